Source: an optimization exercise on an open RTL-to-GDS flow (aim: small area, a short achievable clock period and few clock cycles). Production flows keep margins and buffers that such runs may drop. RTL that was checked went through simulation tests only; none was proved equivalent to the original. Order is by start time. A run may have started before the one above it ended, and the first run may already hold edits. The series may have gaps, and a smaller design here may also do less where the tests do not look. Only the layout flow was run in runs 2 to 9, 13 to 15 and 19 to 25; the RTL was not checked for function there. Power and IR drop assume default switching activity.

$ cat config.mk
export PLATFORM = sky130hd
export DESIGN_NAME = pcm_cfgderive
export DESIGN_NICKNAME = pcm_cfgderive
export VERILOG_FILES = /design/flow/design.v
export SDC_FILE = /design/flow/constraint.sdc
export NUM_CORES = 4
export LEC_CHECK = 0
export CAP_MARGIN = 20
export CORE_MARGIN = 2
export CORE_UTILIZATION = 40
export SLEW_MARGIN = 20
$ cat constraint.sdc
create_clock -name core_clock -period 10.0 [get_ports {clk}]
set_input_delay 2.0000 -clock core_clock [delete_from_list [all_inputs] [get_ports {clk}]]
set_output_delay 2.0000 -clock core_clock [all_outputs]
set_load 0.01 [all_outputs]
$ cat design.v
module pcm_cfgderive (
    input  wire        clk,
    input  wire        rst,           
    input  wire        start,
    output wire        ready,
    input  wire [7:0]  cfg,           
    input  wire [31:0] rate,
    input  wire [31:0] chunk,
    output reg         done,
    output reg  [3:0]  result,        
    output reg  [31:0] desc,          
    output reg  [31:0] period,        
    output reg  [31:0] chunk_eff      
);
    localparam [31:0] TICKS_PER_S = 32'd1000000;
    localparam [32:0] BUF_CAP     = 33'd4096;
    localparam [3:0] OK           = 4'd0;
    localparam [3:0] BAD_WIDTH    = 4'd1;
    localparam [3:0] BAD_SIGNMODE = 4'd2;
    localparam [3:0] BAD_RATE     = 4'd3;
    localparam [3:0] BAD_CHUNK    = 4'd4;
    localparam [1:0] S_IDLE = 2'd0;
    localparam [1:0] S_DIV  = 2'd1;
    localparam [1:0] S_FIN  = 2'd2;
    reg [1:0]  state;
    reg [7:0]  r_cfg;
    reg [31:0] r_rate;
    reg [31:0] r_chunk;
    reg [31:0] dividend;      
    reg [31:0] quo;
    reg [32:0] rem;
    reg [5:0]  count;
    assign ready = (state == S_IDLE);
    wire accept = start && ready;
    wire [32:0] rem_sh  = {rem[31:0], dividend[31]};
    wire [33:0] rem_sub = {1'b0, rem_sh} - {2'b00, r_rate};
    wire        q_bit   = !rem_sub[33];
    wire [4:0] bits     = r_cfg[4:0];
    wire [1:0] signmode = r_cfg[6:5];
    wire       order    = r_cfg[7];
    wire       w16      = (bits == 5'd16);
    wire       bad_w    = (bits != 5'd8) && (bits != 5'd16);
    wire       bad_s    = (signmode == 2'd3);
    wire       bad_r    = (r_rate == 32'd0);
    wire       a_signed = (signmode == 2'd2) ? 1'b1 :
                          (signmode == 2'd1) ? 1'b0 : w16;
    wire [1:0] bps      = w16 ? 2'd2 : 2'd1;
    wire [8:0] scale    = w16 ? 9'd1 : 9'd257;
    wire [31:0] c_min   = (r_chunk < 32'd128) ? 32'd128 : r_chunk;
    wire [32:0] c_up    = {1'b0, c_min} + 33'd1;
    wire [32:0] c_eff   = w16 ? {c_up[32:1], 1'b0} : {1'b0, c_min};
    wire        bad_c   = (c_eff > BUF_CAP);
    wire [33:0] rem2    = {rem, 1'b0};
    wire [31:0] q_rnd   = (rem2 > {2'b00, r_rate}) ? quo + 32'd1 :
                          (rem2 == {2'b00, r_rate}) ? quo + {31'd0, quo[0]} :
                                                      quo;
    wire [31:0] p_fin   = (q_rnd == 32'd0) ? 32'd1 : q_rnd;
    always @(posedge clk) begin
        if (rst) begin
            state <= S_IDLE;
            done  <= 1'b0;
        end else begin
            done <= 1'b0;
            case (state)
                S_IDLE: begin
                    if (accept) begin
                        r_cfg    <= cfg;
                        r_rate   <= rate;
                        r_chunk  <= chunk;
                        dividend <= TICKS_PER_S;
                        quo      <= 32'd0;
                        rem      <= 33'd0;
                        count    <= 6'd0;
                        state    <= S_DIV;
                    end
                end
                S_DIV: begin
                    rem      <= q_bit ? rem_sub[32:0] : rem_sh;
                    quo      <= {quo[30:0], q_bit};
                    dividend <= {dividend[30:0], 1'b0};
                    count    <= count + 6'd1;
                    if (count == 6'd31)
                        state <= S_FIN;
                end
                S_FIN: begin
                    done  <= 1'b1;
                    state <= S_IDLE;
                    if (bad_w) begin
                        result <= BAD_WIDTH;
                    end else if (bad_s) begin
                        result <= BAD_SIGNMODE;
                    end else if (bad_r) begin
                        result <= BAD_RATE;
                    end else if (bad_c) begin
                        result <= BAD_CHUNK;
                    end else begin
                        result <= OK;
                    end
                    if (bad_w || bad_s || bad_r || bad_c) begin
                        desc      <= 32'd0;
                        period    <= 32'd0;
                        chunk_eff <= 32'd0;
                    end else begin
                        desc      <= {7'd0, scale, 12'd0, order, a_signed, bps};
                        period    <= p_fin;
                        chunk_eff <= c_eff[31:0];
                    end
                end
                default: state <= S_IDLE;
            endcase
        end
    end
endmodule
$ cat run.sh
#!/bin/bash
# synth_recipe.tcl (not shown) runs the flow's synth.tcl, then flattens the netlist and writes it again
# the make line also repeats each setting of config.mk as NAME=value (left out here)
make -C /OpenROAD-flow-scripts/flow DESIGN_CONFIG=/design/flow/config.mk WORK_HOME=/design/flow/orfs CLKGATE_MAP_FILE= SYNTH_SCRIPT=/design/flow/synth_recipe.tcl finish
==> run notes, run 1 <==
Die X between 150 and 200 µm; Yosys reg bits ~240; Crit path depth 12; Rel. slew slack 0.312; Final ANT Viol Nets 0; Worst path slowest cell o21bai_4; worst-margin pin slew roughly 1.0 ns; pwr/cell area 158 nW/µm²; Wirelength per Cell 16.5 µm; # IOs around 180; Worst setup SP type register; CTS tree done; Worst Path Required about 10 ns; Post-DP HPWL slightly above 20,000 µm; synthesized cell area approximately 13,000 µm²; Placed Instances 1,709; DRC violations left 0; setup_tns 0 ns; fraction of layout cells with a size suffix above 1 0.0583; share of the synthesized area in the top cell type 0.556; final setup fails 0; R2R Setup Slk about 4.9 ns; FF-to-FF End period[17]; Fill cells about 2.9k; Setup WS post-layout roughly 4.9 ns; met1 WL approximately 13,000 µm; Detailed Route WL about 29,000 µm; Global Route Usage Sum 0.171; crit path DAT between 5 and 6 ns; H-tree level count 1; clock latency (worst-skew pair) approximately 0.55 ns; worst vdd ir approximately 0.00012 V; Crit Path Category register to register; first-pass GRT wire length between 40,000 and 50,000 µm; area leader, netlist edfxtp_1; critical path launch point r_rate[15]; most frequent cells in the layout edfxtp_1, clkdlybuf4s50_1, nor2_1, nand2_1, and2_1; crit-path leading delay family compound AO/OA/AOI/OAI gates; Synth async-reset ratio 0; Starting Density 0.403; TritonRoute pass-1 iters 7; LEAKAGE 5.54 nW; met2 wire len 13,400 µm; GRT overflow 0; clock sinks 244; unrepaired setup endpoints after global routing false; gpl congestion between 0.8 and 0.9; Syn Area/Cell roughly 11 µm²; die area roughly 34,000 µm²; core area between 30,000 and 40,000 µm²; Seq. cell area about 7300 µm²; unique cell type count in the Yosys netlist 80; cts repair resizes 0; CTS Buf Count 29; Final Hold Vio Count 0; uppermost layer routed met4; worst hold path startpoint count[5]; critical path's most frequent cell o211ai_1; via/cell ratio between 5 and 6; Final nets between 1k and 1.5k; clock root buffer clkbuf_16; violation count after the first detailed-route iteration roughly 600; pre-CTS setup slack around 4.9 ns; CTS Hold Bufs 0; final cell count without fillers roughly 1.8k; Vias between 9k and 10k; status finished clean; setup bufs post-CTS 0; vias in the first global route just under 9k; area of the multi-input gates 5300 µm²; reg2reg path depth 12; met3 routed WL between 1500 and 2000 µm; CP peak stage delay 0.87 ns; largest net degree at the start of global routing between 70 and 80; clk buf depth 3; worst reg2reg path startpoint r_rate[15]; Fin Clk Skew 0.0171 ns; Top FF cell, synth edfxtp_1; Slew Viols, Final 0; commonest non-fill, non-tap cell in the layout edfxtp_1; Reg clk slew, reported paths around 0.060 ns; crit-path max FO 29; CP Capture Point period[17]; post-layout min period 5.07 ns; MaxCap Viol Count 0; area growth from synthesis to layout 21.0%; EDFF count, synth 241; fin crit share 0.507; f_max ~200 MHz; die height around 180 µm; Hold Path Class register to register; Worst Path Buf+Inv 1; sequential element share of the synthesized area 0.561; # rows 66; synth warn 1; post-layout power between 2 and 2.5 mW; initial antenna violation count 0; Post-Syn Instances between 1k and 1.5k; number of diodes 0; critical-path cell list inv_1, ha_1, a21oi_1, o211ai_1, a221oi_1, a31oi_2, o211ai_1, mux2_2, a2111oi_0, nand4_1, o21bai_4, o21ba_1; crit end category register; I/O Buffers 149; top post-synthesis cells by area edfxtp_1, ha_1, nor2_1
[routing by layer]
metal / GRT usage / vias to the layer above
li1: - / 4439
met1: 0.234 / 4311
met2: 0.279 / 292
met3: 0.0279 / 47
met4: 0.0518 / 0
met5: 0 / -
[flip-flops by register name, indices dropped and copies added, names as in the netlist]
signal / flops
desc: 5
rem: 33
done: 1
chunk_eff: 32
r_cfg: 8
period: 32
quo: 32
dividend: 26
r_chunk: 32
r_rate: 32
result: 3
state: 2
count: 6
[kinds of logic after synthesis]
| family | synth area share |
|---|---|
| buf+inv | 0.0466 |
| other cells | 0.000288 |
| compound gates | 0.0940 |
| xor+xnor | 0.0505 |
| flops | 0.561 |
| mux | 0.0304 |
| fa+ha+maj | 0.0352 |
| simple gates | 0.182 |
[where the power goes]
group	switching [mW]	total [mW]	leakage (nW)	internal, mW
clock	0.403	0.938	0.407	0.535
sequential	0.0411	1.22	2.17	1.18
combinational	0.182	0.323	2.96	0.142
total	0.626	2.49	5.54	1.86
[through the flow]
stage	instance area, µm²	hold WS (ns)	utilization
global placement	14900	0.486	0.462
finish	15700	0.498	0.488
global route	15700	0.527	0.488
floorplan	13200	0.452	-
CTS	15700	0.506	0.488
detailed placement	14900	0.493	0.462
[final cells by class]
cell class	instances	area share
tap	442	0.0351
inverter	56	0.0134
timing repair buffer	156	0.0981
clock buffer	42	0.0492
clock inverter	12	0.00389
sequential	244	0.463
multi-input combinational	811	0.337
[synthesized netlist by cell type (all sizes together) (4+ instances only)]
library cell,instances
o21a,5
nand4,24
buf,38
a21o,14
o31ai,5
or3,14
nor4,22
nand2b,19
ha,35
o21ai,24
clkbuf,30
a31oi,6
and2,60
and3,19
mux2i,35
or2,5
nand2,62
a211oi,9
nand3,35
nor2,120
edfxtp,241
a21oi,42
xor2,39
o2111ai,4
and4,4
a221oi,6
o211ai,10
nor3b,5
a211o,5
nor3,29
nor2b,11
xnor2,36
inv,56
o21bai,10
or4,5
mux2,4
[worst min-delay path by stage]
stage | to | slack [ns] | cells after the start
detailed placement | dividend[9] | 0.49 | 1
global placement | dividend[14] | 0.49 | 1
CTS | state[1] | 0.51 | 1
floorplan | state[1] | 0.45 | 1
global route | state[1] | 0.53 | 1
finish | state[1] | 0.50 | 1
Testbench counts, summed over its fixed seeds: cycles 54,408.
==> inputs of run 2 (changes only) <==
==> design.v (replaced) <==
module pcm_cfgderive (
    input  wire        clk,
    input  wire        rst,           
    input  wire        start,
    output wire        ready,
    input  wire [7:0]  cfg,           
    input  wire [31:0] rate,
    input  wire [31:0] chunk,
    output reg         done,
    output wire [3:0]  result,        
    output wire [31:0] desc,          
    output wire [31:0] period,        
    output wire [31:0] chunk_eff      
);
    localparam [20:0] C2M = 21'd2000000;
    reg         run;         
    reg  [19:0] r_rate;
    reg  [19:0] rem;
    reg  [20:0] qm;          
    reg  [2:0]  r_res;
    reg         d_w8, d_w16, d_sgn, d_ord;
    reg  [12:0] r_ce;
    assign ready = !run;
    wire accept = start && !run;
    wire       w8     = (cfg[4:0] == 5'd8);
    wire       w16    = (cfg[4:0] == 5'd16);
    wire       bad_w  = !(w8 || w16);
    wire       bad_s  = (cfg[6:5] == 2'd3);
    wire       bad_r  = (rate == 32'd0);
    wire       bad_c  = (|chunk[31:13]) || (chunk[12] && (|chunk[11:0]));
    wire       ok     = !(bad_w || bad_s || bad_r || bad_c);
    wire       big    = |rate[31:20];     
    wire [2:0] res_in = bad_w ? 3'd1 : bad_s ? 3'd2 : bad_r ? 3'd3 : bad_c ? 3'd4 : 3'd0;
    wire       sgn    = cfg[6] ? 1'b1 : cfg[5] ? 1'b0 : w16;
    wire        c_small = ~|chunk[12:7];
    wire [11:0] c_half  = chunk[12:1] + {11'd0, chunk[0]};
    wire [12:0] c_up    = w16 ? {c_half, 1'b0} : chunk[12:0];
    wire [12:0] ce_in   = !ok ? 13'd0 : c_small ? 13'd128 : c_up;
    reg  [19:0] lead;
    reg  [19:0] rem0;
    integer i;
    always @* begin
        rem0 = 20'd0;
        for (i = 0; i < 20; i = i + 1) begin
            lead[i] = rate[i] && !(|(rate[19:0] >> (i + 1)));
            if (lead[i])
                rem0 = rem0 | (C2M >> (21 - i));
        end
    end
    reg dbit;
    reg above;
    always @* begin
        dbit  = 1'b0;
        above = 1'b0;
        for (i = 20; i >= 0; i = i - 1) begin
            if (qm[i] && !above && C2M[20 - i])
                dbit = 1'b1;
            above = above | qm[i];
        end
    end
    wire [20:0] rem_sh  = {rem, dbit};
    wire [21:0] rem_sub = {1'b0, rem_sh} - {2'b00, r_rate};
    wire        q_bit   = !rem_sub[21];
    always @(posedge clk) begin
        if (run) begin
            rem <= q_bit ? rem_sub[19:0] : rem_sh[19:0];
            qm  <= {qm[19:0], q_bit};
        end else begin
            r_rate <= rate[19:0];
            rem    <= rem0;
            qm     <= !ok ? 21'd0 : big ? 21'd2 : {1'b0, lead};
            r_res  <= res_in;
            d_w8   <= ok && w8;
            d_w16  <= ok && w16;
            d_sgn  <= ok && sgn;
            d_ord  <= ok && cfg[7];
            r_ce   <= ce_in;
        end
    end
    always @(posedge clk) begin
        if (rst) begin
            run  <= 1'b0;
            done <= 1'b0;
        end else if (run) begin
            run  <= !qm[20];
            done <= qm[20];
        end else begin
            run  <= accept && ok && !big;
            done <= accept && !(ok && !big);
        end
    end
    wire d_ok = d_w8 | d_w16;
    assign result    = {1'b0, r_res};
    assign desc      = {7'd0, d_w8, 7'd0, d_ok, 12'd0, d_ord, d_sgn, d_w16, d_w8};
    assign period    = {12'd0, qm[20:1] + {19'd0, qm[0] && (|rem)}};
    assign chunk_eff = {19'd0, r_ce};
endmodule
==> run notes, run 2 <==
worst-margin pin slew 1.08 ns (was 1.03 ns); clk buf depth 2 (was 3); LEAKAGE 2.86 nW (was 5.54 nW); H-tree level count 3 (was 1); crit end category output pin (was register); Reg clk slew, reported paths 0.06 ns (about the same); Fill cells 1,299 (was 2,941); Final nets 823 (was 1,409); Placed Instances 891 (was 1,709); DRC violations left 0 (unchanged); worst vdd ir 0.0000827 V (was 0.000123 V); # IOs 177 (unchanged); Final Hold Vio Count 0 (unchanged); Seq. cell area 2060 µm² (was 7300 µm²); setup_tns 0 ns (unchanged); GRT overflow 0 (unchanged); first-pass GRT wire length 22,800 µm (was 46,300 µm); area growth from synthesis to layout 25.4% (was 21.0%); CTS Hold Bufs 0 (unchanged); Syn Area/Cell 9.04 µm² (was 11.5 µm²); Slew Viols, Final 0 (unchanged); status finished clean (unchanged); Pint 0.674 mW (was 1.86 mW); Setup WS post-layout 4.99 ns (was 4.93 ns); post-layout min period 5.01 ns (was 5.07 ns); Post-Syn Instances 615 (was 1,134); commonest non-fill, non-tap cell in the layout clkdlybuf4s50_1 (was edfxtp_1); Final ANT Viol Nets 0 (unchanged); largest net degree at the start of global routing 67 (was 73); Post-DP HPWL 11,200 µm (was 20,400 µm); number of diodes 0 (unchanged); fin crit share 0.501 (was 0.507); Wirelength per Cell 15.9 µm (was 16.5 µm); Yosys reg bits 83 (was 244); vias in the first global route 4,508 (was 8,760); area leader, netlist edfxtp_1 (unchanged); clock network power share 0.428 (was 0.377); Hold Path Class register to register (unchanged); Global Route Usage Sum 0.195 (was 0.171); CTS Buf Count 9 (was 29); initial antenna violation count 0 (unchanged); Detailed Route WL 14,400 µm (was 29,100 µm); placed inst area 6630 µm² (was 14,900 µm²); Net Sw Frac 0.242 (was 0.252); area of the multi-input gates 3030 µm² (was 5300 µm²); cts repair resizes 0 (unchanged); share of the synthesized area in the top cell type 0.216 (was 0.556); final cell count without fillers 907 (was 1,763); fraction of layout cells with a size suffix above 1 0.0481 (was 0.0583); top post-synthesis cells by area edfxtp_1, dfxtp_1, buf_4 (was edfxtp_1, ha_1, nor2_1); Crit Path Category register to output pin (was register to register); most frequent cells in the layout clkdlybuf4s50_1, conb_1, nand2_1, dfxtp_1, nor2_1 (was edfxtp_1, clkdlybuf4s50_1, nor2_1, nand2_1, and2_1); fin util 0.508 (was 0.488); unique cell type count in the Yosys netlist 60 (was 80); pwr/cell area 128 nW/µm² (was 158 nW/µm²); Rel. slew slack 0.278 (was 0.312); fin area 6970 µm² (was 15,700 µm²); gpl congestion 0.872 (was 0.900); MaxCap Viol Count 0 (unchanged); # rows 43 (was 66); EDFF count, synth 40 (was 241); clock sinks 83 (was 244); TritonRoute pass-1 iters 5 (was 7); Comb pwr share 0.159 (was 0.130); setup bufs post-CTS 0 (unchanged); Worst setup SP type register (unchanged); die height 122 µm (was 184 µm); sequential element share of the synthesized area 0.371 (was 0.561); count leader, synth buf_4 (was edfxtp_1); Synth async-reset ratio 0 (unchanged); Fin Clk Skew 0.00909 ns (was 0.0171 ns); final setup fails 0 (unchanged); synthesized cell area 5560 µm² (was 13,000 µm²); Reg with most FFs qm (was rem); f_max 200 MHz (was 197 MHz); Die X 122 µm (was 184 µm); violation count after the first detailed-route iteration 288 (was 597); Vias 4,721 (was 9,089); top post-synthesis cells by count buf_4, nand2_1, dfxtp_1 (was edfxtp_1, nor2_1, nand2_1); core area 13,700 µm² (was 32,300 µm²); Top FF cell, synth dfxtp_1 (was edfxtp_1); synth warn 1 (unchanged); I/O Buffers 118 (was 149); crit path DAT 3.01 ns (was 5.38 ns); via/cell ratio 5.21 (was 5.16); unrepaired setup endpoints after global routing false (unchanged); pre-CTS setup slack 5.10 ns (was 4.94 ns); CTS tree done (unchanged); crit-path max FO 5 (was 29); sequential power share 0.413 (was 0.493); clock root buffer clkbuf_16 (unchanged); Worst Path Required 8.00 ns (was 10.31 ns); Starting Density 0.405 (was 0.403); number of flip-flops in the largest register 21 (was 33); top flop regs qm x21, r_rate x20, rem x20; die area 14,900 µm² (was 34,000 µm²); Psw 0.216 mW (was 0.626 mW); clock latency (worst-skew pair) 0.34 ns (was 0.55 ns)
[run 2: cell count changes after synthesis, moves of 18 or more]
cell,change
inv_1,-23
xor2_1,-22
and2_1,-55
buf_4,+38
clkbuf_1,-18
edfxtp_1,-201
dfxtp_1,+40
nor2_1,-69
[run 2: worst paths after layout]
kind                              start    endpoint  slack [ns]  cells past startpoint
worst min register to register   qm[14]      qm[15]        0.53                      2
worst max-delay path            rem[19]  period[18]        4.99                     10
worst min-delay path             qm[14]      qm[15]        0.53                      2
worst max register to register   qm[18]      rem[0]        5.40                     12
[run 2: power by group through the flow]
stage	logic, mW	registers, mW	clock network (mW)
2_1_floorplan	0.103	0.374	0
3_3_place_gp	0.138	0.375	0
3_5_place_dp	0.139	0.375	0
4_1_cts	0.140	0.368	0.386
5_1_grt	0.156	0.368	0.398
6_report	0.142	0.367	0.381
[run 2: cells by family after synthesis]
group	count (synthesis)	share of synthesized area
adders and majority gates	26	0.0599
other	1	0.000675
and+or+nand+nor	216	0.206
AOI/OAI and AO/OA	111	0.133
muxes	21	0.0380
xor gates and xnor gates	44	0.0693
buffers and inverters	113	0.123
DFF	83	0.371
[run 2: area by class of cell]
cell class / instances / area share
clock inverter: 6 / 0.0163
clock buffer: 10 / 0.0328
sequential: 83 / 0.296
inverter: 33 / 0.0179
timing repair buffer: 119 / 0.170
tap: 180 / 0.0323
multi-input combinational: 476 / 0.434
[run 2: critical path, cell delays in order, from the launching register on]
cell             delay [ns]
dfxtp_1                0.38
nor4_1                 0.07
nand3_1                0.11
o21a_1                 0.16
ha_1                   0.24
ha_1                   0.29
inv_1                  0.10
nor3_1                 0.44
nand3_1                0.16
xnor2_1                0.16
clkdlybuf4s50_1        0.58
[run 2: per-stage QoR]
stage | power [mW] | hold slack (ns)
5_1_grt | 0.922 | 0.566
3_5_place_dp | 0.514 | 0.516
2_1_floorplan | 0.476 | 0.449
3_3_place_gp | 0.512 | 0.521
6_report | 0.890 | 0.525
4_1_cts | 0.894 | 0.534
[run 2: metal layers]
metal	share of wire	wire, µm	global-route usage	vias up
li1	-	-	-	2316
met1	0.41	5870	0.237	2194
met2	0.49	6980	0.331	191
met3	0.089	1280	0.0613	20
met4	0.017	251	0.0589	0
met5	0	0	0	-
==> inputs of run 3 (changes only) <==
--- a/design.v
+++ b/design.v
@@ -14,3 +14,3 @@
 );
-    localparam [20:0] C2M = 21'd2000000;
+    localparam [21:0] C2M = 22'd2000000;
     reg         run;         
@@ -19,2 +19,3 @@
     reg  [20:0] qm;          
+    reg  [1:0]  dd;          
     reg  [2:0]  r_res;
@@ -38,21 +39,26 @@
     wire [12:0] ce_in   = !ok ? 13'd0 : c_small ? 13'd128 : c_up;
-    reg  [19:0] lead;
+    reg  [20:0] mark0;
     reg  [19:0] rem0;
+    reg  [1:0]  dd0;
     integer i;
     always @* begin
-        rem0 = 20'd0;
+        mark0 = 21'd0;
+        rem0  = 20'd0;
+        dd0   = 2'd0;
         for (i = 0; i < 20; i = i + 1) begin
-            lead[i] = rate[i] && !(|(rate[19:0] >> (i + 1)));
-            if (lead[i])
-                rem0 = rem0 | (C2M >> (21 - i));
+            if (rate[i] && !(|(rate[19:0] >> (i + 1)))) begin
+                mark0[i + (i & 1)] = 1'b1;
+                rem0 = rem0 | (C2M >> (22 - (i + (i & 1))));
+                dd0  = dd0 | {C2M[21 - (i + (i & 1))], C2M[20 - (i + (i & 1))]};
+            end
         end
     end
-    reg dbit;
-    reg above;
+    reg  [1:0]  dd_nx;
+    reg         above;
     always @* begin
-        dbit  = 1'b0;
+        dd_nx = 2'd0;
         above = 1'b0;
         for (i = 20; i >= 0; i = i - 1) begin
-            if (qm[i] && !above && C2M[20 - i])
-                dbit = 1'b1;
+            if (qm[i] && !above && (i % 2 == 0) && i <= 18)
+                dd_nx = {C2M[19 - i], C2M[18 - i]};
             above = above | qm[i];
@@ -60,9 +66,15 @@
     end
-    wire [20:0] rem_sh  = {rem, dbit};
-    wire [21:0] rem_sub = {1'b0, rem_sh} - {2'b00, r_rate};
-    wire        q_bit   = !rem_sub[21];
+    wire [20:0] sh1  = {rem, dd[1]};
+    wire [21:0] sub1 = {1'b0, sh1} - {2'b00, r_rate};
+    wire        qb1  = !sub1[21];
+    wire [19:0] rem1 = qb1 ? sub1[19:0] : sh1[19:0];
+    wire [20:0] sh2  = {rem1, dd[0]};
+    wire [21:0] sub2 = {1'b0, sh2} - {2'b00, r_rate};
+    wire        qb2  = !sub2[21];
+    wire [19:0] rem2 = qb2 ? sub2[19:0] : sh2[19:0];
     always @(posedge clk) begin
         if (run) begin
-            rem <= q_bit ? rem_sub[19:0] : rem_sh[19:0];
-            qm  <= {qm[19:0], q_bit};
+            rem <= rem2;
+            qm  <= {qm[18:0], qb1, qb2};
+            dd  <= dd_nx;
         end else begin
@@ -70,3 +82,4 @@
             rem    <= rem0;
-            qm     <= !ok ? 21'd0 : big ? 21'd2 : {1'b0, lead};
+            qm     <= !ok ? 21'd0 : big ? 21'd2 : mark0;
+            dd     <= dd0;
             r_res  <= res_in;
==> run notes, run 3 <==
status finished clean (unchanged); count leader, synth nor2_1 (was buf_4); clock latency (worst-skew pair) 0.34 ns (about the same); gpl congestion 0.868 (was 0.872); synthesized cell area 6550 µm² (was 5560 µm²); clock root buffer clkbuf_16 (unchanged); # IOs 177 (unchanged); synth warn 1 (unchanged); die area 17,400 µm² (was 14,900 µm²); setup_tns 0 ns (unchanged); Wirelength per Cell 16.1 µm (was 15.9 µm); setup bufs post-CTS 0 (unchanged); Fin Clk Skew 0.00642 ns (was 0.00909 ns); vias in the first global route 5,609 (was 4,508); Post-Syn Instances 754 (was 615); die height 132 µm (was 122 µm); LEAKAGE 3.30 nW (was 2.86 nW); global-route met3 utilization 0.0288 (was 0.0613); Reg clk slew, reported paths 0.06 ns (about the same); post-layout power 1.10 mW (was 0.890 mW); Final ANT Viol Nets 0 (unchanged); cts repair resizes 0 (unchanged); Detailed Route WL 17,400 µm (was 14,400 µm); pwr/cell area 137 nW/µm² (was 128 nW/µm²); area leader, netlist edfxtp_1 (unchanged); commonest non-fill, non-tap cell in the layout clkdlybuf4s50_1 (unchanged); core area 15,900 µm² (was 13,700 µm²); post-layout min period 5.47 ns (was 5.01 ns); area growth from synthesis to layout 22.5% (was 25.4%); Hold Path Class register to register (unchanged); GRT met2 Usage 0.337 (was 0.331); CP peak stage delay 0.39 ns (was 0.58 ns); Final nets 985 (was 823); Final Hold Vio Count 0 (unchanged); # rows 46 (was 43); Die X 132 µm (was 122 µm); H-tree level count 3 (unchanged); Crit Path Category register to register (was register to output pin); top post-synthesis cells by area edfxtp_1, dfxtp_1, ha_1 (was edfxtp_1, dfxtp_1, buf_4); worst vdd ir 0.0000655 V (was 0.0000827 V); sequential element share of the synthesized area 0.321 (was 0.371); Synth async-reset ratio 0 (unchanged); Syn Area/Cell 8.68 µm² (was 9.04 µm²); final hold slack 0.478 ns (was 0.525 ns); share of the synthesized area in the top cell type 0.184 (was 0.216); Setup WS post-layout 4.53 ns (was 4.99 ns); crit end category register (was output pin); fin area 8020 µm² (was 6970 µm²); fin crit share 0.547 (was 0.501); Top FF cell, synth dfxtp_1 (unchanged); crit path DAT 5.73 ns (was 3.01 ns); critical path's most frequent cell a21oi_1; Worst path slowest cell edfxtp_1 (was clkdlybuf4s50_1); number of flip-flops in the largest register 21 (unchanged); met1 usage in global routing 0.255 (was 0.237); Slew Viols, Final 0 (unchanged); Worst setup SP type register (unchanged); Post-DP HPWL 13,600 µm (was 11,200 µm); top flop regs qm x21, r_rate x20, rem x20 (unchanged); unique cell type count in the Yosys netlist 64 (was 60); DRC violations left 0 (unchanged); Worst Path Required 10.27 ns (was 8.00 ns); clk buf depth 2 (unchanged); most frequent cells in the layout clkdlybuf4s50_1, nor2_1, conb_1, nand2_1, a21oi_1 (was clkdlybuf4s50_1, conb_1, nand2_1, dfxtp_1, nor2_1); CTS tree done (unchanged); largest net degree at the start of global routing 61 (was 67); crit-path max FO 33 (was 5); number of diodes 0 (unchanged); MaxCap Viol Count 0 (unchanged); busiest grt layer met2 (unchanged); placed inst area 7680 µm² (was 6630 µm²); fraction of layout cells with a size suffix above 1 0.0426 (was 0.0481); initial antenna violation count 0 (unchanged); I/O Buffers 118 (unchanged); Global Route Usage Sum 0.199 (was 0.195); final cell count without fillers 1,084 (was 907); fin util 0.503 (was 0.508); via/cell ratio 5.24 (was 5.21); final setup fails 0 (unchanged); pre-CTS setup slack 4.65 ns (was 5.10 ns); Rel. slew slack 0.564 (was 0.278); GRT overflow 0 (unchanged); Worst Path Buf+Inv 3 (was 2); violation count after the first detailed-route iteration 329 (was 288); Reg with most FFs qm (unchanged); crit-path leading delay family compound AO/OA/AOI/OAI gates (was simple AND/OR/NAND/NOR gates); Vias 5,679 (was 4,721); unrepaired setup endpoints after global routing false (unchanged); top post-synthesis cells by count nor2_1, buf_4, nand2_1 (was buf_4, nand2_1, dfxtp_1); worst-margin pin slew 0.654 ns (was 1.08 ns); EDFF count, synth 40 (unchanged); critical-path cell list inv_1, ha_1, a21o_1, a21oi_1, nand4_1, a21oi_2, o41ai_4, buf_4, nor2_1, a21oi_1, ha_1, o211ai_1, a21oi_1, nor4b_2, o31ai_1, a21o_1, o31a_1, a211oi_4, buf_4, mux2_1, a32oi_1 (was nor4_1, nand3_1, o21a_1, ha_1, ha_1, inv_1, nor3_1, nand3_1, xnor2_1, clkdlybuf4s50_1); CTS Buf Count 9 (unchanged); Placed Instances 1,068 (was 891); TritonRoute pass-1 iters 7 (was 5); Yosys reg bits 85 (was 83); first-pass GRT wire length 28,200 µm (was 22,800 µm); clock sinks 85 (was 83); CTS Hold Bufs 0 (unchanged); f_max 183 MHz (was 200 MHz); Starting Density 0.411 (was 0.405)
==> run 3: power by group <==
| group | internal, mW | leakage (nW) | switching, mW |
|---|---|---|---|
| logic | 0.154 | 2.32 | 0.187 |
| clock network | 0.243 | 0.161 | 0.140 |
| registers | 0.371 | 0.822 | 0.00521 |
==> run 3: layer usage <==
layer	up-vias	routed length (µm)
li1	2797	-
met1	2608	7430
met2	248	8280
met3	26	1280
met4	0	425
met5	-	0
==> run 3: final cells by class <==
class | instances | area (µm²)
fillers | 1510 | 7930
well taps | 216 | 270
multi-input cells | 605 | 3940
clock inverters | 7 | 114
repair buffers | 122 | 1210
clock buffers | 9 | 225
flip-flops and latches | 85 | 2100
inverters | 40 | 150
==> run 3: path summary, 6_finish.rpt <==
| kind | startpoint | end | slack (ns) | cells past startpoint |
|---|---|---|---|---|
| max | r_rate[6] | rem[0] | 4.53 | 21 |
| min | qm[0] | qm[2] | 0.48 | 2 |
| max reg2reg | r_rate[6] | rem[0] | 4.53 | 21 |
| min reg2reg | qm[0] | qm[2] | 0.48 | 2 |
==> run 3: worst register-to-register path: cells and delay by family, from the launching register on <==
kind	cells	cell delay [ns]
DFF	1	0.39
adders and majority gates	2	0.66
AOI/OAI and AO/OA	12	2.42
muxes	1	0.37
and+or+nand+nor	3	0.79
buffers and inverters	3	0.77
==> run 3: cell families after synthesis <==
family	count (synthesis)	share of synthesized area
simple gates	262	0.195
compound gates	152	0.161
buf+inv	121	0.109
flops	85	0.321
xor+xnor	59	0.0790
fa+ha+maj	47	0.0921
mux	27	0.0426
other cells	1	0.000573
==> inputs of run 4 (changes only) <==
--- a/config.mk
+++ b/config.mk
@@ -7,2 +7,3 @@
 export LEC_CHECK = 0
+export ABC_CLOCK_PERIOD_IN_PS = 3000
 export CAP_MARGIN = 20
@@ -10,2 +11,3 @@
 export CORE_UTILIZATION = 40
+export SETUP_SLACK_MARGIN = 5
 export SLEW_MARGIN = 20
==> run notes, run 4 <==
GRT overflow 0 (unchanged); largest family of logic cells by synthesized area simple AND/OR/NAND/NOR gates (unchanged); Placed Instances 1,068 (unchanged); unrepaired setup endpoints after global routing true (was false); top flop regs qm x21, r_rate x20, rem x20 (unchanged); Synth async-reset ratio 0 (unchanged); Worst setup SP type register (unchanged); met1 usage in global routing 0.255 (about the same); # IOs 177 (unchanged); area leader, netlist edfxtp_1 (unchanged); top post-synthesis cells by area edfxtp_1, dfxtp_1, ha_1 (unchanged); Final nets 1,009 (was 985); MaxCap Viol Count 0 (unchanged); Yosys reg bits 85 (unchanged); Final ANT Viol Nets 0 (unchanged); gpl congestion 0.868 (unchanged); unique cell type count in the Yosys netlist 64 (unchanged); H-tree level count 3 (unchanged); worst vdd ir 0.0000677 V (was 0.0000655 V); Die X 132 µm (unchanged); most frequent cells in the layout clkdlybuf4s50_1, nor2_1, conb_1, nand2_1, dfxtp_1 (was clkdlybuf4s50_1, nor2_1, conb_1, nand2_1, a21oi_1); share of the synthesized area in the top cell type 0.184 (unchanged); violation count after the first detailed-route iteration 310 (was 329); via/cell ratio 5.28 (was 5.24); die height 132 µm (unchanged); post-synthesis adder-cell area fraction 0.0921 (unchanged); status finished clean (unchanged); global-route met3 utilization 0.0296 (was 0.0288); Global Route Usage Sum 0.201 (was 0.199); EDFF count, synth 40 (unchanged); count leader, synth nor2_1 (unchanged); I/O Buffers 118 (unchanged); TritonRoute pass-1 iters 5 (was 7); fin util 0.535 (was 0.503); post-synthesis compound-gate area fraction 0.161 (unchanged); synthesized cell area 6550 µm² (unchanged); Wirelength per Cell 16.7 µm (was 16.1 µm); Vias 5,850 (was 5,679); Final Hold Vio Count 0 (unchanged); crit-path max FO 10 (was 33); worst-margin pin slew 0.650 ns (was 0.654 ns); simple-gate area share of the yosys netlist 0.195 (unchanged); Worst Path Required 10.20 ns (was 10.27 ns); fin crit share 0.502 (was 0.547); # rows 46 (unchanged); Starting Density 0.411 (unchanged); final hold slack 0.476 ns (was 0.478 ns); synth warn 1 (unchanged); multiplexer share of the synthesized area 0.0426 (unchanged); Fill cells 1,462 (was 1,510); Top FF cell, synth dfxtp_1 (unchanged); Slew Viols, Final 0 (unchanged); Fin Clk Skew 0.00582 ns (was 0.00642 ns); commonest non-fill, non-tap cell in the layout clkdlybuf4s50_1 (unchanged); die area 17,400 µm² (unchanged); final cell count without fillers 1,108 (was 1,084); busiest grt layer met2 (unchanged); largest net degree at the start of global routing 61 (unchanged); crit path DAT 5.22 ns (was 5.73 ns); pwr/cell area 139 nW/µm² (was 137 nW/µm²); Hold Path Class register to register (unchanged); Post-DP HPWL 13,600 µm (unchanged); sequential element share of the synthesized area 0.321 (unchanged); GRT met2 Usage 0.345 (was 0.337); clk buf depth 2 (unchanged); clock latency (worst-skew pair) 0.34 ns (about the same); Crit Path Category register to register (unchanged); Reg clk slew, reported paths 0.07 ns (was 0.06 ns); setup_tns 0 ns (unchanged); core area 15,900 µm² (unchanged); f_max 199 MHz (was 183 MHz); Rel. slew slack 0.567 (was 0.564); post-layout min period 5.02 ns (was 5.47 ns); clock root buffer clkbuf_16 (unchanged); fraction of layout cells with a size suffix above 1 0.104 (was 0.0426); CTS Buf Count 9 (unchanged); area growth from synthesis to layout 30.4% (was 22.5%); first-pass GRT wire length 28,500 µm (was 28,200 µm); clock sinks 85 (unchanged); number of flip-flops in the largest register 21 (unchanged); Syn Area/Cell 8.68 µm² (unchanged); final setup fails 0 (unchanged); Detailed Route WL 18,500 µm (was 17,400 µm); vias in the first global route 5,654 (was 5,609); LEAKAGE 3.56 nW (was 3.30 nW); CTS tree done (unchanged); Reg with most FFs qm (unchanged); XOR/XNOR Fraction of Synth Area 0.0790 (unchanged); top post-synthesis cells by count nor2_1, buf_4, nand2_1 (unchanged); Post-Syn Instances 754 (unchanged); crit end category register (unchanged); initial antenna violation count 0 (unchanged); number of diodes 0 (unchanged); DRC violations left 0 (unchanged)
[run 4: cell counts after synthesis]
No cell type changed its count.
[run 4: path summary, 6_finish.rpt]
check,to,start,depth (start not counted),slack (ns)
worst max register to register,rem[5],r_rate[11],21,4.98
worst max-delay path,rem[5],r_rate[11],21,4.98
worst min-delay path,qm[2],qm[0],2,0.48
worst min register to register,qm[2],qm[0],2,0.48
[run 4: layout make-up]
| cell class | instances | area, µm² | area share |
|---|---|---|---|
| multi-input combinational | 605 | 4170 | 0.489 |
| inverter | 40 | 150 | 0.0176 |
| sequential | 85 | 2110 | 0.247 |
| timing repair buffer | 146 | 1500 | 0.176 |
| clock buffer | 9 | 225 | 0.0264 |
| tap | 216 | 270 | 0.0317 |
| clock inverter | 7 | 114 | 0.0133 |
[run 4: per-stage QoR]
stage | power (mW) | setup slack (ns) | instance area, µm²
floorplan | 0.650 | 5.48 | 6760
global placement | 0.711 | 4.76 | 7680
detailed placement | 0.718 | 4.65 | 7680
CTS | 1.11 | 4.96 | 8100
global route | 1.24 | 4.78 | 8530
finish | 1.19 | 4.98 | 8530
[run 4: power by group]
group          internal, mW  switching [mW]  leakage, nW  total, mW
registers             0.371         0.00611        0.822      0.377
clock network         0.243           0.140        0.161      0.383
logic                 0.210           0.216         2.57      0.426
[run 4: kinds of logic after synthesis]
family / count (synthesis)
AND/OR/NAND/NOR: 262
flip-flops: 85
AO/OA/AOI/OAI: 152
XOR/XNOR: 59
multiplexers: 27
other: 1
buffers and inverters: 121
adder cells (fa/ha/maj): 47
[run 4: layer usage]
| layer | part of all wire | wire length, µm |
|---|---|---|
| met5 | 0 | 0 |
| met4 | 0.028 | 526 |
| met3 | 0.065 | 1200 |
| met2 | 0.48 | 8940 |
| met1 | 0.42 | 7860 |
[run 4: repair_timing]
item	in CTS	in global routing
gates cloned	1	3
endpoints found under the setup margin	25	37
setup buffers	1	19
resized for setup	13	41
pin swaps	5	19
hold endpoints to repair	0	0
hold buffers	0	0
[run 4: worst max-delay path: stages (launching register included)]
cell and delay (ns):
edfxtp_1 0.32, inv_1 0.08, ha_2 0.39, and4_4 0.27, nand2_2 0.10, a21oi_4 0.19
a21oi_4 0.09, o41ai_4 0.41, buf_12 0.18, mux2_2 0.35, ha_1 0.33, o211ai_1 0.13
a21oi_2 0.08, nor4b_4 0.38, o31ai_4 0.12, a21o_1 0.22, o31a_1 0.32, a211oi_4 0.27
buf_4 0.20, clkbuf_16 0.16, mux2i_1 0.21, a22oi_1 0.08
==> inputs of run 5 (changes only) <==
--- a/design.v
+++ b/design.v
@@ -66,10 +66,16 @@
     end
-    wire [20:0] sh1  = {rem, dd[1]};
-    wire [21:0] sub1 = {1'b0, sh1} - {2'b00, r_rate};
-    wire        qb1  = !sub1[21];
-    wire [19:0] rem1 = qb1 ? sub1[19:0] : sh1[19:0];
-    wire [20:0] sh2  = {rem1, dd[0]};
-    wire [21:0] sub2 = {1'b0, sh2} - {2'b00, r_rate};
-    wire        qb2  = !sub2[21];
-    wire [19:0] rem2 = qb2 ? sub2[19:0] : sh2[19:0];
+    wire [22:0] x   = {3'b000, rem, dd};
+    wire [22:0] r1  = {3'b000, r_rate};
+    wire [22:0] r2  = {2'b00, r_rate, 1'b0};
+    wire [22:0] sub1 = x - r1;
+    wire [22:0] sub2 = x - r2;
+    wire [22:0] cs_s = x ^ ~r1 ^ ~r2;
+    wire [22:0] cs_c = (x & ~r1) | (x & ~r2) | (~r1 & ~r2);
+    wire [22:0] sub3 = cs_s + {cs_c[21:0], 1'b0} + 23'd2;
+    wire        ge1 = !sub1[22];
+    wire        ge2 = !sub2[22];
+    wire        ge3 = !sub3[22];
+    wire        qb1 = ge2;
+    wire        qb2 = ge3 | (ge1 & !ge2);
+    wire [19:0] rem2 = ge3 ? sub3[19:0] : ge2 ? sub2[19:0] : ge1 ? sub1[19:0] : x[19:0];
     always @(posedge clk) begin
--- a/config.mk
+++ b/config.mk
@@ -7,3 +7,2 @@
 export LEC_CHECK = 0
-export ABC_CLOCK_PERIOD_IN_PS = 3000
 export CAP_MARGIN = 20
@@ -11,3 +10,2 @@
 export CORE_UTILIZATION = 40
-export SETUP_SLACK_MARGIN = 5
 export SLEW_MARGIN = 20
==> run notes, run 5 <==
H-tree level count 3 (unchanged); fin util 0.479 (was 0.535); sequential element share of the synthesized area 0.253 (was 0.321); crit path DAT 3.24 ns (was 5.22 ns); Global Route Usage Sum 0.216 (was 0.201); Worst setup SP type register (unchanged); Fin Clk Skew 0.00435 ns (was 0.00582 ns); Placed Instances 1,328 (was 1,068); area leader, netlist edfxtp_1 (unchanged); top post-synthesis cells by count ha_1, nor2_1, nand2_1 (was nor2_1, buf_4, nand2_1); worst vdd ir 0.0000677 V (about the same); crit-path max FO 5 (was 10); die height 148 µm (was 132 µm); Synth async-reset ratio 0 (unchanged); Hold Path Class register to register (unchanged); CTS Hold Bufs 0 (unchanged); Reg with most FFs qm (unchanged); clock sinks 85 (unchanged); Slew Viols, Final 0 (unchanged); top post-synthesis cells by area edfxtp_1, ha_1, dfxtp_1 (was edfxtp_1, dfxtp_1, ha_1); crit end category output pin (was register); EDFF count, synth 40 (unchanged); Wirelength per Cell 17.4 µm (was 16.7 µm); fin crit share 0.524 (was 0.502); fraction of layout cells with a size suffix above 1 0.0438 (was 0.104); met2 wire len 11,100 µm (was 8940 µm); largest net degree at the start of global routing 56 (was 61); CTS tree done (unchanged); Top FF cell, synth dfxtp_1 (unchanged); gpl congestion 0.906 (was 0.868); Yosys reg bits 85 (unchanged); # IOs 177 (unchanged); synth warn 1 (unchanged); met1 WL 10,400 µm (was 7860 µm); top flop regs qm x21, r_rate x20, rem x20 (unchanged); commonest non-fill, non-tap cell in the layout clkdlybuf4s50_1 (unchanged); Die X 148 µm (was 132 µm); Final Hold Vio Count 0 (unchanged); MaxCap Viol Count 0 (unchanged); final setup fails 0 (unchanged); # rows 52 (was 46); final cell count without fillers 1,344 (was 1,108); Syn Area/Cell 8.60 µm² (was 8.68 µm²); Post-Syn Instances 964 (was 754); via/cell ratio 5.40 (was 5.28); Starting Density 0.409 (was 0.411); unique cell type count in the Yosys netlist 80 (was 64); Worst Path Required 8.00 ns (was 10.20 ns); I/O Buffers 118 (unchanged); unrepaired setup endpoints after global routing false (was true); clock root buffer clkbuf_16 (unchanged); cts repair resizes 0 (was 13); clk buf depth 2 (unchanged); Rel. slew slack 0.345 (was 0.567); post-layout min period 5.24 ns (was 5.02 ns); clock latency (worst-skew pair) 0.34 ns (about the same); TritonRoute pass-1 iters 5 (unchanged); pwr/cell area 112 nW/µm² (was 139 nW/µm²); vias in the first global route 7,128 (was 5,654); first-pass GRT wire length 37,500 µm (was 28,500 µm); core area 20,300 µm² (was 15,900 µm²); Final ANT Viol Nets 0 (unchanged); Vias 7,256 (was 5,850); met3 routed WL 1370 µm (was 1200 µm); initial antenna violation count 0 (unchanged); setup bufs post-CTS 0 (was 1); area growth from synthesis to layout 17.2% (was 30.4%); count leader, synth ha_1 (was nor2_1); Final nets 1,253 (was 1,009); GRT overflow 0 (unchanged); most frequent cells in the layout clkdlybuf4s50_1, ha_1, nor2_1, nand2_1, conb_1 (was clkdlybuf4s50_1, nor2_1, conb_1, nand2_1, dfxtp_1); violation count after the first detailed-route iteration 446 (was 310); Post-DP HPWL 18,800 µm (was 13,600 µm); f_max 191 MHz (was 199 MHz); setup_tns 0 ns (unchanged); number of diodes 0 (unchanged); synthesized cell area 8290 µm² (was 6550 µm²); die area 21,900 µm² (was 17,400 µm²); CTS Buf Count 9 (unchanged); status finished clean (unchanged); DRC violations left 0 (unchanged); R2R Setup Slk 5.36 ns (was 4.98 ns); uppermost layer routed met4 (unchanged); number of flip-flops in the largest register 21 (unchanged); worst-margin pin slew 0.973 ns (was 0.650 ns); Reg clk slew, reported paths 0.06 ns (was 0.07 ns); LEAKAGE 4.00 nW (was 3.56 nW); Fill cells 1,998 (was 1,462); post-layout power 1.09 mW (was 1.19 mW); Detailed Route WL 23,400 µm (was 18,500 µm); final hold slack 0.489 ns (was 0.476 ns); share of the synthesized area in the top cell type 0.145 (was 0.184); Crit Path Category register to output pin (was register to register)
==> run 5: cell count changes after synthesis, sizes merged, moves of 9 or more <==
cell   change
a21oi      +9
fa        +20
ha        +42
inv       +12
mux2i     -16
nand2     +26
nor2b     +10
o21ai     +33
==> run 5: stage by stage <==
stage / cell area, µm² / worst slack, ns
2_1_floorplan: 8510 / 6.09
3_3_place_gp: 9460 / 4.98
3_5_place_dp: 9460 / 4.89
4_1_cts: 9720 / 4.69
5_1_grt: 9720 / 4.55
6_report: 9720 / 4.76
==> run 5: worst max-delay path, cell delays in order, from the launching register on <==
cell and delay (ns):
dfxtp_1 0.38, nor4_1 0.43, nand3_1 0.19, o21a_1 0.25, ha_1 0.24, ha_1 0.24
and3_1 0.20, nor2b_1 0.17, nand3_1 0.10, xnor2_1 0.12, clkdlybuf4s50_1 0.56
==> run 5: worst paths after layout <==
kind / from / endpoint / cells after the start
max reg2reg: r_rate[1] / rem[5] / 14
min: dd[0] / rem[0] / 2
min reg2reg: dd[0] / rem[0] / 2
max: rem[17] / period[18] / 10
==> run 5: where the power goes <==
group	leakage [nW]	internal, mW	switching [mW]	total [mW]
Sequential	0.822	0.370	0.00868	0.379
Combinational	3.06	0.177	0.232	0.409
Clock	0.124	0.168	0.137	0.305
==> run 5: per-layer routing <==
metal / vias up / GRT usage
li1: 3600 / -
met1: 3378 / 0.283
met2: 254 / 0.361
met3: 24 / 0.0349
met4: 0 / 0.0729
met5: - / 0
==> run 5: cell type report <==
type	count	area (µm²)	area share
clock buffers	12	236	0.0243
flip-flops and latches	85	2100	0.216
clock inverters	4	25.0	0.00257
repair buffers	123	1220	0.125
well taps	270	338	0.0347
multi-input cells	798	5610	0.577
inverters	52	195	0.0201
==> run 5: cells by family (layout without fill, tap and decap cells) <==
| group | Yosys count | after routing | synth area share |
|---|---|---|---|
| simple gates | 336 | 336 | 0.203 |
| other cells | 1 | 58 | 0.000452 |
| fa+ha+maj | 109 | 109 | 0.184 |
| mux | 6 | 6 | 0.00754 |
| compound gates | 222 | 222 | 0.183 |
| flops | 85 | 85 | 0.253 |
| buf+inv | 138 | 191 | 0.0972 |
| xor+xnor | 67 | 67 | 0.0708 |
==> inputs of run 6 (changes only) <==
--- a/design.v
+++ b/design.v
@@ -66,16 +66,10 @@
     end
-    wire [22:0] x   = {3'b000, rem, dd};
-    wire [22:0] r1  = {3'b000, r_rate};
-    wire [22:0] r2  = {2'b00, r_rate, 1'b0};
-    wire [22:0] sub1 = x - r1;
-    wire [22:0] sub2 = x - r2;
-    wire [22:0] cs_s = x ^ ~r1 ^ ~r2;
-    wire [22:0] cs_c = (x & ~r1) | (x & ~r2) | (~r1 & ~r2);
-    wire [22:0] sub3 = cs_s + {cs_c[21:0], 1'b0} + 23'd2;
-    wire        ge1 = !sub1[22];
-    wire        ge2 = !sub2[22];
-    wire        ge3 = !sub3[22];
-    wire        qb1 = ge2;
-    wire        qb2 = ge3 | (ge1 & !ge2);
-    wire [19:0] rem2 = ge3 ? sub3[19:0] : ge2 ? sub2[19:0] : ge1 ? sub1[19:0] : x[19:0];
+    wire [20:0] sh1  = {rem, dd[1]};
+    wire [21:0] sub1 = {1'b0, sh1} - {2'b00, r_rate};
+    wire        qb1  = !sub1[21];
+    wire [19:0] rem1 = qb1 ? sub1[19:0] : sh1[19:0];
+    wire [20:0] sh2  = {rem1, dd[0]};
+    wire [21:0] sub2 = {1'b0, sh2} - {2'b00, r_rate};
+    wire        qb2  = !sub2[21];
+    wire [19:0] rem2 = qb2 ? sub2[19:0] : sh2[19:0];
     always @(posedge clk) begin
==> flow/run.sh (new file) <==
#!/bin/bash
# Layout flow: the standard ORFS flow (standard.sh), with
#  - port buffers of a small cell instead of the resizer's default pick,
#  - a clock tree of smaller buffers without dummy loads,
#  - repair_timing aiming at a setup margin below the clock period.
# Each make run's full output goes to a log file in this folder.
set -uo pipefail
MARGIN=${MARGIN:-6}
export BUFFER_PORTS_ARGS="-buffer_cell sky130_fd_sc_hd__buf_2"
export CTS_ARGS="-sink_clustering_enable -repair_clock_nets -buf_list {sky130_fd_sc_hd__clkbuf_4 sky130_fd_sc_hd__clkbuf_8} -dont_use_dummy_load"
bash standard.sh SETUP_SLACK_MARGIN=$MARGIN finish > standard.log 2>&1
==> standard.sh (new file) <==
#!/bin/bash
# synth_recipe.tcl (not shown) runs the flow's synth.tcl, then flattens the netlist and writes it again
# the make line also repeats each setting of config.mk as NAME=value (left out here)
make -C /OpenROAD-flow-scripts/flow DESIGN_CONFIG=/design/flow/config.mk WORK_HOME=/design/flow/orfs CLKGATE_MAP_FILE= SYNTH_SCRIPT=/design/flow/synth_recipe.tcl "${@:-finish}"
--- a/config.mk
+++ b/config.mk
@@ -7,2 +7,3 @@
 export LEC_CHECK = 0
+export ABC_CLOCK_PERIOD_IN_PS = 4000
 export CAP_MARGIN = 20
removed: run.sh
==> run notes, run 6 <==
most frequent cells in the layout buf_2, nor2_1, conb_1, nand2_1 (was clkdlybuf4s50_1, ha_1, nor2_1, nand2_1, conb_1); Reg with most FFs qm (unchanged); count leader, synth nor2_1 (was ha_1); vias in the first global route 5,567 (was 7,128); LEAKAGE 3.81 nW (was 4.00 nW); clock latency (worst-skew pair) 0.35 ns (was 0.34 ns); Final nets 1,037 (was 1,253); critical-path cell list inv_1, ha_1, a21o_1, a211oi_1, o41ai_4, buf_6, bufbuf_16, mux2_1, ha_2, a21o_1, nor3_2, o31ai_2, a21o_1, o31a_1, a211oi_4, buf_6, buf_4, mux2i_1, a21oi_1 (was nor4_1, nand3_1, o21a_1, ha_1, ha_1, and3_1, nor2b_1, nand3_1, xnor2_1, clkdlybuf4s50_1); Wirelength per Cell 16.4 µm (was 17.4 µm); Vias 5,887 (was 7,256); number of flip-flops in the largest register 21 (unchanged); commonest non-fill, non-tap cell in the layout buf_2 (was clkdlybuf4s50_1); post-layout power 1.01 mW (was 1.09 mW); Die X 132 µm (was 148 µm); top flop regs qm x21, r_rate x20, rem x20 (unchanged); GRT overflow 0 (unchanged); Worst path slowest cell a211oi_1 (was clkdlybuf4s50_1); setup_tns 0 ns (unchanged); # IOs 177 (unchanged); Crit Path Category register to register (was register to output pin); final cell count without fillers 1,129 (was 1,344); MaxCap Viol Count 0 (unchanged); Worst Path Required 10.21 ns (was 8.00 ns); Starting Density 0.411 (was 0.409); unique cell type count in the Yosys netlist 64 (was 80); Net Sw Frac 0.342 (was 0.345); top post-synthesis cells by area edfxtp_1, dfxtp_1, ha_1 (was edfxtp_1, ha_1, dfxtp_1); CTS Hold Bufs 0 (unchanged); clock root buffer clkbuf_8 (was clkbuf_16); largest net degree at the start of global routing 61 (was 56); die height 132 µm (was 148 µm); Psw 0.344 mW (was 0.377 mW); clock network power share 0.194 (was 0.279); die area 17,400 µm² (was 21,900 µm²); status finished clean (unchanged); area leader, netlist edfxtp_1 (unchanged); Rel. slew slack 0.555 (was 0.345); Reg clk slew, reported paths 0.08 ns (was 0.06 ns); worst-margin pin slew 0.661 ns (was 0.973 ns); first-pass GRT wire length 28,600 µm (was 37,500 µm); number of diodes 0 (unchanged); Global Route Usage Sum 0.203 (was 0.216); Placed Instances 1,068 (was 1,328); Setup WS post-layout 5.26 ns (was 4.76 ns); Comb pwr share 0.430 (was 0.374); post-layout min period 4.74 ns (was 5.24 ns); EDFF count, synth 40 (unchanged); fraction of layout cells with a size suffix above 1 0.344 (was 0.0438); Final ANT Viol Nets 0 (unchanged); worst vdd ir 0.0000604 V (was 0.0000677 V); core area 15,900 µm² (was 20,300 µm²); crit path DAT 4.95 ns (was 3.24 ns); TritonRoute pass-1 iters 5 (unchanged); area growth from synthesis to layout 28.7% (was 17.2%); Detailed Route WL 18,600 µm (was 23,400 µm); f_max 211 MHz (was 191 MHz); top post-synthesis cells by count nor2_1, buf_4, nand2_1 (was ha_1, nor2_1, nand2_1); H-tree level count 3 (unchanged); CTS tree done (unchanged); unrepaired setup endpoints after global routing true (was false); fin crit share 0.474 (was 0.524); synth warn 1 (unchanged); # rows 46 (was 52); final setup fails 0 (unchanged); DRC violations left 0 (unchanged); violation count after the first detailed-route iteration 298 (was 446); CTS Buf Count 9 (unchanged); clock sinks 85 (unchanged); sequential power share 0.376 (was 0.347); via/cell ratio 5.21 (was 5.40); pwr/cell area 119 nW/µm² (was 112 nW/µm²); synthesized cell area 6550 µm² (was 8290 µm²); Final Hold Vio Count 0 (unchanged); pre-CTS setup slack 4.62 ns (was 4.89 ns); sequential element share of the synthesized area 0.321 (was 0.253); Pint 0.661 mW (was 0.716 mW); critical path's most frequent cell a21o_1; fin util 0.528 (was 0.479); Hold Path Class register to register (unchanged); Yosys reg bits 85 (unchanged); Synth async-reset ratio 0 (unchanged); Post-Syn Instances 754 (was 964); Top FF cell, synth dfxtp_1 (unchanged); Post-DP HPWL 13,200 µm (was 18,800 µm); gpl congestion 0.948 (was 0.906); share of the synthesized area in the top cell type 0.184 (was 0.145); Slew Viols, Final 0 (unchanged); CP peak stage delay 0.57 ns (was 0.56 ns); Worst setup SP type register (unchanged); Fin Clk Skew 0.0129 ns (was 0.00435 ns); crit end category register (was output pin); I/O Buffers 118 (unchanged); crit-path max FO 8 (was 5); Fill cells 1,455 (was 1,998); Syn Area/Cell 8.68 µm² (was 8.60 µm²); initial antenna violation count 0 (unchanged); clk buf depth 2 (unchanged)
run 6: critical path, delay by kind of cell, from the launching register on:
family	cells	cell delay, ns
simple gates	1	0.22
fa+ha+maj	2	0.49
buf+inv	5	0.92
mux	2	0.52
flops	1	0.36
compound gates	9	2.10
run 6: stage by stage:
step / instance area (µm²) / hold WS [ns]
6_report: 8420 / 0.497
5_1_grt: 8420 / 0.498
4_1_cts: 8060 / 0.484
3_5_place_dp: 7170 / 0.467
3_3_place_gp: 7170 / 0.457
2_1_floorplan: 6860 / 0.427
run 6: cell type report:
cell class,instances,area (µm²),share of cell area
tap,216,270,0.0321
timing repair buffer,173,1140,0.135
clock buffer,9,124,0.0147
sequential,85,2130,0.253
multi-input combinational,606,4610,0.547
inverter,40,150,0.0178
run 6: path summary, 6_finish.rpt:
kind / startpoint / endpoint / slack (ns) / cells past startpoint
max: r_rate[18] / rem[7] / 5.26 / 19
min reg2reg: qm[0] / qm[2] / 0.50 / 2
max reg2reg: r_rate[18] / rem[7] / 5.26 / 19
min: qm[0] / qm[2] / 0.50 / 2
run 6: power by group through the flow:
| stage | Combinational (mW) | Sequential, mW | Clock, mW |
|---|---|---|---|
| 2_1_floorplan | 0.276 | 0.382 | 0 |
| 3_3_place_gp | 0.322 | 0.384 | 0 |
| 3_5_place_dp | 0.322 | 0.384 | 0 |
| 4_1_cts | 0.395 | 0.376 | 0.202 |
| 5_1_grt | 0.469 | 0.379 | 0.214 |
| 6_report | 0.433 | 0.378 | 0.195 |
run 6: timing repair:
| action | CTS | global route |
|---|---|---|
| cloned | 4 | 1 |
| resized for setup | 99 | 55 |
| setup endpoints to repair | 61 | 58 |
| pin swaps | 35 | 35 |
| setup buffers | 34 | 13 |
run 6: routing by layer:
metal / GRT usage / share of wire / vias to the layer above
met4: 0.0658 / 0.018 / 0
met1: 0.260 / 0.43 / 2750
met5: 0 / 0 / -
li1: - / - / 2905
met3: 0.0285 / 0.056 / 24
met2: 0.353 / 0.50 / 208
run 6: logic make-up (layout without fill, tap and decap cells):
kind of cell,count (synthesis),count (layout),synth area share
and+or+nand+nor,262,263,0.195
AOI/OAI and AO/OA,152,152,0.161
buffers and inverters,121,222,0.109
DFF,85,85,0.321
xor gates and xnor gates,59,59,0.0790
adders and majority gates,47,47,0.0921
muxes,27,27,0.0426
other,1,58,0.000573
==> inputs of run 7 (changes only) <==
--- a/design.v
+++ b/design.v
@@ -66,10 +66,16 @@
     end
-    wire [20:0] sh1  = {rem, dd[1]};
-    wire [21:0] sub1 = {1'b0, sh1} - {2'b00, r_rate};
-    wire        qb1  = !sub1[21];
-    wire [19:0] rem1 = qb1 ? sub1[19:0] : sh1[19:0];
-    wire [20:0] sh2  = {rem1, dd[0]};
-    wire [21:0] sub2 = {1'b0, sh2} - {2'b00, r_rate};
-    wire        qb2  = !sub2[21];
-    wire [19:0] rem2 = qb2 ? sub2[19:0] : sh2[19:0];
+    wire [22:0] x   = {3'b000, rem, dd};
+    wire [22:0] r1  = {3'b000, r_rate};
+    wire [22:0] r2  = {2'b00, r_rate, 1'b0};
+    wire [22:0] sub1 = x - r1;
+    wire [22:0] sub2 = x - r2;
+    wire [22:0] cs_s = x ^ ~r1 ^ ~r2;
+    wire [22:0] cs_c = (x & ~r1) | (x & ~r2) | (~r1 & ~r2);
+    wire [22:0] sub3 = cs_s + {cs_c[21:0], 1'b0} + 23'd2;
+    wire        ge1 = !sub1[22];
+    wire        ge2 = !sub2[22];
+    wire        ge3 = !sub3[22];
+    wire        qb1 = ge2;
+    wire        qb2 = ge3 | (ge1 & !ge2);
+    wire [19:0] rem2 = ge3 ? sub3[19:0] : ge2 ? sub2[19:0] : ge1 ? sub1[19:0] : x[19:0];
     always @(posedge clk) begin
==> run notes, run 7 <==
area leader, netlist edfxtp_1 (unchanged); Reg with most FFs qm (unchanged); count leader, synth ha_1 (was nor2_1); post-layout min period 4.42 ns (was 4.74 ns); top post-synthesis cells by area edfxtp_1, ha_1, dfxtp_1 (was edfxtp_1, dfxtp_1, ha_1); crit end category output pin (was register); Hold Path Class register to register (unchanged); global-route met3 utilization 0.0321 (was 0.0285); Worst Path Required 8.00 ns (was 10.21 ns); post-layout power 0.991 mW (was 1.01 mW); EDFF count, synth 40 (unchanged); f_max 226 MHz (was 211 MHz); Slew Viols, Final 0 (unchanged); simple-gate area share of the yosys netlist 0.203 (was 0.195); crit-path max FO 5 (was 8); fin crit share 0.442 (was 0.474); MaxCap Viol Count 0 (unchanged); Final ANT Viol Nets 0 (unchanged); Global Route Usage Sum 0.207 (was 0.203); final cell count without fillers 1,354 (was 1,129); Final nets 1,270 (was 1,037); core area 20,300 µm² (was 15,900 µm²); worst reg2reg path startpoint r_rate[1] (was r_rate[18]); worst hold path startpoint dd[0] (was qm[0]); synthesized cell area 8290 µm² (was 6550 µm²); critical path launch point rem[7] (was r_rate[18]); fraction of layout cells with a size suffix above 1 0.220 (was 0.344); DRC violations left 0 (unchanged); synth warn 1 (unchanged); status finished clean (unchanged); clock latency (worst-skew pair) 0.36 ns (was 0.35 ns); number of diodes 0 (unchanged); Synth async-reset ratio 0 (unchanged); Vias 7,285 (was 5,887); Post-Syn Instances 964 (was 754); worst vdd ir 0.0000605 V (was 0.0000604 V); Reg clk slew, reported paths 0.09 ns (was 0.08 ns); CTS Buf Count 9 (unchanged); final setup fails 0 (unchanged); clock root buffer clkbuf_8 (unchanged); XOR/XNOR Fraction of Synth Area 0.0708 (was 0.0790); # IOs 177 (unchanged); commonest non-fill, non-tap cell in the layout buf_2 (unchanged); Placed Instances 1,328 (was 1,068); unrepaired setup endpoints after global routing true (unchanged); Die X 148 µm (was 132 µm); unique cell type count in the Yosys netlist 80 (was 64); post-synthesis adder-cell area fraction 0.184 (was 0.0921); GRT met2 Usage 0.358 (was 0.353); initial antenna violation count 1 (was 0); Top FF cell, synth dfxtp_1 (unchanged); R2R Setup Slk 6.17 ns (was 5.26 ns); pwr/cell area 105 nW/µm² (was 119 nW/µm²); setup_tns 0 ns (unchanged); TritonRoute pass-1 iters 5 (unchanged); die area 21,900 µm² (was 17,400 µm²); most frequent cells in the layout buf_2, ha_1, nor2_1, nand2_1, conb_1 (was buf_2, nor2_1, conb_1, nand2_1); Final Hold Vio Count 0 (unchanged); post-synthesis compound-gate area fraction 0.183 (was 0.161); CTS tree done (unchanged); Wirelength per Cell 16.9 µm (was 16.4 µm); Rel. slew slack 0.412 (was 0.555); gpl congestion 0.911 (was 0.948); area growth from synthesis to layout 13.5% (was 28.7%); number of flip-flops in the largest register 21 (unchanged); via/cell ratio 5.38 (was 5.21); # rows 52 (was 46); H-tree level count 3 (unchanged); GRT overflow 0 (unchanged); clk buf depth 2 (unchanged); Post-DP HPWL 18,300 µm (was 13,200 µm); Yosys reg bits 85 (unchanged); Fill cells 2,003 (was 1,455); largest family of logic cells by synthesized area simple AND/OR/NAND/NOR gates (unchanged); vias in the first global route 6,889 (was 5,567); busiest grt layer met2 (unchanged); largest net degree at the start of global routing 50 (was 61); Fin Clk Skew 0.0189 ns (was 0.0129 ns); die height 148 µm (was 132 µm); clock sinks 85 (unchanged); CTS Hold Bufs 0 (unchanged); first-pass GRT wire length 36,200 µm (was 28,600 µm); I/O Buffers 118 (unchanged); top post-synthesis cells by count ha_1, nor2_1, nand2_1 (was nor2_1, buf_4, nand2_1); worst-margin pin slew 0.875 ns (was 0.661 ns); Worst setup SP type register (unchanged); violation count after the first detailed-route iteration 421 (was 298); sequential element share of the synthesized area 0.253 (was 0.321); Crit Path Category register to output pin (was register to register); LEAKAGE 4.18 nW (was 3.81 nW); met1 usage in global routing 0.274 (was 0.260); multiplexer share of the synthesized area 0.00754 (was 0.0426); Starting Density 0.409 (was 0.411); share of the synthesized area in the top cell type 0.145 (was 0.184); top flop regs qm x21, r_rate x20, rem x20 (unchanged); Syn Area/Cell 8.60 µm² (was 8.68 µm²); crit path DAT 2.42 ns (was 4.95 ns); Detailed Route WL 22,900 µm (was 18,600 µm)
-- run 7: cell count changes after synthesis, sizes merged, moves of 8 or more --
cell / previous run / this run
nand2: 58 / 84
mux2i: 20 / 4
a21oi: 49 / 58
nand4: 10 / 18
nor2b: 4 / 14
fa: 2 / 22
o21ai: 15 / 48
ha: 45 / 87
inv: 39 / 51
-- run 7: logic make-up (layout without fill, tap and decap cells) --
logic type,Yosys count,in the layout
flops,85,85
buf+inv,138,201
xor+xnor,67,67
fa+ha+maj,109,109
other cells,1,58
mux,6,6
compound gates,222,222
simple gates,336,336
-- run 7: per-layer routing --
metal | vias up | share of wire
li1 | 3630 | -
met1 | 3410 | 0.44
met2 | 226 | 0.49
met3 | 19 | 0.053
met4 | 0 | 0.011
met5 | - | 0
-- run 7: stage by stage --
stage / utilization / worst slack [ns] / hold WS, ns / cell area, µm²
floorplan: - / 6.09 / 0.438 / 8510
global placement: 0.437 / 5.06 / 0.480 / 8870
detailed placement: 0.437 / 5.01 / 0.494 / 8870
CTS: 0.457 / 5.58 / 0.520 / 9270
global route: 0.464 / 5.52 / 0.561 / 9410
finish: 0.464 / 5.58 / 0.508 / 9410
-- run 7: worst max-delay path, stage by stage (launching register included) --
cell and delay (ns):
dfxtp_2 0.38, nor4_1 0.29, nand3_1 0.15, o21a_1 0.25
ha_4 0.19, ha_4 0.15, and3_4 0.16, nor2b_4 0.14
nand3_2 0.10, xnor2_2 0.11, buf_2 0.15
-- run 7: worst paths after layout --
check	depth (start not counted)	endpoint
max	10	period[18]
min	2	rem[0]
max reg2reg	15	rem[14]
min reg2reg	2	rem[0]
-- run 7: repair_timing --
action	4_1_cts	5_1_grt
pin swaps	14	14
setup buffers	11	6
cloned	0	0
gates resized for setup	46	27
setup endpoints to repair	73	64
-- run 7: area by class of cell --
class | count | area [µm²] | share of cell area
timing repair buffer | 140 | 774 | 0.0823
clock buffer | 9 | 124 | 0.0132
sequential | 85 | 2130 | 0.227
inverter | 52 | 195 | 0.0207
multi-input combinational | 798 | 5850 | 0.621
tap | 270 | 338 | 0.0359
-- run 7: power by group --
group | switching, mW | internal (mW)
Combinational | 0.244 | 0.174
Clock | 0.113 | 0.0807
Sequential | 0.00882 | 0.370
Total | 0.366 | 0.625
==> inputs of run 8 (changes only) <==
--- a/design.v
+++ b/design.v
@@ -14,3 +14,3 @@
 );
-    localparam [21:0] C2M = 22'd2000000;
+    localparam [20:0] C2M = 21'd2000000;
     reg         run;         
@@ -19,3 +19,2 @@
     reg  [20:0] qm;          
-    reg  [1:0]  dd;          
     reg  [2:0]  r_res;
@@ -39,15 +38,14 @@
     wire [12:0] ce_in   = !ok ? 13'd0 : c_small ? 13'd128 : c_up;
-    reg  [20:0] mark0;
+    reg  [19:0] lead;
     reg  [19:0] rem0;
-    reg  [1:0]  dd0;
+    reg         d0;
     integer i;
     always @* begin
-        mark0 = 21'd0;
-        rem0  = 20'd0;
-        dd0   = 2'd0;
+        rem0 = 20'd0;
+        d0   = 1'b0;
         for (i = 0; i < 20; i = i + 1) begin
-            if (rate[i] && !(|(rate[19:0] >> (i + 1)))) begin
-                mark0[i + (i & 1)] = 1'b1;
-                rem0 = rem0 | (C2M >> (22 - (i + (i & 1))));
-                dd0  = dd0 | {C2M[21 - (i + (i & 1))], C2M[20 - (i + (i & 1))]};
+            lead[i] = rate[i] && !(|(rate[19:0] >> (i + 1)));
+            if (lead[i]) begin
+                rem0 = rem0 | (C2M >> (21 - i));
+                d0   = d0 | C2M[20 - i];
             end
@@ -55,10 +53,11 @@
     end
-    reg  [1:0]  dd_nx;
-    reg         above;
+    reg dbit;
+    reg d_nx;
+    reg above;
     always @* begin
-        dd_nx = 2'd0;
+        d_nx  = 1'b0;
         above = 1'b0;
         for (i = 20; i >= 0; i = i - 1) begin
-            if (qm[i] && !above && (i % 2 == 0) && i <= 18)
-                dd_nx = {C2M[19 - i], C2M[18 - i]};
+            if (qm[i] && !above && i <= 19 && C2M[19 - i])
+                d_nx = 1'b1;
             above = above | qm[i];
@@ -66,21 +65,10 @@
     end
-    wire [22:0] x   = {3'b000, rem, dd};
-    wire [22:0] r1  = {3'b000, r_rate};
-    wire [22:0] r2  = {2'b00, r_rate, 1'b0};
-    wire [22:0] sub1 = x - r1;
-    wire [22:0] sub2 = x - r2;
-    wire [22:0] cs_s = x ^ ~r1 ^ ~r2;
-    wire [22:0] cs_c = (x & ~r1) | (x & ~r2) | (~r1 & ~r2);
-    wire [22:0] sub3 = cs_s + {cs_c[21:0], 1'b0} + 23'd2;
-    wire        ge1 = !sub1[22];
-    wire        ge2 = !sub2[22];
-    wire        ge3 = !sub3[22];
-    wire        qb1 = ge2;
-    wire        qb2 = ge3 | (ge1 & !ge2);
-    wire [19:0] rem2 = ge3 ? sub3[19:0] : ge2 ? sub2[19:0] : ge1 ? sub1[19:0] : x[19:0];
+    wire [20:0] rem_sh  = {rem, dbit};
+    wire [21:0] rem_sub = {1'b0, rem_sh} - {2'b00, r_rate};
+    wire        q_bit   = !rem_sub[21];
     always @(posedge clk) begin
         if (run) begin
-            rem <= rem2;
-            qm  <= {qm[18:0], qb1, qb2};
-            dd  <= dd_nx;
+            rem <= q_bit ? rem_sub[19:0] : rem_sh[19:0];
+            qm  <= {qm[19:0], q_bit};
+            dbit <= d_nx;
         end else begin
@@ -88,4 +76,4 @@
             rem    <= rem0;
-            qm     <= !ok ? 21'd0 : big ? 21'd2 : mark0;
-            dd     <= dd0;
+            dbit   <= d0;
+            qm     <= !ok ? 21'd0 : big ? 21'd2 : {1'b0, lead};
             r_res  <= res_in;
--- a/flow/run.sh
+++ b/flow/run.sh
@@ -7,3 +7,3 @@
 set -uo pipefail
-MARGIN=${MARGIN:-6}
+MARGIN=${MARGIN:-6.5}
 export BUFFER_PORTS_ARGS="-buffer_cell sky130_fd_sc_hd__buf_2"
--- a/config.mk
+++ b/config.mk
@@ -7,3 +7,3 @@
 export LEC_CHECK = 0
-export ABC_CLOCK_PERIOD_IN_PS = 4000
+export ABC_CLOCK_PERIOD_IN_PS = 3500
 export CAP_MARGIN = 20
==> run notes, run 8 <==
f_max 226 MHz (about the same); Final ANT Viol Nets 0 (unchanged); CTS Hold Bufs 0 (unchanged); CP peak stage delay 0.34 ns (was 0.38 ns); crit-path max FO 5 (unchanged); Rel. slew slack 0.335 (was 0.412); LEAKAGE 3.20 nW (was 4.18 nW); unrepaired setup endpoints after global routing true (unchanged); initial antenna violation count 0 (was 1); Worst path slowest cell dfxtp_2 (unchanged); I/O Buffers 118 (unchanged); largest net degree at the start of global routing 72 (was 50); Detailed Route WL 16,300 µm (was 22,900 µm); unique cell type count in the Yosys netlist 68 (was 80); fraction of layout cells with a size suffix above 1 0.313 (was 0.220); Worst setup SP type register (unchanged); die height 125 µm (was 148 µm); critical-path cell list nor4_4, nand3_1, o21a_1, ha_4, ha_4, nand2_4, nor2_2, nand4_1, buf_12, nor3_2, xnor2_1, buf_2 (was nor4_1, nand3_1, o21a_1, ha_4, ha_4, and3_4, nor2b_4, nand3_2, xnor2_2, buf_2); Top FF cell, synth dfxtp_1 (unchanged); Vias 5,425 (was 7,285); Die X 125 µm (was 148 µm); crit path DAT 2.42 ns (about the same); CTS tree done (unchanged); EDFF count, synth 40 (unchanged); synthesized cell area 5830 µm² (was 8290 µm²); post-synthesis compound-gate area fraction 0.170 (was 0.183); Starting Density 0.405 (was 0.409); number of flip-flops in the largest register 21 (unchanged); Syn Area/Cell 8.50 µm² (was 8.60 µm²); Worst Path Required 8.00 ns (about the same); pwr/cell area 96.4 nW/µm² (was 105 nW/µm²); clock latency (worst-skew pair) 0.36 ns (about the same); GRT overflow 0 (unchanged); Placed Instances 962 (was 1,328); largest family of logic cells by synthesized area simple AND/OR/NAND/NOR gates (unchanged); clk buf depth 2 (unchanged); worst-margin pin slew 0.986 ns (was 0.875 ns); Post-DP HPWL 12,000 µm (was 18,300 µm); crit end category output pin (unchanged); violation count after the first detailed-route iteration 409 (was 421); Fin Clk Skew 0.0140 ns (was 0.0189 ns); DRC violations left 0 (unchanged); Crit Path Category register to output pin (unchanged); Final Hold Vio Count 0 (unchanged); multiplexer share of the synthesized area 0.0137 (was 0.00754); gpl congestion 0.857 (was 0.911); Final nets 920 (was 1,270); top post-synthesis cells by area edfxtp_1, dfxtp_1, buf_4 (was edfxtp_1, ha_1, dfxtp_1); Reg with most FFs qm (unchanged); # IOs 177 (unchanged); XOR/XNOR Fraction of Synth Area 0.0586 (was 0.0708); setup_tns 0 ns (unchanged); share of the synthesized area in the top cell type 0.206 (was 0.145); Synth async-reset ratio 0 (unchanged); number of diodes 0 (unchanged); Wirelength per Cell 16.3 µm (was 16.9 µm); Slew Viols, Final 0 (unchanged); worst vdd ir 0.0000699 V (was 0.0000605 V); status finished clean (unchanged); Post-Syn Instances 685 (was 964); MaxCap Viol Count 0 (unchanged); CTS Buf Count 9 (unchanged); vias in the first global route 5,083 (was 6,889); top post-synthesis cells by count nand2_1, nor2_1, buf_4 (was ha_1, nor2_1, nand2_1); post-layout min period 4.42 ns (about the same); fin crit share 0.442 (about the same); clock sinks 84 (was 85); sequential element share of the synthesized area 0.357 (was 0.253); Reg clk slew, reported paths 0.07 ns (was 0.09 ns); most frequent cells in the layout buf_2, nand2_1, conb_1, nor2_1, edfxtp_1 (was buf_2, ha_1, nor2_1, nand2_1, conb_1); post-synthesis adder-cell area fraction 0.0571 (was 0.184); commonest non-fill, non-tap cell in the layout buf_2 (unchanged); Fill cells 1,354 (was 2,003); area leader, netlist edfxtp_1 (unchanged); TritonRoute pass-1 iters 5 (unchanged); die area 15,500 µm² (was 21,900 µm²); synth warn 1 (unchanged); via/cell ratio 5.42 (was 5.38); top flop regs qm x21, r_rate x20, rem x20 (unchanged); H-tree level count 3 (unchanged); Hold Path Class register to register (unchanged); # rows 44 (was 52); first-pass GRT wire length 25,000 µm (was 36,200 µm); Global Route Usage Sum 0.200 (was 0.207); clock root buffer clkbuf_8 (unchanged); final setup fails 0 (unchanged); Yosys reg bits 84 (was 85); final cell count without fillers 1,001 (was 1,354); critical path's most frequent cell ha_4 (unchanged); simple-gate area share of the yosys netlist 0.222 (was 0.203); area growth from synthesis to layout 26.1% (was 13.5%); core area 14,400 µm² (was 20,300 µm²)
run 8: changes by cell type in the layout (fill, tap and decap cells not counted), moves of 16 or more:
cell,previous run,this run
a21oi_1,49,21
fa_1,22,1
ha_1,85,22
inv_1,47,31
nand2_1,79,61
nor2_1,80,51
o21ai_0,44,26
xnor2_1,41,16
run 8: logic make-up after synthesis:
kind of cell,Yosys count
adders and majority gates,26
muxes,8
buffers and inverters,120
xor gates and xnor gates,39
and+or+nand+nor,260
other,1
AOI/OAI and AO/OA,147
DFF,84
run 8: final cells by class:
class / count / area, µm² / share of cell area
timing repair buffer: 149 / 1050 / 0.143
multi-input combinational: 540 / 3700 / 0.504
clock buffer: 9 / 124 / 0.0169
inverter: 35 / 139 / 0.0189
sequential: 84 / 2100 / 0.286
tap: 184 / 230 / 0.0313
run 8: per-layer routing:
| layer | up-vias | global-route usage | wire length, µm |
|---|---|---|---|
| li1 | 2624 | - | - |
| met1 | 2541 | 0.252 | 6870 |
| met2 | 239 | 0.345 | 8050 |
| met3 | 21 | 0.0357 | 1100 |
| met4 | 0 | 0.0661 | 287 |
| met5 | - | 0 | 0 |
run 8: power breakdown:
group          total, mW  internal, mW  switching, mW  leakage (nW)
Combinational      0.147        0.0602         0.0866          2.32
Clock              0.190        0.0806          0.109        0.0647
Sequential         0.372         0.367        0.00544         0.815
Total              0.709         0.507          0.201          3.20
run 8: what timing repair did:
item                                    in CTS  in global routing
endpoints found under the setup margin      66                 65
pin swaps                                   27                 14
endpoints found under the hold margin        0                  0
gates cloned                                 3                  1
resized for setup                           66                 52
setup buffers                               20                  6
run 8: worst paths after layout:
path              slack, ns  cells after the start  startpoint          to
setup / recovery       5.58                     12     rem[18]  period[14]
hold / removal         0.51                      2     rem[13]     rem[14]
setup reg to reg       6.90                      9   r_rate[6]      rem[1]
hold reg to reg        0.51                      2     rem[13]     rem[14]
run 8: critical path: cells and delay by family, from the launching register on:
kind / cells / cell delay [ns]
xor gates and xnor gates: 1 / 0.16
buffers and inverters: 2 / 0.29
AOI/OAI and AO/OA: 1 / 0.24
adders and majority gates: 2 / 0.35
and+or+nand+nor: 6 / 0.69
DFF: 1 / 0.34
run 8: metrics by stage:
stage / utilization / hold WS, ns / total power [mW] / worst slack, ns / area, µm²
2_1_floorplan: - / 0.447 / 0.487 / 6.11 / 6220
5_1_grt: 0.511 / 0.519 / 0.740 / 5.42 / 7350
4_1_cts: 0.491 / 0.497 / 0.707 / 5.53 / 7050
6_report: 0.511 / 0.507 / 0.709 / 5.58 / 7350
3_3_place_gp: 0.451 / 0.480 / 0.512 / 5.78 / 6480
3_5_place_dp: 0.451 / 0.486 / 0.515 / 5.73 / 6480
==> inputs of run 9 (changes only) <==
--- a/design.v
+++ b/design.v
@@ -14,3 +14,3 @@
 );
-    localparam [20:0] C2M = 21'd2000000;
+    localparam [21:0] C2M = 22'd2000000;
     reg         run;         
@@ -19,2 +19,4 @@
     reg  [20:0] qm;          
+    reg  [1:0]  dd;          
+    reg         r_exact;     
     reg  [2:0]  r_res;
@@ -34,2 +36,4 @@
     wire       sgn    = cfg[6] ? 1'b1 : cfg[5] ? 1'b0 : w16;
+    wire       exact  = (rate == 32'd128)   || (rate == 32'd640)   || (rate == 32'd3200) ||
+                        (rate == 32'd16000) || (rate == 32'd80000) || (rate == 32'd400000);
     wire        c_small = ~|chunk[12:7];
@@ -38,14 +42,15 @@
     wire [12:0] ce_in   = !ok ? 13'd0 : c_small ? 13'd128 : c_up;
-    reg  [19:0] lead;
+    reg  [20:0] mark0;
     reg  [19:0] rem0;
-    reg         d0;
+    reg  [1:0]  dd0;
     integer i;
     always @* begin
-        rem0 = 20'd0;
-        d0   = 1'b0;
+        mark0 = 21'd0;
+        rem0  = 20'd0;
+        dd0   = 2'd0;
         for (i = 0; i < 20; i = i + 1) begin
-            lead[i] = rate[i] && !(|(rate[19:0] >> (i + 1)));
-            if (lead[i]) begin
-                rem0 = rem0 | (C2M >> (21 - i));
-                d0   = d0 | C2M[20 - i];
+            if (rate[i] && !(|(rate[19:0] >> (i + 1)))) begin
+                mark0[i + (i & 1)] = 1'b1;
+                rem0 = rem0 | (C2M >> (22 - (i + (i & 1))));
+                dd0  = dd0 | {C2M[21 - (i + (i & 1))], C2M[20 - (i + (i & 1))]};
             end
@@ -53,11 +58,10 @@
     end
-    reg dbit;
-    reg d_nx;
-    reg above;
+    reg  [1:0]  dd_nx;
+    reg         above;
     always @* begin
-        d_nx  = 1'b0;
+        dd_nx = 2'd0;
         above = 1'b0;
         for (i = 20; i >= 0; i = i - 1) begin
-            if (qm[i] && !above && i <= 19 && C2M[19 - i])
-                d_nx = 1'b1;
+            if (qm[i] && !above && (i % 2 == 0) && i <= 18)
+                dd_nx = {C2M[19 - i], C2M[18 - i]};
             above = above | qm[i];
@@ -65,10 +69,24 @@
     end
-    wire [20:0] rem_sh  = {rem, dbit};
-    wire [21:0] rem_sub = {1'b0, rem_sh} - {2'b00, r_rate};
-    wire        q_bit   = !rem_sub[21];
+    wire [22:0] x   = {3'b000, rem, dd};
+    wire [22:0] r1  = {3'b000, r_rate};
+    wire [22:0] r2  = {2'b00, r_rate, 1'b0};
+    wire [22:0] sub1 = x - r1;
+    wire [22:0] sub2 = x - r2;
+    wire [22:0] cs_s = x ^ ~r1 ^ ~r2;
+    wire [22:0] cs_c = (x & ~r1) | (x & ~r2) | (~r1 & ~r2);
+    wire [22:0] sub3 = cs_s + {cs_c[21:0], 1'b0} + 23'd2;
+    wire        ge1 = !sub1[22];
+    wire        ge2 = !sub2[22];
+    wire        ge3 = !sub3[22];
+    wire        qb1 = ge2;
+    wire        qb2 = ge3 | (ge1 & !ge2);
+    wire [19:0] rem2 = ge3 ? sub3[19:0] : ge2 ? sub2[19:0] : ge1 ? sub1[19:0] : x[19:0];
+    wire        rnd   = qb2 && !r_exact;
+    wire [18:0] hi_p1 = qm[18:0] + 19'd1;
+    wire [19:0] p_fin = (qb1 && rnd) ? {hi_p1, 1'b0} : {qm[18:0], qb1 | rnd};
     always @(posedge clk) begin
         if (run) begin
-            rem <= q_bit ? rem_sub[19:0] : rem_sh[19:0];
-            qm  <= {qm[19:0], q_bit};
-            dbit <= d_nx;
+            rem <= rem2;
+            qm  <= qm[20] ? {1'b0, p_fin} : {qm[18:0], qb1, qb2};
+            dd  <= dd_nx;
         end else begin
@@ -76,4 +94,5 @@
             rem    <= rem0;
-            dbit   <= d0;
-            qm     <= !ok ? 21'd0 : big ? 21'd2 : {1'b0, lead};
+            qm     <= !ok ? 21'd0 : big ? 21'd1 : mark0;
+            r_exact <= exact;
+            dd     <= dd0;
             r_res  <= res_in;
@@ -101,3 +120,3 @@
     assign desc      = {7'd0, d_w8, 7'd0, d_ok, 12'd0, d_ord, d_sgn, d_w16, d_w8};
-    assign period    = {12'd0, qm[20:1] + {19'd0, qm[0] && (|rem)}};
+    assign period    = {12'd0, qm[19:0]};
     assign chunk_eff = {19'd0, r_ce};
==> run notes, run 9 <==
crit end category register (was output pin); TritonRoute pass-1 iters 5 (unchanged); Fill cells 1,997 (was 1,354); vias in the first global route 7,278 (was 5,083); MaxCap Viol Count 0 (unchanged); setup_tns 0 ns (unchanged); LEAKAGE 4.58 nW (was 3.20 nW); Worst setup SP type register (unchanged); worst-margin pin slew 0.817 ns (was 0.986 ns); multiplexer share of the synthesized area 0.0192 (was 0.0137); die area 22,900 µm² (was 15,500 µm²); Syn Area/Cell 8.44 µm² (was 8.50 µm²); Pint 0.678 mW (was 0.507 mW); CTS tree done (unchanged); # IOs 177 (unchanged); clk buf depth 2 (unchanged); clock latency (worst-skew pair) 0.39 ns (was 0.36 ns); share of the synthesized area in the top cell type 0.142 (was 0.206); CTS Buf Count 9 (unchanged); Vias 7,946 (was 5,425); Synth async-reset ratio 0 (unchanged); top post-synthesis cells by area edfxtp_1, ha_1, dfxtp_1 (was edfxtp_1, dfxtp_1, buf_4); Final Hold Vio Count 0 (unchanged); largest net degree at the start of global routing 40 (was 72); sequential power share 0.354 (was 0.525); XOR/XNOR Fraction of Synth Area 0.0636 (was 0.0586); Final ANT Viol Nets 0 (unchanged); critical-path cell list inv_2, fa_1, inv_1, ha_2, inv_2, ha_4, fa_2, a211oi_2, o211a_1, nor2_2, o21ai_2, o211ai_1, nand3_4, nor2_4, nor2_4, ha_4, nand4_1, nor2_2, and3_4, and3_4, nand4_1, mux2i_1, a211o_1, o31ai_1 (was nor4_4, nand3_1, o21a_1, ha_4, ha_4, nand2_4, nor2_2, nand4_1, buf_12, nor3_2, xnor2_1, buf_2); pre-CTS setup slack 4.84 ns (was 5.73 ns); Final nets 1,361 (was 920); Crit Path Category register to register (was register to output pin); top post-synthesis cells by count nor2_1, ha_1, buf_4 (was nand2_1, nor2_1, buf_4); GRT overflow 0 (unchanged); Reg with most FFs qm (unchanged); crit-path max FO 4 (was 5); commonest non-fill, non-tap cell in the layout buf_2 (unchanged); I/O Buffers 118 (unchanged); Die X 151 µm (was 125 µm); CP peak stage delay 0.42 ns (was 0.34 ns); pwr/cell area 103 nW/µm² (was 96.4 nW/µm²); f_max 219 MHz (was 226 MHz); status finished clean (unchanged); worst vdd ir 0.0000555 V (was 0.0000699 V); Global Route Usage Sum 0.215 (was 0.200); DRC violations left 0 (unchanged); initial antenna violation count 0 (unchanged); post-synthesis compound-gate area fraction 0.195 (was 0.170); Hold Path Class register to register (unchanged); H-tree level count 3 (unchanged); core area 21,200 µm² (was 14,400 µm²); Rel. slew slack 0.448 (was 0.335); Yosys reg bits 86 (was 84); largest family of logic cells by synthesized area compound AO/OA/AOI/OAI gates (was simple AND/OR/NAND/NOR gates); clock sinks 86 (was 84); Post-DP HPWL 18,800 µm (was 12,000 µm); count leader, synth nor2_1; Psw 0.409 mW (was 0.201 mW); Detailed Route WL 25,200 µm (was 16,300 µm); unrepaired setup endpoints after global routing true (unchanged); Worst Path Buf+Inv 3 (was 2); unique cell type count in the Yosys netlist 84 (was 68); crit-path leading delay family adder cells (was simple AND/OR/NAND/NOR gates); number of diodes 0 (unchanged); final setup fails 0 (unchanged); Comb pwr share 0.457 (was 0.207); synthesized cell area 8670 µm² (was 5830 µm²); first-pass GRT wire length 38,300 µm (was 25,000 µm); top flop regs qm x21, r_rate x20, rem x20 (unchanged); sequential element share of the synthesized area 0.246 (was 0.357); clock root buffer clkbuf_8 (unchanged); via/cell ratio 5.48 (was 5.42); EDFF count, synth 41 (was 40); clock network power share 0.189 (was 0.268); gpl congestion 0.889 (was 0.857); most frequent cells in the layout buf_2, nor2_1, ha_1, nand2_1 (was buf_2, nand2_1, conb_1, nor2_1, edfxtp_1); Post-Syn Instances 1,028 (was 685); number of flip-flops in the largest register 21 (unchanged); Fin Clk Skew 0.0273 ns (was 0.0140 ns); Reg clk slew, reported paths 0.10 ns (was 0.07 ns); CTS Hold Bufs 0 (unchanged); die height 151 µm (was 125 µm); area growth from synthesis to layout 21.1% (was 26.1%); fin crit share 0.456 (was 0.442); # rows 53 (was 44); fin util 0.496 (was 0.511); Top FF cell, synth dfxtp_1 (unchanged); Starting Density 0.410 (was 0.405); Net Sw Frac 0.376 (was 0.284); Wirelength per Cell 17.4 µm (was 16.3 µm); Worst path slowest cell fa_1 (was dfxtp_2); area leader, netlist edfxtp_1 (unchanged); Setup WS post-layout 5.44 ns (was 5.58 ns); post-synthesis adder-cell area fraction 0.176 (was 0.0571); Slew Viols, Final 0 (unchanged); post-layout min period 4.56 ns (was 4.42 ns); violation count after the first detailed-route iteration 517 (was 409); simple-gate area share of the yosys netlist 0.181 (was 0.222); crit path DAT 4.87 ns (was 2.42 ns); fraction of layout cells with a size suffix above 1 0.271 (was 0.313); Worst Path Required 10.31 ns (was 8.00 ns); synth warn 1 (unchanged)
[run 9: cell count changes in the layout (fill, tap and decap cells not counted), sizes merged, moves of 9 or more]
cell,previous run,this run
ha,25,87
buf,147,190
inv,35,76
nor2,67,101
a21oi,25,57
o21ai,30,55
fa,1,22
xor2,18,31
a211oi,2,14
nand3,20,32
xnor2,21,32
a21o,6,15
o211ai,6,15
o31ai,17,8
[run 9: what timing repair did]
item | in CTS | in global routing
setup endpoints to repair | 62 | 63
resized for setup | 68 | 74
setup buffers | 39 | 29
pin swaps | 29 | 38
[run 9: cells by family (layout without fill, tap and decap cells)]
logic type               after synthesis  after routing
buffers and inverters                185            275
flip-flops                            86             86
other                                  1             58
multiplexers                          16             16
XOR/XNOR                              63             63
AO/OA/AOI/OAI                        246            246
AND/OR/NAND/NOR                      322            322
adder cells (fa/ha/maj)              109            109
[run 9: path summary, 6_finish.rpt]
kind | end | from | slack [ns] | depth (start not counted)
worst max-delay path | qm[18] | r_rate[1] | 5.44 | 24
worst min register to register | rem[0] | dd[0] | 0.53 | 2
worst max register to register | qm[18] | r_rate[1] | 5.44 | 24
worst min-delay path | rem[0] | dd[0] | 0.53 | 2
[run 9: layout make-up]
| class | instances | area, µm² | area share |
|---|---|---|---|
| multi-input cells | 814 | 6340 | 0.603 |
| flip-flops and latches | 86 | 2140 | 0.204 |
| repair buffers | 190 | 1250 | 0.119 |
| well taps | 275 | 344 | 0.0328 |
| inverters | 76 | 310 | 0.0295 |
| clock buffers | 9 | 124 | 0.0118 |
[run 9: stage by stage]
| step | instances | hold slack, ns | instance area, µm² | power, mW |
|---|---|---|---|---|
| after floorplan | 1085 | 0.451 | 9040 | 0.702 |
| after global placement | 1373 | 0.492 | 9230 | 0.782 |
| after detailed placement | 1373 | 0.485 | 9230 | 0.782 |
| after CTS | 1421 | 0.533 | 9940 | 1.03 |
| after global routing | 1450 | 0.568 | 10500 | 1.15 |
| final | 1450 | 0.528 | 10500 | 1.09 |
[run 9: power groups by stage]
stage	Sequential (mW)	Combinational, mW	Clock, mW
6_report	0.384	0.497	0.205
4_1_cts	0.384	0.440	0.209
2_1_floorplan	0.389	0.312	0
3_3_place_gp	0.392	0.390	0
3_5_place_dp	0.392	0.390	0
5_1_grt	0.386	0.542	0.218
[run 9: per-layer routing]
metal	part of all wire	GRT usage	vias up
li1	-	-	3873
met1	0.46	0.307	3776
met2	0.47	0.342	275
met3	0.060	0.0262	22
met5	0	0	-
met4	0.013	0.0575	0
[run 9: tightest hold or removal path, cell delays in order (launching register included)]
cell	delay [ns]
dfxtp_1	0.31
inv_1	0.07
a311oi_1	0.08
==> inputs of run 10 (changes only) <==
--- a/design.v
+++ b/design.v
@@ -83,5 +83,6 @@
     wire [19:0] rem2 = ge3 ? sub3[19:0] : ge2 ? sub2[19:0] : ge1 ? sub1[19:0] : x[19:0];
+    wire        fin   = qm[20];
     wire        rnd   = qb2 && !r_exact;
     wire [18:0] hi_p1 = qm[18:0] + 19'd1;
-    wire [19:0] p_fin = (qb1 && rnd) ? {hi_p1, 1'b0} : {qm[18:0], qb1 | rnd};
+    wire [18:0] hi_nx = (fin && ge3 && !r_exact) ? hi_p1 : qm[18:0];
     always @(posedge clk) begin
@@ -89,3 +90,3 @@
             rem <= rem2;
-            qm  <= qm[20] ? {1'b0, p_fin} : {qm[18:0], qb1, qb2};
+            qm  <= {hi_nx, fin ? qb1 ^ rnd : qb1, qb2};
             dd  <= dd_nx;
@@ -94,3 +95,3 @@
             rem    <= rem0;
-            qm     <= !ok ? 21'd0 : big ? 21'd1 : mark0;
+            qm     <= !ok ? 21'd0 : big ? 21'd2 : mark0;
             r_exact <= exact;
@@ -120,3 +121,3 @@
     assign desc      = {7'd0, d_w8, 7'd0, d_ok, 12'd0, d_ord, d_sgn, d_w16, d_w8};
-    assign period    = {12'd0, qm[19:0]};
+    assign period    = {12'd0, qm[20:1]};
     assign chunk_eff = {19'd0, r_ce};
--- a/flow/run.sh
+++ b/flow/run.sh
@@ -7,3 +7,3 @@
 set -uo pipefail
-MARGIN=${MARGIN:-6.5}
+MARGIN=${MARGIN:-6}
 export BUFFER_PORTS_ARGS="-buffer_cell sky130_fd_sc_hd__buf_2"
--- a/config.mk
+++ b/config.mk
@@ -7,3 +7,3 @@
 export LEC_CHECK = 0
-export ABC_CLOCK_PERIOD_IN_PS = 3500
+export ABC_CLOCK_PERIOD_IN_PS = 4000
 export CAP_MARGIN = 20
==> run notes, run 10 <==
status finished clean (unchanged); pwr/cell area 108 nW/µm² (was 103 nW/µm²); clk buf depth 2 (unchanged); violation count after the first detailed-route iteration 425 (was 517); first-pass GRT wire length 38,400 µm (was 38,300 µm); Vias 7,755 (was 7,946); largest net degree at the start of global routing 73 (was 40); Top FF cell, synth dfxtp_1 (unchanged); crit-path max FO 7 (was 4); Fin Clk Skew 0.0266 ns (was 0.0273 ns); Comb pwr share 0.444 (was 0.457); Final Hold Vio Count 0 (unchanged); Seq. cell area 2130 µm² (was 2140 µm²); # IOs 177 (unchanged); EDFF count, synth 41 (unchanged); worst vdd ir 0.0000569 V (was 0.0000555 V); clock network power share 0.191 (was 0.189); Worst Path Buf+Inv 2 (was 3); TritonRoute pass-1 iters 5 (unchanged); post-layout min period 3.90 ns (was 4.56 ns); Detailed Route WL 24,300 µm (was 25,200 µm); worst-margin pin slew 0.917 ns (was 0.817 ns); Post-DP HPWL 19,200 µm (was 18,800 µm); vias in the first global route 7,428 (was 7,278); Wirelength per Cell 17.4 µm (about the same); crit path DAT 4.23 ns (was 4.87 ns); Reg clk slew, reported paths 0.09 ns (was 0.10 ns); most frequent cells in the layout buf_2, ha_1, nor2_1, nand2_1, a21oi_1 (was buf_2, nor2_1, ha_1, nand2_1); placed inst area 9250 µm² (was 9230 µm²); fraction of layout cells with a size suffix above 1 0.190 (was 0.271); Crit Path Category input pin to register (was register to register); Final ANT Viol Nets 0 (unchanged); f_max 256 MHz (was 219 MHz); LEAKAGE 4.21 nW (was 4.58 nW); Worst setup SP type input pin (was register); crit-path leading delay family simple AND/OR/NAND/NOR gates (was adder cells); final hold slack 0.573 ns (was 0.528 ns); sequential element share of the synthesized area 0.244 (was 0.246); DRC violations left 0 (unchanged); sequential power share 0.365 (was 0.354); Psw 0.406 mW (was 0.409 mW); Starting Density 0.404 (was 0.410); crit end category register (unchanged); area growth from synthesis to layout 11.7% (was 21.1%); gpl congestion 0.933 (was 0.889); unique cell type count in the Yosys netlist 81 (was 84); area leader, netlist edfxtp_1 (unchanged); number of flip-flops in the largest register 21 (unchanged); Worst path slowest cell or4_4 (was fa_1); CP peak stage delay 0.44 ns (was 0.42 ns); pre-CTS setup slack 5.36 ns (was 4.84 ns); Syn Area/Cell 8.50 µm² (was 8.44 µm²); share of the synthesized area in the top cell type 0.141 (was 0.142); die area 23,000 µm² (was 22,900 µm²); clock sinks 86 (unchanged); Net Sw Frac 0.387 (was 0.376); synthesized cell area 8740 µm² (was 8670 µm²); I/O Buffers 118 (unchanged); Post-Syn Instances 1,028 (unchanged); die height 152 µm (was 151 µm); post-layout power 1.05 mW (was 1.09 mW); Yosys reg bits 86 (unchanged); Worst Path Required 10.33 ns (was 10.31 ns); area of the multi-input gates 6110 µm² (was 6340 µm²); Die X 152 µm (was 151 µm); final setup fails 0 (unchanged); unrepaired setup endpoints after global routing false (was true); initial antenna violation count 0 (unchanged); Slew Viols, Final 0 (unchanged); commonest non-fill, non-tap cell in the layout buf_2 (unchanged); synth warn 1 (unchanged); # rows 54 (was 53); clock root buffer clkbuf_8 (unchanged); fin crit share 0.390 (was 0.456); count leader, synth buf_4 (was nor2_1); number of diodes 0 (unchanged); Hold Path Class register to register (unchanged); top flop regs qm x21, r_rate x20, rem x20 (unchanged); Final nets 1,308 (was 1,361); Setup WS post-layout 6.10 ns (was 5.44 ns); top post-synthesis cells by count buf_4, ha_1, nor2_1 (was nor2_1, ha_1, buf_4); Reg with most FFs qm (unchanged); Pint 0.645 mW (was 0.678 mW); CTS Buf Count 9 (unchanged); GRT overflow 0 (unchanged); fin area 9760 µm² (was 10,500 µm²); CTS tree done (unchanged); Fill cells 2,159 (was 1,997); critical-path cell list buf_2, inv_12, ha_4, or4b_1, or4_4, a21oi_4, nand4b_4, or2_4, nor4_2, a31oi_1, nand3_1 (was inv_2, fa_1, inv_1, ha_2, inv_2, ha_4, fa_2, a211oi_2, o211a_1, nor2_2, o21ai_2, o211ai_1, nand3_4, nor2_4, nor2_4, ha_4, nand4_1, nor2_2, and3_4, and3_4, nand4_1, mux2i_1, a211o_1, o31ai_1); core area 21,600 µm² (was 21,200 µm²); Global Route Usage Sum 0.204 (was 0.215); top post-synthesis cells by area edfxtp_1, ha_1, dfxtp_1 (unchanged); MaxCap Viol Count 0 (unchanged); Synth async-reset ratio 0 (unchanged); Rel. slew slack 0.389 (was 0.448); via/cell ratio 5.53 (was 5.48); H-tree level count 3 (unchanged); setup_tns 0 ns (unchanged); clock latency (worst-skew pair) 0.38 ns (was 0.39 ns)
run 10: cell count changes after synthesis, moves of 8 or more:
cell | before | now
o21a_1 | 6 | 18
nor3_1 | 24 | 33
nor2_1 | 101 | 81
inv_1 | 74 | 66
nor4_1 | 16 | 24
xor2_1 | 31 | 20
a32oi_1 | 11 | 0
run 10: timing repair:
action | 4_1_cts | 5_1_grt
setup buffers | 8 | 5
cloned | 0 | 0
hold buffers | 0 | 0
pin swaps | 4 | 11
gates resized for setup | 19 | 29
setup endpoints to repair | 48 | 53
run 10: final cells by class:
cell class | count | area share
Multi-Input combinational cell | 823 | 0.626
Tap cell | 280 | 0.0359
Timing Repair Buffer | 139 | 0.0805
Sequential cell | 86 | 0.218
Clock buffer | 9 | 0.0127
Inverter | 66 | 0.0269
run 10: logic make-up (layout without fill, tap and decap cells):
kind of cell | count (synthesis) | count (layout) | synth area share
compound gates | 259 | 259 | 0.204
xor+xnor | 59 | 59 | 0.0591
other cells | 1 | 58 | 0.000429
buf+inv | 176 | 214 | 0.115
fa+ha+maj | 108 | 108 | 0.174
mux | 13 | 13 | 0.0153
flops | 86 | 86 | 0.244
simple gates | 326 | 326 | 0.189
run 10: worst paths after layout:
path	start	endpoint	slack (ns)	cells after the start
worst max-delay path	chunk[0]	qm[18]	6.10	11
worst min-delay path	qm[17]	qm[19]	0.57	2
worst max register to register	r_rate[6]	rem[6]	6.19	14
worst min register to register	qm[17]	qm[19]	0.57	2
run 10: worst register-to-register path: cells and delay by family, from the launching register on:
kind	cells	cell delay, ns
adders and majority gates	3	1.06
AOI/OAI and AO/OA	6	1.22
and+or+nand+nor	3	0.72
buffers and inverters	2	0.21
DFF	1	0.47
run 10: layer usage:
metal	GRT usage	share of wire
met1	0.276	0.45
met2	0.339	0.47
met3	0.0257	0.053
met4	0.0663	0.024
met5	0	0
run 10: power groups by stage:
stage	clock (mW)	combinational, mW	sequential [mW]
final	0.201	0.467	0.383
after detailed placement	0	0.414	0.391
after global placement	0	0.414	0.391
after global routing	0.215	0.514	0.385
after CTS	0.204	0.442	0.383
after floorplan	0	0.325	0.388
run 10: metrics by stage:
step / std cells / util
floorplan: 1085 / -
global placement: 1381 / 0.428
detailed placement: 1381 / 0.428
CTS: 1398 / 0.442
global route: 1403 / 0.452
finish: 1403 / 0.452
Testbench counts for the RTL of run 10, summed over its fixed seeds: cycles 6,097.
==> inputs of run 11 (changes only) <==
==> flow/run.sh (replaced) <==
#!/bin/bash
# Layout flow: the standard ORFS flow (standard.sh) with its standard
# synthesis, changed only in how the layout is optimised:
#  - port buffers of sky130_fd_sc_hd__buf_1 instead of the resizer's pick,
#  - a clock tree of clkbuf_4/clkbuf_8 buffers without dummy loads,
#  - repair_timing aiming at a setup margin of MARGIN ns.
# The make run's full output goes to standard.log in this folder; ORFS's
# per-step logs stay under orfs/logs.
set -uo pipefail
MARGIN=6
export BUFFER_PORTS_ARGS="-buffer_cell sky130_fd_sc_hd__buf_1"
export CTS_ARGS="-sink_clustering_enable -repair_clock_nets -buf_list {sky130_fd_sc_hd__clkbuf_4 sky130_fd_sc_hd__clkbuf_8} -dont_use_dummy_load"
bash standard.sh SETUP_SLACK_MARGIN=$MARGIN finish > standard.log 2>&1
==> run notes, run 11 <==
count leader, synth buf_4 (unchanged); top post-synthesis cells by area edfxtp_1, ha_1, dfxtp_1 (unchanged); number of flip-flops in the largest register 21 (unchanged); Hold Path Class register to register (unchanged); Worst Path Required 10.28 ns (was 10.33 ns); R2R Setup Slk 6.09 ns (was 6.19 ns); worst reg2reg path startpoint r_rate[6] (unchanged); reg2reg path depth 14 (unchanged); top flop regs qm x21, r_rate x20, rem x20 (unchanged); die height 152 µm (unchanged); CTS Hold Bufs 0 (unchanged); area growth from synthesis to layout 9.72% (was 11.7%); Final Hold Vio Count 0 (unchanged); fraction of layout cells with a size suffix above 1 0.0882 (was 0.190); number of diodes 0 (unchanged); Yosys reg bits 86 (unchanged); Fin Clk Skew 0.0230 ns (was 0.0266 ns); Detailed Route WL 24,300 µm (about the same); MaxCap Viol Count 0 (unchanged); initial antenna violation count 0 (unchanged); Fill cells 2,180 (was 2,159); Post-Syn Instances 1,028 (unchanged); sequential element share of the synthesized area 0.244 (unchanged); Vias 7,789 (was 7,755); LEAKAGE 3.82 nW (was 4.21 nW); DRC violations left 0 (unchanged); crit-path max FO 6 (was 7); Final ANT Viol Nets 0 (unchanged); die area 23,000 µm² (unchanged); FF-to-FF End rem[14] (was rem[6]); Die X 152 µm (unchanged); pwr/cell area 109 nW/µm² (was 108 nW/µm²); clock latency (worst-skew pair) 0.37 ns (was 0.38 ns); Worst setup SP type input pin (unchanged); via/cell ratio 5.55 (was 5.53); hold depth 2 (unchanged); setup_tns 0 ns (unchanged); worst vdd ir 0.0000580 V (was 0.0000569 V); CTS Buf Count 9 (unchanged); Slew Viols, Final 0 (unchanged); Net Sw Frac 0.389 (was 0.387); top post-synthesis cells by count buf_4, ha_1, nor2_1 (unchanged); share of the synthesized area in the top cell type 0.141 (unchanged); synthesized cell area 8740 µm² (unchanged); WHS Endpoint qm[19] (unchanged); Psw 0.408 mW (was 0.406 mW); most frequent cells in the layout buf_1, ha_1, nor2_1, nand2_1, inv_1 (was buf_2, ha_1, nor2_1, nand2_1, a21oi_1); # IOs 177 (unchanged); unique cell type count in the Yosys netlist 81 (unchanged); area of the multi-input gates 6100 µm² (was 6110 µm²); Pint 0.641 mW (was 0.645 mW); # rows 54 (unchanged); Final nets 1,308 (unchanged); post-layout min period 3.95 ns (was 3.90 ns); clock network power share 0.193 (was 0.191); Seq. cell area 2130 µm² (about the same); Comb pwr share 0.442 (was 0.444); Syn Area/Cell 8.50 µm² (unchanged); first-pass GRT wire length 38,500 µm (was 38,400 µm); Global Route Usage Sum 0.202 (was 0.204); f_max 253 MHz (was 256 MHz); EDFF count, synth 41 (unchanged); clock root buffer clkbuf_8 (unchanged); GRT overflow 0 (unchanged); Crit Path Category input pin to register (unchanged); I/O Buffers 118 (unchanged); vias in the first global route 7,455 (was 7,428); crit end category register (unchanged); clock sinks 86 (unchanged); clk buf depth 2 (unchanged); worst-margin pin slew 0.912 ns (was 0.917 ns); Top FF cell, synth dfxtp_1 (unchanged); Synth async-reset ratio 0 (unchanged); area leader, netlist edfxtp_1 (unchanged); final setup fails 0 (unchanged); violation count after the first detailed-route iteration 570 (was 425); Reg with most FFs qm (unchanged); CTS tree done (unchanged); Reg clk slew, reported paths 0.09 ns (about the same); Starting Density 0.404 (unchanged); TritonRoute pass-1 iters 6 (was 5); worst hold path startpoint qm[17] (unchanged); commonest non-fill, non-tap cell in the layout buf_1 (was buf_2); Wirelength per Cell 17.3 µm (was 17.4 µm); crit path DAT 4.23 ns (about the same); unrepaired setup endpoints after global routing true (was false); status finished clean (unchanged); core area 21,600 µm² (unchanged); synth warn 1 (unchanged); pre-CTS setup slack 5.30 ns (was 5.36 ns); Setup WS post-layout 6.05 ns (was 6.10 ns); Post-DP HPWL 18,800 µm (was 19,200 µm); gpl congestion 0.865 (was 0.933); H-tree level count 3 (unchanged); Rel. slew slack 0.392 (was 0.389); fin crit share 0.395 (was 0.390); largest net degree at the start of global routing 73 (unchanged); sequential power share 0.366 (was 0.365)
run 11: cell counts after synthesis:
Identical to the previous run, type by type.
run 11: worst max path at each step:
stage,slack (ns),end,from,cells after the start
3_5_place_dp,5.30,qm[18],rate[19],10
5_1_grt,5.91,qm[12],r_rate[1],14
3_3_place_gp,5.37,qm[18],rate[19],10
4_1_cts,5.98,rem[5],r_rate[1],14
6_report,6.05,qm[8],chunk[0],10
2_1_floorplan,5.90,qm[8],chunk[0],10
run 11: timing repair:
action                                  in CTS  in global routing
setup buffers                                6                  7
pin swaps                                    4                 11
endpoints found under the setup margin      48                 52
resized for setup                           25                 29
run 11: area by class of cell:
class	count	area share
Clock buffer	9	0.0129
Timing Repair Buffer	139	0.0645
Sequential cell	86	0.223
Tap cell	280	0.0365
Inverter	66	0.0274
Multi-Input combinational cell	823	0.636
run 11: kinds of logic after synthesis:
| logic type | synth area share |
|---|---|
| simple gates | 0.189 |
| compound gates | 0.204 |
| other cells | 0.000429 |
| flops | 0.244 |
| buf+inv | 0.115 |
| mux | 0.0153 |
| fa+ha+maj | 0.174 |
| xor+xnor | 0.0591 |
run 11: power groups by stage:
stage / clock [mW] / combinational, mW / sequential (mW)
finish: 0.202 / 0.463 / 0.383
global route: 0.219 / 0.509 / 0.385
CTS: 0.205 / 0.431 / 0.383
detailed placement: 0 / 0.407 / 0.391
global placement: 0 / 0.408 / 0.391
floorplan: 0 / 0.325 / 0.388
run 11: metrics by stage:
stage	std cells	hold WS [ns]	total power, mW	cell area, µm²	utilization
4_1_cts	1396	0.582	1.02	9400	0.435
5_1_grt	1403	0.614	1.11	9590	0.444
3_3_place_gp	1381	0.554	0.799	9100	0.421
3_5_place_dp	1381	0.563	0.798	9100	0.421
6_report	1403	0.576	1.05	9590	0.444
2_1_floorplan	1085	0.522	0.713	9000	-
run 11: worst max-delay path: stages:
cell      delay [ns]
clkbuf_4        0.15
inv_12          0.06
ha_4            0.11
or4b_1          0.42
or4_4           0.44
a21oi_4         0.18
nand4b_4        0.15
or2_4           0.31
or3_1           0.32
o21ai_1         0.09
run 11: routing by layer:
metal	vias up	part of all wire	GRT usage
li1	3812	-	-
met3	40	0.058	0.0302
met1	3687	0.45	0.278
met2	250	0.47	0.336
met5	-	0	0
met4	0	0.019	0.0467
==> inputs of run 12 (changes only) <==
--- a/flow/run.sh
+++ b/flow/run.sh
@@ -9,3 +9,3 @@
 set -uo pipefail
-MARGIN=6
+MARGIN=6.5
 export BUFFER_PORTS_ARGS="-buffer_cell sky130_fd_sc_hd__buf_1"
--- a/config.mk
+++ b/config.mk
@@ -7,3 +7,3 @@
 export LEC_CHECK = 0
-export ABC_CLOCK_PERIOD_IN_PS = 4000
+export ABC_CLOCK_PERIOD_IN_PS = 3500
 export CAP_MARGIN = 20
==> run notes, run 12 <==
clk buf depth 2 (unchanged); die height 152 µm (unchanged); violation count after the first detailed-route iteration 590 (was 570); clock latency (worst-skew pair) 0.37 ns (about the same); EDFF count, synth 41 (unchanged); largest net degree at the start of global routing 73 (unchanged); vias in the first global route 7,839 (was 7,455); Placed Instances 1,380 (was 1,381); area growth from synthesis to layout 21.7% (was 9.72%); crit-path max FO 4 (was 6); Syn Area/Cell 8.50 µm² (unchanged); synthesized cell area 8740 µm² (unchanged); commonest non-fill, non-tap cell in the layout buf_1 (unchanged); Fill cells 2,092 (was 2,180); CTS tree done (unchanged); count leader, synth buf_4 (unchanged); worst hold path startpoint qm[17] (unchanged); post-layout min period 3.87 ns (was 3.95 ns); Rel. slew slack 0.373 (was 0.392); status finished clean (unchanged); Post-Syn Instances 1,028 (unchanged); top post-synthesis cells by area edfxtp_1, ha_1, dfxtp_1 (unchanged); final setup fails 0 (unchanged); R2R Setup Slk 6.22 ns (was 6.09 ns); GRT overflow 0 (unchanged); Yosys reg bits 86 (unchanged); FF-to-FF End qm[16] (was rem[14]); Starting Density 0.404 (unchanged); pwr/cell area 113 nW/µm² (was 109 nW/µm²); crit-path leading delay family simple AND/OR/NAND/NOR gates (unchanged); final cell count without fillers 1,454 (was 1,403); CP peak stage delay 0.45 ns (was 0.44 ns); LEAKAGE 4.24 nW (was 3.82 nW); Final nets 1,359 (was 1,308); Crit Path Category input pin to register (unchanged); Top FF cell, synth dfxtp_1 (unchanged); number of flip-flops in the largest register 21 (unchanged); clock root buffer clkbuf_8 (unchanged); via/cell ratio 5.62 (was 5.55); fraction of layout cells with a size suffix above 1 0.182 (was 0.0882); gpl congestion 0.887 (was 0.865); crit path DAT 4.17 ns (was 4.23 ns); Reg with most FFs qm (unchanged); Global Route Usage Sum 0.222 (was 0.202); crit end category register (unchanged); Slew Viols, Final 0 (unchanged); Detailed Route WL 26,500 µm (was 24,300 µm); Worst path slowest cell or4_4 (unchanged); top flop regs qm x21, r_rate x20, rem x20 (unchanged); I/O Buffers 118 (unchanged); unique cell type count in the Yosys netlist 81 (unchanged); WHS Endpoint qm[19] (unchanged); final hold slack 0.556 ns (was 0.576 ns); TritonRoute pass-1 iters 5 (was 6); # IOs 177 (unchanged); Worst Path Buf+Inv 4 (was 2); CTS Buf Count 9 (unchanged); Wirelength per Cell 18.2 µm (was 17.3 µm); share of the synthesized area in the top cell type 0.141 (unchanged); unrepaired setup endpoints after global routing true (unchanged); # rows 54 (unchanged); Worst setup SP type input pin (unchanged); H-tree level count 3 (unchanged); worst reg2reg path startpoint r_rate[6] (unchanged); Synth async-reset ratio 0 (unchanged); Final ANT Viol Nets 0 (unchanged); worst vdd ir 0.0000597 V (was 0.0000580 V); post-layout power 1.20 mW (was 1.05 mW); Hold Path Class register to register (unchanged); number of diodes 0 (unchanged); Worst Path Required 10.29 ns (was 10.28 ns); hold depth 2 (unchanged); Reg clk slew, reported paths 0.10 ns (was 0.09 ns); MaxCap Viol Count 0 (unchanged); f_max 258 MHz (was 253 MHz); die area 23,000 µm² (unchanged); critical-path cell list buf_12, inv_12, ha_4, or4b_4, or4_4, a21oi_4, nand4b_4, buf_4, buf_6, or2_4, o22ai_1 (was clkbuf_4, inv_12, ha_4, or4b_1, or4_4, a21oi_4, nand4b_4, or2_4, or3_1, o21ai_1); reg2reg path depth 15 (was 14); Die X 152 µm (unchanged); Final Hold Vio Count 0 (unchanged); area leader, netlist edfxtp_1 (unchanged); setup_tns 0 ns (unchanged); core area 21,600 µm² (unchanged); top post-synthesis cells by count buf_4, ha_1, nor2_1 (unchanged); Fin Clk Skew 0.0290 ns (was 0.0230 ns); sequential element share of the synthesized area 0.244 (unchanged); initial antenna violation count 0 (unchanged); Vias 8,171 (was 7,789); DRC violations left 0 (unchanged); worst-margin pin slew 0.941 ns (was 0.912 ns); clock sinks 86 (unchanged); fin util 0.492 (was 0.444); most frequent cells in the layout buf_1, ha_1, nor2_1, nand2_1, conb_1 (was buf_1, ha_1, nor2_1, nand2_1, inv_1); Post-DP HPWL 19,300 µm (was 18,800 µm); area of the multi-input gates 6620 µm² (was 6100 µm²); fin crit share 0.387 (was 0.395); synth warn 1 (unchanged); first-pass GRT wire length 41,700 µm (was 38,500 µm); Seq. cell area 2140 µm² (was 2130 µm²)
run 12: power by group:
group	total [mW]	internal [mW]	switching (mW)
clock network	0.201	0.0809	0.120
registers	0.384	0.375	0.00873
logic	0.619	0.276	0.343
run 12: worst min-delay path, cell delays in order (launching register included):
cell and delay, ns:
dfxtp_1 0.35, xnor2_1 0.14, nor2_1 0.04
run 12: how the worst max path moves through the flow:
stage	start	endpoint	slack, ns	depth (start not counted)
after floorplan	chunk[0]	qm[8]	5.90	10
after global placement	chunk[0]	qm[8]	5.51	10
after detailed placement	chunk[0]	qm[8]	5.41	10
after CTS	chunk[0]	qm[8]	6.13	10
final	chunk[0]	qm[14]	6.13	11
after global routing	chunk[0]	qm[18]	6.09	11
run 12: repair_timing:
action	4_1_cts	5_1_grt
hold buffers	0	0
pin swaps	50	34
setup endpoints to repair	61	62
hold endpoints to repair	0	0
setup buffers	46	13
gates cloned	6	0
gates resized for setup	116	55
run 12: area by class of cell:
type | instances | area share
Tap cell | 280 | 0.0329
Inverter | 66 | 0.0247
Timing Repair Buffer | 184 | 0.107
Clock buffer | 9 | 0.0116
Multi-Input combinational cell | 829 | 0.622
Sequential cell | 86 | 0.201
run 12: per-stage QoR:
| step | cell area [µm²] | setup WS [ns] |
|---|---|---|
| 6_report | 10600 | 6.13 |
| 5_1_grt | 10600 | 6.09 |
| 4_1_cts | 10300 | 6.13 |
| 3_5_place_dp | 9170 | 5.41 |
| 3_3_place_gp | 9170 | 5.51 |
| 2_1_floorplan | 9090 | 5.90 |
run 12: layer usage:
metal  GRT usage  up-vias  part of all wire
li1            -     3928                 -
met1       0.296     3894              0.43
met2       0.372      305              0.48
met3      0.0328       44             0.066
met4      0.0668        0             0.023
met5           0        -                 0
run 12: kinds of logic (layout without fill, tap and decap cells):
logic type	count (synthesis)	in the layout	share of synthesized area
AOI/OAI and AO/OA	259	259	0.204
xor gates and xnor gates	59	59	0.0591
adders and majority gates	108	108	0.174
buffers and inverters	176	259	0.115
DFF	86	86	0.244
muxes	13	13	0.0153
other	1	58	0.000429
and+or+nand+nor	326	332	0.189
==> inputs of run 13 (changes only) <==
--- a/design.v
+++ b/design.v
@@ -41,3 +41,3 @@
     wire [12:0] c_up    = w16 ? {c_half, 1'b0} : chunk[12:0];
-    wire [12:0] ce_in   = !ok ? 13'd0 : c_small ? 13'd128 : c_up;
+    wire [12:0] ce_in   = c_small ? 13'd128 : c_up;
     reg  [20:0] mark0;
@@ -72,7 +72,6 @@
     wire [22:0] r2  = {2'b00, r_rate, 1'b0};
+    wire [22:0] r3   = r1 + r2;
     wire [22:0] sub1 = x - r1;
     wire [22:0] sub2 = x - r2;
-    wire [22:0] cs_s = x ^ ~r1 ^ ~r2;
-    wire [22:0] cs_c = (x & ~r1) | (x & ~r2) | (~r1 & ~r2);
-    wire [22:0] sub3 = cs_s + {cs_c[21:0], 1'b0} + 23'd2;
+    wire [22:0] sub3 = x - r3;
     wire        ge1 = !sub1[22];
@@ -95,3 +94,3 @@
             rem    <= rem0;
-            qm     <= !ok ? 21'd0 : big ? 21'd2 : mark0;
+            qm     <= big ? 21'd2 : mark0;
             r_exact <= exact;
@@ -121,4 +120,4 @@
     assign desc      = {7'd0, d_w8, 7'd0, d_ok, 12'd0, d_ord, d_sgn, d_w16, d_w8};
-    assign period    = {12'd0, qm[20:1]};
-    assign chunk_eff = {19'd0, r_ce};
+    assign period    = {12'd0, qm[20:1] & {20{d_ok}}};
+    assign chunk_eff = {19'd0, r_ce & {13{d_ok}}};
 endmodule
--- a/flow/run.sh
+++ b/flow/run.sh
@@ -9,3 +9,3 @@
 set -uo pipefail
-MARGIN=6.5
+MARGIN=6
 export BUFFER_PORTS_ARGS="-buffer_cell sky130_fd_sc_hd__buf_1"
--- a/config.mk
+++ b/config.mk
@@ -7,3 +7,2 @@
 export LEC_CHECK = 0
-export ABC_CLOCK_PERIOD_IN_PS = 3500
 export CAP_MARGIN = 20
==> run notes, run 13 <==
Detailed Route WL 23,300 µm (was 26,500 µm); MaxCap Viol Count 0 (unchanged); EDFF count, synth 41 (unchanged); largest net degree at the start of global routing 49 (was 73); initial antenna violation count 3 (was 0); crit-path max FO 7 (was 4); setup_tns 0 ns (unchanged); Worst setup SP type register (was input pin); area growth from synthesis to layout 7.01% (was 21.7%); Final nets 1,250 (was 1,359); die height 148 µm (was 152 µm); Vias 7,395 (was 8,171); number of flip-flops in the largest register 21 (unchanged); sequential element share of the synthesized area 0.257 (was 0.244); fin crit share 0.391 (was 0.387); Wirelength per Cell 17.1 µm (was 18.2 µm); clock root buffer clkbuf_8 (unchanged); most frequent cells in the layout buf_1, nor2_1, nand2_1, a21oi_1, ha_1 (was buf_1, ha_1, nor2_1, nand2_1, conb_1); I/O Buffers 118 (unchanged); Setup WS post-layout 6.09 ns (was 6.13 ns); CTS tree done (unchanged); core area 20,300 µm² (was 21,600 µm²); synthesized cell area 8300 µm² (was 8740 µm²); first-pass GRT wire length 37,400 µm (was 41,700 µm); Final ANT Viol Nets 0 (unchanged); TritonRoute pass-1 iters 4 (was 5); unique cell type count in the Yosys netlist 82 (was 81); Slew Viols, Final 0 (unchanged); top post-synthesis cells by area edfxtp_1, dfxtp_1, ha_1 (was edfxtp_1, ha_1, dfxtp_1); commonest non-fill, non-tap cell in the layout buf_1 (unchanged); f_max 256 MHz (was 258 MHz); Top FF cell, synth dfxtp_1 (unchanged); Worst Path Required 10.25 ns (was 10.29 ns); CTS Hold Bufs 0 (unchanged); gpl congestion 0.895 (was 0.887); status finished clean (unchanged); final setup fails 0 (unchanged); # IOs 177 (unchanged); pre-CTS setup slack 5.60 ns (was 5.41 ns); fraction of layout cells with a size suffix above 1 0.0461 (was 0.182); Final Hold Vio Count 0 (unchanged); Post-Syn Instances 984 (was 1,028); DRC violations left 0 (unchanged); clock sinks 86 (unchanged); Crit Path Category register to register (was input pin to register); Reg clk slew, reported paths 0.08 ns (was 0.10 ns); unrepaired setup endpoints after global routing true (unchanged); area leader, netlist edfxtp_1 (unchanged); synth warn 1 (unchanged); clock latency (worst-skew pair) 0.39 ns (was 0.37 ns); count leader, synth nor2_1 (was buf_4); die area 21,900 µm² (was 23,000 µm²); Die X 148 µm (was 152 µm); crit path DAT 4.17 ns (about the same); Reg with most FFs qm (unchanged); post-layout min period 3.91 ns (was 3.87 ns); clk buf depth 2 (unchanged); share of the synthesized area in the top cell type 0.148 (was 0.141); crit end category register (unchanged); top post-synthesis cells by count nor2_1, nand2_1, a21oi_1 (was buf_4, ha_1, nor2_1); # rows 52 (was 54); top flop regs qm x21, r_rate x20, rem x20 (unchanged); H-tree level count 3 (unchanged); Synth async-reset ratio 0 (unchanged); Rel. slew slack 0.358 (was 0.373); LEAKAGE 3.49 nW (was 4.24 nW); violation count after the first detailed-route iteration 465 (was 590); setup bufs post-CTS 0 (was 46); CTS Buf Count 9 (unchanged); via/cell ratio 5.45 (was 5.62); worst-margin pin slew 0.956 ns (was 0.941 ns); Global Route Usage Sum 0.215 (was 0.222); fin util 0.437 (was 0.492); Syn Area/Cell 8.43 µm² (was 8.50 µm²); Yosys reg bits 86 (unchanged); Post-DP HPWL 18,600 µm (was 19,300 µm); Hold Path Class register to register (unchanged); Fin Clk Skew 0.0238 ns (was 0.0290 ns); vias in the first global route 7,119 (was 7,839); pwr/cell area 106 nW/µm² (was 113 nW/µm²); Starting Density 0.409 (was 0.404); GRT overflow 0 (unchanged); worst vdd ir 0.0000656 V (was 0.0000597 V)
==> run 13: power by group <==
group | internal (mW) | switching (mW)
Clock | 0.0808 | 0.123
Sequential | 0.379 | 0.00836
Combinational | 0.141 | 0.213
==> run 13: worst max-delay path, cell delays in order (launching register included) <==
cell and delay, ns:
edfxtp_1 0.36, inv_1 0.17, fa_1 0.45, ha_1 0.38, a211oi_1 0.33, o21bai_1 0.17
nor4_2 0.37, nor3_2 0.13, o211ai_2 0.24, and2_1 0.37, nand2_1 0.34, a211oi_1 0.38
nor3_1 0.10
==> run 13: kinds of logic (layout without fill, tap and decap cells) <==
kind of cell,count (synthesis),after routing,share of synthesized area
AO/OA/AOI/OAI,249,249,0.197
XOR/XNOR,65,65,0.0686
adder cells (fa/ha/maj),88,88,0.152
buffers and inverters,129,173,0.0916
flip-flops,86,86,0.257
multiplexers,8,8,0.0109
other,1,60,0.000452
AND/OR/NAND/NOR,358,358,0.222
==> run 13: final timing paths <==
kind / cells past startpoint / to / startpoint / slack (ns)
setup / recovery: 12 / rem[5] / r_rate[5] / 6.09
hold / removal: 2 / qm[19] / qm[17] / 0.52
setup reg to reg: 12 / rem[5] / r_rate[5] / 6.09
hold reg to reg: 2 / qm[19] / qm[17] / 0.52
==> run 13: area by class of cell <==
cell class	count	area, µm²
Antenna cell	2	5.00
Clock buffer	9	124
Fill cell	2087	11400
Inverter	42	158
Multi-Input combinational cell	826	5640
Sequential cell	86	2130
Tap cell	270	338
Timing Repair Buffer	122	477
==> run 13: what timing repair did <==
item	CTS	global route
resized for setup	1	4
pin swaps	0	1
hold endpoints to repair	0	0
endpoints found under the setup margin	1	17
==> run 13: per-layer routing <==
metal  global-route usage  vias to the layer above  wire length [µm]
met5                    0                        -                24
met1                0.269                     3464             10000
met4               0.0681                        4               426
met2                0.370                      231             11200
li1                     -                     3666                 -
met3               0.0478                       30              1570
==> run 13: per-stage QoR <==
stage                     total power [mW]  hold slack, ns  std cells  area, µm²
after floorplan                      0.675           0.469       1041       8510
after global placement               0.742           0.502       1345       8710
after detailed placement             0.743           0.509       1346       8720
after CTS                            0.947           0.525       1355       8850
after global routing                  1.00           0.563       1355       8870
final                                0.945           0.517       1357       8880
==> inputs of run 14 (changes only) <==
--- a/flow/run.sh
+++ b/flow/run.sh
@@ -9,3 +9,3 @@
 set -uo pipefail
-MARGIN=6
+MARGIN=5.5
 export BUFFER_PORTS_ARGS="-buffer_cell sky130_fd_sc_hd__buf_1"
==> run notes, run 14 <==
gpl congestion 0.847 (was 0.895); f_max 248 MHz (was 256 MHz); fin area 8840 µm² (was 8880 µm²); area leader, netlist edfxtp_1 (unchanged); count leader, synth nor2_1 (unchanged); CTS tree done (unchanged); Syn Area/Cell 8.43 µm² (unchanged); clock sinks 86 (unchanged); setup_tns 0 ns (unchanged); final setup fails 0 (unchanged); core area 20,300 µm² (unchanged); top post-synthesis cells by area edfxtp_1, dfxtp_1, ha_1 (unchanged); unrepaired setup endpoints after global routing false (was true); status finished clean (unchanged); Reg clk slew, reported paths 0.09 ns (was 0.08 ns); synth warn 1 (unchanged); TritonRoute pass-1 iters 5 (was 4); Seq. cell area 2130 µm² (unchanged); Crit Path Category register to register (unchanged); most frequent cells in the layout buf_1, nor2_1, nand2_1, a21oi_1, ha_1 (unchanged); simple-gate area share of the yosys netlist 0.222 (unchanged); largest net degree at the start of global routing 51 (was 49); Final ANT Viol Nets 0 (unchanged); LEAKAGE 3.48 nW (was 3.49 nW); Fill cells 2,135 (was 2,087); Starting Density 0.409 (unchanged); top post-synthesis cells by count nor2_1, nand2_1, a21oi_1 (unchanged); CTS Buf Count 9 (unchanged); Psw 0.336 mW (was 0.344 mW); die area 21,900 µm² (unchanged); cts repair resizes 0 (was 1); DRC violations left 0 (unchanged); Pint 0.600 mW (about the same); crit-path max FO 19 (was 7); CTS Hold Bufs 0 (unchanged); largest family of logic cells by synthesized area simple AND/OR/NAND/NOR gates (unchanged); commonest non-fill, non-tap cell in the layout buf_1 (unchanged); Slew Viols, Final 0 (unchanged); Hold Path Class register to register (unchanged); Global Route Usage Sum 0.211 (was 0.215); post-synthesis compound-gate area fraction 0.197 (unchanged); sequential power share 0.414 (was 0.410); EDFF count, synth 41 (unchanged); first-pass GRT wire length 36,600 µm (was 37,400 µm); pre-CTS setup slack 5.62 ns (was 5.60 ns); placed inst area 8710 µm² (was 8720 µm²); Top FF cell, synth dfxtp_1 (unchanged); via/cell ratio 5.39 (was 5.45); Setup WS post-layout 5.97 ns (was 6.09 ns); Worst setup SP type register (unchanged); synthesized cell area 8300 µm² (unchanged); fin util 0.436 (was 0.437); Post-DP HPWL 18,300 µm (was 18,600 µm); Final nets 1,249 (was 1,250); Post-Syn Instances 984 (unchanged); # IOs 177 (unchanged); Placed Instances 1,345 (was 1,346); Final Hold Vio Count 0 (unchanged); worst-margin pin slew 1.04 ns (was 0.956 ns); Yosys reg bits 86 (unchanged); crit end category register (unchanged); # rows 52 (unchanged); fraction of layout cells with a size suffix above 1 0.0424 (was 0.0461); post-synthesis adder-cell area fraction 0.152 (unchanged); Worst Path Required 10.28 ns (was 10.25 ns); vias in the first global route 7,104 (was 7,119); multiplexer share of the synthesized area 0.0109 (unchanged); Detailed Route WL 22,900 µm (was 23,300 µm); area growth from synthesis to layout 6.62% (was 7.01%); Wirelength per Cell 16.9 µm (was 17.1 µm); sequential element share of the synthesized area 0.257 (unchanged); initial antenna violation count 3 (unchanged); unique cell type count in the Yosys netlist 82 (unchanged); crit path DAT 4.31 ns (was 4.17 ns); R2R Setup Slk 5.97 ns (was 6.09 ns); pwr/cell area 106 nW/µm² (about the same); share of the synthesized area in the top cell type 0.148 (unchanged); fin crit share 0.403 (was 0.391); final cell count without fillers 1,355 (was 1,357); setup bufs post-CTS 0 (unchanged); clock network power share 0.212 (was 0.216); post-layout min period 4.03 ns (was 3.91 ns); Comb pwr share 0.374 (about the same); Synth async-reset ratio 0 (unchanged); H-tree level count 3 (unchanged); Die X 148 µm (unchanged); top flop regs qm x21, r_rate x20, rem x20 (unchanged); Fin Clk Skew 0.0217 ns (was 0.0238 ns); MaxCap Viol Count 0 (unchanged); hold depth 2 (unchanged); violation count after the first detailed-route iteration 444 (was 465); die height 148 µm (unchanged); number of flip-flops in the largest register 21 (unchanged); I/O Buffers 118 (unchanged); worst vdd ir 0.0000686 V (was 0.0000656 V); Net Sw Frac 0.359 (was 0.365); Rel. slew slack 0.304 (was 0.358); XOR/XNOR Fraction of Synth Area 0.0686 (unchanged); clock root buffer clkbuf_8 (unchanged); clk buf depth 2 (unchanged); clock latency (worst-skew pair) 0.38 ns (was 0.39 ns); Reg with most FFs qm (unchanged); Vias 7,309 (was 7,395); reg2reg path depth 12 (unchanged); GRT overflow 0 (unchanged); area of the multi-input gates 5630 µm² (was 5640 µm²)
==> run 14: cell types whose count changed in the layout (fill, tap and decap cells not counted), sizes merged <==
cell,previous run,this run
diode,2,1
buf,122,121
==> run 14: cells by family (layout without fill, tap and decap cells) <==
family / count (synthesis) / count (layout)
mux: 8 / 8
fa+ha+maj: 88 / 88
simple gates: 358 / 358
xor+xnor: 65 / 65
other cells: 1 / 59
flops: 86 / 86
buf+inv: 129 / 172
compound gates: 249 / 249
==> run 14: final timing paths <==
kind             start  endpoint
min reg2reg     qm[15]    qm[17]
max reg2reg  r_rate[6]   rem[17]
min             qm[15]    qm[17]
max          r_rate[6]   rem[17]
==> run 14: cell type report <==
class | count | share of cell area
flip-flops and latches | 86 | 0.241
multi-input cells | 826 | 0.636
well taps | 270 | 0.0382
clock buffers | 9 | 0.0140
repair buffers | 121 | 0.0526
inverters | 42 | 0.0178
diodes | 1 | 0.000283
==> run 14: worst max-delay path, cell delays in order, from the launching register on <==
cell and delay (ns):
edfxtp_1 0.37, inv_1 0.19, fa_1 0.46, ha_1 0.39, a211oi_1 0.31, o21bai_1 0.15, nor4_2 0.44, nor3_2 0.13
o211ai_2 0.24, nand2_2 0.35, nor2_1 0.48, o311ai_0 0.25, o221a_2 0.19
==> run 14: power by group through the flow <==
| stage | registers, mW | logic [mW] | clock network [mW] |
|---|---|---|---|
| 6_report | 0.387 | 0.350 | 0.199 |
| 3_5_place_dp | 0.396 | 0.345 | 0 |
| 3_3_place_gp | 0.395 | 0.344 | 0 |
| 5_1_grt | 0.389 | 0.390 | 0.218 |
| 4_1_cts | 0.388 | 0.347 | 0.206 |
| 2_1_floorplan | 0.393 | 0.282 | 0 |
==> run 14: per-stage QoR <==
step	hold slack (ns)	total power, mW
floorplan	0.469	0.675
global placement	0.495	0.739
detailed placement	0.506	0.740
CTS	0.517	0.940
global route	0.533	0.997
finish	0.510	0.936
==> run 14: metal layers <==
| metal | up-vias | track usage | wire [µm] |
|---|---|---|---|
| li1 | 3657 | - | - |
| met1 | 3402 | 0.263 | 9790 |
| met2 | 213 | 0.368 | 11100 |
| met3 | 31 | 0.0438 | 1530 |
| met4 | 6 | 0.0643 | 435 |
| met5 | - | 0 | 39 |
==> inputs of run 15 (changes only) <==
--- a/flow/run.sh
+++ b/flow/run.sh
@@ -9,5 +9,5 @@
 set -uo pipefail
-MARGIN=5.5
+MARGIN=6
 export BUFFER_PORTS_ARGS="-buffer_cell sky130_fd_sc_hd__buf_1"
 export CTS_ARGS="-sink_clustering_enable -repair_clock_nets -buf_list {sky130_fd_sc_hd__clkbuf_4 sky130_fd_sc_hd__clkbuf_8} -dont_use_dummy_load"
-bash standard.sh SETUP_SLACK_MARGIN=$MARGIN finish > standard.log 2>&1
+bash standard.sh SETUP_SLACK_MARGIN=$MARGIN SKIP_REPAIR_TIE_FANOUT=1 finish > standard.log 2>&1
==> run notes, run 15 <==
number of diodes 0 (was 1); Worst path slowest cell nor4_1 (was nor2_1); clock root buffer clkbuf_8 (unchanged); die area 21,900 µm² (unchanged); Rel. slew slack 0.296 (was 0.304); CTS tree done (unchanged); Worst setup SP type input pin (was register); most frequent cells in the layout buf_1, nor2_1, nand2_1, a21oi_1, ha_1 (unchanged); Post-DP HPWL 18,300 µm (about the same); Top FF cell, synth dfxtp_1 (unchanged); placed inst area 8500 µm² (was 8710 µm²); share of the synthesized area in the top cell type 0.148 (unchanged); vias in the first global route 7,057 (was 7,104); fin crit share 0.393 (was 0.403); post-layout min period 3.93 ns (was 4.03 ns); LEAKAGE 3.33 nW (was 3.48 nW); clock latency (worst-skew pair) 0.36 ns (was 0.38 ns); via/cell ratio 5.61 (was 5.39); Synth async-reset ratio 0 (unchanged); initial antenna violation count 0 (was 3); final setup fails 0 (unchanged); Syn Area/Cell 8.43 µm² (unchanged); DRC violations left 0 (unchanged); area leader, netlist edfxtp_1 (unchanged); Hold Path Class register to register (unchanged); clk buf depth 2 (unchanged); Final ANT Viol Nets 0 (unchanged); MaxCap Viol Count 0 (unchanged); TritonRoute pass-1 iters 5 (unchanged); worst-margin pin slew 1.06 ns (was 1.04 ns); f_max 254 MHz (was 248 MHz); CP peak stage delay 0.71 ns (was 0.48 ns); CTS Buf Count 9 (unchanged); Reg clk slew, reported paths 0.08 ns (was 0.09 ns); Crit Path Category input pin to register (was register to register); H-tree level count 3 (unchanged); status finished clean (unchanged); top post-synthesis cells by count nor2_1, nand2_1, a21oi_1 (unchanged); I/O Buffers 118 (unchanged); worst vdd ir 0.0000464 V (was 0.0000686 V); # rows 52 (unchanged); count leader, synth nor2_1 (unchanged); synth warn 1 (unchanged); pwr/cell area 108 nW/µm² (was 106 nW/µm²); crit end category register (unchanged); Worst Path Required 10.29 ns (was 10.28 ns); clock sinks 86 (unchanged); Slew Viols, Final 0 (unchanged); area growth from synthesis to layout 4.95% (was 6.62%); Final Hold Vio Count 0 (unchanged); # IOs 177 (unchanged); fraction of layout cells with a size suffix above 1 0.0544 (was 0.0424); core area 20,300 µm² (unchanged); largest net degree at the start of global routing 71 (was 51); Fin Clk Skew 0.0208 ns (was 0.0217 ns); unrepaired setup endpoints after global routing false (unchanged); sequential element share of the synthesized area 0.257 (unchanged); synthesized cell area 8300 µm² (unchanged); top flop regs qm x21, r_rate x20, rem x20 (unchanged); Final nets 1,195 (was 1,249); unique cell type count in the Yosys netlist 82 (unchanged); crit path DAT 4.22 ns (was 4.31 ns); Vias 7,295 (was 7,309); violation count after the first detailed-route iteration 473 (was 444); Global Route Usage Sum 0.214 (was 0.211); die height 148 µm (unchanged); top post-synthesis cells by area edfxtp_1, dfxtp_1, ha_1 (unchanged); Wirelength per Cell 18.0 µm (was 16.9 µm); Post-Syn Instances 984 (unchanged); Detailed Route WL 23,300 µm (was 22,900 µm); Yosys reg bits 86 (unchanged); CTS Hold Bufs 0 (unchanged); Reg with most FFs qm (unchanged); number of flip-flops in the largest register 21 (unchanged); fin area 8710 µm² (was 8840 µm²); setup_tns 0 ns (unchanged); commonest non-fill, non-tap cell in the layout buf_1 (unchanged); gpl congestion 0.849 (was 0.847); critical-path cell list buf_1, nor3_4, nand4_1, nor4_1, nor3_1, a31oi_1, o21a_1 (was inv_1, fa_1, ha_1, a211oi_1, o21bai_1, nor4_2, nor3_2, o211ai_2, nand2_2, nor2_1, o311ai_0, o221a_2); EDFF count, synth 41 (unchanged); first-pass GRT wire length 37,100 µm (was 36,600 µm); crit-path max FO 12 (was 19); GRT overflow 0 (unchanged); Starting Density 0.409 (unchanged); Die X 148 µm (unchanged)
run 15: path summary, 6_finish.rpt:
path                               end      start  cells after the start  slack, ns
worst max-delay path            rem[2]   rate[19]                      7       6.07
worst min-delay path            qm[15]     qm[13]                      2       0.51
worst max register to register  rem[9]  r_rate[7]                     12       6.22
worst min register to register  qm[15]     qm[13]                      2       0.51
run 15: stage by stage:
step / power (mW) / setup slack, ns / utilization / hold WS (ns) / instances
6_report: 0.941 / 6.07 / 0.429 / 0.513 / 1300
5_1_grt: 1.00 / 6.00 / 0.429 / 0.551 / 1300
4_1_cts: 0.940 / 6.04 / 0.425 / 0.522 / 1297
3_5_place_dp: 0.742 / 5.60 / 0.419 / 0.505 / 1288
3_3_place_gp: 0.742 / 5.72 / 0.419 / 0.497 / 1288
2_1_floorplan: 0.675 / 6.37 / - / 0.469 / 984
run 15: critical path: cells and delay by family:
kind                   cells  cell delay, ns
and+or+nand+nor            4            1.56
buffers and inverters      1            0.33
AOI/OAI and AO/OA          2            0.33
run 15: layout make-up:
cell class / count / area (µm²)
inverters: 42 / 158
fillers: 2115 / 11600
flip-flops and latches: 86 / 2130
repair buffers: 124 / 488
multi-input cells: 769 / 5470
well taps: 270 / 338
clock buffers: 9 / 124
run 15: kinds of logic (layout without fill, tap and decap cells):
logic type	count (synthesis)	after routing	share of synthesized area
multiplexers	8	8	0.0109
AND/OR/NAND/NOR	358	358	0.222
AO/OA/AOI/OAI	249	249	0.197
other	1	1	0.000452
adder cells (fa/ha/maj)	88	88	0.152
flip-flops	86	86	0.257
XOR/XNOR	65	65	0.0686
buffers and inverters	129	175	0.0916
run 15: repair_timing:
item / CTS / global route
setup buffers: 0 / 3
endpoints found under the setup margin: 36 / 30
gates cloned: 0 / 0
resized for setup: 2 / 11
pin swaps: 0 / 1
run 15: power by group:
group	internal (mW)	switching (mW)
combinational	0.142	0.215
clock	0.0808	0.115
sequential	0.379	0.00857
total	0.602	0.339
run 15: metal layers:
layer	wire length, µm	vias to the layer above	GRT usage	part of all wire
met5	0	-	0	0
met4	389	0	0.0552	0.017
met3	1140	25	0.0293	0.049
met2	11600	199	0.382	0.50
met1	10200	3476	0.272	0.44
li1	-	3595	-	-
==> inputs of run 16 (changes only) <==
--- a/design.v
+++ b/design.v
@@ -39,4 +39,3 @@
     wire        c_small = ~|chunk[12:7];
-    wire [11:0] c_half  = chunk[12:1] + {11'd0, chunk[0]};
-    wire [12:0] c_up    = w16 ? {c_half, 1'b0} : chunk[12:0];
+    wire [12:0] c_up    = chunk[12:0] + {12'd0, w16 && chunk[0]};
     wire [12:0] ce_in   = c_small ? 13'd128 : c_up;
--- a/flow/run.sh
+++ b/flow/run.sh
@@ -12,2 +12,2 @@
 export CTS_ARGS="-sink_clustering_enable -repair_clock_nets -buf_list {sky130_fd_sc_hd__clkbuf_4 sky130_fd_sc_hd__clkbuf_8} -dont_use_dummy_load"
-bash standard.sh SETUP_SLACK_MARGIN=$MARGIN SKIP_REPAIR_TIE_FANOUT=1 finish > standard.log 2>&1
+bash standard.sh SETUP_SLACK_MARGIN=$MARGIN finish > standard.log 2>&1
==> run notes, run 16 <==
status finished clean (unchanged); post-synthesis compound-gate area fraction 0.184 (was 0.197); Synth async-reset ratio 0 (unchanged); die height 147 µm (was 148 µm); Global Route Usage Sum 0.213 (was 0.214); share of the synthesized area in the top cell type 0.150 (was 0.148); Final Hold Vio Count 0 (unchanged); area leader, netlist edfxtp_1 (unchanged); Fill cells 2,052 (was 2,115); reg2reg path depth 13 (was 12); Post-Syn Instances 990 (was 984); EDFF count, synth 41 (unchanged); Starting Density 0.406 (was 0.409); critical-path cell list inv_1, fa_1, ha_1, nand2b_1, a21oi_1, o2111ai_2, nand4_1, a221o_1, a221oi_4, buf_12, nand2_1, nor2_1, a211oi_1 (was buf_1, nor3_4, nand4_1, nor4_1, nor3_1, a31oi_1, o21a_1); Slew Viols, Final 0 (unchanged); Reg with most FFs qm (unchanged); synth warn 1 (unchanged); largest net degree at the start of global routing 67 (was 71); vias in the first global route 7,013 (was 7,057); FF-to-FF End rem[4] (was rem[9]); clock root buffer clkbuf_8 (unchanged); Reg clk slew, reported paths 0.08 ns (about the same); synthesized cell area 8220 µm² (was 8300 µm²); first-pass GRT wire length 36,600 µm (was 37,100 µm); Die X 147 µm (was 148 µm); CTS tree done (unchanged); fin crit share 0.385 (was 0.393); simple-gate area share of the yosys netlist 0.235 (was 0.222); die area 21,700 µm² (was 21,900 µm²); largest family of logic cells by synthesized area simple AND/OR/NAND/NOR gates (unchanged); unrepaired setup endpoints after global routing true (was false); XOR/XNOR Fraction of Synth Area 0.0703 (was 0.0686); # rows 52 (unchanged); CTS Hold Bufs 0 (unchanged); Wirelength per Cell 17.2 µm (was 18.0 µm); count leader, synth nor2_1 (unchanged); post-layout min period 3.85 ns (was 3.93 ns); Yosys reg bits 86 (unchanged); top post-synthesis cells by area edfxtp_1, dfxtp_1, ha_1 (unchanged); Final nets 1,258 (was 1,195); number of flip-flops in the largest register 21 (unchanged); unique cell type count in the Yosys netlist 69 (was 82); Rel. slew slack 0.411 (was 0.296); I/O Buffers 118 (unchanged); Hold Path Class register to register (unchanged); worst reg2reg path startpoint r_rate[1] (was r_rate[7]); CTS Buf Count 9 (unchanged); number of diodes 0 (unchanged); Fin Clk Skew 0.0220 ns (was 0.0208 ns); post-layout power 0.951 mW (was 0.941 mW); crit end category register (unchanged); Final ANT Viol Nets 0 (unchanged); MaxCap Viol Count 0 (unchanged); Worst setup SP type register (was input pin); CP peak stage delay 0.44 ns (was 0.71 ns); initial antenna violation count 1 (was 0); clock sinks 86 (unchanged); setup_tns 0 ns (unchanged); most frequent cells in the layout buf_1, nor2_1, nand2_1, a21oi_1, ha_1 (unchanged); Worst Path Required 10.23 ns (was 10.29 ns); area growth from synthesis to layout 8.07% (was 4.95%); commonest non-fill, non-tap cell in the layout buf_1 (unchanged); TritonRoute pass-1 iters 5 (unchanged); violation count after the first detailed-route iteration 438 (was 473); f_max 260 MHz (was 254 MHz); worst vdd ir 0.0000623 V (was 0.0000464 V); WHS Endpoint rem[0] (was qm[15]); R2R Setup Slk 6.15 ns (was 6.22 ns); worst-margin pin slew 0.884 ns (was 1.06 ns); Syn Area/Cell 8.30 µm² (was 8.43 µm²); DRC violations left 0 (unchanged); worst hold path startpoint dd[0] (was qm[13]); fin util 0.439 (was 0.429); pwr/cell area 107 nW/µm² (was 108 nW/µm²); GRT overflow 0 (unchanged); H-tree level count 3 (unchanged); Top FF cell, synth dfxtp_1 (unchanged); crit-path max FO 14 (was 12); # IOs 177 (unchanged); clock latency (worst-skew pair) 0.38 ns (was 0.36 ns); sequential element share of the synthesized area 0.259 (was 0.257); core area 20,200 µm² (was 20,300 µm²); via/cell ratio 5.39 (was 5.61); Crit Path Category register to register (was input pin to register); gpl congestion 0.865 (was 0.849); multiplexer share of the synthesized area 0.00883 (was 0.0109); Vias 7,361 (was 7,295); top post-synthesis cells by count nor2_1, nand2_1, a21oi_1 (unchanged); crit-path leading delay family compound AO/OA/AOI/OAI gates (was simple AND/OR/NAND/NOR gates); clk buf depth 2 (unchanged); post-synthesis adder-cell area fraction 0.150 (was 0.152); top flop regs qm x21, r_rate x20, rem x20 (unchanged); Worst Path Buf+Inv 2 (was 1); fraction of layout cells with a size suffix above 1 0.0365 (was 0.0544); final setup fails 0 (unchanged); LEAKAGE 3.47 nW (was 3.33 nW); crit path DAT 4.08 ns (was 4.22 ns); Detailed Route WL 23,500 µm (was 23,300 µm); Post-DP HPWL 18,400 µm (was 18,300 µm); Worst path slowest cell fa_1 (was nor4_1); hold depth 1 (was 2)
[run 16: cell types whose count changed after synthesis, moves of 5 or more]
cell      previous run  this run
nand4_1             23         9
xor2_1              37        23
o21ai_0             60        36
nor3_1              28        44
nand3_1             18        38
o211ai_1             7        12
nor2_1              86        94
nand3b_1             1         7
inv_1               42        48
nand2b_1            11        17
xnor2_1             28        43
[run 16: per-layer routing]
metal / vias to the layer above / part of all wire / GRT usage
li1: 3670 / - / -
met1: 3442 / 0.43 / 0.263
met2: 223 / 0.50 / 0.386
met3: 24 / 0.051 / 0.0295
met4: 2 / 0.015 / 0.0620
met5: - / 0.00055 / 0
[run 16: how the worst max path moves through the flow]
stage / from / end / cells past startpoint
after CTS: r_rate[0] / rem[5] / 11
final: r_rate[1] / rem[4] / 13
after global routing: r_rate[3] / rem[6] / 13
after global placement: r_rate[1] / qm[14] / 12
after detailed placement: r_rate[1] / qm[12] / 12
after floorplan: run / ready / 4
[run 16: layout make-up]
class	instances	area, µm²	area share
Inverter	48	180	0.0203
Timing Repair Buffer	126	533	0.0600
Clock buffer	9	124	0.0139
Sequential cell	86	2130	0.240
Tap cell	270	338	0.0380
Multi-Input combinational cell	826	5580	0.628
[run 16: cell families (layout without fill, tap and decap cells)]
logic type	after synthesis	after routing
compound gates	226	226
other cells	1	58
xor+xnor	66	66
fa+ha+maj	86	86
mux	7	7
buf+inv	135	183
flops	86	86
simple gates	383	383
[run 16: worst register-to-register path, stage by stage (launching register included)]
cell and delay, ns:
edfxtp_1 0.42, inv_1 0.15, fa_1 0.44, ha_1 0.35
nand2b_1 0.14, a21oi_1 0.14, o2111ai_2 0.23, nand4_1 0.18
a221o_1 0.44, a221oi_4 0.37, buf_12 0.20, nand2_1 0.13
nor2_1 0.40, a211oi_1 0.13
[run 16: timing repair]
action / in CTS / in global routing
setup endpoints to repair: 9 / 23
gates cloned: 0 / 1
pin swaps: 0 / 2
resized for setup: 2 / 9
setup buffers: 0 / 2
[run 16: power breakdown]
part	switching, mW	internal [mW]
Sequential	0.00771	0.379
Combinational	0.221	0.142
Clock	0.121	0.0808
Total	0.349	0.602
[run 16: metrics by stage]
| stage | instance area (µm²) | cells | setup slack, ns | hold WS, ns |
|---|---|---|---|---|
| after detailed placement | 8680 | 1353 | 5.80 | 0.498 |
| after global placement | 8680 | 1353 | 5.86 | 0.500 |
| after CTS | 8810 | 1362 | 6.01 | 0.515 |
| after floorplan | 8440 | 1047 | 6.34 | 0.473 |
| final | 8880 | 1365 | 6.15 | 0.520 |
| after global routing | 8880 | 1365 | 5.99 | 0.534 |
Testbench counts for the RTL of run 16, summed over its fixed seeds: cycles 6,097.
==> inputs of run 17 (changes only) <==
--- a/flow/run.sh
+++ b/flow/run.sh
@@ -9,5 +9,5 @@
 set -uo pipefail
-MARGIN=6
+MARGIN=6.2
 export BUFFER_PORTS_ARGS="-buffer_cell sky130_fd_sc_hd__buf_1"
 export CTS_ARGS="-sink_clustering_enable -repair_clock_nets -buf_list {sky130_fd_sc_hd__clkbuf_4 sky130_fd_sc_hd__clkbuf_8} -dont_use_dummy_load"
-bash standard.sh SETUP_SLACK_MARGIN=$MARGIN finish > standard.log 2>&1
+bash standard.sh SETUP_SLACK_MARGIN=$MARGIN SKIP_REPAIR_TIE_FANOUT=1 finish > standard.log 2>&1
==> run notes, run 17 <==
# IOs 177 (unchanged); I/O Buffers 118 (unchanged); die height 147 µm (unchanged); Worst setup SP type register (unchanged); final cell count without fillers 1,317 (was 1,365); first-pass GRT wire length 37,100 µm (was 36,600 µm); number of diodes 0 (unchanged); f_max 267 MHz (was 260 MHz); most frequent cells in the layout buf_1, nor2_1, nand2_1, a21oi_1, ha_1 (unchanged); CTS Buf Count 9 (unchanged); CTS tree done (unchanged); Post-DP HPWL 18,400 µm (about the same); pwr/cell area 110 nW/µm² (was 107 nW/µm²); Detailed Route WL 24,100 µm (was 23,500 µm); post-synthesis compound-gate area fraction 0.184 (unchanged); clock latency (worst-skew pair) 0.38 ns (about the same); setup_tns 0 ns (unchanged); CTS Hold Bufs 0 (unchanged); Top FF cell, synth dfxtp_1 (unchanged); largest family of logic cells by synthesized area simple AND/OR/NAND/NOR gates (unchanged); Rel. slew slack 0.436 (was 0.411); Net Sw Frac 0.373 (was 0.367); Wirelength per Cell 18.3 µm (was 17.2 µm); top post-synthesis cells by area edfxtp_1, dfxtp_1, ha_1 (unchanged); clock root buffer clkbuf_8 (unchanged); Synth async-reset ratio 0 (unchanged); Psw 0.361 mW (was 0.349 mW); top post-synthesis cells by count nor2_1, nand2_1, a21oi_1 (unchanged); # rows 52 (unchanged); MaxCap Viol Count 0 (unchanged); EDFF count, synth 41 (unchanged); synthesized cell area 8220 µm² (unchanged); Fin Clk Skew 0.0275 ns (was 0.0220 ns); global-route met3 utilization 0.0342 (was 0.0295); Worst path slowest cell a221o_2 (was fa_1); number of flip-flops in the largest register 21 (unchanged); vias in the first global route 7,067 (was 7,013); Vias 7,392 (was 7,361); Hold Path Class register to register (unchanged); Worst Path Required 10.26 ns (was 10.23 ns); gpl congestion 0.951 (was 0.865); Reg with most FFs qm (unchanged); worst vdd ir 0.0000542 V (was 0.0000623 V); simple-gate area share of the yosys netlist 0.235 (unchanged); TritonRoute pass-1 iters 4 (was 5); unique cell type count in the Yosys netlist 69 (unchanged); Worst Path Buf+Inv 2 (unchanged); Comb pwr share 0.391 (was 0.382); Post-Syn Instances 990 (unchanged); Slew Viols, Final 0 (unchanged); Yosys reg bits 86 (unchanged); count leader, synth nor2_1 (unchanged); Die X 147 µm (unchanged); H-tree level count 3 (unchanged); met1 usage in global routing 0.258 (was 0.263); share of the synthesized area in the top cell type 0.150 (unchanged); worst-margin pin slew 0.846 ns (was 0.884 ns); sequential power share 0.399 (was 0.406); critical-path cell list inv_1, fa_1, ha_1, a21o_1, nor2_1, nand4_1, a221o_2, a221oi_4, buf_6, nand3_4, a211o_1, and3_1 (was inv_1, fa_1, ha_1, nand2b_1, a21oi_1, o2111ai_2, nand4_1, a221o_1, a221oi_4, buf_12, nand2_1, nor2_1, a211oi_1); Starting Density 0.406 (unchanged); post-layout power 0.970 mW (was 0.951 mW); unrepaired setup endpoints after global routing true (unchanged); busiest grt layer met2 (unchanged); multiplexer share of the synthesized area 0.00883 (unchanged); DRC violations left 0 (unchanged); top flop regs qm x21, r_rate x20, rem x20 (unchanged); Placed Instances 1,295 (was 1,353); GRT overflow 0 (unchanged); sequential element share of the synthesized area 0.259 (unchanged); synth warn 1 (unchanged); Pint 0.609 mW (was 0.602 mW); GRT met2 Usage 0.393 (was 0.386); area growth from synthesis to layout 7.15% (was 8.07%); commonest non-fill, non-tap cell in the layout buf_1 (unchanged); status finished clean (unchanged); Final ANT Viol Nets 0 (unchanged); fraction of layout cells with a size suffix above 1 0.0602 (was 0.0365); CP peak stage delay 0.48 ns (was 0.44 ns); Final nets 1,210 (was 1,258); clk buf depth 2 (unchanged); fin crit share 0.374 (was 0.385); violation count after the first detailed-route iteration 436 (was 438); LEAKAGE 3.33 nW (was 3.47 nW); crit-path leading delay family compound AO/OA/AOI/OAI gates (unchanged); Reg clk slew, reported paths 0.09 ns (was 0.08 ns); clock sinks 86 (unchanged); via/cell ratio 5.61 (was 5.39); post-synthesis adder-cell area fraction 0.150 (unchanged); Crit Path Category register to register (unchanged); XOR/XNOR Fraction of Synth Area 0.0703 (unchanged); area leader, netlist edfxtp_1 (unchanged); crit path DAT 4.00 ns (was 4.08 ns); die area 21,700 µm² (unchanged); post-layout min period 3.74 ns (was 3.85 ns); initial antenna violation count 0 (was 1); Global Route Usage Sum 0.216 (was 0.213); largest net degree at the start of global routing 67 (unchanged); Final Hold Vio Count 0 (unchanged); crit-path max FO 8 (was 14); clock network power share 0.210 (was 0.212); final setup fails 0 (unchanged); Syn Area/Cell 8.30 µm² (unchanged); crit end category register (unchanged); core area 20,200 µm² (unchanged)
==> run 17: cell counts after synthesis <==
No cell type changed its count.
==> run 17: routing by layer <==
layer | up-vias | part of all wire
li1 | 3630 | -
met1 | 3479 | 0.42
met2 | 237 | 0.50
met3 | 46 | 0.050
met4 | 0 | 0.028
met5 | - | 0
==> run 17: worst paths after layout <==
kind	end	slack, ns	startpoint	depth (start not counted)
worst min-delay path	rem[0]	0.53	dd[0]	1
worst max register to register	rem[6]	6.26	r_rate[12]	12
worst max-delay path	rem[6]	6.26	r_rate[12]	12
worst min register to register	rem[0]	0.53	dd[0]	1
==> run 17: through the flow <==
step	cell area, µm²	setup WS [ns]	utilization	hold slack, ns
2_1_floorplan	8220	6.34	-	0.473
3_3_place_gp	8460	5.79	0.418	0.497
3_5_place_dp	8460	5.73	0.418	0.513
4_1_cts	8620	6.17	0.426	0.530
5_1_grt	8810	6.14	0.435	0.545
6_report	8810	6.26	0.435	0.527
==> run 17: cell type report <==
type | instances | area [µm²]
Fill cell | 2076 | 11400
Multi-Input combinational cell | 771 | 5460
Sequential cell | 86 | 2130
Timing Repair Buffer | 133 | 572
Tap cell | 270 | 338
Inverter | 48 | 180
Clock buffer | 9 | 124
==> run 17: repair_timing <==
item,in CTS,in global routing
pin swaps,1,7
setup buffers,1,10
setup endpoints to repair,64,67
resized for setup,6,23
gates cloned,0,2
==> run 17: power groups by stage <==
stage	Clock (mW)	Sequential [mW]	Combinational [mW]
final	0.204	0.387	0.379
after CTS	0.209	0.387	0.351
after floorplan	0	0.393	0.275
after global routing	0.223	0.389	0.415
after global placement	0	0.395	0.346
after detailed placement	0	0.395	0.344
==> run 17: worst register-to-register path: stages, from the launching register on <==
cell	delay, ns
edfxtp_1	0.40
inv_1	0.20
fa_1	0.46
ha_1	0.36
a21o_1	0.21
nor2_1	0.14
nand4_1	0.20
a221o_2	0.48
a221oi_4	0.34
buf_6	0.19
nand3_4	0.16
a211o_1	0.32
and3_1	0.15
==> run 17: cell families after synthesis <==
| logic type | count (synthesis) |
|---|---|
| and+or+nand+nor | 383 |
| AOI/OAI and AO/OA | 226 |
| buffers and inverters | 135 |
| adders and majority gates | 86 |
| DFF | 86 |
| xor gates and xnor gates | 66 |
| muxes | 7 |
| other | 1 |
==> inputs of run 18 (changes only) <==
--- a/flow/run.sh
+++ b/flow/run.sh
@@ -9,3 +9,3 @@
 set -uo pipefail
-MARGIN=6.2
+MARGIN=6
 export BUFFER_PORTS_ARGS="-buffer_cell sky130_fd_sc_hd__buf_1"
--- a/config.mk
+++ b/config.mk
@@ -9,3 +9,3 @@
 export CORE_MARGIN = 2
-export CORE_UTILIZATION = 40
+export CORE_UTILIZATION = 60
 export SLEW_MARGIN = 20
==> run notes, run 18 <==
crit-path max FO 28 (was 8); clock network power share 0.210 (about the same); f_max 258 MHz (was 267 MHz); violation count after the first detailed-route iteration 505 (was 436); # rows 42 (was 52); fin crit share 0.388 (was 0.374); sequential element share of the synthesized area 0.259 (unchanged); CTS Buf Count 9 (unchanged); sequential power share 0.415 (was 0.399); via/cell ratio 6.04 (was 5.61); Pint 0.597 mW (was 0.609 mW); # IOs 177 (unchanged); I/O Buffers 118 (unchanged); die height 121 µm (was 147 µm); CTS tree done (unchanged); H-tree level count 3 (unchanged); Yosys reg bits 86 (unchanged); area growth from synthesis to layout 3.55% (was 7.15%); most frequent cells in the layout buf_1, nor2_1, nand2_1, a21oi_1, ha_1 (unchanged); Top FF cell, synth dfxtp_1 (unchanged); Final nets 1,199 (was 1,210); Worst Path Required 10.24 ns (was 10.26 ns); Reg with most FFs qm (unchanged); LEAKAGE 3.27 nW (was 3.33 nW); DRC violations left 0 (unchanged); share of the synthesized area in the top cell type 0.150 (unchanged); Final Hold Vio Count 0 (unchanged); final cell count without fillers 1,212 (was 1,317); top post-synthesis cells by area edfxtp_1, dfxtp_1, ha_1 (unchanged); GRT overflow 0 (unchanged); top post-synthesis cells by count nor2_1, nand2_1, a21oi_1 (unchanged); die area 14,700 µm² (was 21,700 µm²); EDFF count, synth 41 (unchanged); largest net degree at the start of global routing 65 (was 67); Psw 0.335 mW (was 0.361 mW); Hold Path Class register to register (unchanged); TritonRoute pass-1 iters 5 (was 4); commonest non-fill, non-tap cell in the layout buf_1 (unchanged); vias in the first global route 6,865 (was 7,067); crit end category register (unchanged); Crit Path Category register to register (unchanged); Syn Area/Cell 8.30 µm² (unchanged); Post-Syn Instances 990 (unchanged); Synth async-reset ratio 0 (unchanged); post-layout min period 3.88 ns (was 3.74 ns); setup_tns 0 ns (unchanged); clock root buffer clkbuf_8 (unchanged); area leader, netlist edfxtp_1 (unchanged); Slew Viols, Final 0 (unchanged); number of diodes 0 (unchanged); Detailed Route WL 21,200 µm (was 24,100 µm); Post-DP HPWL 16,700 µm (was 18,400 µm); clock latency (worst-skew pair) 0.36 ns (was 0.38 ns); reg2reg path depth 13 (was 12); Wirelength per Cell 17.5 µm (was 18.3 µm); Die X 121 µm (was 147 µm); Vias 7,319 (was 7,392); Fin Clk Skew 0.0209 ns (was 0.0275 ns); clock sinks 86 (unchanged); Comb pwr share 0.375 (was 0.391); gpl congestion 0.947 (was 0.951); Reg clk slew, reported paths 0.09 ns (about the same); CTS Hold Bufs 0 (unchanged); Worst setup SP type register (unchanged); status finished clean (unchanged); unique cell type count in the Yosys netlist 69 (unchanged); fraction of layout cells with a size suffix above 1 0.0338 (was 0.0602); unrepaired setup endpoints after global routing true (unchanged); first-pass GRT wire length 34,100 µm (was 37,100 µm); initial antenna violation count 0 (unchanged); hold depth 1 (unchanged); worst vdd ir 0.0000644 V (was 0.0000542 V); worst-margin pin slew 0.794 ns (was 0.846 ns); core area 13,300 µm² (was 20,200 µm²); MaxCap Viol Count 0 (unchanged); number of flip-flops in the largest register 21 (unchanged); crit path DAT 4.12 ns (was 4.00 ns); Fill cells 1,246 (was 2,076); final setup fails 0 (unchanged); Global Route Usage Sum 0.295 (was 0.216); Final ANT Viol Nets 0 (unchanged); Net Sw Frac 0.360 (was 0.373); count leader, synth nor2_1 (unchanged); Rel. slew slack 0.471 (was 0.436); top flop regs qm x21, r_rate x20, rem x20 (unchanged); pwr/cell area 109 nW/µm² (was 110 nW/µm²); synth warn 1 (unchanged); synthesized cell area 8220 µm² (unchanged); Placed Instances 1,202 (was 1,295); Starting Density 0.618 (was 0.406); clk buf depth 2 (unchanged)
[run 18: cell counts after synthesis]
Identical to the previous run, type by type.
[run 18: final cells by class]
cell class | instances | area, µm² | share of cell area
Tap cell | 176 | 220 | 0.0259
Inverter | 48 | 180 | 0.0212
Timing Repair Buffer | 124 | 500 | 0.0588
Multi-Input combinational cell | 769 | 5360 | 0.629
Sequential cell | 86 | 2130 | 0.250
Clock buffer | 9 | 124 | 0.0146
[run 18: path summary, 6_finish.rpt]
check | slack, ns | startpoint | endpoint
setup / recovery | 6.12 | r_rate[3] | rem[6]
hold / removal | 0.53 | dd[0] | rem[0]
setup reg to reg | 6.12 | r_rate[3] | rem[6]
hold reg to reg | 0.53 | dd[0] | rem[0]
[run 18: kinds of logic after synthesis]
| logic type | share of synthesized area |
|---|---|
| AOI/OAI and AO/OA | 0.184 |
| xor gates and xnor gates | 0.0703 |
| adders and majority gates | 0.150 |
| buffers and inverters | 0.0925 |
| DFF | 0.259 |
| muxes | 0.00883 |
| other | 0.000456 |
| and+or+nand+nor | 0.235 |
[run 18: stage by stage]
stage               utilization  worst slack [ns]  total power, mW  hold WS [ns]  cell area, µm²
detailed placement        0.628              5.86            0.730         0.497            8340
finish                    0.640              6.12            0.932         0.533            8510
global route              0.640              5.95            0.987         0.567            8510
global placement          0.628              5.96            0.729         0.497            8340
CTS                       0.637              6.04            0.923         0.535            8470
floorplan                     -              6.34            0.667         0.473            8220
[run 18: repair_timing]
action,CTS,global route
setup endpoints to repair,37,21
gates resized for setup,2,7
pin swaps,0,0
setup buffers,0,1
[run 18: power groups by stage]
stage | combinational (mW) | clock [mW] | sequential [mW]
CTS | 0.338 | 0.198 | 0.387
detailed placement | 0.335 | 0 | 0.395
global route | 0.385 | 0.213 | 0.389
global placement | 0.335 | 0 | 0.395
finish | 0.349 | 0.196 | 0.387
floorplan | 0.275 | 0 | 0.393
[run 18: worst max-delay path: stages (launching register included)]
cell	delay, ns
edfxtp_1	0.37
inv_1	0.17
fa_1	0.45
ha_1	0.38
o211ai_1	0.21
a21oi_1	0.11
o2111ai_2	0.26
nand4_1	0.16
a221o_1	0.40
a221oi_4	0.35
buf_12	0.22
nand3_4	0.17
a211o_1	0.34
and3_1	0.17
[run 18: per-layer routing]
metal / up-vias / part of all wire / global-route usage
li1: 3618 / - / -
met1: 3381 / 0.46 / 0.415
met2: 288 / 0.45 / 0.468
met3: 32 / 0.072 / 0.0484
met4: 0 / 0.019 / 0.0836
met5: - / 0 / 0
==> inputs of run 19 (changes only) <==
--- a/design.v
+++ b/design.v
@@ -84,3 +84,3 @@
     wire [18:0] hi_p1 = qm[18:0] + 19'd1;
-    wire [18:0] hi_nx = (fin && ge3 && !r_exact) ? hi_p1 : qm[18:0];
+    wire [18:0] hi_nx = (fin && ge3) ? hi_p1 : qm[18:0];
     always @(posedge clk) begin
--- a/flow/run.sh
+++ b/flow/run.sh
@@ -9,3 +9,3 @@
 set -uo pipefail
-MARGIN=6
+MARGIN=6.2
 export BUFFER_PORTS_ARGS="-buffer_cell sky130_fd_sc_hd__buf_1"
==> run notes, run 19 <==
gpl congestion 0.892 (was 0.947); Post-DP HPWL 16,800 µm (was 16,700 µm); # rows 42 (unchanged); unique cell type count in the Yosys netlist 74 (was 69); Reg clk slew, reported paths 0.08 ns (was 0.09 ns); vias in the first global route 6,749 (was 6,865); H-tree level count 3 (unchanged); Global Route Usage Sum 0.302 (was 0.295); Detailed Route WL 21,600 µm (was 21,200 µm); Final nets 1,171 (was 1,199); crit path DAT 4.08 ns (was 4.12 ns); clock sinks 86 (unchanged); Top FF cell, synth dfxtp_1 (unchanged); top flop regs qm x21, r_rate x20, rem x20 (unchanged); worst reg2reg path startpoint r_rate[0] (was r_rate[3]); synthesized cell area 8080 µm² (was 8220 µm²); worst hold path startpoint qm[13] (was dd[0]); fin crit share 0.383 (was 0.388); core area 13,200 µm² (was 13,300 µm²); LEAKAGE 3.40 nW (was 3.27 nW); die height 120 µm (was 121 µm); share of the synthesized area in the top cell type 0.152 (was 0.150); MaxCap Viol Count 0 (unchanged); count leader, synth nor2_1 (unchanged); number of flip-flops in the largest register 21 (unchanged); Wirelength per Cell 18.2 µm (was 17.5 µm); clock latency (worst-skew pair) 0.36 ns (about the same); Placed Instances 1,157 (was 1,202); initial antenna violation count 0 (unchanged); crit end category register (unchanged); Synth async-reset ratio 0 (unchanged); Rel. slew slack 0.458 (was 0.471); reg2reg path depth 12 (was 13); area growth from synthesis to layout 7.06% (was 3.55%); post-layout min period 3.83 ns (was 3.88 ns); hold depth 2 (was 1); synth warn 1 (unchanged); Hold Path Class register to register (unchanged); top post-synthesis cells by count nor2_1, a21oi_1, buf_4, ha_1, nand2_1 (was nor2_1, nand2_1, a21oi_1); sequential element share of the synthesized area 0.264 (was 0.259); largest net degree at the start of global routing 64 (was 65); Crit Path Category input pin to register (was register to register); top post-synthesis cells by area edfxtp_1, dfxtp_1, ha_1 (unchanged); via/cell ratio 6.03 (was 6.04); worst-margin pin slew 0.812 ns (was 0.794 ns); CTS tree done (unchanged); Yosys reg bits 86 (unchanged); area leader, netlist edfxtp_1 (unchanged); CTS Hold Bufs 0 (unchanged); status finished clean (unchanged); Slew Viols, Final 0 (unchanged); # IOs 177 (unchanged); number of diodes 0 (unchanged); Worst Path Required 10.25 ns (was 10.24 ns); setup_tns 0 ns (unchanged); GRT overflow 0 (unchanged); DRC violations left 0 (unchanged); first-pass GRT wire length 34,500 µm (was 34,100 µm); clk buf depth 2 (unchanged); unrepaired setup endpoints after global routing true (unchanged); die area 14,400 µm² (was 14,700 µm²); Final ANT Viol Nets 0 (unchanged); Syn Area/Cell 8.61 µm² (was 8.30 µm²); Post-Syn Instances 939 (was 990); Starting Density 0.613 (was 0.618); Final Hold Vio Count 0 (unchanged); I/O Buffers 118 (unchanged); Die X 120 µm (was 121 µm); commonest non-fill, non-tap cell in the layout buf_1 (unchanged); Fin Clk Skew 0.0181 ns (was 0.0209 ns); Vias 7,139 (was 7,319); WHS Endpoint qm[15] (was rem[0]); Worst setup SP type input pin (was register); pwr/cell area 107 nW/µm² (was 109 nW/µm²); final cell count without fillers 1,184 (was 1,212); final setup fails 0 (unchanged); FF-to-FF End rem[14] (was rem[6]); most frequent cells in the layout buf_1, nor2_1, ha_1, nand2_1, a21oi_1 (was buf_1, nor2_1, nand2_1, a21oi_1, ha_1); worst vdd ir 0.0000925 V (was 0.0000644 V); fraction of layout cells with a size suffix above 1 0.0853 (was 0.0338); f_max 261 MHz (was 258 MHz); TritonRoute pass-1 iters 5 (unchanged); CTS Buf Count 9 (unchanged); Reg with most FFs qm (unchanged); violation count after the first detailed-route iteration 497 (was 505); EDFF count, synth 41 (unchanged); R2R Setup Slk 6.40 ns (was 6.12 ns); crit-path max FO 3 (was 28); clock root buffer clkbuf_8 (unchanged)
run 19: cell count changes in the layout (fill, tap and decap cells not counted), moves of 7 or more:
cell and change:
buf_4 +13, o21ai_0 +14, nand2_1 -9, o211ai_1 -7
nor2_1 -20, nand3_1 -18, a21oi_1 -7, nor3_1 -28
run 19: kinds of logic after synthesis:
family | Yosys count | share of synthesized area
AND/OR/NAND/NOR | 318 | 0.202
AO/OA/AOI/OAI | 234 | 0.192
buffers and inverters | 130 | 0.0948
adder cells (fa/ha/maj) | 86 | 0.153
flip-flops | 86 | 0.264
XOR/XNOR | 69 | 0.0748
multiplexers | 15 | 0.0204
other | 1 | 0.000464
run 19: layer usage:
layer | wire length, µm | track usage | part of all wire | vias up
met5 | 0 | 0 | 0 | -
met4 | 302 | 0.0647 | 0.014 | 0
met3 | 1380 | 0.0475 | 0.064 | 23
met2 | 10400 | 0.511 | 0.48 | 224
met1 | 9430 | 0.407 | 0.44 | 3429
li1 | - | - | - | 3463
run 19: how the worst max path moves through the flow:
stage              start      end  slack [ns]  cells after the start
3_3_place_gp    rate[18]   rem[2]        5.67                     10
3_5_place_dp   r_rate[1]  rem[19]        5.61                     12
2_1_floorplan   rate[18]     d_w8        6.16                      8
6_report        rate[17]   rem[2]        6.17                     11
4_1_cts         rate[17]     d_w8        6.09                      9
5_1_grt         rate[17]   rem[2]        6.08                     11
run 19: area by class of cell:
class	count	area (µm²)
Timing Repair Buffer	139	636
Sequential cell	86	2130
Tap cell	176	220
Inverter	50	188
Fill cell	1174	4540
Clock buffer	9	124
Multi-Input combinational cell	724	5350
run 19: timing repair:
action	CTS	global route
cloned	0	1
setup buffers	6	11
pin swaps	9	11
setup endpoints to repair	80	64
resized for setup	18	28
run 19: per-stage QoR:
stage	util	total power [mW]	worst slack [ns]	hold WS, ns	instance area [µm²]
2_1_floorplan	-	0.657	6.16	0.470	8100
3_3_place_gp	0.623	0.714	5.67	0.497	8210
3_5_place_dp	0.623	0.719	5.61	0.506	8210
4_1_cts	0.642	0.914	6.09	0.514	8460
5_1_grt	0.656	0.977	6.08	0.517	8650
6_report	0.656	0.924	6.17	0.506	8650
run 19: power by group:
group	switching [mW]	leakage (nW)	total (mW)	internal (mW)
Sequential	0.00820	0.811	0.387	0.379
Clock	0.111	0.0647	0.192	0.0807
Combinational	0.201	2.52	0.345	0.144
run 19: worst max-delay path: stages:
cell and delay [ns]:
buf_8 0.10, or2_4 0.24, or4_4 0.45, nor4_4 0.30, nand3_2 0.16, buf_6 0.15, nor4_4 0.25, inv_2 0.09
nand2_2 0.07, nor3_2 0.06, a221oi_2 0.22
==> inputs of run 20 (changes only) <==
--- a/design.v
+++ b/design.v
@@ -68,15 +68,10 @@
     end
-    wire [22:0] x   = {3'b000, rem, dd};
-    wire [22:0] r1  = {3'b000, r_rate};
-    wire [22:0] r2  = {2'b00, r_rate, 1'b0};
-    wire [22:0] r3   = r1 + r2;
-    wire [22:0] sub1 = x - r1;
-    wire [22:0] sub2 = x - r2;
-    wire [22:0] sub3 = x - r3;
-    wire        ge1 = !sub1[22];
-    wire        ge2 = !sub2[22];
-    wire        ge3 = !sub3[22];
-    wire        qb1 = ge2;
-    wire        qb2 = ge3 | (ge1 & !ge2);
-    wire [19:0] rem2 = ge3 ? sub3[19:0] : ge2 ? sub2[19:0] : ge1 ? sub1[19:0] : x[19:0];
+    wire [20:0] sh1  = {rem, dd[1]};
+    wire [21:0] sub1 = {1'b0, sh1} - {2'b00, r_rate};
+    wire        qb1  = !sub1[21];
+    wire [19:0] rem1 = qb1 ? sub1[19:0] : sh1[19:0];
+    wire [20:0] sh2  = {rem1, dd[0]};
+    wire [21:0] sub2 = {1'b0, sh2} - {2'b00, r_rate};
+    wire        qb2  = !sub2[21];
+    wire [19:0] rem2 = qb2 ? sub2[19:0] : sh2[19:0];
     wire        fin   = qm[20];
@@ -84,3 +79,3 @@
     wire [18:0] hi_p1 = qm[18:0] + 19'd1;
-    wire [18:0] hi_nx = (fin && ge3) ? hi_p1 : qm[18:0];
+    wire [18:0] hi_nx = (fin && qb1 && qb2) ? hi_p1 : qm[18:0];
     always @(posedge clk) begin
--- a/flow/run.sh
+++ b/flow/run.sh
@@ -9,3 +9,3 @@
 set -uo pipefail
-MARGIN=6.2
+MARGIN=5.5
 export BUFFER_PORTS_ARGS="-buffer_cell sky130_fd_sc_hd__buf_1"
==> run notes, run 20 <==
status finished clean (unchanged); clk buf depth 2 (unchanged); I/O Buffers 118 (unchanged); CTS Buf Count 9 (unchanged); Reg with most FFs qm (unchanged); Final ANT Viol Nets 0 (unchanged); H-tree level count 3 (unchanged); met1 usage in global routing 0.375 (was 0.407); crit-path leading delay family compound AO/OA/AOI/OAI gates (was simple AND/OR/NAND/NOR gates); Vias 6,641 (was 7,139); busiest grt layer met2 (unchanged); die height 111 µm (was 120 µm); placed inst area 6960 µm² (was 8210 µm²); Crit Path Category register to register (was input pin to register); LEAKAGE 3.17 nW (was 3.40 nW); setup_tns 0 ns (unchanged); GRT overflow 0 (unchanged); Final Hold Vio Count 0 (unchanged); largest net degree at the start of global routing 70 (was 64); synthesized cell area 6850 µm² (was 8080 µm²); most frequent cells in the layout buf_1, nor2_1, nand2_1, buf_4, a21oi_1 (was buf_1, nor2_1, ha_1, nand2_1, a21oi_1); sequential element share of the synthesized area 0.311 (was 0.264); TritonRoute pass-1 iters 7 (was 5); Detailed Route WL 20,100 µm (was 21,600 µm); vias in the first global route 6,417 (was 6,749); unique cell type count in the Yosys netlist 67 (was 74); Reg clk slew, reported paths 0.08 ns (about the same); clock root buffer clkbuf_8 (unchanged); reg2reg path depth 20 (was 12); core area 11,300 µm² (was 13,200 µm²); Yosys reg bits 86 (unchanged); crit end category register (unchanged); worst vdd ir 0.0000657 V (was 0.0000925 V); number of diodes 0 (unchanged); synth warn 1 (unchanged); fraction of layout cells with a size suffix above 1 0.167 (was 0.0853); Worst Path Buf+Inv 3 (unchanged); share of the synthesized area in the top cell type 0.180 (was 0.152); top flop regs qm x21, r_rate x20, rem x20 (unchanged); Starting Density 0.607 (was 0.613); fin area 8080 µm² (was 8650 µm²); Worst Path Required 10.21 ns (was 10.25 ns); Final nets 1,063 (was 1,171); Die X 111 µm (was 120 µm); GRT met2 Usage 0.530 (was 0.511); gpl congestion 0.937 (was 0.892); Worst setup SP type register (was input pin); MaxCap Viol Count 0 (unchanged); Post-DP HPWL 13,600 µm (was 16,800 µm); Worst path slowest cell edfxtp_1 (was or4_4); Crit path depth 20 (was 11); CP Capture Point qm[18] (was rem[2]); DRC violations left 0 (unchanged); top post-synthesis cells by count nor2_1, buf_4, nand2_1 (was nor2_1, a21oi_1, buf_4, ha_1, nand2_1); clock latency (worst-skew pair) 0.36 ns (about the same); Slew Viols, Final 0 (unchanged); area growth from synthesis to layout 18.1% (was 7.06%); EDFF count, synth 41 (unchanged); critical path launch point r_rate[14] (was rate[17]); count leader, synth nor2_1 (unchanged); global-route met3 utilization 0.0519 (was 0.0475); clock sinks 86 (unchanged); CP peak stage delay 0.39 ns (was 0.45 ns); critical-path cell list inv_1, ha_1, and3_1, a221o_1, or2_2, a21oi_1, o21ai_0, xnor2_1, o21ai_1, ha_1, o21a_1, a21oi_2, a31oi_4, or2_4, buf_4, buf_4, o21ai_4, nor3_2, xnor2_1, o21ai_1 (was buf_8, or2_4, or4_4, nor4_4, nand3_2, buf_6, nor4_4, inv_2, nand2_2, nor3_2, a221oi_2); fin crit share 0.488 (was 0.383); area leader, netlist edfxtp_1 (unchanged); Syn Area/Cell 8.20 µm² (was 8.61 µm²); initial antenna violation count 0 (unchanged); Top FF cell, synth dfxtp_1 (unchanged); top post-synthesis cells by area edfxtp_1, dfxtp_1, ha_1 (unchanged); first-pass GRT wire length 30,700 µm (was 34,500 µm); worst reg2reg path startpoint r_rate[14] (was r_rate[0]); pwr/cell area 122 nW/µm² (was 107 nW/µm²); via/cell ratio 6.12 (was 6.03); Synth async-reset ratio 0 (unchanged); Global Route Usage Sum 0.302 (about the same); Hold Path Class register to register (unchanged); number of flip-flops in the largest register 21 (unchanged); violation count after the first detailed-route iteration 514 (was 497); FF-to-FF End qm[18] (was rem[14]); die area 12,300 µm² (was 14,400 µm²); crit-path max FO 6 (was 3); commonest non-fill, non-tap cell in the layout buf_1 (unchanged); post-layout min period 4.88 ns (was 3.83 ns); unrepaired setup endpoints after global routing true (unchanged); CTS tree done (unchanged); R2R Setup Slk 5.12 ns (was 6.40 ns); crit path DAT 5.09 ns (was 4.08 ns); # rows 39 (was 42); worst-margin pin slew 0.891 ns (was 0.812 ns); Fin Clk Skew 0.0111 ns (was 0.0181 ns); Post-Syn Instances 835 (was 939); Fill cells 886 (was 1,174); final setup fails 0 (unchanged); Rel. slew slack 0.389 (was 0.458); # IOs 177 (unchanged); f_max 205 MHz (was 261 MHz); Wirelength per Cell 18.5 µm (was 18.2 µm)
[run 20: per-layer routing]
layer,vias up,routed length [µm]
met5,-,0
met2,284,10000
li1,3167,-
met4,0,741
met1,3128,8090
met3,62,1280
[run 20: stage by stage]
stage / hold slack (ns) / std cells / setup slack (ns) / power (mW) / util
6_report: 0.565 / 1085 / 5.12 / 0.983 / 0.717
5_1_grt: 0.600 / 1085 / 5.03 / 1.03 / 0.717
4_1_cts: 0.554 / 1064 / 5.29 / 0.920 / 0.682
3_5_place_dp: 0.540 / 1014 / 4.42 / 0.683 / 0.617
3_3_place_gp: 0.513 / 1012 / 4.30 / 0.677 / 0.615
2_1_floorplan: 0.488 / 835 / 5.50 / 0.636 / -
[run 20: worst min path at each step]
stage	start	to	slack, ns	depth (start not counted)
6_report	qm[3]	qm[5]	0.56	2
4_1_cts	qm[17]	qm[19]	0.55	2
5_1_grt	qm[17]	qm[19]	0.60	2
2_1_floorplan	qm[3]	qm[5]	0.49	2
3_5_place_dp	qm[3]	qm[5]	0.54	2
3_3_place_gp	qm[3]	qm[5]	0.51	2
[run 20: where the power goes]
group	internal, mW	switching (mW)
Clock	0.0808	0.116
Combinational	0.174	0.228
Sequential	0.379	0.00527
Total	0.633	0.349
[run 20: cell type report]
type	count	area, µm²	area share
multi-input combinational	628	4510	0.559
sequential	86	2130	0.264
timing repair buffer	182	995	0.123
tap	143	179	0.0221
inverter	37	139	0.0172
clock buffer	9	124	0.0153
[run 20: what timing repair did]
| item | in CTS | in global routing |
|---|---|---|
| pin swaps | 36 | 38 |
| cloned | 1 | 1 |
| endpoints found under the setup margin | 41 | 41 |
| setup buffers | 40 | 20 |
| hold buffers | 0 | 0 |
| resized for setup | 60 | 45 |
[run 20: kinds of logic (layout without fill, tap and decap cells)]
logic type / count (synthesis) / after routing / synth area share
AO/OA/AOI/OAI: 182 / 182 / 0.167
multiplexers: 12 / 12 / 0.0179
adder cells (fa/ha/maj): 44 / 44 / 0.0826
AND/OR/NAND/NOR: 337 / 339 / 0.252
buffers and inverters: 123 / 228 / 0.105
other: 1 / 1 / 0.000548
XOR/XNOR: 50 / 50 / 0.0640
flip-flops: 86 / 86 / 0.311
[run 20: worst min-delay path: stages, from the launching register on]
cell and delay (ns):
dfxtp_1 0.36, o21ai_0 0.09, a21oi_1 0.06
==> inputs of run 21 (changes only) <==
--- a/flow/run.sh
+++ b/flow/run.sh
@@ -9,3 +9,3 @@
 set -uo pipefail
-MARGIN=5.5
+MARGIN=5.0
 export BUFFER_PORTS_ARGS="-buffer_cell sky130_fd_sc_hd__buf_1"
==> run notes, run 21 <==
share of the synthesized area in the top cell type 0.180 (unchanged); clock root buffer clkbuf_8 (unchanged); Top FF cell, synth dfxtp_1 (unchanged); Final ANT Viol Nets 0 (unchanged); commonest non-fill, non-tap cell in the layout buf_1 (unchanged); # rows 39 (unchanged); die area 12,300 µm² (unchanged); first-pass GRT wire length 30,200 µm (was 30,700 µm); worst-margin pin slew 0.842 ns (was 0.891 ns); largest net degree at the start of global routing 70 (unchanged); Net Sw Frac 0.349 (was 0.356); H-tree level count 3 (unchanged); Synth async-reset ratio 0 (unchanged); TritonRoute pass-1 iters 7 (unchanged); # IOs 177 (unchanged); Comb pwr share 0.378 (was 0.409); count leader, synth nor2_1 (unchanged); Detailed Route WL 18,900 µm (was 20,100 µm); die height 111 µm (unchanged); core area 11,300 µm² (unchanged); EDFF count, synth 41 (unchanged); most frequent cells in the layout buf_1, nor2_1, nand2_1, a21oi_1, dfxtp_1 (was buf_1, nor2_1, nand2_1, buf_4, a21oi_1); Setup WS post-layout 5.08 ns (was 5.12 ns); crit end category register (unchanged); number of flip-flops in the largest register 21 (unchanged); synthesized cell area 6850 µm² (unchanged); Worst setup SP type register (unchanged); clk buf depth 2 (unchanged); status finished clean (unchanged); Pint 0.606 mW (was 0.633 mW); Hold Path Class register to register (unchanged); Reg clk slew, reported paths 0.09 ns (was 0.08 ns); area of the multi-input gates 4240 µm² (was 4510 µm²); f_max 203 MHz (was 205 MHz); Final nets 1,024 (was 1,063); synth warn 1 (unchanged); pre-CTS setup slack 4.34 ns (was 4.42 ns); LEAKAGE 2.87 nW (was 3.17 nW); gpl congestion 0.895 (was 0.937); Fin Clk Skew 0.0221 ns (was 0.0111 ns); Crit Path Category register to register (unchanged); Post-DP HPWL 14,200 µm (was 13,600 µm); I/O Buffers 118 (unchanged); Yosys reg bits 86 (unchanged); top flop regs qm x21, r_rate x20, rem x20 (unchanged); Seq. cell area 2130 µm² (unchanged); Syn Area/Cell 8.20 µm² (unchanged); GRT overflow 0 (unchanged); Psw 0.325 mW (was 0.349 mW); sequential power share 0.412 (was 0.391); clock latency (worst-skew pair) 0.36 ns (about the same); worst vdd ir 0.0000720 V (was 0.0000657 V); Global Route Usage Sum 0.301 (was 0.302); Vias 6,338 (was 6,641); Post-Syn Instances 835 (unchanged); fraction of layout cells with a size suffix above 1 0.0986 (was 0.167); post-layout min period 4.92 ns (was 4.88 ns); fin crit share 0.492 (was 0.488); sequential element share of the synthesized area 0.311 (unchanged); area leader, netlist edfxtp_1 (unchanged); initial antenna violation count 0 (unchanged); Wirelength per Cell 18.1 µm (was 18.5 µm); final setup fails 0 (unchanged); setup_tns 0 ns (unchanged); violation count after the first detailed-route iteration 387 (was 514); area growth from synthesis to layout 9.21% (was 18.1%); via/cell ratio 6.06 (was 6.12); Reg with most FFs qm (unchanged); vias in the first global route 6,176 (was 6,417); crit path DAT 5.22 ns (was 5.09 ns); unique cell type count in the Yosys netlist 67 (unchanged); unrepaired setup endpoints after global routing true (unchanged); number of diodes 0 (unchanged); Fill cells 996 (was 886); Starting Density 0.607 (unchanged); Final Hold Vio Count 0 (unchanged); top post-synthesis cells by area edfxtp_1, dfxtp_1, ha_1 (unchanged); Rel. slew slack 0.439 (was 0.389); pwr/cell area 125 nW/µm² (was 122 nW/µm²); DRC violations left 0 (unchanged); top post-synthesis cells by count nor2_1, buf_4, nand2_1 (unchanged); Worst Path Required 10.30 ns (was 10.21 ns); clock network power share 0.210 (was 0.201); Slew Viols, Final 0 (unchanged); crit-path max FO 4 (was 6); CTS tree done (unchanged); CTS Buf Count 9 (unchanged); MaxCap Viol Count 0 (unchanged); Die X 111 µm (unchanged); clock sinks 86 (unchanged)
[run 21: cell count changes in the layout (fill, tap and decap cells not counted), sizes merged]
cell	change
buf	-39
clkbuf	+1
nand2	-1
[run 21: power by group through the flow]
stage | Sequential (mW) | Clock [mW] | Combinational [mW]
2_1_floorplan | 0.390 | 0 | 0.243
3_3_place_gp | 0.391 | 0 | 0.287
3_5_place_dp | 0.391 | 0 | 0.295
4_1_cts | 0.383 | 0.197 | 0.317
5_1_grt | 0.384 | 0.210 | 0.385
6_report | 0.384 | 0.195 | 0.352
[run 21: stage by stage]
stage               std cells  total power [mW]  hold slack [ns]  area [µm²]   util
global route             1046             0.979            0.591        7480  0.663
detailed placement       1014             0.686            0.527        6920  0.614
CTS                      1035             0.897            0.540        7230  0.641
global placement         1013             0.678            0.509        6910  0.613
floorplan                 835             0.633            0.488        6850      -
finish                   1046             0.931            0.547        7480  0.663
[run 21: final cells by class]
cell class,count,area share
multi-input cells,627,0.567
well taps,143,0.0239
repair buffers,144,0.0887
clock buffers,9,0.0166
inverters,37,0.0186
flip-flops and latches,86,0.285
[run 21: final timing paths]
path         slack, ns  cells after the start      start      to
min               0.55                      2      qm[3]   qm[5]
max reg2reg       5.08                     19  r_rate[2]  qm[20]
max               5.08                     19  r_rate[2]  qm[20]
min reg2reg       0.55                      2      qm[3]   qm[5]
[run 21: critical path, cell delays in order, from the launching register on]
cell	delay, ns
edfxtp_1	0.39
inv_2	0.09
ha_4	0.22
nor2b_2	0.16
o31a_1	0.28
or3_4	0.40
and2_4	0.16
o41ai_4	0.34
xor2_1	0.20
o21ai_1	0.12
ha_1	0.32
and4_1	0.23
and3_4	0.22
o2111ai_2	0.11
a31oi_1	0.25
or2_1	0.21
nor2_2	0.05
or4b_4	0.53
or4_4	0.49
nand4_1	0.09
[run 21: repair_timing]
| action | CTS | global route |
|---|---|---|
| gates cloned | 1 | 0 |
| endpoints found under the setup margin | 41 | 40 |
| hold buffers | 0 | 0 |
| resized for setup | 20 | 35 |
| setup buffers | 11 | 11 |
| pin swaps | 9 | 18 |
[run 21: cell families (layout without fill, tap and decap cells)]
family | Yosys count | in the layout | share of synthesized area
compound gates | 182 | 182 | 0.167
xor+xnor | 50 | 50 | 0.0640
other cells | 1 | 1 | 0.000548
simple gates | 337 | 338 | 0.252
mux | 12 | 12 | 0.0179
buf+inv | 123 | 190 | 0.105
flops | 86 | 86 | 0.311
fa+ha+maj | 44 | 44 | 0.0826
[run 21: per-layer routing]
metal	GRT usage	routed length, µm	up-vias
met5	0	0	-
met4	0.105	465	0
met3	0.0569	1260	40
met2	0.502	9110	239
met1	0.393	8050	2993
li1	-	-	3066
==> inputs of run 22 (changes only) <==
--- a/design.v
+++ b/design.v
@@ -68,10 +68,15 @@
     end
-    wire [20:0] sh1  = {rem, dd[1]};
-    wire [21:0] sub1 = {1'b0, sh1} - {2'b00, r_rate};
-    wire        qb1  = !sub1[21];
-    wire [19:0] rem1 = qb1 ? sub1[19:0] : sh1[19:0];
-    wire [20:0] sh2  = {rem1, dd[0]};
-    wire [21:0] sub2 = {1'b0, sh2} - {2'b00, r_rate};
-    wire        qb2  = !sub2[21];
-    wire [19:0] rem2 = qb2 ? sub2[19:0] : sh2[19:0];
+    wire [22:0] x   = {3'b000, rem, dd};
+    wire [22:0] r1  = {3'b000, r_rate};
+    wire [22:0] r2  = {2'b00, r_rate, 1'b0};
+    wire [22:0] r3   = r1 + r2;
+    wire [22:0] sub1 = x - r1;
+    wire [22:0] sub2 = x - r2;
+    wire [22:0] sub3 = x - r3;
+    wire        ge1 = !sub1[22];
+    wire        ge2 = !sub2[22];
+    wire        ge3 = !sub3[22];
+    wire        qb1 = ge2;
+    wire        qb2 = ge3 | (ge1 & !ge2);
+    wire [19:0] rem2 = ge3 ? sub3[19:0] : ge2 ? sub2[19:0] : ge1 ? sub1[19:0] : x[19:0];
     wire        fin   = qm[20];
@@ -79,3 +84,3 @@
     wire [18:0] hi_p1 = qm[18:0] + 19'd1;
-    wire [18:0] hi_nx = (fin && qb1 && qb2) ? hi_p1 : qm[18:0];
+    wire [18:0] hi_nx = (fin && ge3) ? hi_p1 : qm[18:0];
     always @(posedge clk) begin
--- a/flow/run.sh
+++ b/flow/run.sh
@@ -9,3 +9,3 @@
 set -uo pipefail
-MARGIN=5.0
+MARGIN=6
 export BUFFER_PORTS_ARGS="-buffer_cell sky130_fd_sc_hd__buf_1"
--- a/config.mk
+++ b/config.mk
@@ -9,3 +9,3 @@
 export CORE_MARGIN = 2
-export CORE_UTILIZATION = 60
+export CORE_UTILIZATION = 75
 export SLEW_MARGIN = 20
==> run notes, run 22 <==
setup_tns 0 ns (unchanged); largest family of logic cells by synthesized area simple AND/OR/NAND/NOR gates (unchanged); # IOs 177 (unchanged); top post-synthesis cells by area edfxtp_1, dfxtp_1, ha_1 (unchanged); top post-synthesis cells by count nor2_1, a21oi_1, buf_4, ha_1, nand2_1 (was nor2_1, buf_4, nand2_1); CTS Buf Count 9 (unchanged); Worst setup SP type input pin (was register); Placed Instances 1,118 (was 1,014); violation count after the first detailed-route iteration 822 (was 387); Synth async-reset ratio 0 (unchanged); commonest non-fill, non-tap cell in the layout buf_1 (unchanged); Reg with most FFs qm (unchanged); share of the synthesized area in the top cell type 0.152 (was 0.180); worst vdd ir 0.0000859 V (was 0.0000720 V); final cell count without fillers 1,135 (was 1,046); count leader, synth nor2_1 (unchanged); Post-Syn Instances 939 (was 835); Slew Viols, Final 0 (unchanged); Final ANT Viol Nets 0 (unchanged); die height 108 µm (was 111 µm); synthesized cell area 8080 µm² (was 6850 µm²); number of diodes 0 (unchanged); Worst Path Required 10.29 ns (was 10.30 ns); post-layout min period 3.92 ns (was 4.92 ns); f_max 255 MHz (was 203 MHz); XOR/XNOR Fraction of Synth Area 0.0748 (was 0.0640); Wirelength per Cell 18.9 µm (was 18.1 µm); worst-margin pin slew 0.775 ns (was 0.842 ns); CTS tree done (unchanged); Final Hold Vio Count 0 (unchanged); crit end category register (unchanged); Yosys reg bits 86 (unchanged); Post-DP HPWL 16,900 µm (was 14,200 µm); unique cell type count in the Yosys netlist 74 (was 67); Rel. slew slack 0.480 (was 0.439); largest net degree at the start of global routing 65 (was 70); GRT overflow 0 (unchanged); Crit Path Category input pin to register (was register to register); sequential element share of the synthesized area 0.264 (was 0.311); area growth from synthesis to layout 4.29% (was 9.21%); die area 11,600 µm² (was 12,300 µm²); Top FF cell, synth dfxtp_1 (unchanged); simple-gate area share of the yosys netlist 0.202 (was 0.252); Detailed Route WL 21,500 µm (was 18,900 µm); clock root buffer clkbuf_8 (unchanged); Hold Path Class register to register (unchanged); Fin Clk Skew 0.0222 ns (was 0.0221 ns); post-layout power 0.925 mW (was 0.931 mW); crit-path max FO 6 (was 4); placed inst area 8170 µm² (was 6920 µm²); Vias 7,396 (was 6,338); unrepaired setup endpoints after global routing true (unchanged); multiplexer share of the synthesized area 0.0204 (was 0.0179); core area 10,400 µm² (was 11,300 µm²); I/O Buffers 118 (unchanged); first-pass GRT wire length 34,500 µm (was 30,200 µm); status finished clean (unchanged); fraction of layout cells with a size suffix above 1 0.0591 (was 0.0986); post-synthesis compound-gate area fraction 0.192 (was 0.167); initial antenna violation count 0 (unchanged); Final nets 1,162 (was 1,024); fin crit share 0.392 (was 0.492); via/cell ratio 6.52 (was 6.06); Die X 108 µm (was 111 µm); top flop regs qm x21, r_rate x20, rem x20 (unchanged); final setup fails 0 (unchanged); gpl congestion 0.937 (was 0.895); EDFF count, synth 41 (unchanged); Syn Area/Cell 8.61 µm² (was 8.20 µm²); final hold slack 0.517 ns (was 0.547 ns); most frequent cells in the layout buf_1, nor2_1, nand2_1, ha_1, a21oi_1 (was buf_1, nor2_1, nand2_1, a21oi_1, dfxtp_1); LEAKAGE 3.33 nW (was 2.87 nW); vias in the first global route 7,202 (was 6,176); clk buf depth 2 (unchanged); pwr/cell area 110 nW/µm² (was 125 nW/µm²); area leader, netlist edfxtp_1 (unchanged); fin area 8430 µm² (was 7480 µm²); Reg clk slew, reported paths 0.07 ns (was 0.09 ns); CTS Hold Bufs 0 (unchanged); post-synthesis adder-cell area fraction 0.153 (was 0.0826); crit path DAT 4.22 ns (was 5.22 ns); synth warn 1 (unchanged); clock sinks 86 (unchanged); H-tree level count 3 (unchanged); TritonRoute pass-1 iters 7 (unchanged); Starting Density 0.776 (was 0.607); clock latency (worst-skew pair) 0.36 ns (about the same); MaxCap Viol Count 0 (unchanged); number of flip-flops in the largest register 21 (unchanged); # rows 37 (was 39); Global Route Usage Sum 0.374 (was 0.301); DRC violations left 0 (unchanged)
run 22: cell types whose count changed after synthesis, sizes merged, moves of 6 or more:
cell    delta
mux2       +7
a31oi      -7
xor2       +9
nor2       -7
fa        +19
a221oi     +6
o21ai     +22
inv       +13
clkbuf     -8
xnor2     +10
ha        +23
o21bai     +6
run 22: cells by family (layout without fill, tap and decap cells):
logic type      after synthesis  after routing
compound gates              234            234
xor+xnor                     69             69
fa+ha+maj                    86             86
buf+inv                     130            190
flops                        86             86
mux                          15             15
other cells                   1              1
simple gates                318            318
run 22: area by class of cell:
cell class	instances	area [µm²]
Timing Repair Buffer	131	572
Tap cell	136	170
Sequential cell	86	2130
Clock buffer	9	124
Multi-Input combinational cell	723	5240
Fill cell	701	1990
Inverter	50	188
run 22: what timing repair did:
| item | in CTS | in global routing |
|---|---|---|
| setup endpoints to repair | 39 | 27 |
| gates resized for setup | 3 | 16 |
| hold endpoints to repair | 0 | 0 |
| setup buffers | 0 | 8 |
| pin swaps | 0 | 9 |
run 22: worst paths after layout:
check,from,to,slack (ns),cells past startpoint
min reg2reg,qm[13],qm[15],0.52,2
max reg2reg,r_rate[1],rem[19],6.19,12
max,rate[17],done,6.08,10
min,qm[13],qm[15],0.52,2
run 22: worst max-delay path, stage by stage:
cell and delay, ns:
buf_8 0.10, or2_4 0.25, or4_4 0.50, nor4_4 0.19, nand3_2 0.16, nor4_4 0.39
a21oi_2 0.08, nand4_1 0.23, o211ai_1 0.15, a21oi_1 0.16
run 22: stage by stage:
step,setup slack (ns),util
after floorplan,6.09,-
after global placement,5.67,0.784
after detailed placement,5.55,0.784
after CTS,6.00,0.798
after global routing,5.96,0.809
final,6.08,0.809
run 22: power by group:
part / switching [mW] / internal (mW) / leakage [nW] / total [mW]
clock: 0.114 / 0.0807 / 0.0647 / 0.194
sequential: 0.00878 / 0.379 / 0.811 / 0.387
combinational: 0.202 / 0.142 / 2.46 / 0.344
run 22: metal layers:
layer  wire, µm  vias to the layer above  global-route usage  part of all wire
met1       8400                     3487               0.456              0.39
met2      10400                      394               0.640              0.48
met4        854                        0               0.155             0.040
met3       1820                       76              0.0781             0.085
li1           -                     3439                   -                 -
met5          0                        -                   0                 0
==> inputs of run 23 (changes only) <==
--- a/design.v
+++ b/design.v
@@ -20,3 +20,2 @@
     reg  [1:0]  dd;          
-    reg         r_exact;     
     reg  [2:0]  r_res;
@@ -36,4 +35,2 @@
     wire       sgn    = cfg[6] ? 1'b1 : cfg[5] ? 1'b0 : w16;
-    wire       exact  = (rate == 32'd128)   || (rate == 32'd640)   || (rate == 32'd3200) ||
-                        (rate == 32'd16000) || (rate == 32'd80000) || (rate == 32'd400000);
     wire        c_small = ~|chunk[12:7];
@@ -82,3 +79,2 @@
     wire        fin   = qm[20];
-    wire        rnd   = qb2 && !r_exact;
     wire [18:0] hi_p1 = qm[18:0] + 19'd1;
@@ -88,3 +84,3 @@
             rem <= rem2;
-            qm  <= {hi_nx, fin ? qb1 ^ rnd : qb1, qb2};
+            qm  <= {hi_nx, fin ? qb1 ^ qb2 : qb1, qb2};
             dd  <= dd_nx;
@@ -94,3 +90,2 @@
             qm     <= big ? 21'd2 : mark0;
-            r_exact <= exact;
             dd     <= dd0;
@@ -119,3 +114,4 @@
     assign desc      = {7'd0, d_w8, 7'd0, d_ok, 12'd0, d_ord, d_sgn, d_w16, d_w8};
-    assign period    = {12'd0, qm[20:1] & {20{d_ok}}};
+    wire   p_lsb     = qm[1] && !(qm[0] && !(|rem));
+    assign period    = {12'd0, {qm[20:2], p_lsb} & {20{d_ok}}};
     assign chunk_eff = {19'd0, r_ce & {13{d_ok}}};
--- a/config.mk
+++ b/config.mk
@@ -9,3 +9,3 @@
 export CORE_MARGIN = 2
-export CORE_UTILIZATION = 75
+export CORE_UTILIZATION = 60
 export SLEW_MARGIN = 20
==> run notes, run 23 <==
status finished clean (unchanged); f_max 246 MHz (was 255 MHz); crit end category output pin (was register); number of flip-flops in the largest register 21 (unchanged); worst reg2reg path startpoint r_rate[0] (was r_rate[1]); Wirelength per Cell 18.5 µm (was 18.9 µm); Detailed Route WL 21,800 µm (was 21,500 µm); MaxCap Viol Count 0 (unchanged); # rows 42 (was 37); unique cell type count in the Yosys netlist 69 (was 74); Starting Density 0.607 (was 0.776); TritonRoute pass-1 iters 5 (was 7); Reg with most FFs qm (unchanged); Crit Path Category register to output pin (was input pin to register); Worst Path Required 8.00 ns (was 10.29 ns); count leader, synth nor2_1 (unchanged); crit-path max FO 3 (was 6); pwr/cell area 109 nW/µm² (was 110 nW/µm²); core area 13,100 µm² (was 10,400 µm²); sequential element share of the synthesized area 0.264 (about the same); Die X 119 µm (was 108 µm); worst vdd ir 0.0000978 V (was 0.0000859 V); R2R Setup Slk 6.19 ns (about the same); # IOs 177 (unchanged); Top FF cell, synth dfxtp_1 (unchanged); clock sinks 85 (was 86); top post-synthesis cells by area edfxtp_1, dfxtp_1, ha_1 (unchanged); CTS tree done (unchanged); violation count after the first detailed-route iteration 482 (was 822); clock root buffer clkbuf_8 (unchanged); first-pass GRT wire length 35,200 µm (was 34,500 µm); Post-DP HPWL 17,100 µm (was 16,900 µm); CTS Buf Count 9 (unchanged); Net Sw Frac 0.354 (was 0.350); clk buf depth 2 (unchanged); Post-Syn Instances 941 (was 939); Fin Clk Skew 0.0226 ns (was 0.0222 ns); unrepaired setup endpoints after global routing true (unchanged); commonest non-fill, non-tap cell in the layout buf_1 (unchanged); Global Route Usage Sum 0.310 (was 0.374); EDFF count, synth 40 (was 41); WHS Endpoint qm[15] (unchanged); synth warn 1 (unchanged); Final Hold Vio Count 0 (unchanged); crit path DAT 2.07 ns (was 4.22 ns); via/cell ratio 6.11 (was 6.52); top post-synthesis cells by count nor2_1, a21oi_1, buf_4, ha_1, nand2_1 (unchanged); most frequent cells in the layout buf_1, a21oi_1, nor2_1, ha_1, nand2_1 (was buf_1, nor2_1, nand2_1, ha_1, a21oi_1); final hold slack 0.511 ns (was 0.517 ns); worst hold path startpoint qm[13] (unchanged); Comb pwr share 0.364 (was 0.371); largest net degree at the start of global routing 63 (was 65); Reg clk slew, reported paths 0.08 ns (was 0.07 ns); Rel. slew slack 0.346 (was 0.480); Final nets 1,161 (was 1,162); GRT overflow 0 (unchanged); Final ANT Viol Nets 0 (unchanged); area growth from synthesis to layout 5.32% (was 4.29%); Hold Path Class register to register (unchanged); Worst setup SP type register (was input pin); number of diodes 0 (unchanged); Slew Viols, Final 0 (unchanged); vias in the first global route 7,047 (was 7,202); Syn Area/Cell 8.48 µm² (was 8.61 µm²); reg2reg path depth 11 (was 12); fin crit share 0.407 (was 0.392); clock latency (worst-skew pair) 0.38 ns (was 0.36 ns); final setup fails 0 (unchanged); FF-to-FF End rem[16] (was rem[19]); gpl congestion 0.905 (was 0.937); area leader, netlist edfxtp_1 (unchanged); LEAKAGE 3.25 nW (was 3.33 nW); DRC violations left 0 (unchanged); H-tree level count 3 (unchanged); Pint 0.590 mW (was 0.601 mW); share of the synthesized area in the top cell type 0.151 (was 0.152); hold depth 2 (unchanged); Vias 7,168 (was 7,396); Psw 0.324 mW (about the same); clock network power share 0.217 (was 0.210); worst-margin pin slew 0.971 ns (was 0.775 ns); sequential power share 0.419 (about the same); initial antenna violation count 0 (unchanged); fraction of layout cells with a size suffix above 1 0.0591 (about the same); post-layout min period 4.07 ns (was 3.92 ns); Yosys reg bits 85 (was 86); die area 14,200 µm² (was 11,600 µm²); top flop regs qm x21, r_rate x20, rem x20 (unchanged); setup_tns 0 ns (unchanged); die height 119 µm (was 108 µm); Synth async-reset ratio 0 (unchanged); synthesized cell area 7980 µm² (was 8080 µm²); I/O Buffers 118 (unchanged)
-- run 23: cell count changes after synthesis, sizes merged, moves of 7 or more --
cell and delta:
nand3 +13, o21ai -16, clkbuf +8, nand2b +10, nor2 -7
-- run 23: power groups by stage --
| stage | Combinational (mW) | Sequential, mW | Clock [mW] |
|---|---|---|---|
| 3_5_place_dp | 0.314 | 0.392 | 0 |
| 2_1_floorplan | 0.257 | 0.388 | 0 |
| 4_1_cts | 0.318 | 0.384 | 0.203 |
| 5_1_grt | 0.367 | 0.384 | 0.214 |
| 6_report | 0.332 | 0.383 | 0.199 |
| 3_3_place_gp | 0.308 | 0.392 | 0 |
-- run 23: cells by family after synthesis --
kind of cell    share of synthesized area
simple gates                        0.212
compound gates                      0.197
buf+inv                            0.0925
fa+ha+maj                           0.155
flops                               0.264
xor+xnor                           0.0692
mux                                0.0105
other cells                      0.000470
-- run 23: routing by layer --
layer	part of all wire	track usage
met3	0.061	0.0369
met1	0.43	0.404
met5	0	0
met4	0.020	0.113
met2	0.49	0.532
-- run 23: final cells by class --
type	instances	area, µm²
tap	176	220
clock buffer	9	124
inverter	44	165
fill	1175	4740
timing repair buffer	133	557
multi-input combinational	727	5220
sequential	85	2110
-- run 23: what timing repair did --
| item | CTS | global route |
|---|---|---|
| hold buffers | 0 | 0 |
| endpoints found under the setup margin | 40 | 23 |
| setup buffers | 1 | 8 |
| resized for setup | 10 | 14 |
| pin swaps | 3 | 4 |
-- run 23: how the worst max path moves through the flow --
stage,cells past startpoint,slack (ns),endpoint,startpoint
CTS,5,5.87,period[0],rem[5]
global route,5,5.90,period[0],rem[4]
global placement,8,5.60,d_ord,rate[19]
finish,5,5.93,period[0],rem[4]
detailed placement,8,5.59,d_w8,rate[19]
floorplan,3,6.03,ready,run
-- run 23: critical path, stage by stage, from the launching register on --
cell     delay (ns)
dfxtp_4        0.35
or4_4          0.55
nor4b_4        0.22
nand4_1        0.21
and3_1         0.24
buf_2          0.14
-- run 23: metrics by stage --
step | setup WS, ns | power [mW] | utilization | cells | area (µm²)
6_report | 5.93 | 0.914 | 0.639 | 1174 | 8400
3_5_place_dp | 5.59 | 0.706 | 0.618 | 1156 | 8110
2_1_floorplan | 6.03 | 0.645 | - | 941 | 7980
5_1_grt | 5.90 | 0.965 | 0.639 | 1174 | 8400
3_3_place_gp | 5.60 | 0.699 | 0.618 | 1156 | 8110
4_1_cts | 5.87 | 0.905 | 0.631 | 1166 | 8290
==> inputs of run 24 (changes only) <==
--- a/design.v
+++ b/design.v
@@ -20,2 +20,3 @@
     reg  [1:0]  dd;          
+    reg         r_exact;     
     reg  [2:0]  r_res;
@@ -35,2 +36,4 @@
     wire       sgn    = cfg[6] ? 1'b1 : cfg[5] ? 1'b0 : w16;
+    wire       exact  = (rate == 32'd128)   || (rate == 32'd640)   || (rate == 32'd3200) ||
+                        (rate == 32'd16000) || (rate == 32'd80000) || (rate == 32'd400000);
     wire        c_small = ~|chunk[12:7];
@@ -79,2 +82,3 @@
     wire        fin   = qm[20];
+    wire        rnd   = qb2 && !r_exact;
     wire [18:0] hi_p1 = qm[18:0] + 19'd1;
@@ -84,3 +88,3 @@
             rem <= rem2;
-            qm  <= {hi_nx, fin ? qb1 ^ qb2 : qb1, qb2};
+            qm  <= {hi_nx, fin ? qb1 ^ rnd : qb1, qb2};
             dd  <= dd_nx;
@@ -90,2 +94,3 @@
             qm     <= big ? 21'd2 : mark0;
+            r_exact <= exact;
             dd     <= dd0;
@@ -114,4 +119,3 @@
     assign desc      = {7'd0, d_w8, 7'd0, d_ok, 12'd0, d_ord, d_sgn, d_w16, d_w8};
-    wire   p_lsb     = qm[1] && !(qm[0] && !(|rem));
-    assign period    = {12'd0, {qm[20:2], p_lsb} & {20{d_ok}}};
+    assign period    = {12'd0, qm[20:1] & {20{d_ok}}};
     assign chunk_eff = {19'd0, r_ce & {13{d_ok}}};
--- a/flow/run.sh
+++ b/flow/run.sh
@@ -9,3 +9,3 @@
 set -uo pipefail
-MARGIN=6
+MARGIN=6.2
 export BUFFER_PORTS_ARGS="-buffer_cell sky130_fd_sc_hd__buf_1"
--- a/config.mk
+++ b/config.mk
@@ -9,3 +9,3 @@
 export CORE_MARGIN = 2
-export CORE_UTILIZATION = 60
+export CORE_UTILIZATION = 50
 export SLEW_MARGIN = 20
==> run notes, run 24 <==
EDFF count, synth 41 (was 40); Wirelength per Cell 17.2 µm (was 18.5 µm); Placed Instances 1,198 (was 1,156); Top FF cell, synth dfxtp_1 (unchanged); top post-synthesis cells by area edfxtp_1, dfxtp_1, ha_1 (unchanged); crit path DAT 3.93 ns (was 2.07 ns); Setup WS post-layout 6.18 ns (was 5.93 ns); MaxCap Viol Count 0 (unchanged); area growth from synthesis to layout 8.42% (was 5.32%); sequential element share of the synthesized area 0.264 (about the same); GRT overflow 0 (unchanged); Rel. slew slack 0.401 (was 0.346); unrepaired setup endpoints after global routing true (unchanged); vias in the first global route 6,503 (was 7,047); most frequent cells in the layout buf_1, nor2_1, ha_1, nand2_1, a21oi_1 (was buf_1, a21oi_1, nor2_1, ha_1, nand2_1); Final nets 1,173 (was 1,161); Final Hold Vio Count 0 (unchanged); Final ANT Viol Nets 0 (unchanged); Post-Syn Instances 939 (was 941); gpl congestion 0.900 (was 0.905); f_max 262 MHz (was 246 MHz); fin crit share 0.382 (was 0.407); die height 131 µm (was 119 µm); initial antenna violation count 1 (was 0); core area 15,800 µm² (was 13,100 µm²); violation count after the first detailed-route iteration 421 (was 482); status finished clean (unchanged); clk buf depth 2 (unchanged); final cell count without fillers 1,226 (was 1,174); worst-margin pin slew 0.891 ns (was 0.971 ns); crit-path max FO 5 (was 3); Syn Area/Cell 8.61 µm² (was 8.48 µm²); # IOs 177 (unchanged); sequential power share 0.416 (was 0.419); clock root buffer clkbuf_8 (unchanged); CTS tree done (unchanged); CTS Hold Bufs 0 (unchanged); worst vdd ir 0.0000720 V (was 0.0000978 V); Pint 0.605 mW (was 0.590 mW); number of flip-flops in the largest register 21 (unchanged); area leader, netlist edfxtp_1 (unchanged); clock latency (worst-skew pair) 0.37 ns (was 0.38 ns); Reg clk slew, reported paths 0.08 ns (about the same); die area 17,200 µm² (was 14,200 µm²); R2R Setup Slk 6.37 ns (was 6.19 ns); Starting Density 0.511 (was 0.607); Reg with most FFs qm (unchanged); Slew Viols, Final 0 (unchanged); post-layout min period 3.82 ns (was 4.07 ns); TritonRoute pass-1 iters 4 (was 5); I/O Buffers 118 (unchanged); unique cell type count in the Yosys netlist 74 (was 69); synth warn 1 (unchanged); synthesized cell area 8080 µm² (was 7980 µm²); share of the synthesized area in the top cell type 0.152 (was 0.151); H-tree level count 3 (unchanged); # rows 46 (was 42); Post-DP HPWL 16,300 µm (was 17,100 µm); commonest non-fill, non-tap cell in the layout buf_1 (unchanged); Psw 0.324 mW (about the same); setup_tns 0 ns (unchanged); Comb pwr share 0.368 (was 0.364); top flop regs qm x21, r_rate x20, rem x20 (unchanged); first-pass GRT wire length 33,600 µm (was 35,200 µm); Die X 131 µm (was 119 µm); Crit Path Category input pin to register (was register to output pin); Global Route Usage Sum 0.240 (was 0.310); number of diodes 0 (unchanged); clock sinks 86 (was 85); pre-CTS setup slack 5.56 ns (was 5.59 ns); Synth async-reset ratio 0 (unchanged); final setup fails 0 (unchanged); pwr/cell area 106 nW/µm² (was 109 nW/µm²); Vias 6,909 (was 7,168); fraction of layout cells with a size suffix above 1 0.0911 (was 0.0591); Fin Clk Skew 0.0243 ns (was 0.0226 ns); largest net degree at the start of global routing 64 (was 63); CTS Buf Count 9 (unchanged); Detailed Route WL 21,100 µm (was 21,800 µm); Worst Path Required 10.11 ns (was 8.00 ns); crit end category register (was output pin); count leader, synth nor2_1 (unchanged); Yosys reg bits 86 (was 85); LEAKAGE 3.41 nW (was 3.25 nW); Net Sw Frac 0.349 (was 0.354); Worst setup SP type input pin (was register); clock network power share 0.215 (was 0.217); top post-synthesis cells by count nor2_1, a21oi_1, buf_4, ha_1, nand2_1 (unchanged); via/cell ratio 5.64 (was 6.11); Hold Path Class register to register (unchanged); DRC violations left 0 (unchanged)
-- run 24: cell count changes after synthesis, moves of 5 or more --
cell and delta:
a21oi_1 -7, clkbuf_1 -8, inv_1 +6, mux2_2 +5
nand2_1 +5, nand2b_1 -10, nand3_1 -13, nor2_1 +7
o21ai_0 +9, o21ai_1 +5
-- run 24: power groups by stage --
stage                     clock network (mW)  registers (mW)  logic [mW]
final                                  0.200           0.387       0.342
after global routing                   0.213           0.388       0.379
after CTS                              0.200           0.387       0.325
after detailed placement                   0           0.395       0.318
after global placement                     0           0.395       0.322
after floorplan                            0           0.393       0.264
-- run 24: cell families (layout without fill, tap and decap cells) --
| family | after synthesis | after routing | share of synthesized area |
|---|---|---|---|
| xor gates and xnor gates | 69 | 69 | 0.0748 |
| other | 1 | 1 | 0.000464 |
| and+or+nand+nor | 318 | 318 | 0.202 |
| DFF | 86 | 86 | 0.264 |
| muxes | 15 | 15 | 0.0204 |
| buffers and inverters | 130 | 201 | 0.0948 |
| adders and majority gates | 86 | 86 | 0.153 |
| AOI/OAI and AO/OA | 234 | 234 | 0.192 |
-- run 24: per-stage QoR --
step / util / hold slack (ns) / power (mW) / instance area, µm²
after floorplan: - / 0.470 / 0.657 / 8100
after global placement: 0.523 / 0.504 / 0.717 / 8270
after detailed placement: 0.523 / 0.504 / 0.713 / 8270
after CTS: 0.539 / 0.519 / 0.912 / 8530
after global routing: 0.554 / 0.568 / 0.981 / 8760
final: 0.554 / 0.522 / 0.929 / 8760
-- run 24: final cells by class --
type | instances | area, µm²
fill | 1542 | 7070
multi-input combinational | 723 | 5370
tap | 216 | 270
clock buffer | 9 | 124
sequential | 86 | 2130
timing repair buffer | 142 | 676
inverter | 50 | 188
-- run 24: per-layer routing --
layer	track usage	part of all wire	vias up
met5	0	0	-
met4	0.0513	0.011	0
met1	0.337	0.48	3234
li1	-	-	3469
met3	0.0417	0.060	19
met2	0.389	0.45	187
-- run 24: what timing repair did --
item,4_1_cts,5_1_grt
endpoints found under the setup margin,67,54
setup buffers,8,11
pin swaps,11,11
gates resized for setup,18,34
-- run 24: final timing paths --
path	start	endpoint	cells after the start
worst max-delay path	rate[17]	d_sgn	10
worst min register to register	qm[13]	qm[15]	2
worst min-delay path	qm[13]	qm[15]	2
worst max register to register	r_rate[11]	qm[13]	13
-- run 24: critical path: stages --
cell     delay (ns)
buf_8          0.10
or2_4          0.24
or4_4          0.44
nor4_4         0.28
nand3_2        0.16
nor4_4         0.29
a21oi_2        0.07
nand4_1        0.15
buf_6          0.14
nor2_1         0.04
==> inputs of run 25 (changes only) <==
--- a/design.v
+++ b/design.v
@@ -40,3 +40,3 @@
     wire [12:0] c_up    = chunk[12:0] + {12'd0, w16 && chunk[0]};
-    wire [12:0] ce_in   = c_small ? 13'd128 : c_up;
+    wire [12:0] ce_in   = !ok ? 13'd0 : c_small ? 13'd128 : c_up;
     reg  [20:0] mark0;
@@ -120,3 +120,3 @@
     assign period    = {12'd0, qm[20:1] & {20{d_ok}}};
-    assign chunk_eff = {19'd0, r_ce & {13{d_ok}}};
+    assign chunk_eff = {19'd0, r_ce};
 endmodule
--- a/flow/run.sh
+++ b/flow/run.sh
@@ -9,3 +9,3 @@
 set -uo pipefail
-MARGIN=6.2
+MARGIN=6
 export BUFFER_PORTS_ARGS="-buffer_cell sky130_fd_sc_hd__buf_1"
--- a/config.mk
+++ b/config.mk
@@ -9,3 +9,3 @@
 export CORE_MARGIN = 2
-export CORE_UTILIZATION = 50
+export CORE_UTILIZATION = 60
 export SLEW_MARGIN = 20
==> run notes, run 25 <==
status finished clean (unchanged); Detailed Route WL 22,100 µm (was 21,100 µm); die area 15,100 µm² (was 17,200 µm²); Yosys reg bits 86 (unchanged); unique cell type count in the Yosys netlist 95 (was 74); Final Hold Vio Count 0 (unchanged); fraction of layout cells with a size suffix above 1 0.0597 (was 0.0911); crit path DAT 4.07 ns (was 3.93 ns); area growth from synthesis to layout 3.12% (was 8.42%); Rel. slew slack 0.299 (was 0.401); Fin Clk Skew 0.0187 ns (was 0.0243 ns); number of diodes 0 (unchanged); CTS Hold Bufs 0 (unchanged); I/O Buffers 118 (unchanged); setup_tns 0 ns (unchanged); Hold Path Class register to register (unchanged); clock latency (worst-skew pair) 0.37 ns (about the same); # rows 43 (was 46); Vias 7,415 (was 6,909); Final nets 1,201 (was 1,173); XOR/XNOR Fraction of Synth Area 0.0570 (was 0.0748); worst-margin pin slew 1.05 ns (was 0.891 ns); Reg clk slew, reported paths 0.09 ns (was 0.08 ns); unrepaired setup endpoints after global routing true (unchanged); met1 usage in global routing 0.415 (was 0.337); clock sinks 86 (unchanged); H-tree level count 3 (unchanged); Reg with most FFs qm (unchanged); global-route met3 utilization 0.0414 (was 0.0417); Wirelength per Cell 18.1 µm (was 17.2 µm); Die X 123 µm (was 131 µm); clk buf depth 2 (unchanged); simple-gate area share of the yosys netlist 0.216 (was 0.202); post-synthesis adder-cell area fraction 0.146 (was 0.153); MaxCap Viol Count 0 (unchanged); multiplexer share of the synthesized area 0.0144 (was 0.0204); via/cell ratio 6.09 (was 5.64); CTS tree done (unchanged); first-pass GRT wire length 35,100 µm (was 33,600 µm); Post-Syn Instances 992 (was 939); pwr/cell area 108 nW/µm² (was 106 nW/µm²); largest family of logic cells by synthesized area compound AO/OA/AOI/OAI gates (was simple AND/OR/NAND/NOR gates); Slew Viols, Final 0 (unchanged); DRC violations left 0 (unchanged); share of the synthesized area in the top cell type 0.146 (was 0.152); Top FF cell, synth dfxtp_1 (unchanged); Crit Path Category input pin to register (unchanged); Post-DP HPWL 17,300 µm (was 16,300 µm); Worst setup SP type input pin (unchanged); synth warn 1 (unchanged); core area 13,800 µm² (was 15,800 µm²); commonest non-fill, non-tap cell in the layout buf_1 (unchanged); f_max 263 MHz (was 262 MHz); count leader, synth nor2_1 (unchanged); vias in the first global route 7,028 (was 6,503); fin crit share 0.381 (was 0.382); post-synthesis compound-gate area fraction 0.217 (was 0.192); EDFF count, synth 41 (unchanged); GRT overflow 0 (unchanged); violation count after the first detailed-route iteration 585 (was 421); crit-path max FO 10 (was 5); top flop regs qm x21, r_rate x20, rem x20 (unchanged); worst vdd ir 0.0000656 V (was 0.0000720 V); largest net degree at the start of global routing 69 (was 64); clock root buffer clkbuf_8 (unchanged); post-layout min period 3.81 ns (was 3.82 ns); Final ANT Viol Nets 0 (unchanged); TritonRoute pass-1 iters 5 (was 4); number of flip-flops in the largest register 21 (unchanged); Syn Area/Cell 8.53 µm² (was 8.61 µm²); final setup fails 0 (unchanged); gpl congestion 0.957 (was 0.900); Worst Path Required 10.26 ns (was 10.11 ns); GRT met2 Usage 0.482 (was 0.389); top post-synthesis cells by area edfxtp_1, dfxtp_1, ha_1 (unchanged); most frequent cells in the layout buf_1, nor2_1, nand2_1, ha_1, a21oi_1 (was buf_1, nor2_1, ha_1, nand2_1, a21oi_1); # IOs 177 (unchanged); sequential element share of the synthesized area 0.252 (was 0.264); die height 123 µm (was 131 µm); Starting Density 0.612 (was 0.511); synthesized cell area 8460 µm² (was 8080 µm²); final hold slack 0.554 ns (was 0.522 ns); busiest grt layer met2 (unchanged); area leader, netlist edfxtp_1 (unchanged); crit end category register (unchanged); Global Route Usage Sum 0.296 (was 0.240); Synth async-reset ratio 0 (unchanged); LEAKAGE 3.35 nW (was 3.41 nW); top post-synthesis cells by count nor2_1, nand2_1, ha_1 (was nor2_1, a21oi_1, buf_4, ha_1, nand2_1); CTS Buf Count 9 (unchanged); initial antenna violation count 0 (was 1)
==> run 25: per-stage QoR <==
step / setup slack (ns) / std cells / area, µm² / total power, mW / utilization
6_report: 6.19 / 1218 / 8720 / 0.944 / 0.631
4_1_cts: 6.04 / 1218 / 8690 / 0.940 / 0.629
2_1_floorplan: 6.11 / 992 / 8460 / 0.679 / -
5_1_grt: 5.96 / 1218 / 8720 / 1.00 / 0.631
3_5_place_dp: 5.43 / 1207 / 8550 / 0.744 / 0.618
3_3_place_gp: 5.55 / 1207 / 8550 / 0.744 / 0.618
==> run 25: worst paths after layout <==
path                            depth (start not counted)  slack (ns)  endpoint  startpoint
worst max-delay path                                    9        6.19       run    rate[26]
worst min-delay path                                    2        0.55    qm[20]      qm[17]
worst max register to register                         11        6.25   rem[12]   r_rate[5]
worst min register to register                          2        0.55    qm[20]      qm[17]
==> run 25: timing repair <==
item	4_1_cts	5_1_grt
pin swaps	1	0
endpoints found under the hold margin	0	0
setup buffers	2	0
setup endpoints to repair	34	26
resized for setup	2	6
==> run 25: cells by family after synthesis <==
kind of cell	count (synthesis)
AOI/OAI and AO/OA	255
xor gates and xnor gates	55
adders and majority gates	86
buffers and inverters	143
DFF	86
muxes	11
other	1
and+or+nand+nor	355
==> run 25: final cells by class <==
type                       instances  area (µm²)
sequential                        86        2130
fill                            1258        5110
multi-input combinational        763        5540
timing repair buffer             124         488
clock buffer                       9         124
inverter                          56         210
tap                              180         225
==> run 25: layer usage <==
metal | wire [µm] | share of wire
met1 | 10300 | 0.47
met2 | 10300 | 0.47
met3 | 1180 | 0.053
met4 | 316 | 0.014
met5 | 0 | 0
==> run 25: power breakdown <==
| part | internal, mW | switching, mW | total (mW) |
|---|---|---|---|
| logic | 0.144 | 0.220 | 0.363 |
| clock network | 0.0808 | 0.117 | 0.197 |
| registers | 0.375 | 0.00859 | 0.384 |
| total | 0.600 | 0.345 | 0.944 |
==> run 25: worst max-delay path: stages <==
cell	delay [ns]
buf_1	0.07
nor4_1	0.53
nand3_2	0.33
nor4_2	0.31
a21boi_0	0.25
nand3_1	0.30
nor2_1	0.07
a22oi_1	0.14
nor2_1	0.06

## re-timing with driven ports
Ports are ideal in the flow. The routed layouts listed here were re-timed in OpenROAD.
Step 1, drivers: a clkbuf_16 drives clk and a buf_2 each remaining input, both assumed.
Step 2 moves the port delays by t, midway between the first and last clock arrival at a register: inputs arrive t later, outputs are due t later. That takes back most of the time a late clock gives input paths.
Slacks: ideal / step 1 / step 2; pairs: ideal / step 1.
run | t (ns) | setup slack, ns | hold WS [ns] | worst setup path after step 2 | latest minus earliest clock arrival (ns)
run 1 | 0.593 | 4.927 / 4.927 / 4.927 | 0.498 / 0.498 / 0.498 | register to register | 0.017 / 0.017
run 2 | 0.368 | 4.990 / 4.954 / 5.060 | 0.525 / 0.525 / 0.525 | input to register | 0.010 / 0.010
run 3 | 0.384 | 4.534 / 4.534 / 4.534 | 0.478 / 0.478 / 0.478 | register to register | 0.007 / 0.007
run 4 | 0.379 | 4.980 / 4.980 / 4.980 | 0.476 / 0.476 / 0.476 | register to register | 0.006 / 0.007
run 5 | 0.385 | 4.761 / 4.718 / 4.913 | 0.489 / 0.489 / 0.489 | input to register | 0.005 / 0.006
run 6 | 0.374 | 5.260 / 5.260 / 5.260 | 0.497 / 0.497 / 0.497 | register to register | 0.013 / 0.013
run 7 | 0.392 | 5.584 / 5.546 / 5.823 | 0.508 / 0.508 / 0.508 | input to register | 0.019 / 0.019
run 8 | 0.393 | 5.580 / 5.542 / 5.885 | 0.507 / 0.507 / 0.507 | input to register | 0.015 / 0.015
run 9 | 0.416 | 5.438 / 5.438 / 5.438 | 0.528 / 0.528 / 0.528 | register to register | 0.027 / 0.028
run 10 | 0.391 | 6.098 / 6.105 / 5.714 | 0.573 / 0.573 / 0.573 | input to register | 0.027 / 0.026
run 11 | 0.389 | 6.047 / 6.052 / 5.664 | 0.576 / 0.576 / 0.576 | input to register | 0.023 / 0.023
run 12 | 0.398 | 6.127 / 6.114 / 5.716 | 0.556 / 0.556 / 0.556 | input to register | 0.029 / 0.029
run 13 | 0.412 | 6.087 / 6.087 / 5.842 | 0.517 / 0.517 / 0.517 | input to register | 0.025 / 0.024
run 14 | 0.406 | 5.965 / 5.965 / 5.619 | 0.510 / 0.510 / 0.510 | input to register | 0.022 / 0.022
run 15 | 0.391 | 6.070 / 6.089 / 5.698 | 0.513 / 0.513 / 0.513 | input to register | 0.021 / 0.020
run 16 | 0.408 | 6.151 / 6.151 / 5.877 | 0.520 / 0.520 / 0.520 | input to register | 0.023 / 0.023
run 17 | 0.403 | 6.261 / 6.261 / 5.997 | 0.527 / 0.527 / 0.527 | input to register | 0.029 / 0.029
run 18 | 0.388 | 6.120 / 6.120 / 5.883 | 0.533 / 0.533 / 0.533 | input to register | 0.023 / 0.023
run 19 | 0.384 | 6.169 / 6.164 / 5.780 | 0.506 / 0.506 / 0.506 | input to register | 0.018 / 0.019
run 20 | 0.383 | 5.121 / 5.121 / 5.121 | 0.565 / 0.565 / 0.565 | register to register | 0.012 / 0.013
run 21 | 0.387 | 5.075 / 5.075 / 5.075 | 0.547 / 0.547 / 0.547 | register to register | 0.022 / 0.022
run 22 | 0.379 | 6.076 / 6.044 / 5.665 | 0.517 / 0.517 / 0.517 | input to register | 0.022 / 0.022
run 23 | 0.403 | 5.935 / 5.898 / 5.888 | 0.511 / 0.511 / 0.511 | input to register | 0.023 / 0.023
run 24 | 0.389 | 6.177 / 6.169 / 5.780 | 0.522 / 0.522 / 0.522 | input to register | 0.024 / 0.024
run 25 | 0.389 | 6.194 / 6.203 / 5.814 | 0.554 / 0.554 / 0.554 | input to register | 0.019 / 0.019
After both steps setup and hold are still met in every run listed.
